This is an optimization exercise on Yosys and OpenROAD, whose aim is small area, not a production implementation.
RTL that was checked went through simulation tests only; none was proved equivalent to the original.
Order is by start time. A run may have started before the one above it ended, and the first run may already hold edits.
The series may have gaps, and a smaller design here may also do less where the tests do not look.
The RTL of runs 1, 22 and 23 was laid out without a check of its function.
Power and IR drop assume default switching activity. The clock port is modelled as an ideal driver; clocking choices that lean on that would not hold on a real chip.

--- flow/constraint.sdc ---
create_clock -name core_clock -period 10.0 [get_ports {clk}]
set_input_delay 2.0000 -clock core_clock [delete_from_list [all_inputs] [get_ports {clk}]]
set_output_delay 2.0000 -clock core_clock [all_outputs]
set_load 0.01 [all_outputs]
--- flow/config.mk ---
export PLATFORM = sky130hd
export DESIGN_NAME = e1_realign
export DESIGN_NICKNAME = e1_realign
export VERILOG_FILES = /design/flow/design.v
export SDC_FILE = /design/flow/constraint.sdc
export NUM_CORES = 4
export LEC_CHECK = 0
export CAP_MARGIN = 20
export CORE_MARGIN = 2
export CORE_UTILIZATION = 40
export SLEW_MARGIN = 20
--- flow/run.sh ---
#!/bin/bash
# synth_recipe.tcl (not shown) runs the flow's synth.tcl, then flattens the netlist and writes it again
# the make line also repeats each setting of config.mk as NAME=value (left out here)
make -C /OpenROAD-flow-scripts/flow DESIGN_CONFIG=/design/flow/config.mk WORK_HOME=/design/flow/orfs CLKGATE_MAP_FILE= SYNTH_SCRIPT=/design/flow/synth_recipe.tcl finish
--- flow/design.v ---
module e1_realign (
    input  wire        clk,
    input  wire        rst,         
    input  wire        set_valid,   
    input  wire [15:0] set_nbits,
    input  wire        in_valid,
    input  wire [7:0]  in_byte,
    output reg         out_valid,
    output reg  [7:0]  out_byte
);
    reg [7:0]   offset;             
    reg [255:0] hist;               
    wire [263:0] window  = {hist, in_byte};
    wire [263:0] shifted = window >> offset;
    always @(posedge clk) begin
        if (rst) begin
            offset    <= 8'd0;
            hist      <= 256'd0;
            out_valid <= 1'b0;
        end else begin
            out_valid <= 1'b0;
            if (set_valid) begin
                offset <= set_nbits[7:0];
                hist   <= 256'd0;
            end else if (in_valid) begin
                hist      <= window[255:0];
                out_byte  <= shifted[7:0];
                out_valid <= 1'b1;
            end
        end
    end
endmodule
==> results.cfg, run 1 <==
[sta]
fin_setup_tns_ps = 0
worst_pin_slew_ps = 1290
slew_viol_final = 0
finalClockSkew_ps = 26.0
rsz0062_at_grt = false
fmax_ghz = 0.197
hold_viol = 0
setup_violations = 0
slew_headroom_pct = 13.8
period_share_pct = 50.7
setup_ws_ps = 4930
fin_crit_ps = 5070

[clocking]
clock_sinks = 272
cts_hold_buffers = 0
clk_latency_ps = 600
postCtsSetupBuffers = 0
cts_buffers = 31
cts_tree = done
clk_pin_slew_worst_paths_ps = 60
cts_resized = 0
h-tree-depth = 1
cts_root_buf = clkbuf_16
cts_buffer_depth = 3

[die]
io_pins = 37
initial_utilization_pct = 40.4
core_area_mm2 = 0.0538
die_w_um = 237
die-area_mm2 = 0.0562
die_h_um = 237
rows = 85

[power]
switchingPower_mw = 0.763
ir_worst_vdd_mv = 0.110
powerDensity_mw_per_mm2 = 117
power_mw = 2.71
p_int_mw = 1.95
switching_share_pct = 28.1
power_leakage_nw = 8.13
p_comb_share_pct = 15.1
clkPwrFrac_pct = 43.7
seqPwrFrac_pct = 41.2

[setup_path]
cp_slowest_cell = dfxtp_4
critical_path_class = reg2reg
startpoint_type = register
cp-end-kind = register
crit_fanout = 60
cpPeakStageDelay_ps = 900
crit_buf_inv = 2
crit_chain = buf_4, buf_4, mux4_2, mux2i_1, nor2_1, a21oi_1, o21ai_0, o311ai_0, o221ai_1
cpMostUsedCell = buf_4
crit_required_ps = 10190
cp_top_family = buffers and inverters
cp_data_arrival_time_ps = 5260

[final_layout]
diodes = 0
area_growth_pct = 6.73
multiInputGateArea_mm2 = 0.0151
nets = 2061
finalNonFillerCells = 2749
nFillCells = 5124
final-seq-area_mm2 = 0.00554
drive_above_1_share_pct = 18.2

[logic_synthesis]
syn_area_mm2 = 0.0217
synth_cell_type_count = 71
syn_area_per_cell_um2 = 10.1
synth_cells = 2153
syn-num-nets = 2181
ys_warn_count = 1
synth_seq_cells = 272
async_flop_share_pct = 0
yosysSeqAreaShare_pct = 25.4
synth_ff_type = dfxtp_1
synth_edf_count = 8

[global_route]
gr-total-overflow = 0
grt_pass1_vias = 17700
antenna_found_initial = 0
grt_max_degree = 167
grt_pass1_wl_um = 111000
grtUsageTotal_pct = 24.9

[place]
placedCellCount = 2696
dp_slack_ps = 4330
gp_congestion = 1.00
place_hpwl_um = 47300
port_buffers = 28

[drt]
wl_met3_um = 7440
drtAntennaViolNets = 0
drt-met1-wl_um = 29400
vias = 18300
totalWireLength_um = 71100
drt_pass1_iterations = 6
drt_iter0_drc = 2628
met2_length_um = 31200
drcViolationCount = 0
drt-vias-per-instance = 6.66
top_layer_used = met4
routedWlPerCell_um = 25.9

[outcome]
status = timing/DRC/antenna clean

[hold_path]
hold_class = reg2reg

[job]
cap_violations = 0
sequential cells by signal, summed over array words and instances, names as in the netlist:
| name | cells |
|---|---|
| hist | 255 |
| offset | 8 |
| out_byte | 8 |
| out_valid | 1 |
stage by stage:
step | util (%) | area, µm² | hold slack, ps
finish | 43.1 | 23200 | 498
global route | 43.1 | 23200 | 520
CTS | 43.1 | 23200 | 506
detailed placement | 41.1 | 22100 | 489
global placement | 41.1 | 22100 | 483
floorplan | - | 21700 | 454
per-layer routing:
metal  track usage, %  vias up
li1                 -     7998
met1             34.3     9005
met2             37.5     1060
met3             6.11      232
met4             9.99        0
met5                0        -
power by group through the flow:
| stage | logic [mW] | registers (mW) | clock network, mW |
|---|---|---|---|
| 3_5_place_dp | 0.396 | 1.14 | 0 |
| 6_report | 0.411 | 1.12 | 1.19 |
| 5_1_grt | 0.425 | 1.12 | 1.25 |
| 3_3_place_gp | 0.393 | 1.14 | 0 |
| 4_1_cts | 0.397 | 1.12 | 1.21 |
| 2_1_floorplan | 0.313 | 1.12 | 0 |
worst paths after layout:
kind / slack (ps) / from / endpoint / cells past startpoint
worst max-delay path: 4930 / offset[1] / out_byte[6] / 9
worst min-delay path: 500 / hist[253] / hist[253] / 2
worst max register to register: 4930 / offset[1] / out_byte[6] / 9
worst min register to register: 500 / hist[253] / hist[253] / 2
area by class of cell:
class	count	area share [%]
Multi-Input combinational cell	1659	65.2
Inverter	7	0.124
Clock inverter	14	0.836
Clock buffer	39	3.69
Tap cell	696	3.75
Timing Repair Buffer	62	2.52
Sequential cell	272	23.9
layout by cell type, fill, tap and decap left out, types with 5 or more instances in the layout:
| cell type | n |
|---|---|
| mux4_1 | 6 |
| o211ai_1 | 23 |
| a22o_1 | 5 |
| mux4_2 | 224 |
| a211oi_1 | 26 |
| clkbuf_8 | 5 |
| a2111oi_0 | 7 |
| a31oi_1 | 10 |
| a221oi_1 | 16 |
| clkbuf_16 | 31 |
| buf_4 | 29 |
| o2111ai_1 | 8 |
| edfxtp_1 | 8 |
| mux2i_1 | 460 |
| o21ai_0 | 45 |
| nand4_1 | 6 |
| nor3_1 | 18 |
| o311ai_0 | 7 |
| a221o_1 | 6 |
| nor2b_1 | 19 |
| nand3_1 | 23 |
| clkdlybuf4s50_1 | 27 |
| dfxtp_1 | 258 |
| nor4_1 | 9 |
| clkinvlp_4 | 5 |
| nor2_1 | 329 |
| nand2b_1 | 14 |
| nand2_1 | 151 |
| mux2_2 | 46 |
| and2_1 | 11 |
| a21oi_1 | 57 |
| a32oi_1 | 13 |
| o22ai_1 | 29 |
| a22oi_1 | 24 |
cells by family (layout without fill, tap and decap cells):
| logic type | after synthesis | after routing | share of synthesized area [%] |
|---|---|---|---|
| buf+inv | 222 | 122 | 5.03 |
| flops | 272 | 272 | 25.4 |
| mux | 736 | 736 | 47.5 |
| compound gates | 321 | 321 | 10.4 |
| simple gates | 602 | 602 | 11.7 |
worst register-to-register path, delay by kind of cell, from the launching register on:
family / cells / cell delay [ps]
AOI/OAI and AO/OA: 4 / 1480
buffers and inverters: 2 / 1610
DFF: 1 / 900
muxes: 2 / 630
and+or+nand+nor: 1 / 50
cells in the mapped netlist (4+ instances only):
| cell | n | share of area [%] |
|---|---|---|
| mux2i_1 | 460 | 21 |
| nor2_1 | 330 | 5.7 |
| dfxtp_1 | 264 | 24 |
| mux4_2 | 224 | 23 |
| nand2_1 | 151 | 2.6 |
| clkbuf_1 | 93 | 1.6 |
| buf_2 | 59 | 1.4 |
| a21oi_1 | 57 | 1.3 |
| mux2_2 | 46 | 2.4 |
| o21ai_0 | 45 | 1.0 |
| o22ai_1 | 29 | 0.83 |
| buf_4 | 27 | 0.93 |
| a211oi_1 | 26 | 0.90 |
| buf_1 | 25 | 0.43 |
| a22oi_1 | 24 | 0.83 |
| nand3_1 | 23 | 0.53 |
| o211ai_1 | 23 | 0.79 |
| nor2b_1 | 19 | 0.55 |
| nor3_1 | 18 | 0.41 |
| a221oi_1 | 16 | 0.64 |
| nand2b_1 | 14 | 0.40 |
| a32oi_1 | 13 | 0.52 |
| and2_1 | 11 | 0.32 |
| a31oi_1 | 10 | 0.29 |
| buf_6 | 10 | 0.52 |
| nor4_1 | 9 | 0.26 |
| edfxtp_1 | 8 | 1.1 |
| o2111ai_1 | 8 | 0.32 |
| a2111oi_0 | 7 | 0.28 |
| o311ai_0 | 7 | 0.28 |
| a221o_1 | 6 | 0.28 |
| mux4_1 | 6 | 0.73 |
| nand4_1 | 6 | 0.17 |
| a22o_1 | 5 | 0.20 |
| or2_2 | 5 | 0.14 |
| a311oi_1 | 4 | 0.16 |
| o21a_1 | 4 | 0.14 |
==> run 2: changes to the inputs <==
==> flow/design.v (replaced) <==
module e1_realign (
    input  wire        clk,
    input  wire        rst,         
    input  wire        set_valid,   
    input  wire [15:0] set_nbits,
    input  wire        in_valid,
    input  wire [7:0]  in_byte,
    output reg         out_valid,
    output reg  [7:0]  out_byte
);
    reg [7:0]   offset;             
    reg [4:0]   zl;                 
    wire clr = rst | set_valid;
    reg  [3:0]  c4;
    reg  [1:0]  c2;
    reg         c1;
    wire [7:0]  u4 = offset[2] ? {c4, in_byte[7:4]} : in_byte;
    wire [7:0]  u2 = offset[1] ? {c2, u4[7:2]}      : u4;
    wire [7:0]  u1 = offset[0] ? {c1, u2[7:1]}      : u2;
    reg  [127:0] s16;
    reg  [63:0]  s8;
    reg  [31:0]  s4;
    reg  [15:0]  s2;
    reg  [7:0]   s1;
    wire [7:0]  v16 = offset[7] ? s16[127:120] : u1;
    wire [7:0]  v8  = offset[6] ? s8[63:56]    : v16;
    wire [7:0]  v4  = offset[5] ? s4[31:24]    : v8;
    wire [7:0]  v2  = offset[4] ? s2[15:8]     : v4;
    wire [7:0]  v1  = offset[3] ? s1           : v2;
    always @(posedge clk) begin
        out_valid <= in_valid & ~rst;
        out_byte  <= (zl != 5'd0) ? 8'd0 : v1;
        if (in_valid) begin
            s16 <= {s16[119:0], u1};
            s8  <= {s8[55:0],   v16};
            s4  <= {s4[23:0],   v8};
            s2  <= {s2[7:0],    v4};
            s1  <= v2;
        end
        if (clr) begin
            c4 <= 4'd0;
            c2 <= 2'd0;
            c1 <= 1'b0;
        end else if (in_valid) begin
            c4 <= in_byte[3:0];
            c2 <= u4[1:0];
            c1 <= u2[0];
        end
        if (rst) begin
            offset <= 8'd0;
            zl     <= 5'd0;
        end else if (set_valid) begin
            offset <= set_nbits[7:0];
            zl     <= set_nbits[7:3];
        end else if (in_valid && zl != 5'd0) begin
            zl     <= zl - 5'd1;
        end
    end
endmodule
--- a/flow/config.mk
+++ b/flow/config.mk
@@ -5,7 +5,8 @@
 export SDC_FILE = /design/flow/constraint.sdc
 export NUM_CORES = 4
 export LEC_CHECK = 0
+export ABC_AREA = 1
 export CAP_MARGIN = 20
 export CORE_MARGIN = 2
-export CORE_UTILIZATION = 40
+export CORE_UTILIZATION = 55
 export SLEW_MARGIN = 20
==> run 2 against run 1 <==
Power down 6.0%. Critical path depth is 8 lower. Largest power group is now registers. Hold slack worse by 84 ps. Still clean. Core utilization rose by 22 points. Count of clock-buffer cells in the layout decreased by 8. Fmax grew 50%. Largest cell class is now flip-flops and latches. Clock skew shrank 1.5 ps. Synthesized cell count down 73%.
==> results.cfg, run 2 <==
[outcome]
status = timing/DRC/antenna clean

[logic_synthesis]
synth_cell_type_count = 27
netlist.top_cell.by_area = edfxtp_1
synth_edf_count = 248
yosysSeqAreaShare_pct = 85.0
syn_area_per_cell_um2 = 16.5
synth_common_cells = edfxtp_1, nand2_1, nand3_1
async_flop_share_pct = 0
synth_cells = 571
ys_warn_count = 1
synth_most_common_cell = edfxtp_1
synth_ff_type = edfxtp_1
syn-num-nets = 600
syn_area_mm2 = 0.00944
yosysTopAreaCellShare_pct = 78.9
yosys-top-cells-area = edfxtp_1, dfxtp_1, nand2_1
synth_seq_cells = 277

[setup_path]
cpPeakStageDelay_ps = 550
startpoint_type = register
crit_required_ps = 8000
crit_fanout = 1
r2r_slack_ps = 8100
cp_slowest_cell = clkdlybuf4s50_1
rr_startpoint = offset[1]
cp_top_family = buffers and inverters
critical_path_class = reg2out
crit_start = out_valid
cp_data_arrival_time_ps = 1390
cp-end-kind = output pin
crit_buf_inv = 1
crit_chain = clkdlybuf4s50_1

[die]
rows = 47
die_h_um = 135
die_w_um = 135
die-area_mm2 = 0.0182
core_area_mm2 = 0.0167
io_pins = 37
initial_utilization_pct = 56.5

[sta]
fin_crit_ps = 3390
period_share_pct = 33.9
fin_setup_tns_ps = 0
setup_violations = 0
finalClockSkew_ps = 24.5
rsz0062_at_grt = false
hold_viol = 0
slew_headroom_pct = 44.9
slew_viol_final = 0
worst_pin_slew_ps = 826
fmax_ghz = 0.295
setup_ws_ps = 6610

[power]
powerDensity_mw_per_mm2 = 235
power_leakage_nw = 4.05
ir_worst_vdd_mv = 0.155
power_mw = 2.55

[drt]
drt_iter0_drc = 338
totalWireLength_um = 14100
drcViolationCount = 0
drt-vias-per-instance = 5.24
routedWlPerCell_um = 16.4
drtAntennaViolNets = 0
drt_pass1_iterations = 5
vias = 4487

[clocking]
cts_root_buf = clkbuf_16
cts_resized = 0
clk_pin_slew_worst_paths_ps = 60
clock_sinks = 277
cts_hold_buffers = 0
h-tree-depth = 1
cts_tree = done
postCtsSetupBuffers = 0
clk_latency_ps = 530
cts_buffers = 27
cts_buffer_depth = 3

[place]
dp_slack_ps = 5960
gp_congestion = 0.877
port_buffers = 28
place_hpwl_um = 8040

[final_layout]
final_cell_mix = edfxtp_1, nand2_1, nand3_1, dfxtp_1
final_common_cell = edfxtp_1
top_register = s16
largest_reg_flops = 128
reg_top3 = s16: 128 flops, s8: 64 flops, s4: 32 flops
nFillCells = 1212
drive_above_1_share_pct = 12.7
diodes = 0
area_growth_pct = 15.1
nets = 646

[hold_path]
min_from = s16[51]
hold_class = reg2reg

[global_route]
grt_most_used_layer = met1
gr-usage-met2_pct = 23.3
gr-usage-met1_pct = 24.3
grt_pass1_wl_um = 22600
gr-total-overflow = 0
use_met3_pct = 3.60
grt_pass1_vias = 4344
grt_max_degree = 99
antenna_found_initial = 0
grtUsageTotal_pct = 15.9

[job]
cap_violations = 0
[run 2: path summary, 6_finish.rpt]
kind / end / depth (start not counted)
worst min-delay path: s16[59] / 0
worst min register to register: s16[59] / 0
worst max register to register: s1[5] / 8
worst max-delay path: out_valid / 1
[run 2: cell families after synthesis]
group                    count (synthesis)  synth area share, %
AO/OA/AOI/OAI                           28                 1.68
XOR/XNOR                                 1               0.0928
adder cells (fa/ha/maj)                  1                0.133
buffers and inverters                   49                 2.13
flip-flops                             277                 85.0
AND/OR/NAND/NOR                        215                 10.9
[run 2: routing by layer]
layer | wire [µm] | vias to the layer above
met5 | 0 | -
li1 | - | 2160
met1 | 6850 | 2188
met3 | 675 | 29
met2 | 6180 | 110
met4 | 364 | 0
[run 2: final cells by class]
type	instances	area, µm²	share of cell area (%)
Sequential cell	277	8030	73.9
Multi-Input combinational cell	245	1210	11.2
Clock inverter	17	218	2.00
Clock buffer	31	691	6.36
Timing Repair Buffer	30	304	2.80
Inverter	36	135	1.24
Tap cell	220	275	2.53
[run 2: stage by stage]
step,cells,util (%),hold WS [ps],instance area (µm²)
floorplan,571,-,400,9440
global placement,808,59.6,403,9950
detailed placement,808,59.6,405,9950
CTS,856,65.0,418,10900
global route,856,65.0,420,10900
finish,856,65.0,414,10900
[run 2: where the power goes]
part / internal (mW) / leakage, nW / switching [mW]
sequential: 1.36 / 2.67 / 0.0256
combinational: 0.0468 / 0.935 / 0.0876
clock: 0.624 / 0.441 / 0.404
total: 2.03 / 4.05 / 0.517
==> run 3: changes to the inputs <==
--- a/flow/config.mk
+++ b/flow/config.mk
@@ -9,4 +9,7 @@
 export CAP_MARGIN = 20
 export CORE_MARGIN = 2
 export CORE_UTILIZATION = 55
+export CTS_BUF_LIST = sky130_fd_sc_hd__clkbuf_8
+export CTS_CLUSTER_DIAMETER = 60
+export CTS_CLUSTER_SIZE = 20
 export SLEW_MARGIN = 20
==> run 3 against run 2 <==
Still clean. Clock skew grew 5.8 ps. Global-route usage shrank 0.40 points. Combinational power hardly changed. Hold slack improved by 10 ps. Synthesized cell count unchanged. Cell count is 1.9% lower. Clock power shrank 48%. Critical path depth did not move. Sequential cell count is the same. Largest cell class unchanged.
==> results.cfg, run 3 <==
[clocking]
cts_buffers = 18
clk_latency_ps = 540
cts_root_buf = clkbuf_8
cts_hold_buffers = 0
h-tree-depth = 1
cts_resized = 0
clock_sinks = 277
clk_pin_slew_worst_paths_ps = 120
cts_tree = done
cts_buffer_depth = 3
postCtsSetupBuffers = 0

[place]
placedCellCount = 808
port_buffers = 28
gp_congestion = 0.877
place_hpwl_um = 8040

[setup_path]
crit_chain = clkdlybuf4s50_1
startpoint_type = register
cp_top_family = buffers and inverters
cp-end-kind = output pin
crit_fanout = 1
cp_data_arrival_time_ps = 1400
crit_buf_inv = 1
crit_required_ps = 8000
critical_path_class = reg2out
r2r_slack_ps = 8090
cpPeakStageDelay_ps = 550
cp_slowest_cell = clkdlybuf4s50_1

[sta]
fin_hold_ws_ps = 424
finalClockSkew_ps = 30.3
rsz0062_at_grt = false
setup_violations = 0
worst_pin_slew_ps = 830
fin_crit_ps = 3400
slew_viol_final = 0
period_share_pct = 34.0
slew_headroom_pct = 44.6
fmax_ghz = 0.294
hold_viol = 0
fin_setup_tns_ps = 0

[drt]
totalWireLength_um = 13800
drcViolationCount = 0
drt_pass1_iterations = 4
routedWlPerCell_um = 16.5
drtAntennaViolNets = 0
drt_iter0_drc = 413
drt-vias-per-instance = 5.29
vias = 4441

[power]
powerDensity_mw_per_mm2 = 200
ir_worst_vdd_mv = 0.122
power_leakage_nw = 3.81

[logic_synthesis]
syn-num-nets = 600
synth_most_common_cell = edfxtp_1
synth_edf_count = 248
synth_cells = 571
syn_area_mm2 = 0.00944
netlist.top_cell.by_area = edfxtp_1
yosysSeqAreaShare_pct = 85.0
synth_ff_type = edfxtp_1
synth_common_cells = edfxtp_1, nand2_1, nand3_1
async_flop_share_pct = 0
yosys-top-cells-area = edfxtp_1, dfxtp_1, nand2_1
synth_cell_type_count = 27
yosysTopAreaCellShare_pct = 78.9
ys_warn_count = 1
syn_area_per_cell_um2 = 16.5
synth_seq_cells = 277

[final_layout]
final_cell_mix = edfxtp_1, nand2_1, nand3_1, inv_1, dfxtp_1
final_common_cell = edfxtp_1
largest_reg_flops = 128
top_register = s16
nets = 637
drive_above_1_share_pct = 10.6
area_growth_pct = 9.08
reg_top3 = s16: 128 flops, s8: 64 flops, s4: 32 flops
finalNonFillerCells = 840
diodes = 0

[global_route]
antenna_found_initial = 0
gr-total-overflow = 0
grtUsageTotal_pct = 15.5
grt_max_degree = 99
grt_pass1_wl_um = 22000
grt_pass1_vias = 4223

[die]
rows = 47
core_area_mm2 = 0.0167
initial_utilization_pct = 56.5
die_w_um = 135
io_pins = 37
die-area_mm2 = 0.0182
die_h_um = 135

[job]
cap_violations = 0

[outcome]
status = timing/DRC/antenna clean

[hold_path]
hold_class = reg2reg
-- run 3: cell types whose count changed in the layout (fill, tap and decap cells not counted), sizes merged --
| cell | change |
|---|---|
| bufinv | -4 |
| clkbuf | -13 |
| clkinvlp | -1 |
| clkinv | -6 |
| inv | +8 |
-- run 3: metal layers --
| layer | share of wire, % | track usage (%) | vias up | wire length, µm |
|---|---|---|---|---|
| li1 | - | - | 2124 | - |
| met1 | 49 | 24.4 | 2191 | 6800 |
| met2 | 44 | 22.5 | 104 | 6110 |
| met3 | 4.5 | 2.63 | 22 | 615 |
| met4 | 2.1 | 4.80 | 0 | 290 |
| met5 | 0 | 0 | - | 0 |
-- run 3: area by class of cell --
class                   count  area (µm²)
repair buffers             30         304
multi-input cells         245        1210
fillers                  1261        6400
clock buffers              18         248
well taps                 220         275
clock inverters            14        96.3
inverters                  36         135
flip-flops and latches    277        8030
-- run 3: metrics by stage --
step	utilization, %	instance area, µm²	total power [mW]	worst slack, ps
floorplan	-	9440	1.48	7110
global placement	59.6	9950	1.54	6040
detailed placement	59.6	9950	1.55	5960
CTS	61.6	10300	2.09	6550
global route	61.7	10300	2.15	6520
finish	61.7	10300	2.06	6600
-- run 3: cells by family (layout without fill, tap and decap cells) --
family	Yosys count	in the layout	synth area share, %
buffers and inverters	49	98	2.13
and+or+nand+nor	215	215	10.9
DFF	277	277	85.0
xor gates and xnor gates	1	1	0.0928
AOI/OAI and AO/OA	28	28	1.68
adders and majority gates	1	1	0.133
-- run 3: worst paths after layout --
check / depth (start not counted) / startpoint / to
setup / recovery: 1 / out_valid / out_valid
hold / removal: 0 / s16[112] / s16[120]
setup reg to reg: 10 / offset[1] / out_byte[5]
hold reg to reg: 0 / s16[112] / s16[120]
-- run 3: power by group --
group	switching (mW)	leakage (nW)	internal (mW)	total, mW
Sequential	0.0255	2.67	1.36	1.39
Clock	0.333	0.207	0.202	0.536
Combinational	0.0875	0.935	0.0468	0.134
Total	0.447	3.81	1.61	2.06
==> run 4: changes to the inputs <==
==> flow/flow/run.sh (new file) <==
#!/bin/bash
# The standard layout (standard.sh) with two changes:
#  - ports are buffered with the smallest buffer, sky130_fd_sc_hd__buf_1;
#  - clock tree synthesis builds the tree from small clock buffers and adds
#    no dummy loads.
# Synthesis, floorplan, power grid, placement and routing are the standard ones.
set -euo pipefail
export BUFFER_PORTS_ARGS="-buffer_cell sky130_fd_sc_hd__buf_1"
export CTS_ARGS="-sink_clustering_enable -repair_clock_nets -dont_use_dummy_load -buf_list {sky130_fd_sc_hd__clkbuf_16} -sink_clustering_size 30 -sink_clustering_max_diameter 60"
bash standard.sh finish > standard_make.log 2>&1
==> flow/standard.sh (new file) <==
#!/bin/bash
# synth_recipe.tcl (not shown) runs the flow's synth.tcl, then flattens the netlist and writes it again
# the make line also repeats each setting of config.mk as NAME=value (left out here)
make -C /OpenROAD-flow-scripts/flow DESIGN_CONFIG=/design/flow/config.mk WORK_HOME=/design/flow/orfs CLKGATE_MAP_FILE= SYNTH_SCRIPT=/design/flow/synth_recipe.tcl "${@:-finish}"
--- a/flow/config.mk
+++ b/flow/config.mk
@@ -9,7 +9,4 @@
 export CAP_MARGIN = 20
 export CORE_MARGIN = 2
 export CORE_UTILIZATION = 55
-export CTS_BUF_LIST = sky130_fd_sc_hd__clkbuf_8
-export CTS_CLUSTER_DIAMETER = 60
-export CTS_CLUSTER_SIZE = 20
 export SLEW_MARGIN = 20
removed: flow/run.sh
==> run 4 against run 3 <==
Highest routed layer unchanged. Still clean on timing, DRC and antenna. Largest power group unchanged. Sequential power hardly changed. Power rose by 3.0%. Clock skew rose by 17 ps. Fmax shrank 22%. First-iteration DRC count shrank 13%. Die area unchanged. Sequential share of layout area increased by 0.86 points. Hold slack worse by 22 ps. Register-to-register slack about the same. Worst setup slack lost 940 ps. Synthesized cell count unchanged. Count of clock-buffer cells in the layout fell by 2. Critical path type is now in2reg. Critical endpoint is now zl[2].
==> results.cfg, run 4 <==
[outcome]
status = timing/DRC/antenna clean

[power]
switching_share_pct = 20.6
power_mw = 2.12
switchingPower_mw = 0.435
seqPwrFrac_pct = 65.4
p_comb_share_pct = 5.9
power_leakage_nw = 3.73
ir_worst_vdd_mv = 0.152
p_int_mw = 1.68
powerDensity_mw_per_mm2 = 208
clkPwrFrac_pct = 28.7

[drt]
totalWireLength_um = 13700
drcViolationCount = 0
routedWlPerCell_um = 16.6
drt-met1-wl_um = 6590
top_layer_used = met4
drtAntennaViolNets = 0
drt-vias-per-instance = 5.36
drt_iter0_drc = 359
drt_pass1_iterations = 5
vias = 4419
wl_met3_um = 660
met2_length_um = 6200

[clocking]
cts_buffers = 16
cts_buffer_depth = 3
postCtsSetupBuffers = 0
clock_sinks = 277
cts_hold_buffers = 0
cts_tree = done
cts_resized = 0
cts_root_buf = clkbuf_16
h-tree-depth = 1
clk_pin_slew_worst_paths_ps = 80
clk_latency_ps = 490

[global_route]
grt_pass1_wl_um = 22100
grtUsageTotal_pct = 15.5
grt_max_degree = 96
grt_pass1_vias = 4216
gr-total-overflow = 0
antenna_found_initial = 0

[die]
io_pins = 37
die_w_um = 135
initial_utilization_pct = 56.5
core_area_mm2 = 0.0167
die-area_mm2 = 0.0182
die_h_um = 135
rows = 47

[sta]
period_share_pct = 43.4
finalClockSkew_ps = 46.9
rsz0062_at_grt = false
hold_viol = 0
fin_setup_tns_ps = 0
fin_crit_ps = 4340
worst_pin_slew_ps = 808
slew_viol_final = 0
setup_violations = 0
setup_ws_ps = 5660
slew_headroom_pct = 46.1
fmax_ghz = 0.230

[setup_path]
cp_top_family = buffers and inverters
cpPeakStageDelay_ps = 720
crit_buf_inv = 4
cp_data_arrival_time_ps = 4700
critical_path_class = in2reg
cp_slowest_cell = buf_4
startpoint_type = input pin
crit_required_ps = 10360
crit_chain = clkbuf_4, buf_4, buf_4, nand2_1, o21ai_0, o21ai_0, o21ai_1, inv_1
crit_fanout = 61
cp-end-kind = register

[logic_synthesis]
yosysSeqAreaShare_pct = 85.0
synth_seq_cells = 277
ys_warn_count = 1
async_flop_share_pct = 0
synth_edf_count = 248
synth_cell_type_count = 27
yosysTopAreaCellShare_pct = 78.9
syn-num-nets = 600
synth_cells = 571
yosys-top-cells-area = edfxtp_1, dfxtp_1, nand2_1
netlist.top_cell.by_area = edfxtp_1
synth_common_cells = edfxtp_1, nand2_1, nand3_1
syn_area_per_cell_um2 = 16.5
synth_most_common_cell = edfxtp_1
syn_area_mm2 = 0.00944
synth_ff_type = edfxtp_1

[final_layout]
top_register = s16
drive_above_1_share_pct = 9.75
final_common_cell = edfxtp_1
final_cell_mix = edfxtp_1, nand2_1, nand3_1, dfxtp_1, buf_1
diodes = 0
largest_reg_flops = 128
reg_top3 = s16: 128 flops, s8: 64 flops, s4: 32 flops
area_growth_pct = 7.89
nets = 636

[hold_path]
hold_class = reg2reg

[job]
cap_violations = 0

[place]
gp_congestion = 0.855
place_hpwl_um = 8300
port_buffers = 28
dp_slack_ps = 5200
run 4: cell counts after synthesis:
No cell type changed its count.
run 4: metrics by stage:
stage / area (µm²) / cells / hold slack (ps) / util, %
after floorplan: 9440 / 571 / 400 / -
after global placement: 9780 / 809 / 402 / 58.6
after detailed placement: 9780 / 809 / 405 / 58.6
after CTS: 10200 / 825 / 404 / 61.0
after global routing: 10200 / 825 / 402 / 61.0
final: 10200 / 825 / 403 / 61.0
run 4: final timing paths:
| check | startpoint | to | slack (ps) | cells past startpoint |
|---|---|---|---|---|
| worst min register to register | s16[40] | s16[48] | 400 | 0 |
| worst max register to register | offset[1] | s1[5] | 8080 | 8 |
| worst max-delay path | in_valid | zl[2] | 5660 | 8 |
| worst min-delay path | s16[40] | s16[48] | 400 | 0 |
run 4: power by group through the flow:
stage          combinational (mW)  sequential (mW)  clock (mW)
2_1_floorplan              0.0736             1.40           0
3_3_place_gp                0.119             1.41           0
3_5_place_dp                0.124             1.41           0
4_1_cts                     0.125             1.39       0.630
5_1_grt                     0.143             1.39       0.666
6_report                    0.124             1.39       0.607
run 4: cells by family after synthesis:
logic type	share of synthesized area, %
AND/OR/NAND/NOR	10.9
XOR/XNOR	0.0928
flip-flops	85.0
AO/OA/AOI/OAI	1.68
adder cells (fa/ha/maj)	0.133
buffers and inverters	2.13
run 4: final cells by class:
cell class / instances / area, µm²
clock buffer: 16 / 400
fill: 1259 / 6520
inverter: 36 / 135
multi-input combinational: 245 / 1210
sequential: 277 / 8030
tap: 220 / 275
timing repair buffer: 31 / 135
run 4: per-layer routing:
| metal | track usage [%] | vias up |
|---|---|---|
| met3 | 3.15 | 23 |
| li1 | - | 2112 |
| met5 | 0 | - |
| met4 | 3.70 | 0 |
| met2 | 23.5 | 106 |
| met1 | 23.7 | 2178 |
==> run 5: changes to the inputs <==
==> flow/design.v (replaced) <==
module e1_realign (
    input  wire        clk,
    input  wire        rst,         
    input  wire        set_valid,   
    input  wire [15:0] set_nbits,
    input  wire        in_valid,
    input  wire [7:0]  in_byte,
    output reg         out_valid,
    output reg  [7:0]  out_byte
);
    reg [7:0]   offset;             
    reg [4:0]   zl;                 
    wire clr = rst | set_valid;
    reg  [3:0]  c4;                 
    reg  [1:0]  c2_n;               
    reg         c1;                 
    wire [7:0]  u4_n, u2, u1_n;
    e1_realign_muxi8 m_u4 (.s(offset[2]), .a(in_byte), .b({c4,   in_byte[7:4]}), .y(u4_n));
    e1_realign_muxi8 m_u2 (.s(offset[1]), .a(u4_n),    .b({c2_n, u4_n[7:2]}),    .y(u2));
    e1_realign_muxi8 m_u1 (.s(offset[0]), .a(u2),      .b({c1,   u2[7:1]}),      .y(u1_n));
    reg  [127:0] s16_n;             
    reg  [63:0]  s8;                
    reg  [31:0]  s4_n;              
    reg  [15:0]  s2;                
    reg  [7:0]   s1_n;              
    wire [7:0]  v16, v8_n, v4, v2_n, v1;
    e1_realign_muxi8 m_v16 (.s(offset[7]), .a(u1_n), .b(s16_n[127:120]), .y(v16));
    e1_realign_muxi8 m_v8  (.s(offset[6]), .a(v16),  .b(s8[63:56]),      .y(v8_n));
    e1_realign_muxi8 m_v4  (.s(offset[5]), .a(v8_n), .b(s4_n[31:24]),    .y(v4));
    e1_realign_muxi8 m_v2  (.s(offset[4]), .a(v4),   .b(s2[15:8]),       .y(v2_n));
    e1_realign_muxi8 m_v1  (.s(offset[3]), .a(v2_n), .b(s1_n),           .y(v1));
    always @(posedge clk) begin
        out_valid <= in_valid & ~rst;
        out_byte  <= (zl != 5'd0) ? 8'd0 : v1;
        if (in_valid) begin
            s16_n <= {s16_n[119:0], u1_n};
            s8    <= {s8[55:0],     v16};
            s4_n  <= {s4_n[23:0],   v8_n};
            s2    <= {s2[7:0],      v4};
            s1_n  <= v2_n;
        end
        if (clr) begin
            c4   <= 4'd0;
            c2_n <= 2'b11;
            c1   <= 1'b0;
        end else if (in_valid) begin
            c4   <= in_byte[3:0];
            c2_n <= u4_n[1:0];
            c1   <= u2[0];
        end
        if (rst) begin
            offset <= 8'd0;
            zl     <= 5'd0;
        end else if (set_valid) begin
            offset <= set_nbits[7:0];
            zl     <= set_nbits[7:3];
        end else if (in_valid && zl != 5'd0) begin
            zl     <= zl - 5'd1;
        end
    end
endmodule
module e1_realign_muxi8 (
    input  wire       s,
    input  wire [7:0] a,
    input  wire [7:0] b,
    output wire [7:0] y
);
    assign y = ~(s ? b : a);
endmodule
==> flow/flow/run.sh (replaced) <==
#!/bin/bash
# The standard layout (standard.sh) with two changes:
#  - ports are buffered with the smallest buffer, sky130_fd_sc_hd__buf_1;
#  - clock tree synthesis builds the tree from small clock buffers and adds
#    no dummy loads.
# Synthesis, floorplan, power grid, placement and routing are the standard ones.
set -euo pipefail
export BUFFER_PORTS_ARGS="-buffer_cell sky130_fd_sc_hd__buf_1"
export CTS_ARGS="-sink_clustering_enable -repair_clock_nets -dont_use_dummy_load -buf_list {sky130_fd_sc_hd__clkbuf_8} -sink_clustering_size 16 -sink_clustering_max_diameter 60"
bash standard.sh finish > standard_make.log 2>&1
--- a/flow/config.mk
+++ b/flow/config.mk
@@ -5,8 +5,9 @@
 export SDC_FILE = /design/flow/constraint.sdc
 export NUM_CORES = 4
 export LEC_CHECK = 0
-export ABC_AREA = 1
 export CAP_MARGIN = 20
 export CORE_MARGIN = 2
 export CORE_UTILIZATION = 55
 export SLEW_MARGIN = 20
+export SYNTH_HIERARCHICAL = 1
+export SYNTH_MINIMUM_KEEP_SIZE = 0
==> run 5 against run 4 <==
Still clean on timing, DRC and antenna. Combinational power is 25% lower. Synthesized cell count is 26% lower. Fmax is 4.7% higher. Via count is 16% lower. Wire length is 9.7% lower. Clock skew is 3.1 ps higher. Worst setup slack better by 200 ps.
==> results.cfg, run 5 <==
[logic_synthesis]
yosysSeqAreaShare_pct = 87.0
yosys-top-cells-area = edfxtp_1, mux2i_1, dfxtp_1
netlist.top_cell.by_area = edfxtp_1
syn_area_per_cell_um2 = 21.8
synth_most_common_cell = edfxtp_1
synth_cell_type_count = 29
synth_common_cells = edfxtp_1, mux2i_1, dfxtp_1
synth_ff_type = edfxtp_1
async_flop_share_pct = 0
yosysTopAreaCellShare_pct = 80.7
ys_warn_count = 7
synth_seq_cells = 277
synth_edf_count = 248
syn-num-nets = 452
syn_area_mm2 = 0.00923
synth_cells = 423

[global_route]
antenna_found_initial = 0
grtUsageTotal_pct = 14.0
gr-total-overflow = 0
grt_max_degree = 71
grt_pass1_vias = 3691
grt_pass1_wl_um = 19600

[clocking]
cts_resized = 0
cts_hold_buffers = 0
cts_root_buf = clkbuf_8
cts_tree = done
clock_sinks = 277
clk_latency_ps = 530
cts_buffers = 21
postCtsSetupBuffers = 0
h-tree-depth = 1
cts_buffer_depth = 3
clk_pin_slew_worst_paths_ps = 100

[drt]
routedWlPerCell_um = 18.1
drt_iter0_drc = 352
drt_pass1_iterations = 4
drt-vias-per-instance = 5.42
drtAntennaViolNets = 0
vias = 3710
drcViolationCount = 0
totalWireLength_um = 12400

[sta]
slew_viol_final = 0
hold_viol = 0
setup_violations = 0
rsz0062_at_grt = false
fin_crit_ps = 4140
fin_setup_tns_ps = 0
slew_headroom_pct = 40.4
worst_pin_slew_ps = 895
period_share_pct = 41.4
finalClockSkew_ps = 50.0
fmax_ghz = 0.241
fin_hold_ws_ps = 373

[setup_path]
crit_chain = clkbuf_4, buf_4, buf_4
rr_startpoint = offset[2]
worstRegToRegCells = 9
cp_slowest_cell = buf_4
cpPeakStageDelay_ps = 780
crit_buf_inv = 3
cp_data_arrival_time_ps = 4280
r2r_slack_ps = 7320
crit_fanout = 70
r2r-end = out_byte[5]
cpMostUsedCell = buf_4
startpoint_type = input pin
critical_path_class = in2reg
crit_required_ps = 10130
cp_top_family = buffers and inverters
cp-end-kind = register

[final_layout]
largest_reg_flops = 128
nets = 496
diodes = 0
final_cell_mix = edfxtp_1, mux2i_1, dfxtp_1, buf_1, clkbuf_8
top_register = s16_n
final_common_cell = edfxtp_1
final_util_pct = 59.7
finalNonFillerCells = 685
drive_above_1_share_pct = 8.17
reg_top3 = s16_n: 128 flops, s8: 64 flops, s4_n: 32 flops
area_growth_pct = 6.51

[die]
die_h_um = 134
core_area_mm2 = 0.0165
io_pins = 37
initial_utilization_pct = 56.0
die_w_um = 134
rows = 47
die-area_mm2 = 0.0178

[power]
powerDensity_mw_per_mm2 = 201
power_leakage_nw = 3.26
ir_worst_vdd_mv = 0.130
power_mw = 1.98

[job]
cap_violations = 0

[place]
gp_congestion = 0.771
place_hpwl_um = 7110
port_buffers = 28
placedCellCount = 664

[hold_path]
min_path_cells = 0
hold_end = s16_n[57]
min_from = s16_n[49]
hold_class = reg2reg

[outcome]
status = timing/DRC/antenna clean
## run 5: changes by cell type after synthesis, moves of 8 or more
| cell | change |
|---|---|
| inv_2 | -10 |
| or2_2 | -16 |
| inv_1 | -22 |
| nand3_2 | -12 |
| nand3_1 | -60 |
| and2_1 | -8 |
| mux2i_1 | +76 |
| and2_2 | +8 |
| nand2_1 | -83 |
## run 5: worst reg2reg max path, stage by stage (launching register included)
cell	delay, ps
dfxtp_1	650
mux2i_1	310
mux2i_1	140
mux2i_1	410
mux2i_1	230
mux2i_1	230
mux2i_1	120
mux2i_1	190
mux2i_1	90
and2_2	190
## run 5: logic make-up after synthesis
kind of cell             Yosys count  synth area share (%)
AO/OA/AOI/OAI                     13                 0.949
adder cells (fa/ha/maj)            1                 0.136
flip-flops                       277                  87.0
AND/OR/NAND/NOR                   41                  2.40
multiplexers                      76                  8.24
buffers and inverters             15                  1.27
## run 5: power by group
part	leakage, nW	switching [mW]	total, mW	internal, mW
Combinational	0.445	0.0595	0.0931	0.0336
Clock	0.151	0.313	0.502	0.189
Sequential	2.66	0.0296	1.38	1.35
## run 5: metal layers
metal | global-route usage [%] | part of all wire, %
met5 | 0 | 0
met4 | 4.91 | 1.8
met3 | 3.16 | 5.9
met2 | 19.9 | 43
met1 | 21.7 | 49
## run 5: worst max path at each step
stage                from          end  slack (ps)  cells after the start
6_report         in_valid    s16_n[54]        5860                      3
5_1_grt          in_valid       s8[51]        5640                      3
4_1_cts          in_valid     s4_n[11]        5870                      3
3_5_place_dp     in_valid        s2[6]        5290                      3
3_3_place_gp     in_valid        s2[6]        5450                      3
2_1_floorplan  in_byte[7]  out_byte[0]        6770                      9
## run 5: cell type report
| cell class | count | area (µm²) |
|---|---|---|
| clock buffer | 21 | 289 |
| fill | 1199 | 6640 |
| inverter | 4 | 15.0 |
| multi-input combinational | 131 | 1080 |
| sequential | 277 | 8030 |
| tap | 220 | 275 |
| timing repair buffer | 32 | 139 |
## run 5: modules after synthesis, one instance, submodules excluded
module | flops+latches | cell area, µm²
e1_realign | 277 | 8500
e1_realign_muxi8 | 0 | 91.3
## run 5: stage by stage
| step | area, µm² | setup slack [ps] |
|---|---|---|
| after floorplan | 9230 | 6770 |
| after global placement | 9540 | 5450 |
| after detailed placement | 9540 | 5290 |
| after CTS | 9830 | 5870 |
| after global routing | 9830 | 5640 |
| final | 9830 | 5860 |
==> run 6: changes to the inputs <==
==> flow/flow/run.sh (replaced) <==
#!/bin/bash
# The standard layout (standard.sh) with two changes:
#  - ports are buffered with the smallest buffer, sky130_fd_sc_hd__buf_1;
#  - clock tree synthesis builds the tree from small clock buffers and adds
#    no dummy loads.
# Synthesis, floorplan, power grid, placement and routing are the standard ones.
set -euo pipefail
export BUFFER_PORTS_ARGS="-buffer_cell sky130_fd_sc_hd__buf_1"
export CTS_ARGS="-sink_clustering_enable -repair_clock_nets -dont_use_dummy_load -buf_list {sky130_fd_sc_hd__clkbuf_16} -sink_clustering_size 35 -sink_clustering_max_diameter 100"
bash standard.sh finish > standard_make.log 2>&1
==> run 6 against run 5 <==
Die area unchanged. Combinational power about the same. Count of clock-buffer cells in the layout decreased by 10. Critical path depth unchanged. Synthesized cell count unchanged. Still clean. Non-clock buffer count unchanged. Sequential share of layout area increased by 0.11 points. First-iteration DRC count decreased by 13%. Largest cell class unchanged. Sequential cell count unchanged. Global-route usage decreased by 0.45 points. Clock skew decreased by 36 ps.
==> results.cfg, run 6 <==
[outcome]
status = timing/DRC/antenna clean

[drt]
drt_iter0_drc = 307
vias = 3640
wl_met3_um = 389
routedWlPerCell_um = 17.9
top_layer_used = met4
totalWireLength_um = 12100
drtAntennaViolNets = 0
drcViolationCount = 0
drt-vias-per-instance = 5.39
met2_length_um = 5340
drt_pass1_iterations = 4
drt-met1-wl_um = 6060

[hold_path]
min_from = s8[53]
hold_end = s8[61]
min_path_cells = 0
hold_class = reg2reg

[clocking]
postCtsSetupBuffers = 0
clk_pin_slew_worst_paths_ps = 120
cts_resized = 0
cts_buffer_depth = 3
cts_buffers = 11
cts_hold_buffers = 0
clk_latency_ps = 470
cts_root_buf = clkbuf_16
h-tree-depth = 1
clock_sinks = 277
cts_tree = done

[setup_path]
cp_slowest_cell = buf_4
cpPeakStageDelay_ps = 770
crit_buf_inv = 3
cp_top_family = buffers and inverters
rr_startpoint = offset[2]
crit_start = in_valid
cp-end-kind = register
r2r-end = out_byte[3]
crit_required_ps = 10100
r2r_slack_ps = 7320
crit_fanout = 70
critical_path_class = in2reg
startpoint_type = input pin
crit_chain = clkbuf_4, buf_4, buf_4
worstRegToRegCells = 9
cpMostUsedCell = buf_4
cp_data_arrival_time_ps = 4270

[sta]
worst_pin_slew_ps = 866
fin_setup_tns_ps = 0
slew_headroom_pct = 42.3
rsz0062_at_grt = false
finalClockSkew_ps = 13.9
slew_viol_final = 0
fin_crit_ps = 4170
fmax_ghz = 0.240
period_share_pct = 41.7
setup_violations = 0
hold_viol = 0
fin_hold_ws_ps = 428

[final_layout]
nFillCells = 1198
top_register = s16_n
diodes = 0
reg_top3 = s16_n: 128 flops, s8: 64 flops, s4_n: 32 flops
largest_reg_flops = 128
area_growth_pct = 6.36
drive_above_1_share_pct = 6.15
final_cell_mix = edfxtp_1, mux2i_1, dfxtp_1, buf_1, nor2_1
nets = 486
final_common_cell = edfxtp_1

[global_route]
grt_max_degree = 71
grtUsageTotal_pct = 13.6
grt_pass1_vias = 3581
gr-total-overflow = 0
grt_pass1_wl_um = 19200
antenna_found_initial = 0

[place]
place_hpwl_um = 7110
gp_congestion = 0.771
port_buffers = 28

[logic_synthesis]
syn-num-nets = 452
synth_cell_type_count = 29
async_flop_share_pct = 0
yosysSeqAreaShare_pct = 87.0
yosysTopAreaCellShare_pct = 80.7
ys_warn_count = 7
synth_edf_count = 248
synth_ff_type = edfxtp_1
yosys-top-cells-area = edfxtp_1, mux2i_1, dfxtp_1
netlist.top_cell.by_area = edfxtp_1
synth_common_cells = edfxtp_1, mux2i_1, dfxtp_1
synth_seq_cells = 277
synth_most_common_cell = edfxtp_1
synth_cells = 423
syn_area_per_cell_um2 = 21.8
syn_area_mm2 = 0.00923

[die]
initial_utilization_pct = 56.0
core_area_mm2 = 0.0165
die-area_mm2 = 0.0178
die_h_um = 134
rows = 47
io_pins = 37
die_w_um = 134

[power]
powerDensity_mw_per_mm2 = 201
power_leakage_nw = 3.24
ir_worst_vdd_mv = 0.154

[job]
cap_violations = 0
==> run 6: cell types whose count changed in the layout (fill, tap and decap cells not counted), sizes merged <==
| cell | delta |
|---|---|
| clkbuf | -10 |
==> run 6: how the worst max path moves through the flow <==
stage | slack (ps) | endpoint | cells after the start
floorplan | 6770 | out_byte[0] | 9
global placement | 5450 | s2[6] | 3
detailed placement | 5290 | s2[6] | 3
CTS | 5820 | s4_n[14] | 3
global route | 5600 | s8[27] | 3
finish | 5830 | s16_n[93] | 3
==> run 6: through the flow <==
step,std cells,cell area (µm²),total power [mW],worst slack (ps),util [%]
final,675,9810,1.98,5830,59.6
after global routing,675,9810,2.05,5600,59.6
after CTS,675,9810,2.00,5820,59.6
after detailed placement,664,9540,1.50,5290,57.9
after global placement,664,9540,1.50,5450,57.9
after floorplan,423,9230,1.45,6770,-
==> run 6: routing by layer <==
layer	track usage (%)	up-vias
met2	20.0	49
met1	21.2	1883
met4	4.02	0
met3	2.21	16
met5	0	-
li1	-	1692
==> run 6: power by group <==
part	internal, mW	switching, mW	total, mW
registers	1.35	0.0294	1.38
clock network	0.201	0.298	0.498
logic	0.0336	0.0594	0.0930
total	1.59	0.386	1.98
==> run 6: modules after synthesis (local to each module, per instance) <==
module,area [µm²],cells inside
e1_realign,8500,351
e1_realign_muxi8,91.3,9
==> run 6: layout make-up <==
type / count / area (µm²) / area share [%]
clock buffers: 11 / 275 / 2.80
well taps: 220 / 275 / 2.80
flip-flops and latches: 277 / 8030 / 81.8
inverters: 4 / 15.0 / 0.153
multi-input cells: 131 / 1080 / 11.0
repair buffers: 32 / 139 / 1.42
==> run 6: logic make-up after synthesis <==
logic type | after synthesis | synth area share (%)
simple gates | 41 | 2.40
fa+ha+maj | 1 | 0.136
compound gates | 13 | 0.949
buf+inv | 15 | 1.27
mux | 76 | 8.24
flops | 277 | 87.0
==> run 7: changes to the inputs <==
==> flow/flow/run.sh (replaced) <==
#!/bin/bash
# The standard layout (standard.sh) with two changes:
#  - ports are buffered with the smallest buffer, sky130_fd_sc_hd__buf_1;
#  - clock tree synthesis builds the tree from small clock buffers and adds
#    no dummy loads.
# Synthesis, floorplan, power grid, placement and routing are the standard ones.
set -euo pipefail
export BUFFER_PORTS_ARGS="-buffer_cell sky130_fd_sc_hd__buf_1"
export CTS_ARGS="-sink_clustering_enable -repair_clock_nets -dont_use_dummy_load -buf_list {sky130_fd_sc_hd__clkbuf_16} -sink_clustering_size 35 -sink_clustering_max_diameter 100 -root_buf sky130_fd_sc_hd__clkbuf_8 -tree_buf sky130_fd_sc_hd__clkbuf_8"
bash standard.sh finish > standard_make.log 2>&1
==> run 7 against run 6 <==
Critical path depth is the same. Sequential power hardly changed. Largest cell class unchanged. Sequential cell count is the same. Combinational power barely moved. Largest power group unchanged. Critical endpoint is now s4_n[14]. Non-clock buffer count did not move. Fmax increased by 1.2%. Highest routed layer unchanged. Critical path type unchanged. Via count increased by 0.44%. Power is 1.6% lower. Hold slack lost 1.3 ps.
==> results.cfg, run 7 <==
[final_layout]
reg_top3 = s16_n: 128 flops, s8: 64 flops, s4_n: 32 flops
fin_area_mm2 = 0.00978
final_common_cell = edfxtp_1
largest_reg_flops = 128
diodes = 0
final_cell_mix = edfxtp_1, mux2i_1, dfxtp_1, buf_1, nor2_1
final_util_pct = 59.4
top_register = s16_n
nets = 486
area_growth_pct = 5.99
drive_above_1_share_pct = 6.15

[place]
gp_congestion = 0.771
place_area_mm2 = 0.00954
port_buffers = 28
place_hpwl_um = 7110

[clocking]
cts_buffers = 11
clk_pin_slew_worst_paths_ps = 120
cts_root_buf = clkbuf_8
cts_hold_buffers = 0
cts_resized = 0
clock_sinks = 277
cts_tree = done
postCtsSetupBuffers = 0
clk_latency_ps = 490
cts_buffer_depth = 3
h-tree-depth = 1

[hold_path]
min_path_cells = 0
hold_end = s8[61]
hold_class = reg2reg
min_from = s8[53]

[global_route]
antenna_found_initial = 0
grt_pass1_wl_um = 19100
grtUsageTotal_pct = 13.5
gr-usage-met1_pct = 21.2
use_met3_pct = 2.32
gr-usage-met2_pct = 20.0
gr-total-overflow = 0
grt_most_used_layer = met1
grt_max_degree = 71
grt_pass1_vias = 3577

[drt]
totalWireLength_um = 12000
drt_iter0_drc = 298
drt_pass1_iterations = 4
routedWlPerCell_um = 17.8
vias = 3656
drtAntennaViolNets = 0
drcViolationCount = 0
drt-vias-per-instance = 5.42

[logic_synthesis]
synth_most_common_cell = edfxtp_1
synth_cells = 423
yosys-top-cells-area = edfxtp_1, mux2i_1, dfxtp_1
syn-num-nets = 452
ys_warn_count = 7
synth_seq_cells = 277
yosysSeqAreaShare_pct = 87.0
yosysTopAreaCellShare_pct = 80.7
synth_edf_count = 248
synth_common_cells = edfxtp_1, mux2i_1, dfxtp_1
syn_area_per_cell_um2 = 21.8
syn_area_mm2 = 0.00923
async_flop_share_pct = 0
synth_ff_type = edfxtp_1
synth_cell_type_count = 29
netlist.top_cell.by_area = edfxtp_1

[outcome]
status = timing/DRC/antenna clean

[setup_path]
r2r_slack_ps = 7330
rr_startpoint = offset[2]
crit_required_ps = 10130
cp-end-kind = register
startpoint_type = input pin
cp_data_arrival_time_ps = 4240
crit_fanout = 70
r2r-end = out_byte[0]
worstRegToRegCells = 9
critical_path_class = in2reg

[die]
die-area_mm2 = 0.0178
core_area_mm2 = 0.0165
rows = 47
io_pins = 37
initial_utilization_pct = 56.0
die_w_um = 134
die_h_um = 134

[power]
switching_share_pct = 19.7
power_leakage_nw = 3.23
power_mw = 1.94
ir_worst_vdd_mv = 0.154
clkPwrFrac_pct = 24.1
powerDensity_mw_per_mm2 = 199
p_comb_share_pct = 4.8
seqPwrFrac_pct = 71.2
p_int_mw = 1.56
switchingPower_mw = 0.383

[sta]
fin_hold_ws_ps = 426
fin_setup_tns_ps = 0
worst_pin_slew_ps = 867
fin_crit_ps = 4120
setup_violations = 0
period_share_pct = 41.2
rsz0062_at_grt = false
fmax_ghz = 0.243
finalClockSkew_ps = 9.79
hold_viol = 0
slew_viol_final = 0
slew_headroom_pct = 42.2

[job]
cap_violations = 0
-- run 7: cell counts after synthesis --
No cell type changed its count.
-- run 7: worst max path at each step --
stage | depth (start not counted) | slack [ps] | startpoint | endpoint
floorplan | 9 | 6770 | in_byte[7] | out_byte[0]
global placement | 3 | 5450 | in_valid | s2[6]
detailed placement | 3 | 5290 | in_valid | s2[6]
CTS | 3 | 5850 | in_valid | s4_n[14]
global route | 3 | 5630 | in_valid | s8[27]
finish | 3 | 5880 | in_valid | s4_n[14]
-- run 7: stage by stage --
stage	setup WS (ps)	cells
after global placement	5450	664
after global routing	5630	675
after detailed placement	5290	664
final	5880	675
after floorplan	6770	423
after CTS	5850	675
-- run 7: cell type report --
class                   count  area, µm²
clock buffers              11        241
repair buffers             32        139
inverters                   4       15.0
flip-flops and latches    277       8030
well taps                 220        275
fillers                  1204       6690
multi-input cells         131       1080
-- run 7: critical path, stage by stage --
cell	delay, ps
clkbuf_4	660
buf_4	740
buf_4	770
-- run 7: modules after synthesis (local to each module, per instance) --
| module | cells inside | flip-flops and latches |
|---|---|---|
| e1_realign | 351 | 277 |
| e1_realign_muxi8 | 9 | 0 |
-- run 7: power groups by stage --
stage          registers, mW  clock network [mW]  logic (mW)
6_report                1.38               0.468      0.0928
5_1_grt                 1.39               0.524       0.104
4_1_cts                 1.39               0.490      0.0947
3_5_place_dp            1.41                   0      0.0942
3_3_place_gp            1.41                   0      0.0890
2_1_floorplan           1.40                   0      0.0559
-- run 7: layer usage --
layer / vias up / routed length, µm
li1: 1689 / -
met1: 1897 / 6000
met2: 56 / 5330
met3: 14 / 449
met4: 0 / 229
met5: - / 0
-- run 7: logic make-up (layout without fill, tap and decap cells) --
logic type                 count (synthesis)  after routing  share of synthesized area, %
AOI/OAI and AO/OA                         13             13                         0.949
adders and majority gates                  1              1                         0.136
buffers and inverters                     15             47                          1.27
DFF                                      277            277                          87.0
muxes                                     76             76                          8.24
and+or+nand+nor                           41             41                          2.40
==> run 8: changes to the inputs <==
==> flow/flow/run.sh (replaced) <==
#!/bin/bash
# The standard layout (standard.sh) with two changes:
#  - ports are buffered with the smallest buffer, sky130_fd_sc_hd__buf_1;
#  - clock tree synthesis builds the tree from small clock buffers and adds
#    no dummy loads.
# Synthesis, floorplan, power grid, placement and routing are the standard ones.
set -euo pipefail
export BUFFER_PORTS_ARGS="-buffer_cell sky130_fd_sc_hd__buf_1"
export CTS_ARGS="-sink_clustering_enable -repair_clock_nets -dont_use_dummy_load -buf_list {sky130_fd_sc_hd__clkbuf_16} -sink_clustering_size 35 -sink_clustering_max_diameter 100 -root_buf sky130_fd_sc_hd__clkbuf_4 -tree_buf sky130_fd_sc_hd__clkbuf_4"
bash standard.sh finish > standard_make.log 2>&1
==> run 8 against run 7 <==
Area after synthesis unchanged. Die area is the same. Worst setup slack gained 43 ps. Register-to-register slack worse by 40 ps. Core utilization fell by 0.099 points. Non-clock buffer count is the same. Critical path type unchanged.
==> results.cfg, run 8 <==
[setup_path]
cp_top_family = buffers and inverters
crit_required_ps = 10200
cp_slowest_cell = buf_4
cp-end-kind = register
crit_chain = clkbuf_4, buf_4, buf_4
crit_fanout = 70
cp_data_arrival_time_ps = 4270
path_depth = 3
critical_path_class = in2reg
crit_buf_inv = 3
startpoint_type = input pin
setup.worst_path.end = s16_n[93]
crit_start = in_valid
worstRegToRegCells = 9
cpMostUsedCell = buf_4
r2r-end = out_byte[0]
r2r_slack_ps = 7290
cpPeakStageDelay_ps = 770
rr_startpoint = offset[2]

[clocking]
cts_buffers = 11
clock_sinks = 277
postCtsSetupBuffers = 0
h-tree-depth = 1
cts_buffer_depth = 3
cts_hold_buffers = 0
clk_pin_slew_worst_paths_ps = 120
cts_resized = 0
clk_latency_ps = 580
cts_tree = done
cts_root_buf = clkbuf_4

[drt]
drt_iter0_drc = 330
drtAntennaViolNets = 0
drt_pass1_iterations = 5
totalWireLength_um = 12100
drt-vias-per-instance = 5.37
routedWlPerCell_um = 17.8
drcViolationCount = 0
vias = 3633

[final_layout]
final_common_cell = edfxtp_1
final_cell_mix = edfxtp_1, mux2i_1, dfxtp_1, buf_1, nor2_1
reg_top3 = s16_n: 128 flops, s8: 64 flops, s4_n: 32 flops
final-seq-area_mm2 = 0.00803
fin_area_mm2 = 0.00976
top_register = s16_n
drive_above_1_share_pct = 6.15
nFillCells = 1209
final_util_pct = 59.3
largest_reg_flops = 128
area_growth_pct = 5.82
nets = 486
multiInputGateArea_mm2 = 0.00108

[logic_synthesis]
synthAdderAreaFrac_pct = 0.136
ys_warn_count = 7
async_flop_share_pct = 0
yosysSeqAreaShare_pct = 87.0
yosysTopAreaCellShare_pct = 80.7
synth-compound-area-share_pct = 0.949
synth_comb_area_leader = multiplexers
synth_cells = 423
synth-xor-area-share_pct = 0
synth_ff_type = edfxtp_1
syn-num-nets = 452
muxShareOfSynthArea_pct = 8.24
netlist.top_cell.by_area = edfxtp_1
synth_common_cells = edfxtp_1, mux2i_1, dfxtp_1
syn_area_mm2 = 0.00923
synthSimpleGateAreaFrac_pct = 2.40
syn_area_per_cell_um2 = 21.8
synth_seq_cells = 277
synth_most_common_cell = edfxtp_1
synth_cell_type_count = 29
yosys-top-cells-area = edfxtp_1, mux2i_1, dfxtp_1
synth_edf_count = 248

[die]
initial_utilization_pct = 56.0
core_area_mm2 = 0.0165
die-area_mm2 = 0.0178
die_w_um = 134
rows = 47
io_pins = 37
die_h_um = 134

[sta]
slew_headroom_pct = 41.7
worst_pin_slew_ps = 874
setup_violations = 0
fin_setup_tns_ps = 0
fmax_ghz = 0.245
slew_viol_final = 0
hold_viol = 0
fin_crit_ps = 4070
rsz0062_at_grt = false
period_share_pct = 40.7
finalClockSkew_ps = 21.7

[power]
switching_share_pct = 19.8
p_comb_share_pct = 4.8
p_int_mw = 1.55
seqPwrFrac_pct = 71.7
powerDensity_mw_per_mm2 = 198
clkPwrFrac_pct = 23.5
ir_worst_vdd_mv = 0.154
power_leakage_nw = 3.22
switchingPower_mw = 0.383

[global_route]
antenna_found_initial = 1
grt_pass1_vias = 3580
grtUsageTotal_pct = 13.6
gr-total-overflow = 0
grt_max_degree = 71
grt_pass1_wl_um = 19100

[outcome]
status = timing/DRC/antenna clean

[hold_path]
hold_class = reg2reg

[place]
place_area_mm2 = 0.00954
port_buffers = 28
place_hpwl_um = 7110
gp_congestion = 0.771

[job]
cap_violations = 0
run 8: power groups by stage:
stage	Clock (mW)	Sequential, mW	Combinational, mW
after floorplan	0	1.40	0.0559
after global placement	0	1.41	0.0890
after detailed placement	0	1.41	0.0942
after CTS	0.474	1.39	0.0947
after global routing	0.509	1.39	0.104
final	0.454	1.38	0.0929
run 8: area by class of cell:
class                           instances  area share [%]
Inverter                                4           0.154
Timing Repair Buffer                   32            1.42
Antenna cell                            1          0.0256
Sequential cell                       277            82.2
Clock buffer                           11            2.28
Multi-Input combinational cell        131            11.1
Tap cell                              220            2.82
run 8: how the worst min path moves through the flow:
stage          cells past startpoint  slack [ps]         end        from
2_1_floorplan                      0         400  s16_n[100]   s16_n[92]
3_5_place_dp                       0         400   s16_n[53]   s16_n[45]
5_1_grt                            0         430     s4_n[8]     s4_n[0]
6_report                           0         420  s16_n[112]  s16_n[104]
4_1_cts                            0         420  s16_n[112]  s16_n[104]
3_3_place_gp                       0         400  s16_n[104]   s16_n[96]
run 8: through the flow:
| step | cells | hold slack (ps) | worst slack, ps | power (mW) |
|---|---|---|---|---|
| 3_5_place_dp | 664 | 405 | 5290 | 1.50 |
| 6_report | 676 | 418 | 5930 | 1.93 |
| 3_3_place_gp | 664 | 402 | 5450 | 1.50 |
| 2_1_floorplan | 423 | 400 | 6770 | 1.45 |
| 4_1_cts | 675 | 425 | 5940 | 1.95 |
| 5_1_grt | 676 | 434 | 5720 | 2.01 |
run 8: per-layer routing:
| metal | GRT usage [%] | vias up | wire length [µm] |
|---|---|---|---|
| met3 | 2.40 | 16 | 588 |
| li1 | - | 1690 | - |
| met2 | 20.0 | 62 | 5430 |
| met1 | 21.2 | 1865 | 5790 |
| met5 | 0 | - | 0 |
| met4 | 3.72 | 0 | 252 |
run 8: logic make-up (layout without fill, tap and decap cells):
group / count (synthesis) / in the layout
AOI/OAI and AO/OA: 13 / 13
adders and majority gates: 1 / 1
buffers and inverters: 15 / 47
DFF: 277 / 277
muxes: 76 / 76
other: 0 / 1
and+or+nand+nor: 41 / 41
run 8: Yosys stat by module, one instance, submodules excluded:
module / times used / flip-flops and latches / cells / cell area (µm²)
e1_realign_muxi8: 8 / 0 / 9 / 91.3
e1_realign: 1 / 277 / 351 / 8500
==> run 9: changes to the inputs <==
--- a/flow/design.v
+++ b/flow/design.v
@@ -30,7 +30,7 @@
     e1_realign_muxi8 m_v2  (.s(offset[4]), .a(v4),   .b(s2[15:8]),       .y(v2_n));
     e1_realign_muxi8 m_v1  (.s(offset[3]), .a(v2_n), .b(s1_n),           .y(v1));
     always @(posedge clk) begin
-        out_valid <= in_valid & ~rst;
+        out_valid <= in_valid & ~rst & ~set_valid;
         out_byte  <= (zl != 5'd0) ? 8'd0 : v1;
         if (in_valid) begin
             s16_n <= {s16_n[119:0], u1_n};
==> flow/flow/run.sh (replaced) <==
#!/bin/bash
# The standard layout (standard.sh) with two changes:
#  - ports are buffered with the smallest buffer, sky130_fd_sc_hd__buf_1;
#  - clock tree synthesis builds the tree from small clock buffers and adds
#    no dummy loads.
# Synthesis, floorplan, power grid, placement and routing are the standard ones.
set -euo pipefail
export BUFFER_PORTS_ARGS="-buffer_cell sky130_fd_sc_hd__buf_1"
export CTS_ARGS="-sink_clustering_enable -repair_clock_nets -dont_use_dummy_load -buf_list {sky130_fd_sc_hd__clkbuf_16} -sink_clustering_size 35 -sink_clustering_max_diameter 100 -root_buf sky130_fd_sc_hd__clkbuf_2 -tree_buf sky130_fd_sc_hd__clkbuf_2"
bash standard.sh finish > standard_make.log 2>&1
==> run 9 against run 8 <==
Still clean. Worst setup slack gained 760 ps. Core utilization is essentially flat. Sequential power is essentially flat. Wire length increased by 2.8%. First-iteration DRC count shrank 18%. Via count grew 0.33%. Largest power group unchanged. Highest routed layer unchanged.
==> results.cfg, run 9 <==
[power]
seqPwrFrac_pct = 71.9
power_mw = 1.92
clkPwrFrac_pct = 23.3
p_comb_share_pct = 4.8
ir_worst_vdd_mv = 0.0987
switching_share_pct = 20.0
powerDensity_mw_per_mm2 = 197
power_leakage_nw = 3.22
switchingPower_mw = 0.386
p_int_mw = 1.54

[logic_synthesis]
synth_ff_type = edfxtp_1
synth_most_common_cell = edfxtp_1
netlist.top_cell.by_area = edfxtp_1
yosysSeqAreaShare_pct = 87.0
synth_cells = 423
synth_seq_cells = 277
async_flop_share_pct = 0
yosysTopAreaCellShare_pct = 80.7
syn-num-nets = 452
ys_warn_count = 7
synth_common_cells = edfxtp_1, mux2i_1, dfxtp_1
yosys-top-cells-area = edfxtp_1, mux2i_1, dfxtp_1
synth_cell_type_count = 29
syn_area_per_cell_um2 = 21.8
syn_area_mm2 = 0.00923
synth_edf_count = 248

[global_route]
gr-total-overflow = 0
grtUsageTotal_pct = 14.0
grt_pass1_wl_um = 19500
grt_max_degree = 92
grt_pass1_vias = 3552
antenna_found_initial = 1

[drt]
drt_iter0_drc = 269
drt-vias-per-instance = 5.40
routedWlPerCell_um = 18.4
drtAntennaViolNets = 0
totalWireLength_um = 12400
drcViolationCount = 0
vias = 3645
drt_pass1_iterations = 4

[final_layout]
final_common_cell = edfxtp_1
fin_area_mm2 = 0.00976
final_cell_mix = edfxtp_1, mux2i_1, dfxtp_1, buf_1, nor2_1
nFillCells = 1223
nets = 485
drive_above_1_share_pct = 6.17
area_growth_pct = 5.76
reg_top3 = s16_n: 128 flops, s8: 64 flops, s4_n: 32 flops
multiInputGateArea_mm2 = 0.00109
largest_reg_flops = 128
final-seq-area_mm2 = 0.00803
final_util_pct = 59.3
top_register = s16_n

[setup_path]
rr_startpoint = offset[2]
cp_top_family = multiplexers
crit_buf_inv = 1
crit_chain = buf_1, mux2i_1, mux2i_1, mux2i_1, mux2i_1, mux2i_1, mux2i_1, mux2i_1, mux2i_1, and2_2
critical_path_class = in2reg
cp-end-kind = register
crit_fanout = 2
startpoint_type = input pin
crit_start = in_byte[7]
cpPeakStageDelay_ps = 330
crit_required_ps = 10550
cpMostUsedCell = mux2i_1
cp_slowest_cell = mux2i_1
cp_data_arrival_time_ps = 3870

[outcome]
status = timing/DRC/antenna clean

[clocking]
cts_tree = done
clk_pin_slew_worst_paths_ps = 130
clock_sinks = 277
cts_buffer_depth = 3
cts_hold_buffers = 0
h-tree-depth = 1
postCtsSetupBuffers = 0
clk_latency_ps = 650
cts_resized = 0
cts_root_buf = clkbuf_2
cts_buffers = 11

[place]
place_hpwl_um = 7240
gp_congestion = 0.700
port_buffers = 28
place_area_mm2 = 0.00954

[die]
initial_utilization_pct = 56.0
die-area_mm2 = 0.0178
die_w_um = 134
core_area_mm2 = 0.0165
rows = 47
io_pins = 37
die_h_um = 134

[job]
cap_violations = 0

[sta]
setup_violations = 0
hold_viol = 0
rsz0062_at_grt = false
fmax_ghz = 0.302
fin_setup_tns_ps = 0
fin_crit_ps = 3320
slew_headroom_pct = 28.8
slew_viol_final = 0
period_share_pct = 33.2
worst_pin_slew_ps = 1070
finalClockSkew_ps = 22.7

[hold_path]
min_from = s16_n[92]
hold_class = reg2reg
## run 9: cell families (layout without fill, tap and decap cells)
family / count (synthesis) / in the layout / share of synthesized area, %
DFF: 277 / 277 / 87.0
other: 0 / 1 / 0
and+or+nand+nor: 41 / 41 / 2.40
muxes: 76 / 76 / 8.24
buffers and inverters: 15 / 46 / 1.27
adders and majority gates: 1 / 1 / 0.136
AOI/OAI and AO/OA: 13 / 13 / 0.949
## run 9: per-stage QoR
stage / setup WS [ps] / hold slack, ps / std cells
2_1_floorplan: 6770 / 400 / 423
3_3_place_gp: 6020 / 403 / 663
3_5_place_dp: 5970 / 405 / 663
4_1_cts: 6710 / 429 / 674
5_1_grt: 6450 / 412 / 675
6_report: 6680 / 422 / 675
## run 9: worst reg2reg max path, stage by stage, from the launching register on
cell     delay, ps
dfxtp_1        660
mux2i_1        310
mux2i_1        130
mux2i_1        330
mux2i_1        200
mux2i_1        280
mux2i_1        170
mux2i_1        210
mux2i_1         90
and2_2         180
## run 9: worst paths after layout
| check | endpoint | slack (ps) | depth (start not counted) |
|---|---|---|---|
| min | s16_n[100] | 420 | 0 |
| min reg2reg | s16_n[100] | 420 | 0 |
| max reg2reg | out_byte[7] | 7350 | 9 |
| max | out_byte[7] | 6680 | 10 |
## run 9: layer usage
layer | up-vias | wire length [µm] | global-route usage [%]
li1 | 1686 | - | -
met1 | 1894 | 6370 | 21.7
met2 | 53 | 5540 | 21.6
met3 | 12 | 369 | 2.02
met4 | 0 | 134 | 3.01
met5 | - | 0 | 0
## run 9: per-module statistics from Yosys (local to each module, per instance)
module / flops+latches / cell area, µm² / cells
e1_realign_muxi8: 0 / 91.3 / 9
e1_realign: 277 / 8500 / 351
## run 9: layout make-up
type                    instances  area share (%)
flip-flops and latches        277            82.3
multi-input cells             131            11.2
well taps                     220            2.82
clock buffers                  11            2.21
repair buffers                 31            1.38
inverters                       4           0.154
diodes                          1          0.0256
## run 9: power groups by stage
stage | Sequential (mW) | Clock [mW] | Combinational (mW)
after global routing | 1.39 | 0.502 | 0.104
after CTS | 1.39 | 0.472 | 0.0943
final | 1.38 | 0.448 | 0.0926
after detailed placement | 1.41 | 0 | 0.0940
after global placement | 1.41 | 0 | 0.0900
after floorplan | 1.40 | 0 | 0.0559
==> run 10: changes to the inputs <==
==> flow/flow/run.sh (replaced) <==
#!/bin/bash
# The standard layout (standard.sh) with two changes:
#  - ports are buffered with the smallest buffer, sky130_fd_sc_hd__buf_1;
#  - clock tree synthesis builds the tree from small clock buffers and adds
#    no dummy loads.
# Synthesis, floorplan, power grid, placement and routing are the standard ones.
set -euo pipefail
export BUFFER_PORTS_ARGS="-buffer_cell sky130_fd_sc_hd__buf_1"
export CTS_ARGS="-sink_clustering_enable -repair_clock_nets -dont_use_dummy_load -buf_list {sky130_fd_sc_hd__clkbuf_16} -sink_clustering_size 35 -sink_clustering_max_diameter 100 -root_buf sky130_fd_sc_hd__clkbuf_1 -tree_buf sky130_fd_sc_hd__clkbuf_1"
bash standard.sh finish > standard_make.log 2>&1
==> run 10 against run 9 <==
Hold slack lost 10 ps. Power shrank 0.25%. Global-route usage shrank 0.051 points. Largest power group unchanged. Critical endpoint is now out_byte[1]. Sequential power is essentially flat. Still clean. Count of clock-buffer cells in the layout is the same. Combinational power is essentially flat. Worst setup slack lost 94 ps. Core utilization is essentially flat. Die area is the same.
==> results.cfg, run 10 <==
[die]
initial_utilization_pct = 56.0
die_w_um = 134
core_area_mm2 = 0.0165
die-area_mm2 = 0.0178
die_h_um = 134
io_pins = 37
rows = 47

[sta]
period_share_pct = 34.1
slew_headroom_pct = 29.2
rsz0062_at_grt = false
worst_pin_slew_ps = 1060
setup_violations = 0
finalClockSkew_ps = 37.3
fin_setup_tns_ps = 0
fin_crit_ps = 3410
hold_viol = 0
fin_hold_ws_ps = 412
slew_viol_final = 0
fmax_ghz = 0.293

[global_route]
grt_max_degree = 92
grtUsageTotal_pct = 13.9
grt_most_used_layer = met1
grt_pass1_wl_um = 19500
use_met3_pct = 2.02
gr-usage-met1_pct = 21.7
grt_pass1_vias = 3557
gr-total-overflow = 0
antenna_found_initial = 0
gr-usage-met2_pct = 21.6

[logic_synthesis]
synth_cells = 423
syn-num-nets = 452
synth_ff_type = edfxtp_1
netlist.top_cell.by_area = edfxtp_1
async_flop_share_pct = 0
yosysTopAreaCellShare_pct = 80.7
synth_cell_type_count = 29
synth_most_common_cell = edfxtp_1
ys_warn_count = 7
syn_area_per_cell_um2 = 21.8
synth_seq_cells = 277
yosys-top-cells-area = edfxtp_1, mux2i_1, dfxtp_1
syn_area_mm2 = 0.00923
yosysSeqAreaShare_pct = 87.0
synth_edf_count = 248
synth_common_cells = edfxtp_1, mux2i_1, dfxtp_1

[drt]
drcViolationCount = 0
drtAntennaViolNets = 0
drt_pass1_iterations = 4
totalWireLength_um = 12400
drt-vias-per-instance = 5.43
routedWlPerCell_um = 18.4
drt_iter0_drc = 260
vias = 3664

[final_layout]
drive_above_1_share_pct = 5.51
nets = 485
final_util_pct = 59.2
area_growth_pct = 5.72
final_common_cell = edfxtp_1
final_cell_mix = edfxtp_1, mux2i_1, dfxtp_1, buf_1, nor2_1
largest_reg_flops = 128
fin_area_mm2 = 0.00976
reg_top3 = s16_n: 128 flops, s8: 64 flops, s4_n: 32 flops
top_register = s16_n

[setup_path]
crit_buf_inv = 1
critical_path_class = reg2out
cp_slowest_cell = dfxtp_1
crit_chain = buf_1
cp_top_family = flip-flops
crit_required_ps = 8000
cpPeakStageDelay_ps = 330
cp_data_arrival_time_ps = 1410
crit_fanout = 1
startpoint_type = register
cp-end-kind = output pin

[power]
p_comb_share_pct = 4.8
powerDensity_mw_per_mm2 = 197
clkPwrFrac_pct = 23.1
switchingPower_mw = 0.386
ir_worst_vdd_mv = 0.0995
power_mw = 1.92
seqPwrFrac_pct = 72.1
p_int_mw = 1.53
power_leakage_nw = 3.21
switching_share_pct = 20.1

[clocking]
postCtsSetupBuffers = 0
cts_hold_buffers = 0
cts_resized = 0
cts_buffers = 11
cts_root_buf = clkbuf_1
clk_latency_ps = 940
clk_pin_slew_worst_paths_ps = 120
cts_tree = done
clock_sinks = 277
cts_buffer_depth = 3
h-tree-depth = 1

[outcome]
status = timing/DRC/antenna clean

[hold_path]
hold_class = reg2reg

[place]
gp_congestion = 0.700
place_hpwl_um = 7240
place_area_mm2 = 0.00954
port_buffers = 28

[job]
cap_violations = 0
run 10: cells by family (layout without fill, tap and decap cells):
kind of cell             count (synthesis)  after routing  share of synthesized area (%)
flip-flops                             277            277                           87.0
multiplexers                            76             76                           8.24
AO/OA/AOI/OAI                           13             13                          0.949
AND/OR/NAND/NOR                         41             41                           2.40
adder cells (fa/ha/maj)                  1              1                          0.136
other                                    0              1                              0
buffers and inverters                   15             46                           1.27
run 10: cell type report:
type                            instances  area, µm²
Sequential cell                       277       8030
Multi-Input combinational cell        131       1090
Fill cell                            1223       6710
Timing Repair Buffer                   31        135
Antenna cell                            1       2.50
Clock buffer                           11        211
Inverter                                4       15.0
Tap cell                              220        275
run 10: metrics by stage:
stage | instances | setup slack [ps]
6_report | 675 | 6590
5_1_grt | 674 | 6430
4_1_cts | 674 | 6450
3_5_place_dp | 663 | 5970
3_3_place_gp | 663 | 6020
2_1_floorplan | 423 | 6770
run 10: worst paths after layout:
path / start / to / slack, ps / depth (start not counted)
worst max-delay path: out_byte[1] / out_byte[1] / 6590 / 1
worst min-delay path: s2[2] / s2[10] / 410 / 0
worst max register to register: offset[2] / out_byte[4] / 7330 / 9
worst min register to register: s2[2] / s2[10] / 410 / 0
run 10: metal layers:
metal / part of all wire (%) / vias to the layer above
li1: - / 1685
met1: 51 / 1910
met2: 45 / 57
met3: 3.4 / 12
met4: 1.1 / 0
met5: 0 / -
run 10: power by group through the flow:
stage	clock, mW	combinational [mW]	sequential (mW)
after floorplan	0	0.0559	1.40
after global placement	0	0.0900	1.41
after detailed placement	0	0.0940	1.41
after CTS	0.468	0.0943	1.39
after global routing	0.497	0.104	1.39
final	0.443	0.0928	1.38
run 10: modules after synthesis, one instance, submodules excluded:
module / cells inside / flops+latches / copies in the design
e1_realign_muxi8: 9 / 0 / 8
e1_realign: 351 / 277 / 1
==> run 11: changes to the inputs <==
==> flow/flow/run.sh (replaced) <==
#!/bin/bash
# The standard layout (standard.sh) with two changes:
#  - ports are buffered with the smallest buffer, sky130_fd_sc_hd__buf_1;
#  - clock tree synthesis builds the tree from small clock buffers and adds
#    no dummy loads.
# Synthesis, floorplan, power grid, placement and routing are the standard ones.
set -euo pipefail
export BUFFER_PORTS_ARGS="-buffer_cell sky130_fd_sc_hd__buf_1"
export CTS_ARGS="-sink_clustering_enable -repair_clock_nets -dont_use_dummy_load -buf_list {sky130_fd_sc_hd__clkbuf_16} -sink_clustering_size 35 -sink_clustering_max_diameter 100 -root_buf sky130_fd_sc_hd__clkbuf_4 -tree_buf sky130_fd_sc_hd__clkbuf_4"
bash standard.sh finish > standard_make.log 2>&1
--- a/flow/config.mk
+++ b/flow/config.mk
@@ -7,7 +7,7 @@
 export LEC_CHECK = 0
 export CAP_MARGIN = 20
 export CORE_MARGIN = 2
-export CORE_UTILIZATION = 55
+export CORE_UTILIZATION = 70
 export SLEW_MARGIN = 20
 export SYNTH_HIERARCHICAL = 1
 export SYNTH_MINIMUM_KEEP_SIZE = 0
==> run 11 against run 10 <==
Still clean on timing, DRC and antenna. Core utilization increased by 17 points. Global-route usage is 2.7 points higher. Sequential power about the same. Sequential cell count did not move. Combinational power up 0.4%. Synthesized cell count did not move. Register-to-register slack hardly changed. Hold slack worse by 10 ps. Wire length is 4.9% lower. Clock power is essentially flat. Power increased by 0.23%. Critical path type is now in2reg. Largest power group unchanged. Highest routed layer unchanged.
==> results.cfg, run 11 <==
[setup_path]
r2r_slack_ps = 7330
cp_slowest_cell = mux2i_1
critical_path_class = in2reg
crit_fanout = 2
crit_buf_inv = 1
cpMostUsedCell = mux2i_1
cp_top_family = multiplexers
crit_chain = buf_1, mux2i_1, mux2i_1, mux2i_1, mux2i_1, mux2i_1, mux2i_1, mux2i_1, mux2i_1, and2_2
crit_required_ps = 10500
cp_data_arrival_time_ps = 3900
cp-end-kind = register
startpoint_type = input pin
cpPeakStageDelay_ps = 360

[die]
rows = 41
initial_utilization_pct = 72.5
die_h_um = 119
io_pins = 37
die_w_um = 119
die-area_mm2 = 0.0141
core_area_mm2 = 0.0127

[final_layout]
largest_reg_flops = 128
diodes = 0
area_growth_pct = 5.11
multiInputGateArea_mm2 = 0.00108
nFillCells = 746
final_common_cell = edfxtp_1
final_util_pct = 76.2
reg_top3 = s16_n: 128 flops, s8: 64 flops, s4_n: 32 flops
drive_above_1_share_pct = 5.74
nets = 484
final_cell_mix = edfxtp_1, mux2i_1, dfxtp_1, buf_1, nor2_1
final-seq-area_mm2 = 0.00803
top_register = s16_n

[logic_synthesis]
yosysTopAreaCellShare_pct = 80.7
netlist.top_cell.by_area = edfxtp_1
synth_edf_count = 248
synth_ff_type = edfxtp_1
yosysSeqAreaShare_pct = 87.0
synth_most_common_cell = edfxtp_1
syn-num-nets = 452
yosys-top-cells-area = edfxtp_1, mux2i_1, dfxtp_1
ys_warn_count = 7
synth_seq_cells = 277
synth_cell_type_count = 29
synth_cells = 423
synth_common_cells = edfxtp_1, mux2i_1, dfxtp_1
syn_area_mm2 = 0.00923
async_flop_share_pct = 0
syn_area_per_cell_um2 = 21.8

[power]
power_mw = 1.92
seqPwrFrac_pct = 72.0
powerDensity_mw_per_mm2 = 198
switchingPower_mw = 0.377
switching_share_pct = 19.6
p_int_mw = 1.55
ir_worst_vdd_mv = 0.164
power_leakage_nw = 3.22
clkPwrFrac_pct = 23.2
p_comb_share_pct = 4.8

[place]
port_buffers = 28
place_hpwl_um = 6690
gp_congestion = 0.777
dp_slack_ps = 5980

[sta]
slew_viol_final = 0
fin_setup_tns_ps = 0
rsz0062_at_grt = false
fin_crit_ps = 3400
setup_ws_ps = 6600
fin_hold_ws_ps = 402
finalClockSkew_ps = 33.0
fmax_ghz = 0.294
slew_headroom_pct = 30.0
worst_pin_slew_ps = 1050
hold_viol = 0
setup_violations = 0
period_share_pct = 34.0

[clocking]
cts_buffers = 11
clk_latency_ps = 590
clk_pin_slew_worst_paths_ps = 120
cts_root_buf = clkbuf_4
clock_sinks = 277
postCtsSetupBuffers = 0
cts_hold_buffers = 0
cts_tree = done
cts_buffer_depth = 3
h-tree-depth = 1
cts_resized = 0

[drt]
totalWireLength_um = 11800
drt_iter0_drc = 338
drcViolationCount = 0
drtAntennaViolNets = 0
vias = 3591
drt_pass1_iterations = 5
routedWlPerCell_um = 18.9
drt-vias-per-instance = 5.75

[hold_path]
hold_class = reg2reg

[outcome]
status = timing/DRC/antenna clean

[global_route]
grtUsageTotal_pct = 16.7
grt_max_degree = 212
antenna_found_initial = 0
grt_pass1_wl_um = 18300
grt_pass1_vias = 3434
gr-total-overflow = 0

[job]
cap_violations = 0
## run 11: cell types whose count changed in the layout (fill, tap and decap cells not counted), sizes merged
cell	change
buf	-1
diode	-1
## run 11: through the flow
step | area (µm²) | instances
final | 9700 | 625
after global routing | 9700 | 625
after CTS | 9700 | 625
after detailed placement | 9480 | 614
after global placement | 9480 | 614
after floorplan | 9230 | 423
## run 11: worst paths after layout
check,cells after the start,from,to
hold / removal,0,s8[8],s8[16]
setup reg to reg,9,offset[2],out_byte[2]
setup / recovery,10,in_byte[5],out_byte[2]
hold reg to reg,0,s8[8],s8[16]
## run 11: layout make-up
type,instances,area share [%]
sequential,277,82.8
multi-input combinational,131,11.2
clock buffer,11,2.30
tap,172,2.22
timing repair buffer,30,1.41
inverter,4,0.155
## run 11: per-layer routing
layer / track usage (%) / vias up / share of wire, %
li1: - / 1687 / -
met1: 26.6 / 1826 / 50
met2: 25.3 / 66 / 45
met3: 2.63 / 12 / 3.9
met4: 3.35 / 0 / 1.0
met5: 0 / - / 0
## run 11: logic make-up (layout without fill, tap and decap cells)
kind of cell | count (synthesis) | after routing | share of synthesized area (%)
buf+inv | 15 | 45 | 1.27
mux | 76 | 76 | 8.24
simple gates | 41 | 41 | 2.40
flops | 277 | 277 | 87.0
fa+ha+maj | 1 | 1 | 0.136
compound gates | 13 | 13 | 0.949
## run 11: power by group through the flow
| stage | clock network, mW | registers [mW] | logic (mW) |
|---|---|---|---|
| 4_1_cts | 0.462 | 1.39 | 0.0942 |
| 2_1_floorplan | 0 | 1.40 | 0.0559 |
| 5_1_grt | 0.495 | 1.39 | 0.103 |
| 3_3_place_gp | 0 | 1.41 | 0.0890 |
| 3_5_place_dp | 0 | 1.41 | 0.0932 |
| 6_report | 0.446 | 1.39 | 0.0932 |
## run 11: Yosys stat by module, one instance, submodules excluded
module / times used / area (µm²)
e1_realign: 1 / 8500
e1_realign_muxi8: 8 / 91.3
==> run 12: changes to the inputs <==
--- a/flow/config.mk
+++ b/flow/config.mk
@@ -7,7 +7,7 @@
 export LEC_CHECK = 0
 export CAP_MARGIN = 20
 export CORE_MARGIN = 2
-export CORE_UTILIZATION = 70
+export CORE_UTILIZATION = 55
 export SLEW_MARGIN = 20
 export SYNTH_HIERARCHICAL = 1
 export SYNTH_MINIMUM_KEEP_SIZE = 0
==> run 12 against run 11 <==
Still clean. Clock skew decreased by 13 ps. Sequential power about the same. Worst setup slack improved by 6.7 ps. Non-clock buffer count increased by 1. Cell count increased by 8.0%. Area after synthesis unchanged. Critical endpoint is now out_byte[4]. Highest routed layer unchanged.
==> results.cfg, run 12 <==
[setup_path]
r2r-end = out_byte[4]
cpMostUsedCell = mux2i_1
crit_fanout = 2
rr_startpoint = offset[2]
crit_start = in_byte[5]
cp_data_arrival_time_ps = 3860
startpoint_type = input pin
worstRegToRegCells = 9
critical_path_class = in2reg
cp-end-kind = register
cpPeakStageDelay_ps = 350
r2r_slack_ps = 7340
crit_chain = buf_1, mux2i_1, mux2i_1, mux2i_1, mux2i_1, mux2i_1, mux2i_1, mux2i_1, mux2i_1, and2_2
cp_slowest_cell = mux2i_1
crit_required_ps = 10460

[place]
place_hpwl_um = 7240
gp_congestion = 0.700
port_buffers = 28
place_area_mm2 = 0.00954

[clocking]
cts_buffer_depth = 3
clk_pin_slew_worst_paths_ps = 120
cts_resized = 0
cts_buffers = 11
postCtsSetupBuffers = 0
clk_latency_ps = 570
cts_root_buf = clkbuf_4
h-tree-depth = 1
cts_hold_buffers = 0
clock_sinks = 277
cts_tree = done

[logic_synthesis]
ys_warn_count = 7
synth_ff_type = edfxtp_1
synth_cell_type_count = 29
yosysSeqAreaShare_pct = 87.0
synth_seq_cells = 277
synth_common_cells = edfxtp_1, mux2i_1, dfxtp_1
syn_area_mm2 = 0.00923
synth_most_common_cell = edfxtp_1
syn-num-nets = 452
async_flop_share_pct = 0
yosys-top-cells-area = edfxtp_1, mux2i_1, dfxtp_1
netlist.top_cell.by_area = edfxtp_1
synth_edf_count = 248
synth_cells = 423
syn_area_per_cell_um2 = 21.8
yosysTopAreaCellShare_pct = 80.7

[sta]
rsz0062_at_grt = false
fin_hold_ws_ps = 422
hold_viol = 0
slew_viol_final = 0
fin_crit_ps = 3400
fmax_ghz = 0.295
setup_violations = 0
fin_setup_tns_ps = 0
worst_pin_slew_ps = 1060
finalClockSkew_ps = 20.4
period_share_pct = 34.0
slew_headroom_pct = 29.2

[power]
ir_worst_vdd_mv = 0.100
power_leakage_nw = 3.22
power_mw = 1.93
powerDensity_mw_per_mm2 = 198

[final_layout]
top_register = s16_n
fin_area_mm2 = 0.00977
largest_reg_flops = 128
reg_top3 = s16_n: 128 flops, s8: 64 flops, s4_n: 32 flops
area_growth_pct = 5.84
final_cell_mix = edfxtp_1, mux2i_1, dfxtp_1, buf_1, nor2_1
nets = 485
final_common_cell = edfxtp_1
drive_above_1_share_pct = 6.17
final_util_pct = 59.3

[global_route]
antenna_found_initial = 1
grtUsageTotal_pct = 14.0
gr-total-overflow = 0
gr-usage-met1_pct = 21.7
grt_pass1_wl_um = 19500
grt_pass1_vias = 3552
use_met3_pct = 2.02
grt_max_degree = 92
gr-usage-met2_pct = 21.6
grt_most_used_layer = met1

[outcome]
status = timing/DRC/antenna clean

[hold_path]
min_from = s16_n[92]
min_path_cells = 0
hold_end = s16_n[100]
hold_class = reg2reg

[die]
io_pins = 37
initial_utilization_pct = 56.0
die_w_um = 134
rows = 47
die_h_um = 134
die-area_mm2 = 0.0178
core_area_mm2 = 0.0165

[drt]
totalWireLength_um = 12400
drt-vias-per-instance = 5.42
vias = 3657
drt_iter0_drc = 260
drcViolationCount = 0
routedWlPerCell_um = 18.3
drt_pass1_iterations = 4
drtAntennaViolNets = 0

[job]
cap_violations = 0
-- run 12: cell counts after synthesis --
Identical to the previous run, type by type.
-- run 12: worst max-delay path by stage --
stage | to | slack [ps] | cells after the start
after floorplan | out_byte[0] | 6770 | 9
after global placement | out_byte[6] | 6020 | 10
after detailed placement | out_byte[5] | 5970 | 10
after CTS | out_byte[5] | 6600 | 10
after global routing | out_byte[5] | 6360 | 10
final | out_byte[4] | 6600 | 10
-- run 12: modules after synthesis, one instance, submodules excluded --
module	cells	flip-flops and latches	cell area (µm²)
e1_realign	351	277	8500
e1_realign_muxi8	9	0	91.3
-- run 12: layout make-up --
cell class                      count  area, µm²
Sequential cell                   277       8030
Fill cell                        1225       6700
Multi-Input combinational cell    131       1090
Tap cell                          220        275
Clock buffer                       11        223
Timing Repair Buffer               31        135
Inverter                            4       15.0
Antenna cell                        1       2.50
-- run 12: critical path: cells and delay by family --
family	cells	cell delay (ps)
buffers and inverters	1	90
multiplexers	8	1570
AND/OR/NAND/NOR	1	190
-- run 12: power by group --
group          internal [mW]  switching (mW)
Combinational         0.0332          0.0595
Clock                  0.160           0.297
Sequential              1.35          0.0299
-- run 12: metrics by stage --
stage                     std cells  setup slack (ps)
after global placement          663              6020
final                           675              6600
after CTS                       674              6600
after global routing            675              6360
after detailed placement        663              5970
after floorplan                 423              6770
-- run 12: kinds of logic after synthesis --
group,synth area share (%)
and+or+nand+nor,2.40
adders and majority gates,0.136
muxes,8.24
DFF,87.0
buffers and inverters,1.27
AOI/OAI and AO/OA,0.949
-- run 12: routing by layer --
layer	up-vias	wire, µm	share of wire (%)
met5	-	0	0
met4	0	155	1.3
met3	12	367	3.0
met2	51	5530	45
met1	1909	6320	51
li1	1685	-	-
==> run 13: changes to the inputs <==
==> flow/flow/run.sh (replaced) <==
#!/bin/bash
# The standard layout (standard.sh) with these changes:
#  - ports are buffered with the smallest buffer, sky130_fd_sc_hd__buf_1;
#  - after the placement resizer, logic gates are set to their smallest
#    drive strength (flow/downsize.tcl);
#  - clock tree synthesis uses sky130_fd_sc_hd__clkbuf_16 leaf buffers for
#    clusters of up to 35 flip-flops, small sky130_fd_sc_hd__clkbuf_4 buffers
#    above them, and adds no dummy loads.
# Synthesis, floorplan, power grid, placement and routing are the standard ones.
# The make output goes to standard_make.log; each ORFS step keeps its own log
# under orfs/logs/.
set -euo pipefail
export BUFFER_PORTS_ARGS="-buffer_cell sky130_fd_sc_hd__buf_1"
export POST_RESIZE_TCL="$PWD/flow/downsize.tcl"
export CTS_ARGS="-sink_clustering_enable -repair_clock_nets -dont_use_dummy_load -buf_list {sky130_fd_sc_hd__clkbuf_16} -sink_clustering_size 35 -sink_clustering_max_diameter 100 -root_buf sky130_fd_sc_hd__clkbuf_4 -tree_buf sky130_fd_sc_hd__clkbuf_4"
bash standard.sh finish > standard_make.log 2>&1
==> flow/flow/downsize.tcl (new file) <==
# Sourced by ORFS after the placement resizer (POST_RESIZE_TCL).
# Synthesis maps some logic gates at more than the smallest drive strength.
# The design has several ns of setup slack, so every combinational gate that
# is not a buffer is set to the smallest drive strength of its own function;
# repair_design then fixes any slew or capacitance violation this causes.
# Flip-flops, buffers and clock cells are left as they are.
set n 0
foreach inst [get_cells *] {
  set m [get_property $inst ref_name]
  if { ![regexp {^(sky130_fd_sc_hd__\w+)_(2|4|6|8|12|16)$} $m -> base drv] } {
    continue
  }
  if { [string match *buf* $m] || [string match *df* $m] || [string match *clk* $m] } {
    continue
  }
  foreach d {0 1} {
    set lc [get_lib_cells -quiet ${base}_$d]
    if { [llength $lc] } {
      puts "downsize [get_full_name $inst]: $m -> ${base}_$d"
      replace_cell $inst $lc
      incr n
      break
    }
  }
}
puts "downsized $n instances"
estimate_parasitics -placement
repair_design
==> run 13 against run 12 <==
Register-to-register slack improved by 30 ps. Synthesized cell count did not move. Non-clock buffer count rose by 1. Via count rose by 0.33%. Worst setup slack improved by 45 ps. Critical path depth did not move. Core utilization barely moved. Cell count rose by 0.15%. Global-route usage rose by 0.26 points. Critical path type unchanged. Largest cell class unchanged.
==> results.cfg, run 13 <==
[die]
die_w_um = 134
io_pins = 37
core_area_mm2 = 0.0165
initial_utilization_pct = 56.0
die-area_mm2 = 0.0178
rows = 47
die_h_um = 134

[global_route]
grtUsageTotal_pct = 14.2
use_met3_pct = 2.25
grt_most_used_layer = met1
gr-total-overflow = 0
gr-usage-met1_pct = 22.7
antenna_found_initial = 1
grt_pass1_vias = 3559
grt_pass1_wl_um = 19700
grt_max_degree = 92
gr-usage-met2_pct = 20.8

[sta]
slew_viol_final = 0
worst_pin_slew_ps = 919
period_share_pct = 33.5
fin_hold_ws_ps = 420
slew_headroom_pct = 38.8
hold_viol = 0
fmax_ghz = 0.298
fin_crit_ps = 3350
rsz0062_at_grt = false
fin_setup_tns_ps = 0
finalClockSkew_ps = 26.3
setup_ws_ps = 6650
setup_violations = 0

[logic_synthesis]
synth-xor-area-share_pct = 0
syn_area_mm2 = 0.00923
yosysSeqAreaShare_pct = 87.0
yosys-top-cells-area = edfxtp_1, mux2i_1, dfxtp_1
synth_cells = 423
synthSimpleGateAreaFrac_pct = 2.40
syn_area_per_cell_um2 = 21.8
synth_edf_count = 248
async_flop_share_pct = 0
ys_warn_count = 7
synth_ff_type = edfxtp_1
synth-compound-area-share_pct = 0.949
synth_cell_type_count = 29
synthAdderAreaFrac_pct = 0.136
synth_common_cells = edfxtp_1, mux2i_1, dfxtp_1
synth_most_common_cell = edfxtp_1
synth_comb_area_leader = multiplexers
yosysTopAreaCellShare_pct = 80.7
synth_seq_cells = 277
netlist.top_cell.by_area = edfxtp_1
syn-num-nets = 452
muxShareOfSynthArea_pct = 8.24

[place]
dp_slack_ps = 6010
place_hpwl_um = 7190
gp_congestion = 0.700
place_area_mm2 = 0.00951
placedCellCount = 663
port_buffers = 28

[setup_path]
startpoint_type = input pin
crit_required_ps = 10500
worstRegToRegCells = 9
cp_data_arrival_time_ps = 3850
crit_fanout = 2
cp-end-kind = register
critical_path_class = in2reg

[clocking]
cts_hold_buffers = 0
clk_latency_ps = 600
cts_buffer_depth = 3
clk_pin_slew_worst_paths_ps = 120
cts_root_buf = clkbuf_4
cts_resized = 0
clock_sinks = 277
cts_buffers = 11
postCtsSetupBuffers = 0
cts_tree = done
h-tree-depth = 1

[final_layout]
final_common_cell = edfxtp_1
fin_area_mm2 = 0.00977
final_util_pct = 59.4
nFillCells = 1207
area_growth_pct = 5.91
top_register = s16_n
reg_top3 = s16_n: 128 flops, s8: 64 flops, s4_n: 32 flops
final_cell_mix = edfxtp_1, mux2i_1, dfxtp_1, buf_1, nor2_1
nets = 486
finalNonFillerCells = 676
largest_reg_flops = 128
drive_above_1_share_pct = 3.74

[power]
ir_worst_vdd_mv = 0.117
powerDensity_mw_per_mm2 = 198
power_mw = 1.93
power_leakage_nw = 3.22

[job]
cap_violations = 0

[hold_path]
min_path_cells = 0
hold_class = reg2reg

[outcome]
status = timing/DRC/antenna clean

[drt]
totalWireLength_um = 12500
vias = 3669
routedWlPerCell_um = 18.5
drt_pass1_iterations = 4
drt-vias-per-instance = 5.43
drt_iter0_drc = 292
drcViolationCount = 0
drtAntennaViolNets = 0
[run 13: cell counts after synthesis]
No cell type changed its count.
[run 13: layout make-up]
class / instances / area [µm²] / share of cell area, %
Tap cell: 220 / 275 / 2.82
Timing Repair Buffer: 32 / 163 / 1.66
Antenna cell: 1 / 2.50 / 0.0256
Sequential cell: 277 / 8030 / 82.1
Inverter: 4 / 15.0 / 0.154
Clock buffer: 11 / 223 / 2.28
Multi-Input combinational cell: 131 / 1070 / 10.9
[run 13: path summary, 6_finish.rpt]
path	start	to	slack, ps
worst max-delay path	in_byte[5]	out_byte[1]	6650
worst min-delay path	s16_n[119]	s16_n[127]	420
worst max register to register	offset[2]	out_byte[4]	7370
worst min register to register	s16_n[119]	s16_n[127]	420
[run 13: logic make-up (layout without fill, tap and decap cells)]
| group | after synthesis | count (layout) |
|---|---|---|
| DFF | 277 | 277 |
| muxes | 76 | 76 |
| and+or+nand+nor | 41 | 41 |
| buffers and inverters | 15 | 47 |
| AOI/OAI and AO/OA | 13 | 13 |
| adders and majority gates | 1 | 1 |
| other | 0 | 1 |
[run 13: per-module statistics from Yosys, one instance, submodules excluded]
module	flops+latches	times used	area [µm²]
e1_realign	277	1	8500
e1_realign_muxi8	0	8	91.3
[run 13: per-layer routing]
metal | part of all wire, % | vias to the layer above
met4 | 1.4 | 0
li1 | - | 1698
met1 | 52 | 1909
met5 | 0 | -
met3 | 3.2 | 14
met2 | 44 | 48
[run 13: critical path, cell delays in order]
cell	delay (ps)
buf_1	80
mux2i_1	220
mux2i_1	140
mux2i_1	330
mux2i_1	200
mux2i_1	270
mux2i_1	150
mux2i_1	210
mux2i_1	100
and2_0	150
[run 13: report_power, final]
part | internal [mW] | switching [mW] | total, mW
Combinational | 0.0322 | 0.0594 | 0.0916
Clock | 0.160 | 0.300 | 0.459
Sequential | 1.35 | 0.0300 | 1.38
==> run 14: changes to the inputs <==
==> flow/flow/run.sh (replaced) <==
#!/bin/bash
# The standard layout (standard.sh) with two changes:
#  - ports are buffered with the smallest buffer, sky130_fd_sc_hd__buf_1;
#  - clock tree synthesis builds the tree from small clock buffers and adds
#    no dummy loads.
# Synthesis, floorplan, power grid, placement and routing are the standard ones.
set -euo pipefail
export BUFFER_PORTS_ARGS="-buffer_cell sky130_fd_sc_hd__buf_1"
export CTS_ARGS="-sink_clustering_enable -repair_clock_nets -dont_use_dummy_load -buf_list {sky130_fd_sc_hd__clkbuf_16} -sink_clustering_size 35 -sink_clustering_max_diameter 100 -root_buf sky130_fd_sc_hd__clkbuf_4 -tree_buf sky130_fd_sc_hd__clkbuf_4"
bash standard.sh finish > standard_make.log 2>&1
--- a/flow/config.mk
+++ b/flow/config.mk
@@ -5,9 +5,9 @@
 export SDC_FILE = /design/flow/constraint.sdc
 export NUM_CORES = 4
 export LEC_CHECK = 0
-export CAP_MARGIN = 20
+export CAP_MARGIN = 10
 export CORE_MARGIN = 2
 export CORE_UTILIZATION = 55
-export SLEW_MARGIN = 20
+export SLEW_MARGIN = 10
 export SYNTH_HIERARCHICAL = 1
 export SYNTH_MINIMUM_KEEP_SIZE = 0
removed: flow/flow/downsize.tcl
==> run 14 against run 13 <==
Sequential power hardly changed. Hold slack gained 7.6 ps. Die area stayed put. Largest power group unchanged. Design area down 0.17%. Sequential share of layout area up 0.14 points. Core utilization is 0.099 points lower. Via count is 0.65% lower. Cell count is 0.15% lower. Wire length down 0.93%. Critical path depth did not move.
==> results.cfg, run 14 <==
[outcome]
status = timing/DRC/antenna clean

[clocking]
cts_root_buf = clkbuf_4
clock_sinks = 277
cts_hold_buffers = 0
clk_pin_slew_worst_paths_ps = 120
h-tree-depth = 1
cts_buffers = 11
cts_resized = 0
clk_latency_ps = 570
postCtsSetupBuffers = 0
cts_tree = done
cts_buffer_depth = 3

[drt]
routedWlPerCell_um = 18.3
vias = 3645
drt_pass1_iterations = 4
totalWireLength_um = 12400
met2_length_um = 5520
drt-met1-wl_um = 6260
drtAntennaViolNets = 0
drcViolationCount = 0
drt-vias-per-instance = 5.40
top_layer_used = met4
wl_met3_um = 453
drt_iter0_drc = 272

[die]
io_pins = 37
core_area_mm2 = 0.0165
initial_utilization_pct = 56.0
rows = 47
die-area_mm2 = 0.0178
die_w_um = 134
die_h_um = 134

[setup_path]
cpPeakStageDelay_ps = 350
cp-end-kind = register
r2r-end = out_byte[5]
startpoint_type = input pin
crit_chain = buf_1, mux2i_1, mux2i_1, mux2i_1, mux2i_1, mux2i_1, mux2i_1, mux2i_1, mux2i_1, and2_2
cp_data_arrival_time_ps = 3840
cpMostUsedCell = mux2i_1
critical_path_class = in2reg
crit_required_ps = 10470
crit_start = in_byte[6]
crit_buf_inv = 1
r2r_slack_ps = 7360
cp_slowest_cell = mux2i_1
worstRegToRegCells = 9
cp_top_family = multiplexers
crit_fanout = 2
rr_startpoint = offset[2]

[power]
switchingPower_mw = 0.387
powerDensity_mw_per_mm2 = 198
power_leakage_nw = 3.22
p_comb_share_pct = 4.7
power_mw = 1.93
clkPwrFrac_pct = 23.7
p_int_mw = 1.55
switching_share_pct = 20.0
seqPwrFrac_pct = 71.6
ir_worst_vdd_mv = 0.100

[place]
gp_congestion = 0.700
place_hpwl_um = 7210
port_buffers = 28
dp_slack_ps = 5990
place_area_mm2 = 0.00953

[logic_synthesis]
synth_comb_area_leader = multiplexers
syn_area_mm2 = 0.00923
ys_warn_count = 7
synth_cell_type_count = 29
synthSimpleGateAreaFrac_pct = 2.40
muxShareOfSynthArea_pct = 8.24
synthAdderAreaFrac_pct = 0.136
synth-xor-area-share_pct = 0
synth_cells = 423
synth_edf_count = 248
netlist.top_cell.by_area = edfxtp_1
async_flop_share_pct = 0
yosysSeqAreaShare_pct = 87.0
synth_most_common_cell = edfxtp_1
syn_area_per_cell_um2 = 21.8
yosysTopAreaCellShare_pct = 80.7
synth_common_cells = edfxtp_1, mux2i_1, dfxtp_1
syn-num-nets = 452
yosys-top-cells-area = edfxtp_1, mux2i_1, dfxtp_1
synth_ff_type = edfxtp_1
synth_seq_cells = 277
synth-compound-area-share_pct = 0.949

[sta]
hold_viol = 0
finalClockSkew_ps = 15.6
fin_setup_tns_ps = 0
worst_pin_slew_ps = 1190
rsz0062_at_grt = false
period_share_pct = 33.7
slew_headroom_pct = 19.3
setup_ws_ps = 6630
fmax_ghz = 0.296
slew_viol_final = 0
setup_violations = 0
fin_crit_ps = 3370

[final_layout]
nets = 485
area_growth_pct = 5.74
reg_top3 = s16_n: 128 flops, s8: 64 flops, s4_n: 32 flops
fin_area_mm2 = 0.00976
final_common_cell = edfxtp_1
final_util_pct = 59.3
drive_above_1_share_pct = 5.95
top_register = s16_n
final_cell_mix = edfxtp_1, mux2i_1, dfxtp_1, buf_1, nor2_1
largest_reg_flops = 128

[hold_path]
min_from = s16_n[102]
hold_end = s16_n[110]
hold_class = reg2reg
min_path_cells = 0

[global_route]
grt_pass1_wl_um = 19500
grtUsageTotal_pct = 14.0
grt_pass1_vias = 3552
gr-total-overflow = 0
antenna_found_initial = 1
grt_max_degree = 92

[job]
cap_violations = 0
[run 14: cell counts after synthesis]
Identical to the previous run, type by type.
[run 14: modules after synthesis (local to each module, per instance)]
module | cells | cell area [µm²]
e1_realign | 351 | 8500
e1_realign_muxi8 | 9 | 91.3
[run 14: worst reg2reg max path, delay by kind of cell, from the launching register on]
family,cells,cell delay [ps]
AND/OR/NAND/NOR,1,180
flip-flops,1,650
multiplexers,8,1720
[run 14: worst max-delay path by stage]
stage	to	slack, ps	cells after the start
after global placement	out_byte[6]	6020	10
after global routing	out_byte[1]	6390	10
final	out_byte[5]	6630	10
after detailed placement	out_byte[5]	5990	10
after floorplan	out_byte[0]	6770	9
after CTS	out_byte[1]	6610	10
[run 14: area by class of cell]
cell class                      count  area, µm²
Inverter                            4       15.0
Fill cell                        1214       6710
Clock buffer                       11        223
Sequential cell                   277       8030
Multi-Input combinational cell    131       1080
Timing Repair Buffer               31        131
Tap cell                          220        275
Antenna cell                        1       2.50
[run 14: power by group through the flow]
| stage | Clock [mW] | Sequential (mW) | Combinational, mW |
|---|---|---|---|
| 6_report | 0.458 | 1.38 | 0.0916 |
| 5_1_grt | 0.515 | 1.39 | 0.104 |
| 4_1_cts | 0.483 | 1.39 | 0.0940 |
| 3_5_place_dp | 0 | 1.41 | 0.0937 |
| 3_3_place_gp | 0 | 1.41 | 0.0900 |
| 2_1_floorplan | 0 | 1.40 | 0.0559 |
[run 14: per-stage QoR]
| step | cells | hold WS, ps |
|---|---|---|
| 4_1_cts | 674 | 432 |
| 3_3_place_gp | 663 | 403 |
| 2_1_floorplan | 423 | 400 |
| 6_report | 675 | 428 |
| 5_1_grt | 675 | 430 |
| 3_5_place_dp | 663 | 405 |
[run 14: per-layer routing]
layer / track usage [%] / vias to the layer above
met1: 22.3 / 1884
met2: 21.0 / 59
met5: 0 / -
li1: - / 1690
met3: 2.09 / 12
met4: 3.01 / 0
[run 14: kinds of logic (layout without fill, tap and decap cells)]
logic type,after synthesis,count (layout)
buffers and inverters,15,46
adder cells (fa/ha/maj),1,1
multiplexers,76,76
other,0,1
AND/OR/NAND/NOR,41,41
AO/OA/AOI/OAI,13,13
flip-flops,277,277
==> run 15: changes to the inputs <==
==> flow/flow/run.sh (replaced) <==
#!/bin/bash
# The standard layout (standard.sh) with these changes:
#  - ports are buffered with the smallest buffer, sky130_fd_sc_hd__buf_1;
#  - after the placement resizer, logic gates are set to their smallest
#    drive strength (flow/downsize.tcl);
#  - clock tree synthesis uses sky130_fd_sc_hd__clkbuf_16 leaf buffers for
#    clusters of up to 35 flip-flops, small sky130_fd_sc_hd__clkbuf_4 buffers
#    above them, and adds no dummy loads.
# Synthesis, floorplan, power grid, placement and routing are the standard ones.
# The make output goes to standard_make.log; each ORFS step keeps its own log
# under orfs/logs/.
set -euo pipefail
export BUFFER_PORTS_ARGS="-buffer_cell sky130_fd_sc_hd__buf_1"
export POST_RESIZE_TCL="$PWD/flow/downsize.tcl"
export CTS_ARGS="-sink_clustering_enable -repair_clock_nets -dont_use_dummy_load -buf_list {sky130_fd_sc_hd__clkbuf_16} -sink_clustering_size 35 -sink_clustering_max_diameter 100 -root_buf sky130_fd_sc_hd__clkbuf_4 -tree_buf sky130_fd_sc_hd__clkbuf_4"
bash standard.sh finish > standard_make.log 2>&1
==> flow/flow/downsize.tcl (new file) <==
# Sourced by ORFS after the placement resizer (POST_RESIZE_TCL).
# Synthesis maps some logic gates at more than the smallest drive strength.
# The design has several ns of setup slack, so every combinational gate that
# is not a buffer is set to the smallest drive strength of its own function;
# repair_design then fixes any slew or capacitance violation this causes.
# Flip-flops, buffers and clock cells are left as they are.
set n 0
foreach inst [get_cells *] {
  set m [get_property $inst ref_name]
  if { ![regexp {^(sky130_fd_sc_hd__\w+)_(2|4|6|8|12|16)$} $m -> base drv] } {
    continue
  }
  if { [string match *buf* $m] || [string match *df* $m] || [string match *clk* $m] } {
    continue
  }
  foreach d {0 1} {
    set lc [get_lib_cells -quiet ${base}_$d]
    if { [llength $lc] } {
      puts "downsize [get_full_name $inst]: $m -> ${base}_$d"
      replace_cell $inst $lc
      incr n
      break
    }
  }
}
puts "downsized $n instances"
estimate_parasitics -placement
repair_design
==> run 15 against run 14 <==
Hold slack got worse by 8.9 ps. Non-clock buffer count did not move. Wire length rose by 0.19%. Worst setup slack better by 5.7 ps. First-iteration DRC count is 18% higher. Cell count stayed put. Critical endpoint is now out_byte[4]. Highest routed layer unchanged.
==> results.cfg, run 15 <==
[power]
ir_worst_vdd_mv = 0.117
p_int_mw = 1.55
seqPwrFrac_pct = 71.6
clkPwrFrac_pct = 23.7
switchingPower_mw = 0.387
powerDensity_mw_per_mm2 = 198
p_comb_share_pct = 4.7
power_leakage_nw = 3.20
switching_share_pct = 20.0

[logic_synthesis]
syn_area_mm2 = 0.00923
syn_area_per_cell_um2 = 21.8
synth_ff_type = edfxtp_1
yosysTopAreaCellShare_pct = 80.7
synth-compound-area-share_pct = 0.949
async_flop_share_pct = 0
synth_comb_area_leader = multiplexers
synth_cell_type_count = 29
muxShareOfSynthArea_pct = 8.24
synth_seq_cells = 277
synthSimpleGateAreaFrac_pct = 2.40
synth-xor-area-share_pct = 0
synth_cells = 423
yosys-top-cells-area = edfxtp_1, mux2i_1, dfxtp_1
ys_warn_count = 7
yosysSeqAreaShare_pct = 87.0
synth_edf_count = 248
netlist.top_cell.by_area = edfxtp_1
synthAdderAreaFrac_pct = 0.136
synth_common_cells = edfxtp_1, mux2i_1, dfxtp_1
syn-num-nets = 452
synth_most_common_cell = edfxtp_1

[job]
cap_violations = 0

[global_route]
grtUsageTotal_pct = 14.2
gr-total-overflow = 0
grt_pass1_vias = 3559
grt_max_degree = 92
antenna_found_initial = 1
grt_pass1_wl_um = 19700

[sta]
worst_pin_slew_ps = 1100
hold_viol = 0
fmax_ghz = 0.297
slew_headroom_pct = 26.5
setup_violations = 0
fin_setup_tns_ps = 0
period_share_pct = 33.7
rsz0062_at_grt = false
finalClockSkew_ps = 25.4
slew_viol_final = 0
fin_crit_ps = 3370
setup_ws_ps = 6630

[clocking]
cts_buffer_depth = 3
cts_buffers = 11
cts_hold_buffers = 0
cts_resized = 0
cts_root_buf = clkbuf_4
clk_pin_slew_worst_paths_ps = 120
h-tree-depth = 1
postCtsSetupBuffers = 0
cts_tree = done
clk_latency_ps = 600
clock_sinks = 277

[place]
gp_congestion = 0.700
place_hpwl_um = 7190
port_buffers = 28
dp_slack_ps = 6010

[drt]
drcViolationCount = 0
top_layer_used = met4
totalWireLength_um = 12400
drt-met1-wl_um = 6420
wl_met3_um = 392
vias = 3656
routedWlPerCell_um = 18.4
drt_pass1_iterations = 4
drtAntennaViolNets = 0
met2_length_um = 5400
drt_iter0_drc = 320
drt-vias-per-instance = 5.42

[die]
core_area_mm2 = 0.0165
rows = 47
die_w_um = 134
initial_utilization_pct = 56.0
die-area_mm2 = 0.0178
die_h_um = 134
io_pins = 37

[setup_path]
crit_required_ps = 10490
r2r-end = out_byte[4]
crit_fanout = 2
critical_path_class = in2reg
r2r_slack_ps = 7350
cp_data_arrival_time_ps = 3860
crit_start = in_byte[5]
cp_top_family = multiplexers
crit_chain = buf_1, mux2i_1, mux2i_1, mux2i_1, mux2i_1, mux2i_1, mux2i_1, mux2i_1, mux2i_1, and2_0
cp_slowest_cell = mux2i_1
cp-end-kind = register
path_depth = 10
worstRegToRegCells = 9
cpPeakStageDelay_ps = 390
rr_startpoint = offset[2]
setup.worst_path.end = out_byte[4]
startpoint_type = input pin
crit_buf_inv = 1
cpMostUsedCell = mux2i_1

[final_layout]
multiInputGateArea_mm2 = 0.00107
final_util_pct = 59.2
reg_top3 = s16_n: 128 flops, s8: 64 flops, s4_n: 32 flops
top_register = s16_n
final-seq-area_mm2 = 0.00803
final_common_cell = edfxtp_1
largest_reg_flops = 128
area_growth_pct = 5.57
drive_above_1_share_pct = 3.52
nets = 485
nFillCells = 1211
final_cell_mix = edfxtp_1, mux2i_1, dfxtp_1, buf_1, nor2_1

[outcome]
status = timing/DRC/antenna clean

[hold_path]
hold_class = reg2reg
==> run 15: kinds of logic (layout without fill, tap and decap cells) <==
family                   after synthesis  after routing
AND/OR/NAND/NOR                       41             41
multiplexers                          76             76
adder cells (fa/ha/maj)                1              1
other                                  0              1
flip-flops                           277            277
buffers and inverters                 15             46
AO/OA/AOI/OAI                         13             13
==> run 15: power by group through the flow <==
stage | registers [mW] | clock network (mW) | logic (mW)
6_report | 1.38 | 0.458 | 0.0899
4_1_cts | 1.39 | 0.481 | 0.0917
3_5_place_dp | 1.41 | 0 | 0.0914
2_1_floorplan | 1.40 | 0 | 0.0559
3_3_place_gp | 1.41 | 0 | 0.0900
5_1_grt | 1.39 | 0.514 | 0.102
==> run 15: per-module statistics from Yosys (local to each module, per instance) <==
module	cell area, µm²	cells
e1_realign	8500	351
e1_realign_muxi8	91.3	9
==> run 15: final cells by class <==
class | instances | area share (%)
flip-flops and latches | 277 | 82.4
multi-input cells | 131 | 11.0
well taps | 220 | 2.83
clock buffers | 11 | 2.29
repair buffers | 31 | 1.35
inverters | 4 | 0.154
diodes | 1 | 0.0257
==> run 15: routing by layer <==
layer | GRT usage [%] | vias up
li1 | - | 1696
met1 | 22.7 | 1896
met2 | 20.8 | 50
met3 | 2.25 | 14
met4 | 3.72 | 0
met5 | 0 | -
==> run 15: worst reg2reg max path, delay by kind of cell, from the launching register on <==
kind          cells  cell delay (ps)
flops             1              660
mux               8             1740
simple gates      1              150
==> run 15: stage by stage <==
| step | instances | hold WS (ps) | power (mW) | instance area, µm² |
|---|---|---|---|---|
| floorplan | 423 | 400 | 1.45 | 9230 |
| global placement | 663 | 403 | 1.50 | 9530 |
| detailed placement | 663 | 405 | 1.50 | 9510 |
| CTS | 674 | 419 | 1.96 | 9730 |
| global route | 675 | 425 | 2.01 | 9740 |
| finish | 675 | 419 | 1.93 | 9740 |
==> run 15: how the worst min path moves through the flow <==
stage                     startpoint    endpoint  slack [ps]  depth (start not counted)
after CTS                 s16_n[119]  s16_n[127]         420                          0
after floorplan            s16_n[92]  s16_n[100]         400                          0
after global routing      s16_n[119]  s16_n[127]         420                          0
after global placement         s2[0]       s2[8]         400                          0
after detailed placement  s16_n[102]  s16_n[110]         400                          0
final                     s16_n[119]  s16_n[127]         420                          0
==> run 16: changes to the inputs <==
==> flow/flow/run.sh (replaced) <==
#!/bin/bash
# The standard layout (standard.sh) with these changes:
#  - ports are buffered with the smallest buffer, sky130_fd_sc_hd__buf_1;
#  - after the placement resizer, logic gates are set to their smallest
#    drive strength (flow/downsize.tcl);
#  - clock tree synthesis uses sky130_fd_sc_hd__clkbuf_16 leaf buffers for
#    clusters of up to 35 flip-flops, small sky130_fd_sc_hd__clkbuf_2 buffers
#    above them, and adds no dummy loads.
# Synthesis, floorplan, power grid, placement and routing are the standard ones.
# The make output goes to standard_make.log; each ORFS step keeps its own log
# under orfs/logs/.
set -euo pipefail
export BUFFER_PORTS_ARGS="-buffer_cell sky130_fd_sc_hd__buf_1"
export POST_RESIZE_TCL="$PWD/flow/downsize.tcl"
export CTS_ARGS="-sink_clustering_enable -repair_clock_nets -dont_use_dummy_load -buf_list {sky130_fd_sc_hd__clkbuf_16} -sink_clustering_size 35 -sink_clustering_max_diameter 100 -root_buf sky130_fd_sc_hd__clkbuf_2 -tree_buf sky130_fd_sc_hd__clkbuf_2"
bash standard.sh finish > standard_make.log 2>&1
==> run 16 against run 15 <==
Core utilization barely moved. Clock power fell by 2%. Critical path type unchanged. Design area barely moved. Worst setup slack improved by 120 ps. Fmax rose by 3.6%. Still clean on timing, DRC and antenna.
==> results.cfg, run 16 <==
[outcome]
status = timing/DRC/antenna clean

[clocking]
cts_tree = done
cts_buffers = 11
clk_pin_slew_worst_paths_ps = 120
cts_buffer_depth = 3
cts_resized = 0
clock_sinks = 277
clk_latency_ps = 680
cts_hold_buffers = 0
cts_root_buf = clkbuf_2
h-tree-depth = 1
postCtsSetupBuffers = 0

[setup_path]
crit_fanout = 2
cp_data_arrival_time_ps = 3830
startpoint_type = input pin
crit_required_ps = 10580
cp-end-kind = register
critical_path_class = in2reg

[logic_synthesis]
syn-num-nets = 452
synth_ff_type = edfxtp_1
netlist.top_cell.by_area = edfxtp_1
synth_most_common_cell = edfxtp_1
synth_seq_cells = 277
syn_area_mm2 = 0.00923
yosysTopAreaCellShare_pct = 80.7
syn_area_per_cell_um2 = 21.8
synth_cell_type_count = 29
ys_warn_count = 7
yosysSeqAreaShare_pct = 87.0
synth_edf_count = 248
synth_common_cells = edfxtp_1, mux2i_1, dfxtp_1
synth_cells = 423
async_flop_share_pct = 0
yosys-top-cells-area = edfxtp_1, mux2i_1, dfxtp_1

[sta]
fmax_ghz = 0.308
hold_viol = 0
slew_headroom_pct = 25.9
fin_setup_tns_ps = 0
slew_viol_final = 0
fin_crit_ps = 3250
rsz0062_at_grt = false
period_share_pct = 32.5
setup_violations = 0
finalClockSkew_ps = 26.9
worst_pin_slew_ps = 1110

[drt]
drt_pass1_iterations = 4
vias = 3639
routedWlPerCell_um = 18.4
drcViolationCount = 0
drt-vias-per-instance = 5.39
totalWireLength_um = 12400
drt_iter0_drc = 324
drtAntennaViolNets = 0

[final_layout]
top_register = s16_n
reg_top3 = s16_n: 128 flops, s8: 64 flops, s4_n: 32 flops
final_common_cell = edfxtp_1
nets = 485
fin_area_mm2 = 0.00973
final_cell_mix = edfxtp_1, mux2i_1, dfxtp_1, buf_1, nor2_1
area_growth_pct = 5.49
largest_reg_flops = 128
drive_above_1_share_pct = 3.52

[power]
ir_worst_vdd_mv = 0.109
power_leakage_nw = 3.20
powerDensity_mw_per_mm2 = 198
power_mw = 1.92

[global_route]
use_met3_pct = 2.25
gr-usage-met1_pct = 22.7
grt_pass1_vias = 3562
grt_max_degree = 92
grt_most_used_layer = met1
grt_pass1_wl_um = 19700
gr-total-overflow = 0
antenna_found_initial = 1
gr-usage-met2_pct = 20.8
grtUsageTotal_pct = 14.2

[hold_path]
hold_class = reg2reg

[die]
die_w_um = 134
core_area_mm2 = 0.0165
io_pins = 37
die-area_mm2 = 0.0178
die_h_um = 134
rows = 47
initial_utilization_pct = 56.0

[place]
port_buffers = 28
place_area_mm2 = 0.00951
place_hpwl_um = 7190
gp_congestion = 0.700

[job]
cap_violations = 0
## run 16: final timing paths
check	startpoint	endpoint	slack, ps	depth (start not counted)
max	in_byte[6]	out_byte[4]	6750	10
min	s16_n[119]	s16_n[127]	420	0
max reg2reg	offset[2]	out_byte[4]	7380	9
min reg2reg	s16_n[119]	s16_n[127]	420	0
## run 16: layer usage
| layer | routed length [µm] | vias up |
|---|---|---|
| met2 | 5380 | 51 |
| li1 | - | 1694 |
| met5 | 0 | - |
| met3 | 395 | 14 |
| met1 | 6490 | 1880 |
| met4 | 175 | 0 |
## run 16: through the flow
step	setup WS, ps	instances	utilization, %	hold slack (ps)
floorplan	6770	423	-	400
CTS	6770	674	59.1	419
global placement	6020	663	57.9	403
finish	6750	675	59.1	418
global route	6520	675	59.1	425
detailed placement	6010	663	57.8	405
## run 16: cell families (layout without fill, tap and decap cells)
kind of cell	count (synthesis)	in the layout	synth area share (%)
DFF	277	277	87.0
muxes	76	76	8.24
and+or+nand+nor	41	41	2.40
buffers and inverters	15	46	1.27
AOI/OAI and AO/OA	13	13	0.949
adders and majority gates	1	1	0.136
other	0	1	0
## run 16: final cells by class
type	count	area [µm²]
multi-input combinational	131	1070
inverter	4	15.0
sequential	277	8030
clock buffer	11	215
fill	1212	6730
timing repair buffer	31	131
antenna	1	2.50
tap	220	275
## run 16: power by group
group / internal [mW] / total, mW / switching (mW)
clock network: 0.151 / 0.450 / 0.298
logic: 0.0309 / 0.0899 / 0.0590
registers: 1.35 / 1.38 / 0.0299
## run 16: per-module statistics from Yosys (local to each module, per instance)
module            flip-flops and latches  cells  copies in the design
e1_realign                           277    351                     1
e1_realign_muxi8                       0      9                     8
## run 16: critical path: stages
cell and delay [ps]:
buf_1 80, mux2i_1 220, mux2i_1 140, mux2i_1 360
mux2i_1 210, mux2i_1 250, mux2i_1 140, mux2i_1 190
mux2i_1 80, and2_0 150
==> run 17: changes to the inputs <==
==> flow/flow/run.sh (replaced) <==
#!/bin/bash
# The standard layout (standard.sh) with these changes:
#  - ports are buffered with the smallest buffer, sky130_fd_sc_hd__buf_1;
#  - after the placement resizer, logic gates are set to their smallest
#    drive strength (flow/downsize.tcl);
#  - clock tree synthesis uses sky130_fd_sc_hd__clkbuf_16 leaf buffers for
#    clusters of up to 35 flip-flops, small sky130_fd_sc_hd__clkbuf_4 buffers
#    above them, and adds no dummy loads.
# Synthesis, floorplan, power grid, placement and routing are the standard ones.
# The make output goes to standard_make.log; each ORFS step keeps its own log
# under orfs/logs/.
set -euo pipefail
export BUFFER_PORTS_ARGS="-buffer_cell sky130_fd_sc_hd__buf_1"
export POST_RESIZE_TCL="$PWD/flow/downsize.tcl"
export CTS_ARGS="-sink_clustering_enable -repair_clock_nets -dont_use_dummy_load -buf_list {sky130_fd_sc_hd__clkbuf_16} -sink_clustering_size 35 -sink_clustering_max_diameter 80 -root_buf sky130_fd_sc_hd__clkbuf_4 -tree_buf sky130_fd_sc_hd__clkbuf_4"
bash standard.sh finish > standard_make.log 2>&1
==> run 17 against run 16 <==
Still clean on timing, DRC and antenna. Core utilization increased by 0.35 points. Wire length increased by 0.88%. Power increased by 2.7%. Count of clock-buffer cells in the layout is 2 higher. Critical path depth did not move. Die area unchanged. First-iteration DRC count shrank 9.3%. Design area is 0.59% higher. Combinational power barely moved. Sequential power hardly changed. Register-to-register slack lost 100 ps. Fmax down 3.9%. Critical path type unchanged. Critical endpoint is now out_byte[5]. Largest power group unchanged. Highest routed layer unchanged.
==> results.cfg, run 17 <==
[outcome]
status = timing/DRC/antenna clean

[final_layout]
fin_area_mm2 = 0.00979
final_cell_mix = edfxtp_1, mux2i_1, dfxtp_1, buf_1, nor2_1
top_register = s16_n
largest_reg_flops = 128
multiInputGateArea_mm2 = 0.00107
final_util_pct = 59.5
drive_above_1_share_pct = 3.95
nFillCells = 1201
reg_top3 = s16_n: 128 flops, s8: 64 flops, s4_n: 32 flops
area_growth_pct = 6.12
nets = 487
final-seq-area_mm2 = 0.00803
final_common_cell = edfxtp_1

[place]
place_area_mm2 = 0.00951
gp_congestion = 0.700
port_buffers = 28
place_hpwl_um = 7190
dp_slack_ps = 6010

[clocking]
h-tree-depth = 1
cts_resized = 0
cts_root_buf = clkbuf_4
postCtsSetupBuffers = 0
cts_hold_buffers = 0
clk_latency_ps = 630
cts_tree = done
cts_buffers = 13
clk_pin_slew_worst_paths_ps = 110
cts_buffer_depth = 3
clock_sinks = 277

[setup_path]
r2r_slack_ps = 7280
startpoint_type = input pin
cpMostUsedCell = mux2i_1
cp_slowest_cell = mux2i_1
cp-end-kind = register
cp_top_family = multiplexers
critical_path_class = in2reg
rr_startpoint = offset[2]
crit_chain = buf_1, mux2i_1, mux2i_1, mux2i_1, mux2i_1, mux2i_1, mux2i_1, mux2i_1, mux2i_1, and2_0
crit_start = in_byte[6]
cp_data_arrival_time_ps = 3870
crit_fanout = 2
worstRegToRegCells = 9
r2r-end = out_byte[5]
setup.worst_path.end = out_byte[5]
crit_required_ps = 10490
crit_buf_inv = 1
cpPeakStageDelay_ps = 370
path_depth = 10

[sta]
worst_pin_slew_ps = 1120
hold_viol = 0
fin_crit_ps = 3380
slew_headroom_pct = 25.5
fmax_ghz = 0.296
finalClockSkew_ps = 79.4
fin_hold_ws_ps = 375
period_share_pct = 33.8
fin_setup_tns_ps = 0
setup_ws_ps = 6620
setup_violations = 0
rsz0062_at_grt = false
slew_viol_final = 0

[global_route]
antenna_found_initial = 1
grt_max_degree = 92
grt_pass1_wl_um = 19900
grt_pass1_vias = 3559
gr-total-overflow = 0
grtUsageTotal_pct = 14.4

[logic_synthesis]
synth_edf_count = 248
synth_cells = 423
async_flop_share_pct = 0
synth_seq_cells = 277
yosysSeqAreaShare_pct = 87.0
netlist.top_cell.by_area = edfxtp_1
synth_common_cells = edfxtp_1, mux2i_1, dfxtp_1
syn_area_mm2 = 0.00923
ys_warn_count = 7
synth_cell_type_count = 29
syn-num-nets = 452
yosys-top-cells-area = edfxtp_1, mux2i_1, dfxtp_1
syn_area_per_cell_um2 = 21.8
yosysTopAreaCellShare_pct = 80.7
synth_most_common_cell = edfxtp_1
synth_ff_type = edfxtp_1

[drt]
drcViolationCount = 0
drt-vias-per-instance = 5.43
totalWireLength_um = 12500
routedWlPerCell_um = 18.5
vias = 3679
drtAntennaViolNets = 0
drt_pass1_iterations = 6
drt_iter0_drc = 294

[die]
initial_utilization_pct = 56.0
rows = 47
die_h_um = 134
die-area_mm2 = 0.0178
die_w_um = 134
io_pins = 37
core_area_mm2 = 0.0165

[power]
power_leakage_nw = 3.23
powerDensity_mw_per_mm2 = 202
ir_worst_vdd_mv = 0.139

[job]
cap_violations = 0

[hold_path]
hold_class = reg2reg
## run 17: cell counts after synthesis
No cell type changed its count.
## run 17: stage by stage
stage	instances	total power, mW
after global routing	677	2.06
after floorplan	423	1.45
after detailed placement	663	1.50
after CTS	676	2.00
final	677	1.98
after global placement	663	1.50
## run 17: metal layers
metal,vias up,track usage (%),wire [µm]
met1,1913,22.9,6420
met3,13,2.70,436
met4,0,3.31,212
met5,-,0,0
met2,57,20.9,5470
li1,1696,-,-
## run 17: worst min path at each step
stage | startpoint | endpoint | slack (ps) | depth (start not counted)
after global placement | s2[0] | s2[8] | 400 | 0
after floorplan | s16_n[92] | s16_n[100] | 400 | 0
after detailed placement | s16_n[102] | s16_n[110] | 400 | 0
after global routing | s16_n[7] | s16_n[15] | 390 | 0
final | s16_n[7] | s16_n[15] | 370 | 0
after CTS | s16_n[7] | s16_n[15] | 380 | 0
## run 17: final cells by class
type / count / share of cell area, %
well taps: 220 / 2.81
diodes: 1 / 0.0256
repair buffers: 31 / 1.34
clock buffers: 13 / 2.79
flip-flops and latches: 277 / 82.0
multi-input cells: 131 / 10.9
inverters: 4 / 0.153
## run 17: per-module statistics from Yosys, one instance, submodules excluded
module            copies in the design  flops+latches
e1_realign                           1            277
e1_realign_muxi8                     8              0
## run 17: worst reg2reg max path, delay by kind of cell (launching register included)
family	cells	cell delay, ps
multiplexers	8	1770
flip-flops	1	660
AND/OR/NAND/NOR	1	150
## run 17: where the power goes
part / switching (mW) / leakage [nW] / internal, mW
registers: 0.0300 / 2.66 / 1.35
clock network: 0.308 / 0.137 / 0.193
logic: 0.0591 / 0.429 / 0.0310
total: 0.397 / 3.23 / 1.58
## run 17: logic make-up (layout without fill, tap and decap cells)
family / after synthesis / in the layout / synth area share [%]
AO/OA/AOI/OAI: 13 / 13 / 0.949
adder cells (fa/ha/maj): 1 / 1 / 0.136
buffers and inverters: 15 / 48 / 1.27
flip-flops: 277 / 277 / 87.0
multiplexers: 76 / 76 / 8.24
other: 0 / 1 / 0
AND/OR/NAND/NOR: 41 / 41 / 2.40
==> run 18: changes to the inputs <==
==> flow/flow/run.sh (replaced) <==
#!/bin/bash
# The standard layout (standard.sh) with these changes:
#  - ports are buffered with the smallest buffer, sky130_fd_sc_hd__buf_1;
#  - after the placement resizer, logic gates are set to their smallest
#    drive strength (flow/downsize.tcl);
#  - clock tree synthesis uses sky130_fd_sc_hd__clkbuf_16 leaf buffers for
#    clusters of up to 33 flip-flops, small sky130_fd_sc_hd__clkbuf_4 buffers
#    above them, and adds no dummy loads.
# Synthesis, floorplan, power grid, placement and routing are the standard ones.
# The make output goes to standard_make.log; each ORFS step keeps its own log
# under orfs/logs/.
set -euo pipefail
export BUFFER_PORTS_ARGS="-buffer_cell sky130_fd_sc_hd__buf_1"
export POST_RESIZE_TCL="$PWD/flow/downsize.tcl"
export CTS_ARGS="-sink_clustering_enable -repair_clock_nets -dont_use_dummy_load -buf_list {sky130_fd_sc_hd__clkbuf_16} -sink_clustering_size 33 -sink_clustering_max_diameter 100 -root_buf sky130_fd_sc_hd__clkbuf_4 -tree_buf sky130_fd_sc_hd__clkbuf_4"
bash standard.sh finish > standard_make.log 2>&1
==> run 18 against run 17 <==
Power is 1.3% lower. Count of clock-buffer cells in the layout is 1 lower. Fmax is 0.74% higher. Design area is 0.26% lower. Largest power group unchanged. Sequential share of layout area is 0.21 points higher. Hold slack worse by 26 ps.
==> results.cfg, run 18 <==
[final_layout]
final_cell_mix = edfxtp_1, mux2i_1, dfxtp_1, buf_1, nor2_1
area_growth_pct = 5.84
final_common_cell = edfxtp_1
fin_area_mm2 = 0.00977
top_register = s16_n
drive_above_1_share_pct = 3.74
nets = 486
nFillCells = 1207
largest_reg_flops = 128
reg_top3 = s16_n: 128 flops, s8: 64 flops, s4_n: 32 flops

[clocking]
cts_hold_buffers = 0
clk_pin_slew_worst_paths_ps = 120
clk_latency_ps = 610
cts_tree = done
cts_root_buf = clkbuf_4
postCtsSetupBuffers = 0
cts_buffer_depth = 3
cts_resized = 0
cts_buffers = 12
clock_sinks = 277
h-tree-depth = 1

[sta]
setup_violations = 0
slew_headroom_pct = 25.4
finalClockSkew_ps = 94.6
rsz0062_at_grt = false
worst_pin_slew_ps = 1120
slew_viol_final = 0
period_share_pct = 33.6
fin_crit_ps = 3360
hold_viol = 0
fin_setup_tns_ps = 0
fmax_ghz = 0.298

[logic_synthesis]
syn_area_per_cell_um2 = 21.8
synth_seq_cells = 277
synth_edf_count = 248
synth_ff_type = edfxtp_1
synth_cells = 423
yosys-top-cells-area = edfxtp_1, mux2i_1, dfxtp_1
yosysTopAreaCellShare_pct = 80.7
yosysSeqAreaShare_pct = 87.0
async_flop_share_pct = 0
syn-num-nets = 452
ys_warn_count = 7
synth_most_common_cell = edfxtp_1
syn_area_mm2 = 0.00923
synth_common_cells = edfxtp_1, mux2i_1, dfxtp_1
netlist.top_cell.by_area = edfxtp_1
synth_cell_type_count = 29

[die]
io_pins = 37
die_w_um = 134
die_h_um = 134
rows = 47
initial_utilization_pct = 56.0
die-area_mm2 = 0.0178
core_area_mm2 = 0.0165

[setup_path]
rr_startpoint = offset[2]
r2r-end = out_byte[1]
worstRegToRegCells = 9
crit_required_ps = 10480
startpoint_type = input pin
r2r_slack_ps = 7400
cp-end-kind = register
cp_data_arrival_time_ps = 3830
critical_path_class = in2reg
crit_fanout = 2

[outcome]
status = timing/DRC/antenna clean

[global_route]
gr-total-overflow = 0
antenna_found_initial = 1
grtUsageTotal_pct = 14.1
grt_max_degree = 92
grt_pass1_wl_um = 19600
grt_pass1_vias = 3559

[power]
ir_worst_vdd_mv = 0.130
power_leakage_nw = 3.22
powerDensity_mw_per_mm2 = 200

[drt]
totalWireLength_um = 12300
drt_pass1_iterations = 4
drt_iter0_drc = 332
drt-vias-per-instance = 5.41
drtAntennaViolNets = 0
vias = 3660
drcViolationCount = 0
routedWlPerCell_um = 18.3

[hold_path]
min_from = s16_n[50]
min_path_cells = 0
hold_class = reg2reg
hold_end = s16_n[58]

[place]
port_buffers = 28
place_area_mm2 = 0.00951
gp_congestion = 0.700
place_hpwl_um = 7190

[job]
cap_violations = 0
==> run 18: cell counts after synthesis <==
No cell type changed its count.
==> run 18: through the flow <==
stage                     hold slack (ps)  power [mW]  instances  util [%]  setup WS [ps]
after detailed placement              405        1.50        663      57.8           6010
final                                 349        1.95        676      59.3           6640
after CTS                             331        1.98        675      59.3           6660
after global routing                  367        2.03        676      59.3           6430
after floorplan                       400        1.45        423         -           6770
after global placement                403        1.50        663      57.9           6020
==> run 18: modules after synthesis, one instance, submodules excluded <==
module            flops+latches  copies in the design  cells inside  area, µm²
e1_realign_muxi8              0                     8             9       91.3
e1_realign                  277                     1           351       8500
==> run 18: worst max-delay path by stage <==
| stage | startpoint | endpoint | slack, ps | cells after the start |
|---|---|---|---|---|
| after floorplan | in_byte[7] | out_byte[0] | 6770 | 9 |
| after global placement | in_byte[7] | out_byte[6] | 6020 | 10 |
| after detailed placement | in_byte[6] | out_byte[5] | 6010 | 10 |
| after CTS | in_byte[6] | out_byte[1] | 6660 | 10 |
| after global routing | in_byte[6] | out_byte[5] | 6430 | 10 |
| final | in_byte[5] | out_byte[1] | 6640 | 10 |
==> run 18: critical path: stages <==
cell     delay [ps]
buf_1            80
mux2i_1         230
mux2i_1         140
mux2i_1         340
mux2i_1         180
mux2i_1         260
mux2i_1         140
mux2i_1         210
mux2i_1         100
and2_0          150
==> run 18: logic make-up after synthesis <==
family	after synthesis	share of synthesized area [%]
simple gates	41	2.40
buf+inv	15	1.27
mux	76	8.24
fa+ha+maj	1	0.136
flops	277	87.0
compound gates	13	0.949
==> run 18: area by class of cell <==
cell class | count | area (µm²) | share of cell area, %
Antenna cell | 1 | 2.50 | 0.0256
Clock buffer | 12 | 248 | 2.54
Inverter | 4 | 15.0 | 0.154
Multi-Input combinational cell | 131 | 1070 | 10.9
Sequential cell | 277 | 8030 | 82.2
Tap cell | 220 | 275 | 2.82
Timing Repair Buffer | 31 | 131 | 1.35
==> run 18: routing by layer <==
layer  routed length, µm  up-vias  track usage [%]
met5                   0        -                0
met4                 169        0             3.78
met3                 409       12             1.86
met2                5440       49             20.8
met1                6320     1906             22.6
li1                    -     1693                -
==> run 18: report_power, final <==
group / switching [mW] / internal [mW] / total (mW)
Sequential: 0.0299 / 1.35 / 1.38
Combinational: 0.0586 / 0.0309 / 0.0896
Clock: 0.299 / 0.177 / 0.475
==> run 19: changes to the inputs <==
--- a/flow/design.v
+++ b/flow/design.v
@@ -32,7 +32,7 @@
     always @(posedge clk) begin
         out_valid <= in_valid & ~rst & ~set_valid;
         out_byte  <= (zl != 5'd0) ? 8'd0 : v1;
-        if (in_valid) begin
+        if (in_valid && !set_valid) begin
             s16_n <= {s16_n[119:0], u1_n};
             s8    <= {s8[55:0],     v16};
             s4_n  <= {s4_n[23:0],   v8_n};
==> flow/flow/run.sh (replaced) <==
#!/bin/bash
# The standard layout (standard.sh) with these changes:
#  - ports are buffered with the smallest buffer, sky130_fd_sc_hd__buf_1;
#  - after the placement resizer, logic gates are set to their smallest
#    drive strength (flow/downsize.tcl);
#  - clock tree synthesis uses sky130_fd_sc_hd__clkbuf_16 leaf buffers for
#    clusters of up to 35 flip-flops, small sky130_fd_sc_hd__clkbuf_4 buffers
#    above them, and adds no dummy loads.
# Synthesis, floorplan, power grid, placement and routing are the standard ones.
# The make output goes to standard_make.log; each ORFS step keeps its own log
# under orfs/logs/.
set -euo pipefail
export BUFFER_PORTS_ARGS="-buffer_cell sky130_fd_sc_hd__buf_1"
export POST_RESIZE_TCL="$PWD/flow/downsize.tcl"
export CTS_ARGS="-sink_clustering_enable -repair_clock_nets -dont_use_dummy_load -buf_list {sky130_fd_sc_hd__clkbuf_16} -sink_clustering_size 35 -sink_clustering_max_diameter 100 -root_buf sky130_fd_sc_hd__clkbuf_4 -tree_buf sky130_fd_sc_hd__clkbuf_4"
bash standard.sh finish > standard_make.log 2>&1
==> run 19 against run 18 <==
Global-route usage down 0.53 points. Combinational power grew 2%. Still clean. Wire length decreased by 1.6%. Largest power group unchanged. Fmax down 19%. Area after synthesis barely moved. Hold slack improved by 76 ps. Non-clock buffer count increased by 2. Cell count up 0.59%. Die area about the same. Core utilization shrank 0.067 points. First-iteration DRC count fell by 14%.
==> results.cfg, run 19 <==
[place]
port_buffers = 28
gp_congestion = 0.769
place_hpwl_um = 7170
place_area_mm2 = 0.00957

[drt]
drt_iter0_drc = 286
totalWireLength_um = 12100
drcViolationCount = 0
drt_pass1_iterations = 6
routedWlPerCell_um = 17.9
vias = 3672
drtAntennaViolNets = 0
drt-vias-per-instance = 5.40

[logic_synthesis]
synth_edf_count = 248
synth_most_common_cell = edfxtp_1
ys_warn_count = 7
syn_area_mm2 = 0.00923
synth_cells = 428
yosys-top-cells-area = edfxtp_1, mux2i_1, dfxtp_1
async_flop_share_pct = 0
synth_common_cells = edfxtp_1, mux2i_1, dfxtp_1
syn_area_per_cell_um2 = 21.6
netlist.top_cell.by_area = edfxtp_1
yosysTopAreaCellShare_pct = 80.7
synth_cell_type_count = 27
yosysSeqAreaShare_pct = 86.9
syn-num-nets = 457
synth_ff_type = edfxtp_1
synth_seq_cells = 277

[sta]
fin_setup_tns_ps = 0
period_share_pct = 41.5
fmax_ghz = 0.241
fin_crit_ps = 4150
finalClockSkew_ps = 16.2
setup_violations = 0
worst_pin_slew_ps = 1170
rsz0062_at_grt = false
slew_headroom_pct = 22.1
slew_viol_final = 0
hold_viol = 0

[final_layout]
final_util_pct = 59.2
drive_above_1_share_pct = 3.70
largest_reg_flops = 128
final_cell_mix = edfxtp_1, mux2i_1, dfxtp_1, buf_1, nor2_1
nFillCells = 1199
area_growth_pct = 6.03
top_register = s16_n
nets = 490
reg_top3 = s16_n: 128 flops, s8: 64 flops, s4_n: 32 flops
final_common_cell = edfxtp_1
fin_area_mm2 = 0.00979

[clocking]
h-tree-depth = 1
cts_tree = done
postCtsSetupBuffers = 0
clk_latency_ps = 580
cts_root_buf = clkbuf_4
cts_buffers = 11
cts_buffer_depth = 3
cts_hold_buffers = 0
clock_sinks = 277
cts_resized = 0
clk_pin_slew_worst_paths_ps = 120

[setup_path]
crit_required_ps = 10200
cp-end-kind = register
cp_slowest_cell = buf_4
startpoint_type = input pin
crit_chain = buf_1, nor2b_2, buf_16, buf_4
crit_fanout = 98
cp_data_arrival_time_ps = 4340
critical_path_class = in2reg
cpPeakStageDelay_ps = 890

[die]
die_w_um = 134
io_pins = 37
initial_utilization_pct = 55.9
rows = 47
die-area_mm2 = 0.0178
die_h_um = 134
core_area_mm2 = 0.0165

[hold_path]
hold_class = reg2reg

[outcome]
status = timing/DRC/antenna clean

[global_route]
antenna_found_initial = 1
gr-usage-met1_pct = 20.9
use_met3_pct = 2.32
gr-total-overflow = 0
gr-usage-met2_pct = 20.5
grtUsageTotal_pct = 13.6
grt_pass1_wl_um = 18900
grt_pass1_vias = 3519
grt_most_used_layer = met1
grt_max_degree = 99

[power]
ir_worst_vdd_mv = 0.104
powerDensity_mw_per_mm2 = 193
power_leakage_nw = 3.14

[job]
cap_violations = 0
==> run 19: final timing paths <==
| check | start | slack, ps | to | cells after the start |
|---|---|---|---|---|
| worst max-delay path | in_valid | 5850 | s16_n[70] | 4 |
| worst min-delay path | s16_n[76] | 420 | s16_n[84] | 0 |
| worst max register to register | offset[2] | 7330 | out_byte[5] | 9 |
| worst min register to register | s16_n[76] | 420 | s16_n[84] | 0 |
==> run 19: cells by family after synthesis <==
kind of cell,after synthesis,share of synthesized area (%)
DFF,277,86.9
AOI/OAI and AO/OA,15,0.989
and+or+nand+nor,41,2.32
buffers and inverters,18,1.38
adders and majority gates,1,0.135
muxes,76,8.24
==> run 19: metal layers <==
metal	vias up	share of wire [%]	wire length (µm)
met1	1898	51	6160
met3	16	3.1	381
met4	0	1.9	230
met2	52	44	5370
met5	-	0	0
li1	1706	-	-
==> run 19: layout make-up <==
class	instances	area (µm²)	area share [%]
sequential	277	8030	82.0
multi-input combinational	133	1080	11.0
tap	220	275	2.81
clock buffer	11	223	2.27
timing repair buffer	33	163	1.66
inverter	5	18.8	0.192
antenna	1	2.50	0.0256
==> run 19: power by group <==
group	internal (mW)	leakage [nW]	switching, mW	total [mW]
Sequential	1.32	2.57	0.0224	1.34
Clock	0.160	0.112	0.298	0.458
Combinational	0.0326	0.463	0.0589	0.0915
Total	1.51	3.14	0.379	1.89
==> run 19: critical path, delay by kind of cell <==
| family | cells | cell delay, ps |
|---|---|---|
| simple gates | 1 | 490 |
| buf+inv | 3 | 1790 |
==> run 19: modules after synthesis (local to each module, per instance) <==
| module | cells | flip-flops and latches |
|---|---|---|
| e1_realign_muxi8 | 9 | 0 |
| e1_realign | 356 | 277 |
==> run 19: stage by stage <==
stage               hold WS [ps]  setup slack [ps]  total power, mW  std cells
finish                       425              5850             1.89        680
global route                 436              5700             1.97        680
CTS                          417              5880             1.92        679
detailed placement           405              5240             1.46        668
global placement             404              5270             1.46        667
floorplan                    400               581             1.44        428
==> run 20: changes to the inputs <==
==> flow/flow/run.sh (replaced) <==
#!/bin/bash
# The standard layout (standard.sh) with these changes:
#  - ports are buffered with the smallest buffer, sky130_fd_sc_hd__buf_1;
#  - after the placement resizer, logic gates are set to their smallest
#    drive strength (flow/downsize.tcl);
#  - clock tree synthesis uses sky130_fd_sc_hd__clkbuf_16 leaf buffers for
#    clusters of up to 33 flip-flops, small sky130_fd_sc_hd__clkbuf_4 buffers
#    above them, and adds no dummy loads.
# Synthesis, floorplan, power grid, placement and routing are the standard ones.
# The make output goes to standard_make.log; each ORFS step keeps its own log
# under orfs/logs/.
set -euo pipefail
export BUFFER_PORTS_ARGS="-buffer_cell sky130_fd_sc_hd__buf_1"
export POST_RESIZE_TCL="$PWD/flow/downsize.tcl"
export CTS_ARGS="-sink_clustering_enable -repair_clock_nets -dont_use_dummy_load -buf_list {sky130_fd_sc_hd__clkbuf_16} -sink_clustering_size 33 -sink_clustering_max_diameter 100 -root_buf sky130_fd_sc_hd__clkbuf_4 -tree_buf sky130_fd_sc_hd__clkbuf_4"
bash standard.sh finish > standard_make.log 2>&1
==> run 20 against run 19 <==
Synthesized cell count is the same. Wire length shrank 0.74%. Combinational power decreased by 0.4%. Count of clock-buffer cells in the layout is 1 higher. First-iteration DRC count is 2.4% lower. Clock power increased by 4%. Area after synthesis stayed put. Largest power group unchanged.
==> results.cfg, run 20 <==
[logic_synthesis]
synth_seq_cells = 277
syn-num-nets = 457
synthSimpleGateAreaFrac_pct = 2.32
synth_comb_area_leader = multiplexers
synth_cells = 428
yosysTopAreaCellShare_pct = 80.7
synth_edf_count = 248
ys_warn_count = 7
synth_most_common_cell = edfxtp_1
synthAdderAreaFrac_pct = 0.136
synth_common_cells = edfxtp_1, mux2i_1, dfxtp_1
syn_area_mm2 = 0.00923
synth_ff_type = edfxtp_1
netlist.top_cell.by_area = edfxtp_1
synth-xor-area-share_pct = 0
synth-compound-area-share_pct = 0.989
syn_area_per_cell_um2 = 21.6
yosysSeqAreaShare_pct = 86.9
synth_cell_type_count = 27
async_flop_share_pct = 0
yosys-top-cells-area = edfxtp_1, mux2i_1, dfxtp_1
muxShareOfSynthArea_pct = 8.24

[die]
io_pins = 37
initial_utilization_pct = 55.9
die_h_um = 134
core_area_mm2 = 0.0165
rows = 47
die-area_mm2 = 0.0178
die_w_um = 134

[setup_path]
r2r-end = out_byte[5]
worstRegToRegCells = 9
cpPeakStageDelay_ps = 900
r2r_slack_ps = 7280
startpoint_type = input pin
cp_data_arrival_time_ps = 4330
cp_slowest_cell = buf_4
crit_required_ps = 10200
crit_chain = buf_1, nor2b_2, buf_16, buf_4
critical_path_class = in2reg
cp-end-kind = register
crit_fanout = 98
rr_startpoint = offset[2]

[drt]
vias = 3663
totalWireLength_um = 12100
drt_iter0_drc = 279
routedWlPerCell_um = 17.7
drtAntennaViolNets = 0
drcViolationCount = 0
drt-vias-per-instance = 5.38
drt_pass1_iterations = 4

[outcome]
status = timing/DRC/antenna clean

[sta]
fin_hold_ws_ps = 375
worst_pin_slew_ps = 1160
slew_headroom_pct = 22.5
fmax_ghz = 0.242
fin_setup_tns_ps = 0
finalClockSkew_ps = 61.1
period_share_pct = 41.3
rsz0062_at_grt = false
hold_viol = 0
fin_crit_ps = 4130
slew_viol_final = 0
setup_violations = 0

[final_layout]
nFillCells = 1189
largest_reg_flops = 128
area_growth_pct = 6.30
final_util_pct = 59.4
finalNonFillerCells = 681
multiInputGateArea_mm2 = 0.00108
final-seq-area_mm2 = 0.00803
nets = 491
drive_above_1_share_pct = 3.91
fin_area_mm2 = 0.00982
final_cell_mix = edfxtp_1, mux2i_1, dfxtp_1, buf_1, nor2_1
final_common_cell = edfxtp_1
reg_top3 = s16_n: 128 flops, s8: 64 flops, s4_n: 32 flops
top_register = s16_n

[power]
powerDensity_mw_per_mm2 = 195
ir_worst_vdd_mv = 0.109
power_leakage_nw = 3.15

[place]
port_buffers = 28
place_hpwl_um = 7170
place_area_mm2 = 0.00957
placedCellCount = 668
gp_congestion = 0.769

[clocking]
cts_buffers = 12
cts_resized = 0
cts_tree = done
cts_buffer_depth = 3
cts_root_buf = clkbuf_4
clock_sinks = 277
clk_latency_ps = 620
cts_hold_buffers = 0
h-tree-depth = 1
clk_pin_slew_worst_paths_ps = 120
postCtsSetupBuffers = 0

[global_route]
antenna_found_initial = 1
grt_pass1_wl_um = 18900
gr-total-overflow = 0
grt_pass1_vias = 3512
grtUsageTotal_pct = 13.6
grt_max_degree = 99

[job]
cap_violations = 0

[hold_path]
hold_end = s16_n[81]
min_from = s16_n[73]
min_path_cells = 0
hold_class = reg2reg
==> run 20: cell counts after synthesis <==
Identical to the previous run, type by type.
==> run 20: modules after synthesis (local to each module, per instance) <==
module | cells inside | flip-flops and latches | area, µm² | copies in the design
e1_realign | 356 | 277 | 8500 | 1
e1_realign_muxi8 | 9 | 0 | 91.3 | 8
==> run 20: final cells by class <==
class                           count  area share [%]
Timing Repair Buffer               33            1.66
Sequential cell                   277            81.8
Multi-Input combinational cell    133            11.0
Inverter                            5           0.191
Tap cell                          220            2.80
Antenna cell                        1          0.0255
Clock buffer                       12            2.52
==> run 20: worst max-delay path, delay by kind of cell <==
kind                   cells  cell delay [ps]
buffers and inverters      3             1790
AND/OR/NAND/NOR            1              490
==> run 20: power breakdown <==
part           leakage [nW]  internal (mW)  switching [mW]
Clock                 0.125          0.176           0.299
Sequential             2.57           1.32          0.0223
Combinational         0.463         0.0326          0.0586
Total                  3.15           1.53           0.380
==> run 20: metal layers <==
metal / global-route usage, % / vias up / routed length (µm)
met5: 0 / - / 0
met4: 3.78 / 0 / 248
met3: 2.63 / 16 / 550
met2: 20.2 / 62 / 5270
met1: 21.0 / 1879 / 5980
li1: - / 1706 / -
==> run 20: how the worst max path moves through the flow <==
stage               slack [ps]    endpoint  depth (start not counted)     start
floorplan                  580    s16_n[0]                          2  in_valid
global placement          5270   s16_n[46]                          3  in_valid
detailed placement        5240   s16_n[30]                          4  in_valid
CTS                       5880  s16_n[110]                          4  in_valid
global route              5680  s16_n[119]                          4  in_valid
finish                    5870  s16_n[110]                          4  in_valid
==> run 20: cells by family (layout without fill, tap and decap cells) <==
family / Yosys count / in the layout
adders and majority gates: 1 / 1
other: 0 / 1
muxes: 76 / 76
AOI/OAI and AO/OA: 15 / 15
and+or+nand+nor: 41 / 41
buffers and inverters: 18 / 50
DFF: 277 / 277
==> run 20: per-stage QoR <==
stage	setup slack (ps)	power, mW
after CTS	5880	1.94
after detailed placement	5240	1.46
after global placement	5270	1.46
after floorplan	581	1.44
final	5870	1.91
after global routing	5680	1.99
==> run 21: changes to the inputs <==
--- a/flow/design.v
+++ b/flow/design.v
@@ -32,7 +32,7 @@
     always @(posedge clk) begin
         out_valid <= in_valid & ~rst & ~set_valid;
         out_byte  <= (zl != 5'd0) ? 8'd0 : v1;
-        if (in_valid && !set_valid) begin
+        if (in_valid) begin
             s16_n <= {s16_n[119:0], u1_n};
             s8    <= {s8[55:0],     v16};
             s4_n  <= {s4_n[23:0],   v8_n};
==> flow/flow/run.sh (replaced) <==
#!/bin/bash
# The standard layout (standard.sh) with these changes:
#  - after floorplanning, the combinational logic is re-mapped for area with
#    OpenROAD's restructure command (flow/restructure.tcl); flip-flops are
#    not touched;
#  - ports are buffered with the smallest buffer, sky130_fd_sc_hd__buf_1;
#  - after the placement resizer, logic gates are set to their smallest
#    drive strength (flow/downsize.tcl);
#  - clock tree synthesis uses sky130_fd_sc_hd__clkbuf_16 leaf buffers for
#    clusters of up to 35 flip-flops, small sky130_fd_sc_hd__clkbuf_4 buffers
#    above them, and adds no dummy loads.
# Synthesis (standard), power grid, placement and routing are the standard
# ones.  The make output goes to standard_make.log; each ORFS step keeps its
# own log under orfs/logs/.
set -euo pipefail
export POST_FLOORPLAN_TCL="$PWD/flow/restructure.tcl"
export BUFFER_PORTS_ARGS="-buffer_cell sky130_fd_sc_hd__buf_1"
export POST_RESIZE_TCL="$PWD/flow/downsize.tcl"
export CTS_ARGS="-sink_clustering_enable -repair_clock_nets -dont_use_dummy_load -buf_list {sky130_fd_sc_hd__clkbuf_16} -sink_clustering_size 35 -sink_clustering_max_diameter 100 -root_buf sky130_fd_sc_hd__clkbuf_4 -tree_buf sky130_fd_sc_hd__clkbuf_4"
bash standard.sh finish > standard_make.log 2>&1
==> flow/flow/restructure.tcl (new file) <==
# Sourced by ORFS at the end of the floorplan step (POST_FLOORPLAN_TCL).
# Re-maps the combinational logic of the synthesized netlist for area with
# OpenROAD's restructure command (ABC); flip-flops and ports are not touched.
set lib_file [lindex $::env(LIB_FILES) 0]
set tielo_cell [lindex $::env(TIELO_CELL_AND_PORT) 0]
set tielo_lib [get_name [get_property [lindex [get_lib_cell $tielo_cell] 0] library]]
set tielo_pin $tielo_lib/$tielo_cell/[lindex $::env(TIELO_CELL_AND_PORT) 1]
set tiehi_cell [lindex $::env(TIEHI_CELL_AND_PORT) 0]
set tiehi_lib [get_name [get_property [lindex [get_lib_cell $tiehi_cell] 0] library]]
set tiehi_pin $tiehi_lib/$tiehi_cell/[lindex $::env(TIEHI_CELL_AND_PORT) 1]
set rmp_dir $::env(OBJECTS_DIR)/restructure
file mkdir $rmp_dir
puts "Design area before restructure:"
report_design_area
restructure -liberty_file $lib_file -target area \
  -tielo_port $tielo_pin -tiehi_port $tiehi_pin \
  -work_dir $rmp_dir -abc_logfile $::env(LOG_DIR)/2_1_restructure_abc.log
puts "Design area after restructure:"
report_design_area
==> run 21 against run 20 <==
Synthesized cell count decreased by 1.2%. Wire length increased by 5.9%. Global-route usage increased by 0.61 points. Combinational power increased by 9.2%. Largest cell class unchanged.
==> results.cfg, run 21 <==
[logic_synthesis]
synth_ff_type = edfxtp_1
async_flop_share_pct = 0
yosys-top-cells-area = edfxtp_1, mux2i_1, dfxtp_1
synth_common_cells = edfxtp_1, mux2i_1, dfxtp_1
synth_edf_count = 248
synth_seq_cells = 277
synth_most_common_cell = edfxtp_1
syn-num-nets = 452
yosysSeqAreaShare_pct = 87.0
netlist.top_cell.by_area = edfxtp_1
yosysTopAreaCellShare_pct = 80.7
ys_warn_count = 7
synth_cells = 423
syn_area_mm2 = 0.00923
syn_area_per_cell_um2 = 21.8
synth_cell_type_count = 29

[drt]
drtAntennaViolNets = 0
totalWireLength_um = 12800
drt_pass1_iterations = 4
drt-vias-per-instance = 5.74
drcViolationCount = 0
vias = 3814
drt_iter0_drc = 396
routedWlPerCell_um = 19.2

[global_route]
grt_pass1_vias = 3633
antenna_found_initial = 1
grtUsageTotal_pct = 14.2
grt_max_degree = 98
grt_pass1_wl_um = 19700
gr-total-overflow = 0

[sta]
slew_viol_final = 0
rsz0062_at_grt = false
slew_headroom_pct = 23.3
fin_hold_ws_ps = 412
finalClockSkew_ps = 28.4
setup_violations = 0
fin_crit_ps = 4550
fmax_ghz = 0.220
hold_viol = 0
fin_setup_tns_ps = 0
worst_pin_slew_ps = 1150
period_share_pct = 45.5

[die]
rows = 47
initial_utilization_pct = 56.0
core_area_mm2 = 0.0165
die_w_um = 134
io_pins = 37
die-area_mm2 = 0.0178
die_h_um = 134

[setup_path]
cp_data_arrival_time_ps = 4770
critical_path_class = in2reg
crit_required_ps = 10220
cp-end-kind = register
worstRegToRegCells = 9
startpoint_type = input pin
crit_fanout = 97

[hold_path]
min_path_cells = 0
hold_class = reg2reg

[final_layout]
top_register = s16_n
area_growth_pct = 2.40
drive_above_1_share_pct = 3.16
final_common_cell = edfxtp_1
reg_top3 = s16_n: 128 flops, s8: 64 flops, s4_n: 32 flops
nFillCells = 1252
final_cell_mix = edfxtp_1, o22ai_1, dfxtp_1, buf_1, clkinv_1
largest_reg_flops = 128
nets = 473

[power]
power_mw = 1.94
clkPwrFrac_pct = 23.4
ir_worst_vdd_mv = 0.179
p_int_mw = 1.55
power_leakage_nw = 3.03
powerDensity_mw_per_mm2 = 205
switching_share_pct = 20.2
seqPwrFrac_pct = 71.5
switchingPower_mw = 0.392
p_comb_share_pct = 5.1

[clocking]
cts_buffer_depth = 3
h-tree-depth = 1
cts_tree = done
cts_hold_buffers = 0
clk_latency_ps = 600
clk_pin_slew_worst_paths_ps = 120
cts_buffers = 11
cts_root_buf = clkbuf_4
cts_resized = 0
postCtsSetupBuffers = 0
clock_sinks = 277

[outcome]
status = timing/DRC/antenna clean

[place]
port_buffers = 28
gp_congestion = 0.729
place_hpwl_um = 7440

[job]
cap_violations = 0
run 21: cell count changes in the layout (fill, tap and decap cells not counted), sizes merged, moves of 7 or more:
| cell | previous run | this run |
|---|---|---|
| o22a | 0 | 13 |
| mux2i | 76 | 0 |
| a221oi | 1 | 8 |
| and2 | 9 | 0 |
| clkinv | 0 | 14 |
| o22ai | 1 | 41 |
| nand2 | 10 | 2 |
run 21: routing by layer:
metal | track usage [%] | routed length, µm | up-vias
met1 | 21.8 | 6230 | 1985
met2 | 21.3 | 5830 | 85
met5 | 0 | 0 | -
met4 | 4.67 | 272 | 0
li1 | - | - | 1730
met3 | 2.25 | 437 | 14
run 21: layout make-up:
type                       instances  area (µm²)  area share [%]
antenna                            1        2.50          0.0265
clock buffer                      11         223            2.36
inverter                          14        52.6           0.556
multi-input combinational        111         744            7.88
sequential                       277        8030            85.0
tap                              220         275            2.91
timing repair buffer              30         124            1.31
run 21: power groups by stage:
stage	Clock, mW	Sequential (mW)	Combinational [mW]
3_5_place_dp	0	1.41	0.0985
5_1_grt	0.508	1.40	0.108
2_1_floorplan	0	1.40	0.0559
3_3_place_gp	0	1.41	0.0955
6_report	0.454	1.39	0.0995
4_1_cts	0.478	1.39	0.0989
run 21: worst paths after layout:
path	end	slack, ps	start
worst max-delay path	s2[13]	5450	in_valid
worst min-delay path	s16_n[84]	410	s16_n[76]
worst max register to register	out_byte[0]	7330	offset[2]
worst min register to register	s16_n[84]	410	s16_n[76]
run 21: stage by stage:
step / setup WS (ps) / util (%) / instances / instance area, µm²
CTS: 5420 / 57.4 / 663 / 9450
global route: 5170 / 57.4 / 664 / 9450
detailed placement: 4730 / 56.0 / 652 / 9220
finish: 5450 / 57.4 / 664 / 9450
global placement: 4880 / 56.0 / 652 / 9220
floorplan: 6770 / - / 423 / 9230
run 21: cell families after synthesis:
kind of cell               after synthesis  share of synthesized area, %
AOI/OAI and AO/OA                       13                         0.949
adders and majority gates                1                         0.136
buffers and inverters                   15                          1.27
DFF                                    277                          87.0
muxes                                   76                          8.24
and+or+nand+nor                         41                          2.40
run 21: worst max-delay path: stages:
cell      delay (ps)
clkbuf_4         680
buf_4            990
buf_4           1010
run 21: modules after synthesis, one instance, submodules excluded:
module            copies in the design  cell area (µm²)
e1_realign_muxi8                     8             91.3
e1_realign                           1             8500
==> run 22: changes to the inputs <==
--- a/flow/design.v
+++ b/flow/design.v
@@ -29,16 +29,24 @@
     e1_realign_muxi8 m_v4  (.s(offset[5]), .a(v8_n), .b(s4_n[31:24]),    .y(v4));
     e1_realign_muxi8 m_v2  (.s(offset[4]), .a(v4),   .b(s2[15:8]),       .y(v2_n));
     e1_realign_muxi8 m_v1  (.s(offset[3]), .a(v2_n), .b(s1_n),           .y(v1));
+    wire [127:0] s16_d;
+    wire [63:0]  s8_d;
+    wire [31:0]  s4_d;
+    wire [15:0]  s2_d;
+    wire [7:0]   s1_d;
+    e1_realign_hold #(128) h16 (.e(in_valid), .d({s16_n[119:0], u1_n}), .q(s16_n), .y(s16_d));
+    e1_realign_hold #(64)  h8  (.e(in_valid), .d({s8[55:0],     v16}),  .q(s8),    .y(s8_d));
+    e1_realign_hold #(32)  h4  (.e(in_valid), .d({s4_n[23:0],   v8_n}), .q(s4_n),  .y(s4_d));
+    e1_realign_hold #(16)  h2  (.e(in_valid), .d({s2[7:0],      v4}),   .q(s2),    .y(s2_d));
+    e1_realign_hold #(8)   h1  (.e(in_valid), .d(v2_n),                 .q(s1_n),  .y(s1_d));
     always @(posedge clk) begin
         out_valid <= in_valid & ~rst & ~set_valid;
         out_byte  <= (zl != 5'd0) ? 8'd0 : v1;
-        if (in_valid) begin
-            s16_n <= {s16_n[119:0], u1_n};
-            s8    <= {s8[55:0],     v16};
-            s4_n  <= {s4_n[23:0],   v8_n};
-            s2    <= {s2[7:0],      v4};
-            s1_n  <= v2_n;
-        end
+        s16_n <= s16_d;
+        s8    <= s8_d;
+        s4_n  <= s4_d;
+        s2    <= s2_d;
+        s1_n  <= s1_d;
         if (clr) begin
             c4   <= 4'd0;
             c2_n <= 2'b11;
@@ -67,3 +75,13 @@
 );
     assign y = ~(s ? b : a);
 endmodule
+module e1_realign_hold #(
+    parameter W = 8
+) (
+    input  wire         e,
+    input  wire [W-1:0] d,
+    input  wire [W-1:0] q,
+    output wire [W-1:0] y
+);
+    assign y = e ? d : q;
+endmodule
==> run 22 against run 21 <==
Still clean. Register-to-register slack got worse by 150 ps. Via count is 48% higher. Die area up 12%. Worst setup slack got worse by 170 ps. Cell count rose by 43%. Critical endpoint is now c2_n[0].
==> results.cfg, run 22 <==
[die]
core_area_mm2 = 0.0186
die_h_um = 142
die-area_mm2 = 0.0200
initial_utilization_pct = 55.8
rows = 50
die_w_um = 142
io_pins = 37

[sta]
finalClockSkew_ps = 35.6
hold_viol = 0
period_share_pct = 47.2
slew_headroom_pct = 17.6
worst_pin_slew_ps = 1230
slew_viol_final = 0
rsz0062_at_grt = false
setup_violations = 0
fin_crit_ps = 4720
fin_setup_tns_ps = 0
fmax_ghz = 0.212

[place]
port_buffers = 28
place_hpwl_um = 9740
gp_congestion = 0.728

[logic_synthesis]
syn-num-nets = 729
synth_seq_cells = 277
yosysTopAreaCellShare_pct = 53.3
yosys-top-cells-area = dfxtp_1, mux2_4, mux2_2
synth_ff_type = dfxtp_1
yosysSeqAreaShare_pct = 53.3
synth_edf_count = 0
ys_warn_count = 7
syn_area_mm2 = 0.0104
netlist.top_cell.by_area = dfxtp_1
synth_common_cells = dfxtp_1, mux2_2, mux2_4
syn_area_per_cell_um2 = 14.9
synth_cell_type_count = 34
async_flop_share_pct = 0
synth_most_common_cell = dfxtp_1
synth_cells = 700

[global_route]
grt_max_degree = 117
antenna_found_initial = 1
grt_pass1_vias = 5340
grt_pass1_wl_um = 25300
grtUsageTotal_pct = 14.8
gr-total-overflow = 0

[setup_path]
worstRegToRegCells = 9
cp_data_arrival_time_ps = 5160
startpoint_type = input pin
crit_required_ps = 10440
critical_path_class = in2reg
cp-end-kind = register
crit_fanout = 116

[final_layout]
final_util_pct = 50.0
nFillCells = 1685
nets = 746
final_common_cell = dfxtp_1
largest_reg_flops = 128
final_cell_mix = dfxtp_1, o22a_1, buf_1, o21ai_0, clkinv_1
top_register = s16_n
area_growth_pct = -10.4
reg_top3 = s16_n: 128 flops, s8: 64 flops, s4_n: 32 flops
drive_above_1_share_pct = 2.51

[clocking]
clock_sinks = 277
postCtsSetupBuffers = 0
cts_resized = 0
cts_root_buf = clkbuf_4
clk_pin_slew_worst_paths_ps = 120
clk_latency_ps = 600
cts_buffer_depth = 3
h-tree-depth = 1
cts_buffers = 11
cts_hold_buffers = 0
cts_tree = done

[drt]
drt-vias-per-instance = 5.93
drt_iter0_drc = 355
routedWlPerCell_um = 16.1
drt_pass1_iterations = 4
vias = 5635
totalWireLength_um = 15300
drcViolationCount = 0
drtAntennaViolNets = 0

[power]
powerDensity_mw_per_mm2 = 228
ir_worst_vdd_mv = 0.115
power_leakage_nw = 3.27

[outcome]
status = timing/DRC/antenna clean

[hold_path]
min_path_cells = 2
hold_class = reg2reg

[job]
cap_violations = 0
-- run 22: cell type report --
type	count	area [µm²]	area share, %
multi-input combinational	375	3020	32.4
tap	234	293	3.14
clock buffer	11	223	2.39
sequential	277	5550	59.5
timing repair buffer	33	159	1.71
antenna	1	2.50	0.0269
inverter	20	75.1	0.806
-- run 22: where the power goes --
group          switching, mW  internal (mW)
Combinational          0.115          0.159
Sequential            0.0994           1.29
Clock                  0.299          0.160
-- run 22: cells by family (layout without fill, tap and decap cells) --
kind of cell | Yosys count | after routing | synth area share (%)
buf+inv | 45 | 64 | 5.28
fa+ha+maj | 1 | 0 | 0.120
mux | 325 | 0 | 38.2
flops | 277 | 277 | 53.3
other cells | 0 | 1 | 0
simple gates | 39 | 33 | 2.18
compound gates | 13 | 342 | 0.938
-- run 22: modules after synthesis, one instance, submodules excluded, excerpt --
module,cells inside,flops+latches,copies in the design
e1_realign,352,277,1
e1_realign_muxi8,9,0,8
-- run 22: per-stage QoR --
stage | cells | power (mW) | cell area, µm² | setup WS [ps] | hold WS (ps)
global route | 951 | 2.23 | 9320 | 4990 | 480
CTS | 950 | 2.15 | 9320 | 5310 | 459
global placement | 938 | 1.67 | 9080 | 4840 | 432
floorplan | 700 | 2.30 | 10400 | 6750 | 440
detailed placement | 939 | 1.69 | 9090 | 4670 | 441
finish | 951 | 2.12 | 9320 | 5280 | 455
-- run 22: path summary, 6_finish.rpt --
check | startpoint | to | slack [ps]
worst max-delay path | in_valid | c2_n[0] | 5280
worst max register to register | offset[2] | out_byte[3] | 7180
worst min register to register | s1_n[5] | s1_n[5] | 460
worst min-delay path | s1_n[5] | s1_n[5] | 460
-- run 22: layer usage --
layer  wire [µm]  vias to the layer above  global-route usage [%]
met5           0                        -                       0
met4         248                        0                    3.11
met3         334                       16                    1.86
met2        7110                       45                    24.9
met1        7610                     2783                    20.7
li1            -                     2791                       -
-- run 22: worst max-delay path, stage by stage --
cell	delay (ps)
clkbuf_4	440
inv_2	700
buf_4	670
buf_4	950
o221ai_1	250
==> run 23: changes to the inputs <==
==> flow/design.v (replaced) <==
module e1_realign (
    input  wire        clk,
    input  wire        rst,         
    input  wire        set_valid,   
    input  wire [15:0] set_nbits,
    input  wire        in_valid,
    input  wire [7:0]  in_byte,
    output reg         out_valid,
    output reg  [7:0]  out_byte
);
    reg [7:0]   offset;             
    reg [4:0]   zl;                 
    wire clr = rst | set_valid;
    wire [7:0] offset_n   = ~offset;
    wire       in_valid_n = ~in_valid;
    reg  [3:0]  c4;                 
    reg  [1:0]  c2_n;               
    reg         c1;                 
    wire [7:0]  u4_n, u2, u1_n;
    e1_realign_muxi8 m_u4 (.s(offset[2]), .sn(offset_n[2]), .a(in_byte), .b({c4,   in_byte[7:4]}), .y(u4_n));
    e1_realign_muxi8 m_u2 (.s(offset[1]), .sn(offset_n[1]), .a(u4_n),    .b({c2_n, u4_n[7:2]}),    .y(u2));
    e1_realign_muxi8 m_u1 (.s(offset[0]), .sn(offset_n[0]), .a(u2),      .b({c1,   u2[7:1]}),      .y(u1_n));
    reg  [127:0] s16_n;             
    reg  [63:0]  s8;                
    reg  [31:0]  s4_n;              
    reg  [15:0]  s2;                
    reg  [7:0]   s1_n;              
    wire [7:0]  v16, v8_n, v4, v2_n, v1;
    e1_realign_muxi8 m_v16 (.s(offset[7]), .sn(offset_n[7]), .a(u1_n), .b(s16_n[127:120]), .y(v16));
    e1_realign_muxi8 m_v8 (.s(offset[6]), .sn(offset_n[6]), .a(v16),  .b(s8[63:56]),      .y(v8_n));
    e1_realign_muxi8 m_v4 (.s(offset[5]), .sn(offset_n[5]), .a(v8_n), .b(s4_n[31:24]),    .y(v4));
    e1_realign_muxi8 m_v2 (.s(offset[4]), .sn(offset_n[4]), .a(v4),   .b(s2[15:8]),       .y(v2_n));
    e1_realign_muxi8 m_v1 (.s(offset[3]), .sn(offset_n[3]), .a(v2_n), .b(s1_n),           .y(v1));
    wire [127:0] s16_d;
    wire [63:0]  s8_d;
    wire [31:0]  s4_d;
    wire [15:0]  s2_d;
    wire [7:0]   s1_d;
    e1_realign_hold #(128) h16 (.e(in_valid), .en(in_valid_n), .d({s16_n[119:0], u1_n}), .q(s16_n), .y(s16_d));
    e1_realign_hold #(64)  h8  (.e(in_valid), .en(in_valid_n), .d({s8[55:0],     v16}),  .q(s8),    .y(s8_d));
    e1_realign_hold #(32)  h4  (.e(in_valid), .en(in_valid_n), .d({s4_n[23:0],   v8_n}), .q(s4_n),  .y(s4_d));
    e1_realign_hold #(16)  h2  (.e(in_valid), .en(in_valid_n), .d({s2[7:0],      v4}),   .q(s2),    .y(s2_d));
    e1_realign_hold #(8)   h1  (.e(in_valid), .en(in_valid_n), .d(v2_n),                 .q(s1_n),  .y(s1_d));
    always @(posedge clk) begin
        out_valid <= in_valid & ~rst & ~set_valid;
        out_byte  <= (zl != 5'd0) ? 8'd0 : v1;
        s16_n <= s16_d;
        s8    <= s8_d;
        s4_n  <= s4_d;
        s2    <= s2_d;
        s1_n  <= s1_d;
        if (clr) begin
            c4   <= 4'd0;
            c2_n <= 2'b11;
            c1   <= 1'b0;
        end else if (in_valid) begin
            c4   <= in_byte[3:0];
            c2_n <= u4_n[1:0];
            c1   <= u2[0];
        end
        if (rst) begin
            offset <= 8'd0;
            zl     <= 5'd0;
        end else if (set_valid) begin
            offset <= set_nbits[7:0];
            zl     <= set_nbits[7:3];
        end else if (in_valid && zl != 5'd0) begin
            zl     <= zl - 5'd1;
        end
    end
endmodule
module e1_realign_muxi8 (
    input  wire       s,
    input  wire       sn,
    input  wire [7:0] a,
    input  wire [7:0] b,
    output wire [7:0] y
);
    assign y = ~((a | {8{s}}) & (b | {8{sn}}));
endmodule
module e1_realign_hold #(
    parameter W = 8
) (
    input  wire         e,
    input  wire         en,
    input  wire [W-1:0] d,
    input  wire [W-1:0] q,
    output wire [W-1:0] y
);
    assign y = (q | {W{e}}) & (d | {W{en}});
endmodule
==> flow/flow/run.sh (replaced) <==
#!/bin/bash
# The standard layout (standard.sh) with these changes:
#  - after floorplanning and again after the placement resizer, logic gates
#    are set to their smallest drive strength (flow/downsize.tcl);
#  - ports are buffered with the smallest buffer, sky130_fd_sc_hd__buf_1;
#  - clock tree synthesis uses sky130_fd_sc_hd__clkbuf_16 leaf buffers for
#    clusters of up to 35 flip-flops, small sky130_fd_sc_hd__clkbuf_4 buffers
#    above them, and adds no dummy loads.
# Synthesis, power grid, placement and routing are the standard ones.  The
# make output goes to standard_make.log; each ORFS step keeps its own log
# under orfs/logs/.
set -euo pipefail
export POST_FLOORPLAN_TCL="$PWD/flow/downsize.tcl"
export BUFFER_PORTS_ARGS="-buffer_cell sky130_fd_sc_hd__buf_1"
export POST_RESIZE_TCL="$PWD/flow/downsize.tcl"
export CTS_ARGS="-sink_clustering_enable -repair_clock_nets -dont_use_dummy_load -buf_list {sky130_fd_sc_hd__clkbuf_16} -sink_clustering_size 35 -sink_clustering_max_diameter 100 -root_buf sky130_fd_sc_hd__clkbuf_4 -tree_buf sky130_fd_sc_hd__clkbuf_4"
bash standard.sh finish > standard_make.log 2>&1
--- a/flow/flow/downsize.tcl
+++ b/flow/flow/downsize.tcl
@@ -1,4 +1,5 @@
-# Sourced by ORFS after the placement resizer (POST_RESIZE_TCL).
+# Sourced by ORFS after floorplanning (POST_FLOORPLAN_TCL) and after the
+# placement resizer (POST_RESIZE_TCL).
 # Synthesis maps some logic gates at more than the smallest drive strength.
 # The design has several ns of setup slack, so every combinational gate that
 # is not a buffer is set to the smallest drive strength of its own function;
removed: flow/flow/restructure.tcl
==> run 23 against run 22 <==
Sequential power about the same. Clock power decreased by 1%. Global-route usage increased by 0.97 points. Highest routed layer unchanged. Sequential share of layout area increased by 0.26 points. Synthesized cell count increased by 6.3%. Critical path depth increased by 1. Still clean. Design area decreased by 0.44%. Power decreased by 0.65%. Non-clock buffer count unchanged.
==> results.cfg, run 23 <==
[global_route]
gr-total-overflow = 0
grt_pass1_wl_um = 24600
grt_max_degree = 111
grt_pass1_vias = 5163
antenna_found_initial = 0
grtUsageTotal_pct = 15.8

[sta]
hold_viol = 0
period_share_pct = 42.1
fin_hold_ws_ps = 478
rsz0062_at_grt = false
setup_ws_ps = 5790
worst_pin_slew_ps = 1080
fin_setup_tns_ps = 0
slew_headroom_pct = 27.9
fin_crit_ps = 4210
fmax_ghz = 0.238
setup_violations = 0
finalClockSkew_ps = 16.1
slew_viol_final = 0

[final_layout]
nFillCells = 1522
drive_above_1_share_pct = 2.52
largest_reg_flops = 128
diodes = 0
top_register = s16_n
reg_top3 = s16_n: 128 flops, s8: 64 flops, s4_n: 32 flops
final_cell_mix = dfxtp_1, o22a_1, o22ai_1, buf_1, nor2_1
final_common_cell = dfxtp_1
area_growth_pct = -4.91
nets = 744

[logic_synthesis]
netlist.top_cell.by_area = dfxtp_1
syn-num-nets = 773
synth_ff_type = dfxtp_1
synth_edf_count = 0
synth_common_cells = dfxtp_1, o22a_1, o22ai_2
async_flop_share_pct = 0
yosysTopAreaCellShare_pct = 56.8
synth_most_common_cell = dfxtp_1
yosysSeqAreaShare_pct = 56.8
synth_seq_cells = 277
syn_area_mm2 = 0.00976
syn_area_per_cell_um2 = 13.1
synth_cells = 744
synth_cell_type_count = 32
yosys-top-cells-area = dfxtp_1, o22a_1, o22ai_2
ys_warn_count = 7

[setup_path]
critical_path_class = in2reg
crit_start = in_valid
startpoint_type = input pin
cp_data_arrival_time_ps = 4700
cp-end-kind = register
rr_startpoint = offset[2]
crit_required_ps = 10490
crit_fanout = 91

[drt]
totalWireLength_um = 14700
drt_pass1_iterations = 4
drtAntennaViolNets = 0
vias = 5573
drcViolationCount = 0
drt-vias-per-instance = 5.94
drt_iter0_drc = 354
routedWlPerCell_um = 15.6

[clocking]
postCtsSetupBuffers = 0
clock_sinks = 277
cts_root_buf = clkbuf_4
h-tree-depth = 1
clk_latency_ps = 590
clk_pin_slew_worst_paths_ps = 120
cts_resized = 0
cts_hold_buffers = 0
cts_tree = done
cts_buffer_depth = 3
cts_buffers = 11

[power]
ir_worst_vdd_mv = 0.166
power_leakage_nw = 3.25
clkPwrFrac_pct = 21.6
switching_share_pct = 23.8
switchingPower_mw = 0.502
powerDensity_mw_per_mm2 = 227
power_mw = 2.11
p_comb_share_pct = 12.9
p_int_mw = 1.60
seqPwrFrac_pct = 65.5

[place]
port_buffers = 28
place_hpwl_um = 8890
dp_slack_ps = 5190
gp_congestion = 0.760

[outcome]
status = timing/DRC/antenna clean

[job]
cap_violations = 0

[die]
io_pins = 37
initial_utilization_pct = 56.4
rows = 48
die-area_mm2 = 0.0188
die_w_um = 137
die_h_um = 137
core_area_mm2 = 0.0173

[hold_path]
min_from = s8[20]
hold_class = reg2reg
==> run 23: cell count changes after synthesis, moves of 9 or more <==
| cell | before | now |
|---|---|---|
| mux2_2 | 140 | 0 |
| buf_2 | 2 | 17 |
| o22ai_2 | 0 | 64 |
| buf_12 | 10 | 0 |
| inv_1 | 5 | 14 |
| o22a_2 | 0 | 40 |
| o22a_1 | 0 | 208 |
| mux2i_1 | 77 | 13 |
| buf_4 | 0 | 20 |
| buf_6 | 18 | 29 |
| mux2_4 | 108 | 0 |
==> run 23: worst max-delay path, cell delays in order <==
cell and delay [ps]:
clkbuf_4 370, inv_4 660, buf_16 380, buf_4 770
o21ai_1 150, a221oi_1 260
==> run 23: stage by stage <==
| step | std cells | utilization, % | instance area [µm²] |
|---|---|---|---|
| floorplan | 744 | - | 9760 |
| global placement | 926 | 52.2 | 9030 |
| detailed placement | 927 | 52.3 | 9050 |
| CTS | 938 | 53.6 | 9280 |
| global route | 938 | 53.6 | 9280 |
| finish | 938 | 53.6 | 9280 |
==> run 23: final cells by class <==
class	count	area [µm²]	area share [%]
flip-flops and latches	277	5550	59.8
multi-input cells	378	3010	32.4
well taps	225	282	3.03
clock buffers	11	223	2.40
repair buffers	33	166	1.79
inverters	14	55.1	0.593
==> run 23: routing by layer <==
metal	part of all wire (%)	global-route usage [%]
met5	0	0
met4	1.8	3.84
met3	2.3	2.32
met2	47	26.0
met1	49	21.9
==> run 23: cells by family (layout without fill, tap and decap cells) <==
family / after synthesis / after routing / synth area share (%)
buf+inv: 89 / 58 / 7.45
mux: 13 / 13 / 1.33
flops: 277 / 277 / 56.8
compound gates: 325 / 325 / 31.9
simple gates: 39 / 39 / 2.35
fa+ha+maj: 1 / 1 / 0.128
==> run 23: final timing paths <==
kind	endpoint	slack, ps	cells past startpoint
worst min-delay path	s8[28]	480	1
worst max-delay path	zl[0]	5790	6
worst min register to register	s8[28]	480	1
worst max register to register	out_byte[3]	7180	10
==> run 23: Yosys stat by module, one instance, submodules excluded, excerpt <==
module	cell area, µm²	times used	flops+latches	cells
e1_realign_muxi8	119	8	0	10
e1_realign	6080	1	277	362
==> run 23: power by group through the flow <==
stage	Sequential, mW	Clock, mW	Combinational (mW)
final	1.38	0.454	0.272
after global routing	1.41	0.521	0.301
after CTS	1.38	0.481	0.275
after detailed placement	1.41	0	0.274
after global placement	1.40	0	0.261
after floorplan	1.39	0	0.285
==> run 24: changes to the inputs <==
--- a/flow/design.v
+++ b/flow/design.v
@@ -25,12 +25,13 @@
     reg  [31:0]  s4_n;              
     reg  [15:0]  s2;                
     reg  [7:0]   s1_n;              
-    wire [7:0]  v16, v8_n, v4, v2_n, v1;
+    wire [7:0]  v16, v8_n, v4, v2_n, v1;    
     e1_realign_muxi8 m_v16 (.s(offset[7]), .sn(offset_n[7]), .a(u1_n), .b(s16_n[127:120]), .y(v16));
     e1_realign_muxi8 m_v8 (.s(offset[6]), .sn(offset_n[6]), .a(v16),  .b(s8[63:56]),      .y(v8_n));
     e1_realign_muxi8 m_v4 (.s(offset[5]), .sn(offset_n[5]), .a(v8_n), .b(s4_n[31:24]),    .y(v4));
     e1_realign_muxi8 m_v2 (.s(offset[4]), .sn(offset_n[4]), .a(v4),   .b(s2[15:8]),       .y(v2_n));
-    e1_realign_muxi8 m_v1 (.s(offset[3]), .sn(offset_n[3]), .a(v2_n), .b(s1_n),           .y(v1));
+    wire       zero = (zl != 5'd0);    
+    e1_realign_muxz8 m_v1 (.s(offset[3]), .sn(offset_n[3]), .z(zero), .a(v2_n), .b(s1_n), .y(v1));
     wire [127:0] s16_d;
     wire [63:0]  s8_d;
     wire [31:0]  s4_d;
@@ -41,28 +42,32 @@
     e1_realign_hold #(32)  h4  (.e(in_valid), .en(in_valid_n), .d({s4_n[23:0],   v8_n}), .q(s4_n),  .y(s4_d));
     e1_realign_hold #(16)  h2  (.e(in_valid), .en(in_valid_n), .d({s2[7:0],      v4}),   .q(s2),    .y(s2_d));
     e1_realign_hold #(8)   h1  (.e(in_valid), .en(in_valid_n), .d(v2_n),                 .q(s1_n),  .y(s1_d));
+    wire       clr_n = ~clr;
+    wire       set_n = ~set_valid;
+    wire       rst_n = ~rst;
+    wire [3:0] c4_d;
+    wire [1:0] c2_d;
+    wire       c1_d;
+    wire [7:0] offset_d;
+    e1_realign_holdc #(4) hc4 (.e(in_valid), .en(in_valid_n), .k(clr_n), .d(in_byte[3:0]), .q(c4), .y(c4_d));
+    e1_realign_holds #(2) hc2 (.e(in_valid), .en(in_valid_n), .k(clr),   .d(u4_n[1:0]),    .q(c2_n), .y(c2_d));
+    e1_realign_holdc #(1) hc1 (.e(in_valid), .en(in_valid_n), .k(clr_n), .d(u2[0]),        .q(c1), .y(c1_d));
+    e1_realign_holdc #(8) hof (.e(set_valid), .en(set_n), .k(rst_n), .d(set_nbits[7:0]), .q(offset), .y(offset_d));
     always @(posedge clk) begin
         out_valid <= in_valid & ~rst & ~set_valid;
-        out_byte  <= (zl != 5'd0) ? 8'd0 : v1;
+        out_byte  <= v1;
         s16_n <= s16_d;
         s8    <= s8_d;
         s4_n  <= s4_d;
         s2    <= s2_d;
         s1_n  <= s1_d;
-        if (clr) begin
-            c4   <= 4'd0;
-            c2_n <= 2'b11;
-            c1   <= 1'b0;
-        end else if (in_valid) begin
-            c4   <= in_byte[3:0];
-            c2_n <= u4_n[1:0];
-            c1   <= u2[0];
-        end
+        c4     <= c4_d;
+        c2_n   <= c2_d;
+        c1     <= c1_d;
+        offset <= offset_d;
         if (rst) begin
-            offset <= 8'd0;
             zl     <= 5'd0;
         end else if (set_valid) begin
-            offset <= set_nbits[7:0];
             zl     <= set_nbits[7:3];
         end else if (in_valid && zl != 5'd0) begin
             zl     <= zl - 5'd1;
@@ -89,3 +94,37 @@
 );
     assign y = (q | {W{e}}) & (d | {W{en}});
 endmodule
+module e1_realign_muxz8 (
+    input  wire       s,
+    input  wire       sn,
+    input  wire       z,
+    input  wire [7:0] a,
+    input  wire [7:0] b,
+    output wire [7:0] y
+);
+    assign y = ~((a & {8{sn}}) | (b & {8{s}}) | {8{z}});
+endmodule
+module e1_realign_holdc #(
+    parameter W = 8
+) (
+    input  wire         e,
+    input  wire         en,
+    input  wire         k,
+    input  wire [W-1:0] d,
+    input  wire [W-1:0] q,
+    output wire [W-1:0] y
+);
+    assign y = (q | {W{e}}) & (d | {W{en}}) & {W{k}};
+endmodule
+module e1_realign_holds #(
+    parameter W = 8
+) (
+    input  wire         e,
+    input  wire         en,
+    input  wire         k,
+    input  wire [W-1:0] d,
+    input  wire [W-1:0] q,
+    output wire [W-1:0] y
+);
+    assign y = ((q | {W{e}}) & (d | {W{en}})) | {W{k}};
+endmodule
==> run 24 against run 23 <==
Register-to-register slack improved by 20 ps. Power increased by 0.77%. Critical path depth decreased by 2. Via count increased by 1.5%. Synthesized cell count decreased by 2.8%. Wire length increased by 5.5%. Largest power group unchanged. Largest cell class unchanged. Clock power increased by 2%. Worst setup slack improved by 71 ps. Sequential share of layout area increased by 0.50 points. Area after synthesis decreased by 0.68%. Sequential power about the same. Combinational power about the same.
==> results.cfg, run 24 <==
[outcome]
status = timing/DRC/antenna clean

[clocking]
cts_buffer_depth = 3
cts_hold_buffers = 0
cts_buffers = 11
cts_root_buf = clkbuf_4
cts_tree = done
postCtsSetupBuffers = 0
clk_latency_ps = 600
h-tree-depth = 1
clk_pin_slew_worst_paths_ps = 120
clock_sinks = 277
cts_resized = 0

[setup_path]
cpPeakStageDelay_ps = 990
critical_path_class = in2reg
cp_data_arrival_time_ps = 4670
crit_chain = clkbuf_4, buf_4, buf_4, o22a_1
cpMostUsedCell = buf_4
cp-end-kind = register
r2r_slack_ps = 7200
crit_required_ps = 10530
startpoint_type = input pin
cp_slowest_cell = buf_4
crit_fanout = 119

[place]
gp_congestion = 0.860
place_hpwl_um = 9520
dp_slack_ps = 5300
placedCellCount = 903
port_buffers = 28

[global_route]
antenna_found_initial = 1
grt_pass1_wl_um = 24400
grt_pass1_vias = 5142
gr-total-overflow = 0
grtUsageTotal_pct = 15.9
grt_max_degree = 120

[drt]
vias = 5658
totalWireLength_um = 15500
drt_pass1_iterations = 4
drtAntennaViolNets = 0
drcViolationCount = 0
routedWlPerCell_um = 16.9
drt-vias-per-instance = 6.18
drt_iter0_drc = 350

[job]
cap_violations = 0

[sta]
slew_viol_final = 0
fmax_ghz = 0.242
setup_ws_ps = 5860
slew_headroom_pct = 25.4
finalClockSkew_ps = 24.7
worst_pin_slew_ps = 1120
setup_violations = 0
fin_crit_ps = 4140
period_share_pct = 41.4
rsz0062_at_grt = false
hold_viol = 0
fin_setup_tns_ps = 0

[die]
initial_utilization_pct = 56.2
die-area_mm2 = 0.0187
core_area_mm2 = 0.0172
die_h_um = 137
die_w_um = 137
rows = 48
io_pins = 37

[final_layout]
final_common_cell = dfxtp_1
drive_above_1_share_pct = 2.47
nFillCells = 1492
finalNonFillerCells = 915
area_growth_pct = -5.06
final_cell_mix = dfxtp_1, o22a_1, o22ai_1, buf_1
largest_reg_flops = 128
nets = 720
top_register = s16_n
reg_top3 = s16_n: 128 flops, s8: 64 flops, s4_n: 32 flops

[power]
power_mw = 2.12
powerDensity_mw_per_mm2 = 231
power_leakage_nw = 3.18
ir_worst_vdd_mv = 0.169

[logic_synthesis]
synth_edf_count = 0
synth_common_cells = dfxtp_1, o22a_1, o22ai_2
yosys-top-cells-area = dfxtp_1, o22a_1, o22ai_2
synth_cell_type_count = 32
syn_area_per_cell_um2 = 13.4
synth_most_common_cell = dfxtp_1
yosysTopAreaCellShare_pct = 57.2
async_flop_share_pct = 0
netlist.top_cell.by_area = dfxtp_1
syn_area_mm2 = 0.00969
ys_warn_count = 7
synth_ff_type = dfxtp_1
syn-num-nets = 752
yosysSeqAreaShare_pct = 57.2
synth_cells = 723
synth_seq_cells = 277

[hold_path]
hold_class = reg2reg
==> run 24: cell types whose count changed after synthesis, sizes merged, moves of 3 or more <==
cell and change:
nor2 -12, mux2i -13, o221a +13, and2 -8, o22ai -6, a221oi +6, nand2 -3
==> run 24: cell families after synthesis <==
logic type,synth area share (%)
compound gates,33.9
flops,57.2
buf+inv,7.75
simple gates,0.969
fa+ha+maj,0.129
==> run 24: critical path: cells and delay by family <==
| kind | cells | cell delay, ps |
|---|---|---|
| buffers and inverters | 3 | 2250 |
| AO/OA/AOI/OAI | 1 | 300 |
==> run 24: per-stage QoR <==
| stage | instance area, µm² | util (%) | hold slack [ps] |
|---|---|---|---|
| after detailed placement | 8970 | 52.1 | 448 |
| after floorplan | 9690 | - | 427 |
| after CTS | 9200 | 53.4 | 466 |
| after global routing | 9200 | 53.4 | 469 |
| after global placement | 8950 | 51.9 | 435 |
| final | 9200 | 53.4 | 461 |
==> run 24: power by group <==
part / switching [mW] / internal (mW)
clock network: 0.302 / 0.160
logic: 0.115 / 0.157
registers: 0.100 / 1.29
==> run 24: final timing paths <==
kind,end,startpoint,cells past startpoint
max,s8[29],in_valid,4
min,out_byte[7],s1_n[7],1
max reg2reg,out_byte[1],offset[2],9
min reg2reg,out_byte[7],s1_n[7],1
==> run 24: layer usage <==
metal  vias to the layer above  wire, µm  track usage [%]
met4                         0       280             4.28
li1                       2752         -                -
met3                        17       400             2.15
met5                         -         0                0
met1                      2820      7630             22.0
met2                        69      7140             26.1
==> run 24: per-module statistics from Yosys (local to each module, per instance), excerpt <==
module            flip-flops and latches  cell area (µm²)  copies in the design
e1_realign_muxz8                       0              148                     1
e1_realign_muxi8                       0              119                     7
e1_realign                           277             5800                     1
==> run 24: area by class of cell <==
class / instances / area [µm²] / share of cell area [%]
Inverter: 14 / 55.1 / 0.598
Multi-Input combinational cell: 355 / 2930 / 31.9
Tap cell: 225 / 282 / 3.06
Antenna cell: 1 / 2.50 / 0.0272
Timing Repair Buffer: 32 / 159 / 1.73
Sequential cell: 277 / 5550 / 60.3
Clock buffer: 11 / 223 / 2.42
==> run 25: changes to the inputs <==
--- a/flow/config.mk
+++ b/flow/config.mk
@@ -7,7 +7,7 @@
 export LEC_CHECK = 0
 export CAP_MARGIN = 10
 export CORE_MARGIN = 2
-export CORE_UTILIZATION = 55
+export CORE_UTILIZATION = 65
 export SLEW_MARGIN = 10
 export SYNTH_HIERARCHICAL = 1
 export SYNTH_MINIMUM_KEEP_SIZE = 0
==> run 25 against run 24 <==
Synthesized cell count did not move. Design area is 0.56% lower. Global-route usage rose by 2.6 points. Register-to-register slack gained 90 ps. Sequential cell count did not move. Power shrank 0.34%. Die area decreased by 15%. Clock skew shrank 2.8 ps. Sequential power barely moved. Largest power group unchanged.
==> results.cfg, run 25 <==
[outcome]
status = timing/DRC/antenna clean

[setup_path]
cp_top_family = buffers and inverters
crit_start = in_valid
crit_required_ps = 10540
startpoint_type = input pin
cpPeakStageDelay_ps = 720
cp_slowest_cell = buf_4
crit_chain = clkbuf_4, inv_6, buf_16, buf_4, o22a_1
cp-end-kind = register
crit_buf_inv = 4
cp_data_arrival_time_ps = 4360
rr_startpoint = offset[2]
crit_fanout = 126
critical_path_class = in2reg

[sta]
rsz0062_at_grt = false
slew_headroom_pct = 28.2
setup_violations = 0
slew_viol_final = 0
worst_pin_slew_ps = 1080
period_share_pct = 38.2
fmax_ghz = 0.262
fin_crit_ps = 3820
hold_viol = 0
finalClockSkew_ps = 21.9
setup_ws_ps = 6180
fin_setup_tns_ps = 0
fin_hold_ws_ps = 462

[place]
gp_congestion = 0.835
place_area_mm2 = 0.00892
port_buffers = 28
place_hpwl_um = 9490
placedCellCount = 862
dp_slack_ps = 5560

[final_layout]
reg_top3 = s16_n: 128 flops, s8: 64 flops, s4_n: 32 flops
top_register = s16_n
final_util_pct = 62.9
largest_reg_flops = 128
drive_above_1_share_pct = 2.47
nets = 720
diodes = 0
finalNonFillerCells = 873
final_common_cell = dfxtp_1
fin_area_mm2 = 0.00915
final_cell_mix = dfxtp_1, o22a_1, o22ai_1, buf_1
area_growth_pct = -5.59

[clocking]
cts_buffer_depth = 3
clock_sinks = 277
clk_pin_slew_worst_paths_ps = 120
clk_latency_ps = 580
cts_buffers = 11
cts_root_buf = clkbuf_4
cts_hold_buffers = 0
cts_resized = 0
h-tree-depth = 1
cts_tree = done
postCtsSetupBuffers = 0

[hold_path]
hold_class = reg2reg
min_from = s1_n[2]

[job]
cap_violations = 0

[logic_synthesis]
syn_area_mm2 = 0.00969
netlist.top_cell.by_area = dfxtp_1
synth_common_cells = dfxtp_1, o22a_1, o22ai_2
synth_seq_cells = 277
synthAdderAreaFrac_pct = 0.129
synth_ff_type = dfxtp_1
synth_edf_count = 0
synth_comb_area_leader = compound AO/OA/AOI/OAI gates
syn-num-nets = 752
async_flop_share_pct = 0
yosysTopAreaCellShare_pct = 57.2
yosys-top-cells-area = dfxtp_1, o22a_1, o22ai_2
synth-xor-area-share_pct = 0
synth_cell_type_count = 32
synth_most_common_cell = dfxtp_1
syn_area_per_cell_um2 = 13.4
synth-compound-area-share_pct = 33.9
synthSimpleGateAreaFrac_pct = 0.968
synth_cells = 723
ys_warn_count = 7
muxShareOfSynthArea_pct = 0
yosysSeqAreaShare_pct = 57.2

[drt]
drcViolationCount = 0
drt_pass1_iterations = 4
drt-vias-per-instance = 6.48
drt_iter0_drc = 430
drtAntennaViolNets = 0
routedWlPerCell_um = 17.4
totalWireLength_um = 15200
vias = 5659

[power]
p_int_mw = 1.61
clkPwrFrac_pct = 21.4
power_leakage_nw = 3.18
power_mw = 2.12
powerDensity_mw_per_mm2 = 231
ir_worst_vdd_mv = 0.178
p_comb_share_pct = 12.8
switchingPower_mw = 0.510
switching_share_pct = 24.1
seqPwrFrac_pct = 65.7

[die]
die-area_mm2 = 0.0159
rows = 44
initial_utilization_pct = 66.7
die_h_um = 126
die_w_um = 126
io_pins = 37
core_area_mm2 = 0.0145

[global_route]
gr-usage-met1_pct = 25.6
grtUsageTotal_pct = 18.5
gr-usage-met2_pct = 31.3
gr-total-overflow = 0
use_met3_pct = 2.63
grt_pass1_wl_um = 25200
grt_pass1_vias = 5286
grt_max_degree = 127
grt_most_used_layer = met2
antenna_found_initial = 0
==> run 25: layer usage <==
metal  wire length [µm]  vias to the layer above
met3                443                       19
met2               7240                       77
li1                   -                     2747
met5                  0                        -
met1               7250                     2816
met4                218                        0
==> run 25: worst reg2reg max path, cell delays in order, from the launching register on <==
cell,delay [ps]
dfxtp_1,560
inv_1,230
o22ai_1,230
o22ai_1,150
o22ai_1,340
o22ai_1,230
o22ai_1,290
o22ai_1,180
o22ai_1,250
a221oi_1,120
==> run 25: power by group through the flow <==
stage	sequential [mW]	clock [mW]	combinational (mW)
detailed placement	1.42	0	0.272
CTS	1.39	0.474	0.274
global route	1.41	0.509	0.299
floorplan	1.39	0	0.289
finish	1.39	0.454	0.271
global placement	1.41	0	0.259
==> run 25: modules after synthesis (local to each module, per instance), a selection <==
module	times used	flops+latches	cells
e1_realign_muxz8	1	0	11
e1_realign_muxi8	7	0	10
e1_realign	1	277	320
==> run 25: final cells by class <==
class	count	area (µm²)
inverter	14	57.6
multi-input combinational	355	2930
tap	184	230
timing repair buffer	32	159
clock buffer	11	223
fill	1185	5390
sequential	277	5550
==> run 25: final timing paths <==
kind | end | slack, ps | cells after the start
max | s16_n[126] | 6180 | 5
min | out_byte[2] | 460 | 1
max reg2reg | out_byte[2] | 7290 | 9
min reg2reg | out_byte[2] | 460 | 1
==> run 25: logic make-up (layout without fill, tap and decap cells) <==
| kind of cell | after synthesis | in the layout |
|---|---|---|
| fa+ha+maj | 1 | 1 |
| buf+inv | 91 | 57 |
| simple gates | 15 | 15 |
| compound gates | 339 | 339 |
| flops | 277 | 277 |
==> run 26: changes to the inputs <==
--- a/flow/config.mk
+++ b/flow/config.mk
@@ -7,7 +7,7 @@
 export LEC_CHECK = 0
 export CAP_MARGIN = 10
 export CORE_MARGIN = 2
-export CORE_UTILIZATION = 65
+export CORE_UTILIZATION = 45
 export SLEW_MARGIN = 10
 export SYNTH_HIERARCHICAL = 1
 export SYNTH_MINIMUM_KEEP_SIZE = 0
==> run 26 against run 25 <==
Still clean on timing, DRC and antenna. Sequential share of layout area down 0.70 points. Sequential cell count unchanged. Design area up 1.2%. Synthesized cell count unchanged. Clock skew down 5.4 ps. Wire length up 3.0%. Sequential power about the same. Clock power up 2%. Area after synthesis unchanged. Largest power group unchanged. Highest routed layer unchanged.
==> results.cfg, run 26 <==
[clocking]
clk_latency_ps = 600
clock_sinks = 277
h-tree-depth = 1
cts_hold_buffers = 0
cts_resized = 0
clk_pin_slew_worst_paths_ps = 120
cts_buffer_depth = 3
cts_tree = done
cts_root_buf = clkbuf_4
cts_buffers = 11
postCtsSetupBuffers = 0

[power]
switching_share_pct = 24.5
p_int_mw = 1.61
ir_worst_vdd_mv = 0.114
p_comb_share_pct = 12.9
powerDensity_mw_per_mm2 = 230
clkPwrFrac_pct = 21.8
power_mw = 2.13
seqPwrFrac_pct = 65.3
switchingPower_mw = 0.520
power_leakage_nw = 3.18

[setup_path]
crit_required_ps = 10530
startpoint_type = input pin
r2r_slack_ps = 7150
crit_fanout = 118
critical_path_class = in2reg
cp_data_arrival_time_ps = 4670
cp-end-kind = register

[place]
port_buffers = 28
gp_congestion = 0.795
place_hpwl_um = 9510

[global_route]
gr-usage-met1_pct = 18.3
grt_pass1_vias = 5115
grtUsageTotal_pct = 13.4
grt_pass1_wl_um = 25300
grt_max_degree = 119
use_met3_pct = 2.09
grt_most_used_layer = met2
gr-usage-met2_pct = 22.3
antenna_found_initial = 1
gr-total-overflow = 0

[logic_synthesis]
netlist.top_cell.by_area = dfxtp_1
yosys-top-cells-area = dfxtp_1, o22a_1, o22ai_2
ys_warn_count = 7
synthSimpleGateAreaFrac_pct = 0.968
syn_area_per_cell_um2 = 13.4
yosysSeqAreaShare_pct = 57.2
synth_common_cells = dfxtp_1, o22a_1, o22ai_2
yosysTopAreaCellShare_pct = 57.2
async_flop_share_pct = 0
synth_edf_count = 0
syn_area_mm2 = 0.00969
synth_cell_type_count = 32
synthAdderAreaFrac_pct = 0.129
syn-num-nets = 752
synth-xor-area-share_pct = 0
synth_most_common_cell = dfxtp_1
synth_comb_area_leader = compound AO/OA/AOI/OAI gates
synth_cells = 723
muxShareOfSynthArea_pct = 0
synth_ff_type = dfxtp_1
synth-compound-area-share_pct = 33.9
synth_seq_cells = 277

[sta]
rsz0062_at_grt = false
hold_viol = 0
slew_viol_final = 0
period_share_pct = 41.3
setup_violations = 0
fin_crit_ps = 4130
fmax_ghz = 0.242
worst_pin_slew_ps = 1120
finalClockSkew_ps = 16.5
slew_headroom_pct = 25.6
fin_setup_tns_ps = 0

[final_layout]
final_cell_mix = dfxtp_1, o22a_1, o22ai_1, buf_1
top_register = s16_n
area_growth_pct = -4.49
largest_reg_flops = 128
reg_top3 = s16_n: 128 flops, s8: 64 flops, s4_n: 32 flops
nFillCells = 1992
nets = 720
drive_above_1_share_pct = 2.47
final_common_cell = dfxtp_1

[drt]
drt_pass1_iterations = 4
drt_iter0_drc = 278
totalWireLength_um = 15600
drtAntennaViolNets = 0
routedWlPerCell_um = 16.2
drcViolationCount = 0
drt-vias-per-instance = 5.79
vias = 5587

[job]
cap_violations = 0

[die]
rows = 53
core_area_mm2 = 0.0211
io_pins = 37
initial_utilization_pct = 45.9
die_h_um = 151
die-area_mm2 = 0.0227
die_w_um = 151

[outcome]
status = timing/DRC/antenna clean

[hold_path]
hold_class = reg2reg
==> run 26: cell families (layout without fill, tap and decap cells) <==
kind of cell,Yosys count,count (layout)
buffers and inverters,91,57
DFF,277,277
adders and majority gates,1,1
other,0,1
and+or+nand+nor,15,15
AOI/OAI and AO/OA,339,339
==> run 26: per-module statistics from Yosys, one instance, submodules excluded, excerpt <==
module | flops+latches | times used
e1_realign | 277 | 1
e1_realign_muxi8 | 0 | 7
e1_realign_muxz8 | 0 | 1
==> run 26: path summary, 6_finish.rpt <==
| path | start | to | depth (start not counted) |
|---|---|---|---|
| hold reg to reg | s1_n[3] | out_byte[3] | 1 |
| setup reg to reg | offset[2] | out_byte[5] | 9 |
| hold / removal | s1_n[3] | out_byte[3] | 1 |
| setup / recovery | in_valid | s4_n[9] | 4 |
==> run 26: critical path, cell delays in order <==
cell and delay [ps]:
clkbuf_4 530, buf_4 780, buf_4 980, o22a_1 300
==> run 26: per-layer routing <==
| metal | up-vias | part of all wire, % |
|---|---|---|
| met5 | - | 0 |
| met4 | 0 | 2.0 |
| met3 | 17 | 2.6 |
| met2 | 64 | 46 |
| met1 | 2757 | 49 |
| li1 | 2749 | - |
==> run 26: power groups by stage <==
stage / Clock (mW) / Sequential, mW / Combinational, mW
final: 0.463 / 1.39 / 0.274
after CTS: 0.486 / 1.39 / 0.276
after global placement: 0 / 1.40 / 0.260
after floorplan: 0 / 1.39 / 0.289
after detailed placement: 0 / 1.42 / 0.274
after global routing: 0.523 / 1.41 / 0.301
==> run 26: per-stage QoR <==
step / area (µm²) / util [%] / hold WS, ps / instances / setup WS [ps]
detailed placement: 9030 / 42.8 / 444 / 953 / 5270
finish: 9250 / 43.9 / 462 / 965 / 5870
global route: 9250 / 43.9 / 494 / 965 / 5660
global placement: 9010 / 42.7 / 437 / 952 / 5410
floorplan: 9690 / - / 427 / 723 / 6770
CTS: 9250 / 43.9 / 462 / 964 / 5930
==> run 26: layout make-up <==
type                       instances  area, µm²  share of cell area (%)
clock buffer                      11        223                    2.41
antenna                            1       2.50                  0.0270
timing repair buffer              32        151                    1.64
tap                              275        344                    3.72
multi-input combinational        355       2930                    31.7
sequential                       277       5550                    59.9
inverter                          14       55.1                   0.595

-- separate check: timing with driven ports --
No port has a modelled driver above. Below, the same layouts with a new extraction and two added sets of constraints.
Step 1: set_driving_cell puts a clkbuf_16 on clk and a buf_2 on each other input, an assumption about the parent block.
Step 2 moves the port delays by t, midway between the first and last clock arrival at a register: inputs arrive t later, outputs are due t later. That takes back most of the time a late clock gives input paths.
Slacks: ideal / step 1 / step 2; pairs: ideal / step 1.
run | t, ns | setup slack, ns | worst setup path at the end | worst slew at a driven data input, ns
run 1 | 0.650 | 4.930 / 4.930 / 4.854 | input to register | 0.05
run 2 | 0.565 | 6.610 / 6.564 / 6.129 | input to register | 0.05
run 3 | 0.561 | 6.597 / 6.558 / 6.113 | input to register | 0.05
run 4 | 0.507 | 5.659 / 5.676 / 5.169 | input to register | 0.05
run 5 | 0.546 | 5.856 / 5.870 / 5.324 | input to register | 0.04
run 6 | 0.502 | 5.832 / 5.848 / 5.346 | input to register | 0.04
run 7 | 0.522 | 5.883 / 5.895 / 5.373 | input to register | 0.04
run 8 | 0.603 | 5.925 / 5.937 / 5.333 | input to register | 0.05
run 9 | 0.673 | 6.684 / 6.698 / 6.025 | input to register | 0.04
run 10 | 0.953 | 6.590 / 6.555 / 6.023 | input to register | 0.04
run 11 | 0.599 | 6.598 / 6.596 / 5.996 | input to register | 0.06
run 12 | 0.595 | 6.605 / 6.621 / 6.027 | input to register | 0.04
run 13 | 0.619 | 6.650 / 6.663 / 6.044 | input to register | 0.04
run 14 | 0.598 | 6.627 / 6.640 / 6.042 | input to register | 0.04
run 15 | 0.617 | 6.633 / 6.645 / 6.028 | input to register | 0.04
run 16 | 0.706 | 6.748 / 6.764 / 6.058 | input to register | 0.04
run 17 | 0.631 | 6.618 / 6.635 / 6.003 | input to register | 0.04
run 18 | 0.599 | 6.643 / 6.652 / 6.053 | input to register | 0.04
run 19 | 0.608 | 5.855 / 5.856 / 5.248 | input to register | 0.03
run 20 | 0.629 | 5.870 / 5.870 / 5.241 | input to register | 0.03
run 21 | 0.615 | 5.454 / 5.464 / 4.849 | input to register | 0.04
run 22 | 0.615 | 5.281 / 5.296 / 4.681 | input to register | 0.05
run 23 | 0.615 | 5.790 / 5.801 / 5.186 | input to register | 0.04
run 24 | 0.620 | 5.861 / 5.871 / 5.251 | input to register | 0.05
run 25 | 0.609 | 6.177 / 6.193 / 5.585 | input to register | 0.06
run 26 | 0.631 | 5.869 / 5.881 / 5.251 | input to register | 0.05
After both steps every run listed still meets setup and hold. For run 16, which loses most, drivers alone change the setup slack by +0.016 ns; drivers and shift together by -0.690 ns.
